What follows belongs to an exercise in optimizing a design on an open flow for small area, a short achievable clock period and few clock cycles per item; a production flow would make more cautious choices.
Where RTL was checked, it was by simulation tests only, not by an equivalence proof against the original.
Runs are listed by start time; runs that overlapped did not see each other's results, and the first one shown may already differ from the original design.
Some runs may be left out. An edit can pass the tests and still lose a function that they never use.
For run 2, only the layout was checked, not whether the RTL still works.

`design/flow/config.mk`:
```
export PLATFORM = sky130hd
export DESIGN_NAME = mete
export DESIGN_NICKNAME = mete
export VERILOG_FILES = /design/flow/design.v
export SDC_FILE = /design/flow/constraint.sdc
export NUM_CORES = 4
export LEC_CHECK = 0
export CAP_MARGIN = 20
export CORE_MARGIN = 2
export CORE_UTILIZATION = 30
export SLEW_MARGIN = 20
```
`design/flow/constraint.sdc`:
```
create_clock -name core_clock -period 27.0 [get_ports {clk}]
set_input_delay 5.4000 -clock core_clock [delete_from_list [all_inputs] [get_ports {clk}]]
set_output_delay 5.4000 -clock core_clock [all_outputs]
set_load 0.01 [all_outputs]
```
`design/flow/design.v`:
```
module mete_fmul (
    input  wire [31:0] a,
    input  wire [31:0] b,
    output reg  [31:0] y
);
    wire        sa = a[31];
    wire        sb = b[31];
    wire [7:0]  ea = a[30:23];
    wire [7:0]  eb = b[30:23];
    wire [22:0] fa = a[22:0];
    wire [22:0] fb = b[22:0];
    wire a_nan  = (ea == 8'hFF) && (fa != 0);
    wire b_nan  = (eb == 8'hFF) && (fb != 0);
    wire a_inf  = (ea == 8'hFF) && (fa == 0);
    wire b_inf  = (eb == 8'hFF) && (fb == 0);
    wire a_zero = (ea == 8'h00) && (fa == 0);
    wire b_zero = (eb == 8'h00) && (fb == 0);
    wire sy     = sa ^ sb;
    wire [23:0] ma = {ea != 0, fa};
    wire [23:0] mb = {eb != 0, fb};
    wire [9:0]  xa = (ea == 0) ? 10'd1 : {2'b0, ea};
    wire [9:0]  xb = (eb == 0) ? 10'd1 : {2'b0, eb};
    wire [47:0] prod = ma * mb;
    reg [5:0] lz;
    integer i;
    always @* begin
        lz = 6'd48;
        for (i = 0; i < 48; i = i + 1)
            if (prod[i]) lz = 6'd47 - i[5:0];
    end
    wire [47:0]       pn = prod << lz;
    wire signed [11:0] er = $signed({2'b0, xa}) + $signed({2'b0, xb}) - 12'sd126 - $signed({6'b0, lz});
    wire signed [11:0] rsh   = 12'sd1 - er;
    wire [5:0]         shamt = (rsh > 12'sd48) ? 6'd48 : rsh[5:0];
    wire [95:0]        wide  = {pn, 48'b0} >> shamt;
    wire [47:0]        ps    = wide[95:48];
    wire               ps_lost = |wide[47:0];
    reg [30:0] pack;
    reg        guard, sticky;
    always @* begin
        if (er >= 12'sd1) begin
            pack   = {er[7:0], pn[46:24]};
            guard  = pn[23];
            sticky = |pn[22:0];
        end else begin
            pack   = {8'd0, ps[46:24]};
            guard  = ps[23];
            sticky = (|ps[22:0]) | ps_lost;
        end
    end
    wire        round_up = guard & (sticky | pack[0]);
    wire [30:0] rounded  = pack + {30'd0, round_up};
    always @* begin
        if (a_nan || b_nan || (a_inf && b_zero) || (b_inf && a_zero))
            y = 32'h7FC00000;
        else if (a_inf || b_inf)
            y = {sy, 8'hFF, 23'd0};
        else if (a_zero || b_zero)
            y = {sy, 31'd0};
        else if (er >= 12'sd255)
            y = {sy, 8'hFF, 23'd0};
        else
            y = {sy, rounded};
    end
endmodule
module mete_fadd (
    input  wire [31:0] a,
    input  wire [31:0] b,
    output reg  [31:0] y
);
    wire a_nan = (a[30:23] == 8'hFF) && (a[22:0] != 0);
    wire b_nan = (b[30:23] == 8'hFF) && (b[22:0] != 0);
    wire a_inf = (a[30:23] == 8'hFF) && (a[22:0] == 0);
    wire b_inf = (b[30:23] == 8'hFF) && (b[22:0] == 0);
    wire        swap = b[30:0] > a[30:0];
    wire [31:0] x = swap ? b : a;
    wire [31:0] w = swap ? a : b;
    wire        sx = x[31];
    wire        sw = w[31];
    wire [7:0]  ex = (x[30:23] == 0) ? 8'd1 : x[30:23];
    wire [7:0]  ew = (w[30:23] == 0) ? 8'd1 : w[30:23];
    wire [26:0] mx = {x[30:23] != 0, x[22:0], 3'b000};
    wire [26:0] mw = {w[30:23] != 0, w[22:0], 3'b000};
    wire [7:0]  d      = ex - ew;
    wire [53:0] wwide  = {mw, 27'd0} >> ((d > 8'd27) ? 8'd27 : d);
    wire [26:0] mwa    = {wwide[53:28], wwide[27] | (|wwide[26:0])};
    wire        subtract = sx ^ sw;
    wire [27:0] sum = subtract ? ({1'b0, mx} - {1'b0, mwa}) : ({1'b0, mx} + {1'b0, mwa});
    reg [4:0] lz;
    integer i;
    always @* begin
        lz = 5'd27;
        for (i = 0; i < 27; i = i + 1)
            if (sum[i]) lz = 5'd26 - i[4:0];
    end
    reg [26:0] m;
    reg [8:0]  e;
    reg [4:0]  sh;
    always @* begin
        if (sum[27]) begin
            m  = {sum[27:2], sum[1] | sum[0]};
            e  = {1'b0, ex} + 9'd1;
            sh = 5'd0;
        end else begin
            sh = ({3'b0, lz} < ex) ? lz : (ex[4:0] - 5'd1);
            m  = sum[26:0] << sh;
            e  = {1'b0, ex} - {4'b0, sh};
        end
    end
    wire [30:0] pack     = {(m[26] ? e[7:0] : 8'd0), m[25:3]};
    wire        round_up = m[2] & (m[1] | m[0] | m[3]);
    wire [30:0] rounded  = pack + {30'd0, round_up};
    always @* begin
        if (a_nan || b_nan || (a_inf && b_inf && (a[31] != b[31])))
            y = 32'h7FC00000;
        else if (a_inf)
            y = a;
        else if (b_inf)
            y = b;
        else if (sum == 0)
            y = {a[31] & b[31], 31'd0};
        else if (e >= 9'd255)
            y = {sx, 8'hFF, 23'd0};
        else
            y = {sx, rounded};
    end
endmodule
module mete (
    input  wire        clk,
    input  wire        rst,
    input  wire        bus_sel,
    input  wire        bus_we,
    input  wire [7:2]  bus_addr,
    input  wire [31:0] bus_wdata,
    output reg  [31:0] bus_rdata,
    output wire        bus_ack,
    output wire        irq
);
    localparam [31:0] ID_VALUE     = 32'h4D455445;
    localparam [31:0] PARAM_VALUE  = 32'h001001FF;
    localparam [31:0] THRESH_VALUE = 32'h40800000;
    localparam [5:0] A_ID = 6'd0, A_CTRL = 6'd1, A_CMD = 6'd2, A_STATUS = 6'd3,
                     A_PIX = 6'd4, A_CRE = 6'd5, A_CIM = 6'd6, A_RESULT = 6'd7,
                     A_RGB = 6'd8, A_ZRE = 6'd9, A_ZIM = 6'd10, A_MOD2 = 6'd11,
                     A_ITER = 6'd12, A_PARAM = 6'd13, A_THRESH = 6'd14;
    localparam [3:0] E_ILLEGAL = 4'd1, E_START_BUSY = 4'd2, E_BAD_CONFIG = 4'd3,
                     E_COORD = 4'd4, E_ABORTED = 4'd5, E_OPERAND_BUSY = 4'd6;
    reg        ie_done, ie_err;
    reg [4:0]  log2n;
    reg        busy, done, err;
    reg [3:0]  errcode;
    reg [31:0] pix_xy;
    reg [31:0] c_re, c_im;
    reg [7:0]  intensity;
    reg        valid;
    reg [31:0] z_re, z_im, mod2;
    reg [7:0]  iter;
    reg [3:0]  phase;
    reg [31:0] t1, t2, t3, t4;
    assign bus_ack = bus_sel;
    wire wr = bus_sel & bus_we;
    wire [5:0] addr = bus_addr;
    always @* begin
        case (addr)
            A_ID:     bus_rdata = ID_VALUE;
            A_CTRL:   bus_rdata = {19'd0, log2n, 6'd0, ie_err, ie_done};
            A_STATUS: bus_rdata = {24'd0, errcode, 1'b0, err, done, busy};
            A_PIX:    bus_rdata = pix_xy;
            A_CRE:    bus_rdata = c_re;
            A_CIM:    bus_rdata = c_im;
            A_RESULT: bus_rdata = {23'd0, valid, intensity};
            A_RGB:    bus_rdata = valid ? {8'd0, intensity, intensity, intensity} : 32'd0;
            A_ZRE:    bus_rdata = z_re;
            A_ZIM:    bus_rdata = z_im;
            A_MOD2:   bus_rdata = mod2;
            A_ITER:   bus_rdata = {24'd0, iter};
            A_PARAM:  bus_rdata = PARAM_VALUE;
            A_THRESH: bus_rdata = THRESH_VALUE;
            default:  bus_rdata = 32'd0;
        endcase
    end
    assign irq = (done & ie_done) | (err & ie_err);
    reg  [31:0] mul_a, mul_b, add_a, add_b;
    wire [31:0] mul_y, add_y;
    mete_fmul u_mul (.a(mul_a), .b(mul_b), .y(mul_y));
    mete_fadd u_add (.a(add_a), .b(add_b), .y(add_y));
    always @* begin
        mul_a = z_re; mul_b = z_re;
        add_a = t1;   add_b = {~t2[31], t2[30:0]};
        case (phase)
            4'd1: begin mul_a = z_im; mul_b = z_im; end
            4'd2: begin mul_a = z_re; mul_b = z_im; end
            4'd7: begin mul_a = t1;   mul_b = t1;   end
            4'd8: begin mul_a = t3;   mul_b = t3;   end
            default: ;
        endcase
        case (phase)
            4'd4: begin add_a = t1; add_b = c_re; end
            4'd5: begin add_a = t3; add_b = t3;   end
            4'd6: begin add_a = t3; add_b = c_im; end
            4'd9: begin add_a = t2; add_b = t4;   end
            default: ;
        endcase
    end
    wire m_nan     = (add_y[30:23] == 8'hFF) && (add_y[22:0] != 0);
    wire diverged  = !add_y[31] && !m_nan && (add_y[30:0] > THRESH_VALUE[30:0]);
    wire step_end  = busy && (phase == 4'd9);
    wire budget    = (iter == 8'd254);
    wire finishing = step_end && (diverged || budget);
    wire [15:0] px = pix_xy[15:0];
    wire [15:0] py = pix_xy[31:16];
    wire [16:0] half = 17'd1 << (log2n - 5'd1);
    wire signed [17:0] dx = $signed({2'b0, px}) - $signed({1'b0, half});
    wire signed [17:0] dy = $signed({1'b0, half}) - $signed({2'b0, py});    
    wire [31:0] map_re, map_im;
    mete_map u_map_re (.v(dx), .log2n(log2n), .y(map_re));
    mete_map u_map_im (.v(dy), .log2n(log2n), .y(map_im));
    wire l_ok  = (log2n >= 5'd1) && (log2n <= 5'd16);
    wire xy_ok = ((px >> log2n) == 16'd0) && ((py >> log2n) == 16'd0);
    wire        busy_after = busy & ~finishing;    
    wire        is_cmd     = wr && (addr == A_CMD);
    wire        cmd_legal  = (bus_wdata[31:4] == 28'd0) && (bus_wdata[3:0] < 4'd4);
    wire [3:0]  op         = bus_wdata[3:0];
    reg        rec_err;
    reg [3:0]  rec_code;
    reg        do_start, do_map, do_abort;
    always @* begin
        rec_err = 1'b0; rec_code = 4'd0;
        do_start = 1'b0; do_map = 1'b0; do_abort = 1'b0;
        if (is_cmd) begin
            if (!cmd_legal) begin
                rec_err = 1'b1; rec_code = E_ILLEGAL;
            end else if (op == 4'd1 || op == 4'd2) begin
                if (busy_after) begin
                    rec_err = 1'b1; rec_code = E_START_BUSY;
                end else if (op == 4'd1 && !l_ok) begin
                    rec_err = 1'b1; rec_code = E_BAD_CONFIG;
                end else if (op == 4'd1 && !xy_ok) begin
                    rec_err = 1'b1; rec_code = E_COORD;
                end else begin
                    do_start = 1'b1;
                    do_map   = (op == 4'd1);
                end
            end else if (op == 4'd3 && busy_after) begin
                do_abort = 1'b1;
                rec_err  = 1'b1; rec_code = E_ABORTED;
            end
        end
        if (wr && (addr == A_CRE || addr == A_CIM) && busy_after) begin
            rec_err = 1'b1; rec_code = E_OPERAND_BUSY;
        end
    end
    always @(posedge clk) begin
        if (rst) begin
            ie_done <= 1'b0; ie_err <= 1'b0; log2n <= 5'd10;
            busy <= 1'b0; done <= 1'b0; err <= 1'b0; errcode <= 4'd0;
            pix_xy <= 32'd0; c_re <= 32'd0; c_im <= 32'd0;
            intensity <= 8'd0; valid <= 1'b0;
            z_re <= 32'd0; z_im <= 32'd0; mod2 <= 32'd0; iter <= 8'd0;
            phase <= 4'd0;
            t1 <= 32'd0; t2 <= 32'd0; t3 <= 32'd0; t4 <= 32'd0;
        end else begin
            if (busy) begin
                case (phase)
                    4'd0: t1 <= mul_y;
                    4'd1: t2 <= mul_y;
                    4'd2: t3 <= mul_y;
                    4'd3: t1 <= add_y;
                    4'd4: t1 <= add_y;
                    4'd5: t3 <= add_y;
                    4'd6: t3 <= add_y;
                    4'd7: t2 <= mul_y;
                    4'd8: t4 <= mul_y;
                    default: ;
                endcase
                if (phase == 4'd9) begin
                    phase <= 4'd0;
                    z_re  <= t1;
                    z_im  <= t3;
                    mod2  <= add_y;
                    iter  <= iter + 8'd1;
                    if (diverged || budget) begin
                        busy      <= 1'b0;
                        done      <= 1'b1;
                        valid     <= 1'b1;
                        intensity <= diverged ? (8'd255 - iter) : 8'd0;
                    end
                end else begin
                    phase <= phase + 4'd1;
                end
            end
            if (wr) begin
                case (addr)
                    A_CTRL: begin
                        ie_done <= bus_wdata[0];
                        ie_err  <= bus_wdata[1];
                        log2n   <= bus_wdata[12:8];
                    end
                    A_STATUS: begin
                        if (bus_wdata[1]) done <= 1'b0;
                        if (bus_wdata[2]) begin err <= 1'b0; errcode <= 4'd0; end
                    end
                    A_PIX: pix_xy <= bus_wdata;
                    A_CRE: if (!busy_after) c_re <= bus_wdata;
                    A_CIM: if (!busy_after) c_im <= bus_wdata;
                    default: ;
                endcase
            end
            if (rec_err && !err) begin
                err     <= 1'b1;
                errcode <= rec_code;
            end
            if (do_abort) begin
                busy  <= 1'b0;
                phase <= 4'd0;
            end
            if (do_start) begin
                if (do_map) begin
                    c_re <= map_re;
                    c_im <= map_im;
                end
                z_re <= 32'd0; z_im <= 32'd0; mod2 <= 32'd0; iter <= 8'd0;
                intensity <= 8'd0; valid <= 1'b0;
                done  <= 1'b0;
                busy  <= 1'b1;
                phase <= 4'd0;
            end
        end
    end
endmodule
module mete_map (
    input  wire signed [17:0] v,
    input  wire [4:0]         log2n,
    output reg  [31:0]        y
);
    wire        s   = v[17];
    wire [17:0] neg = -v;
    wire [16:0] mag = s ? neg[16:0] : v[16:0];
    reg [4:0] msb;
    integer i;
    always @* begin
        msb = 5'd0;
        for (i = 0; i < 17; i = i + 1)
            if (mag[i]) msb = i[4:0];
    end
    wire [16:0] norm = mag << (5'd16 - msb);    
    wire [7:0]  ex   = 8'd129 + {3'd0, msb} - {3'd0, log2n};
    always @* begin
        if (mag == 17'd0)
            y = 32'd0;
        else
            y = {s, ex, norm[15:0], 7'd0};
    end
endmodule
```
`design/flow/run.sh`:
```
#!/bin/bash
# synth_recipe.tcl (not shown) runs the flow's synth.tcl, then flattens the netlist and writes it again
# the make line also repeats each setting of config.mk as NAME=value (left out here)
make -C /OpenROAD-flow-scripts/flow DESIGN_CONFIG=/design/flow/config.mk WORK_HOME=/design/flow/orfs CLKGATE_MAP_FILE= SYNTH_SCRIPT=/design/flow/synth_recipe.tcl finish
```
==> results of run 1 <==
[synthesized netlist by cell type, types with 63 or more instances]
cell	n	area [sq um]
sky130_fd_sc_hd__a211oi_1	101	758
sky130_fd_sc_hd__a21oi_1	580	2900
sky130_fd_sc_hd__a22oi_1	119	893
sky130_fd_sc_hd__a31oi_1	79	494
sky130_fd_sc_hd__and2_1	64	400
sky130_fd_sc_hd__clkbuf_1	441	1660
sky130_fd_sc_hd__dfxtp_1	354	7090
sky130_fd_sc_hd__fa_1	493	9870
sky130_fd_sc_hd__ha_1	361	4520
sky130_fd_sc_hd__inv_1	780	2930
sky130_fd_sc_hd__mux2_2	79	890
sky130_fd_sc_hd__mux2i_1	248	2480
sky130_fd_sc_hd__nand2_1	1008	3780
sky130_fd_sc_hd__nand2b_1	102	638
sky130_fd_sc_hd__nand3_1	256	1280
sky130_fd_sc_hd__nand4_1	104	651
sky130_fd_sc_hd__nor2_1	1087	4080
sky130_fd_sc_hd__nor3_1	172	861
sky130_fd_sc_hd__o211ai_1	116	871
sky130_fd_sc_hd__o21a_1	63	473
sky130_fd_sc_hd__o21ai_0	414	2070
sky130_fd_sc_hd__o22ai_1	106	663
sky130_fd_sc_hd__or3_1	63	394
sky130_fd_sc_hd__xnor2_1	152	1330
sky130_fd_sc_hd__xor2_1	63	552
[cells in the final DEF, fill, tap and decap left out, types with 54 or more instances in the layout]
master                            synthesis  layout
sky130_fd_sc_hd__a211oi_1               101     101
sky130_fd_sc_hd__a21o_1                  56      54
sky130_fd_sc_hd__a21oi_1                580     576
sky130_fd_sc_hd__a22oi_1                119     119
sky130_fd_sc_hd__a31oi_1                 79      77
sky130_fd_sc_hd__and2_1                  64      64
sky130_fd_sc_hd__buf_4                   10     203
sky130_fd_sc_hd__clkdlybuf4s50_1          0      72
sky130_fd_sc_hd__dfxtp_1                354     352
sky130_fd_sc_hd__fa_1                   493     493
sky130_fd_sc_hd__ha_1                   361     360
sky130_fd_sc_hd__inv_1                  780     779
sky130_fd_sc_hd__mux2_2                  79      79
sky130_fd_sc_hd__mux2i_1                248     246
sky130_fd_sc_hd__nand2_1               1008    1005
sky130_fd_sc_hd__nand2b_1               102     102
sky130_fd_sc_hd__nand3_1                256     255
sky130_fd_sc_hd__nand4_1                104     104
sky130_fd_sc_hd__nor2_1                1087    1081
sky130_fd_sc_hd__nor3_1                 172     166
sky130_fd_sc_hd__o211ai_1               116     116
sky130_fd_sc_hd__o21a_1                  63      63
sky130_fd_sc_hd__o21ai_0                414     399
sky130_fd_sc_hd__o22ai_1                106     105
sky130_fd_sc_hd__or3_1                   63      63
sky130_fd_sc_hd__xnor2_1                152     151
sky130_fd_sc_hd__xor2_1                  63      62
[worst min-delay path: stages (launching register included)]
cell and delay [ns]:
sky130_fd_sc_hd__dfxtp_1 0.31, sky130_fd_sc_hd__nand2_1 0.05, sky130_fd_sc_hd__a21oi_1 0.05
[registers in the layout, indices dropped and copies added (netlist names), 3 cells and up]
name and cells:
log2n 5, t1 32, t4 32, errcode 3, iter 8, t2 32
z_re 32, z_im 32, c_re 32, intensity 8, mod2 32, pix_xy 32
phase 4, t3 32, c_im 32
[final cells by class]
class,instances,share of cell area (%)
multi-input cells,6949,74.6
diodes,4,0.0147
clock inverters,15,0.343
repair buffers,283,3.44
clock buffers,61,1.78
inverters,787,4.33
well taps,2788,5.11
flip-flops and latches,354,10.4
[through the flow]
stage               worst slack [ns]  instance area, sq um
floorplan                       6.92                 62600
global placement                3.27                 66700
finish                          2.63                 68200
CTS                             3.01                 68100
detailed placement              3.05                 66700
global route                   0.947                 68200
[kinds of logic after synthesis]
group                      count (synthesis)  synth area share (%)
xor gates and xnor gates                 218                  3.11
buffers and inverters                   1333                  8.23
AOI/OAI and AO/OA                       2304                  24.6
and+or+nand+nor                         3221                  23.6
DFF                                      354                  11.3
adders and majority gates                854                  23.0
muxes                                    352                  6.18
[metal layers]
metal  vias to the layer above  share of wire [%]  track usage (%)
li1                      30000                  -                -
met1                     33500                 43             37.4
met2                      3792                 42             40.0
met3                       728                9.7             5.30
met4                        12                5.5             12.5
met5                         -              0.024                0
[path summary, 6_finish.rpt]
path / startpoint / end / slack (ns) / cells after the start
max reg2reg: phase[2] / c_re[27] / 2.63 / 76
max: phase[2] / c_re[27] / 2.63 / 76
min reg2reg: mod2[28] / mod2[28] / 0.45 / 2
min: mod2[28] / mod2[28] / 0.45 / 2
==> results.cfg, run 1 <==
[status]
run_status = no timing/DRC/antenna violations

[synth]
synth.avg_cell_area_sq_um = 7.25
postSynth.asyncResetShare_pct = 0
synthCells = 8636
yosys_most_used_dff = sky130_fd_sc_hd__dfxtp_1
synth_enable_flop_cells = 0
synth-warning-count = 4
synth_cell_types = 127
post_synth_instance_area_sq_um = 62600
synth-seq-area-share_pct = 11.3
synth.ff_latch_count = 354

[clocking]
ctsHoldBuffers = 0
cts.root.buffer_cell = sky130_fd_sc_hd__clkbuf_16
cts_tree = built
htree_levels = 2
post-cts-setup-buffer-count = 0
postCtsResizedCells = 0
numCtsBuffers = 42
clock_latency_ns = 0.61
ctsLongestPathBuffers = 3
clkSlewWorstSetupHoldPaths_ns = 0.07
cts_sinks = 354

[drt]
detailedRoute.firstIterationViolations = 8304
drcViolationCount = 0
routed-via-count = 68100
route.detailed.wl_per_inst_microns = 26.5
ant_nets = 0
detail_route.wirelength_microns = 298000
avgViaCountPerCell = 6.06
drt_first_pass_iters = 7

[placement]
dp_hpwl_microns = 233000
dp_cells = 11200
gp_congestion = 1.03
io_buffer_count = 75

[sta]
hold-worst-slack_ns = 0.453
worst-slew-pin-transition_ns = 1.25
timing.fmax_mhz = 41.0
slew_headroom_pct = 16.4
period_minus_slack_ns = 24.37
clock_skew_ns = 0.0416
final_hold_viol_count = 0
rsz0062_at_grt = no
layout_worst_path_cycle_share_pct = 90.3
setup_violations = 0
tns_ns = 0
number_of_max_slew_violations_in_the_final_report = 0

[global_route]
grt_first_pass_wirelength_microns = 436000
grt_antenna_before_repair = 11
track_usage_pct = 27.0
largest_net_degree_at_the_start_of_global_routing = 119
number_of_global_route_vias_before_repair = 64400
overflow_left_after_global_routing = 0

[floorplanning]
die_y_microns = 461
die-width_microns = 461
die_area_sq_um = 212000
start_util_pct = 30.2
standard_cell_row_count = 167
core_area_sq_um = 207000
io-pin-count = 76

[layout]
finalCoreUtilization_pct = 32.9
final.fill_count = 22400
layoutNonFillerInstCount = 11200
area_delta_synth_final_pct = 8.89
share_of_post_route_cells_with_drive_strength_above_1_pct = 6.99
multi_input_comb_area_sq_um = 50900
nets = 9313
seqCellArea_sq_um = 7090

[critical_path]
timing.critical_path.required_ns = 27.43
timing.critical_path.slowest_stage_cell = sky130_fd_sc_hd__a222oi_1
worst_path_most_repeated_cell = sky130_fd_sc_hd__ha_1
timing_worst_setup_path_type = reg2reg
cp.buffers_inverters = 10
cp_max_fo = 36
top_delay_family_on_crit_path = compound AO/OA/AOI/OAI gates
critical_path.endpoint_type = flip-flop
worst_ep_arrival_time_ns = 24.80
startpoint_type = flip-flop
cpPeakStageDelay_ns = 0.94

[worst_hold_path]
hold_path_class = reg2reg

[job]
max-cap-violations = 0
Testbench counts, summed over its fixed seeds: cycles 535,530, pixels 2,048.
Power of run 1 is not shown: the default activity estimate is doubtful for this run.
==> inputs of run 2 (changes only) <==
==> design/flow/design.v (replaced) <==
module mete_fmul (
    input  wire        clk,
    input  wire [31:0] a,
    input  wire [31:0] b,
    input  wire        dbl,
    output reg  [31:0] y
);
    wire [7:0]  ea = a[30:23];
    wire [7:0]  eb = b[30:23];
    wire        a_ez = (ea == 8'd0);
    wire        b_ez = (eb == 8'd0);
    wire        a_fz = (a[22:0] == 23'd0);
    wire        b_fz = (b[22:0] == 23'd0);
    wire        a_em = &ea;
    wire        b_em = &eb;
    wire s_nan  = (a_em & ~a_fz) | (b_em & ~b_fz) | (a_em & b_ez & b_fz) | (b_em & a_ez & a_fz);
    wire s_inf  = a_em | b_em;
    wire s_zero = (a_ez & a_fz) | (b_ez & b_fz) | (a_ez & b_ez);
    wire [23:0] ma = {~a_ez, a[22:0]};
    wire [23:0] mb = {~b_ez, b[22:0]};
    wire [22:0] fs = a_ez ? a[22:0] : b[22:0];
    reg  [4:0]  lzs;
    integer i;
    always @* begin
        lzs = 5'd0;
        for (i = 0; i < 23; i = i + 1)
            if (fs[i]) lzs = 5'd23 - i[4:0];
    end
    wire [4:0]  lz0 = (a_ez | b_ez) ? lzs : 5'd0;
    wire signed [10:0] K = $signed({3'b0, a_ez ? 8'd1 : ea}) + $signed({3'b0, b_ez ? 8'd1 : eb}) - 11'sd126;
    wire signed [10:0] Km1 = K - 11'sd1;
    reg  [5:0]  t;
    reg         lim;    
    always @* begin
        if (K >= 11'sd1) begin
            if (Km1 < $signed({6'b0, lz0})) begin
                t = 6'd24 - Km1[5:0]; lim = 1'b1;
            end else begin
                t = 6'd24 - {1'b0, lz0}; lim = 1'b0;
            end
        end else begin
            t = ((11'sd1 - K) > 11'sd26) ? 6'd50 : (6'd24 + (6'd1 - K[5:0]));
            lim = 1'b1;
        end
    end
    wire signed [10:0] E0 = K - $signed({6'b0, lz0});
    reg [4:0] tza, tzb;
    always @* begin
        tza = 5'd24; tzb = 5'd24;
        for (i = 23; i >= 0; i = i - 1) begin
            if (ma[i]) tza = i[4:0];
            if (mb[i]) tzb = i[4:0];
        end
    end
    wire [47:0] ps, pc;
    mete_mul24 u_mul (.a(ma), .b(mb), .s(ps), .c(pc));
    reg [47:0] r_s, r_c;
    reg [5:0]  r_t;
    reg        r_lim;
    reg signed [10:0] r_E;
    reg [5:0]  r_tz;
    reg        r_sign, r_nan, r_inf, r_zero, r_dbl;
    always @(posedge clk) begin
        r_s <= ps; r_c <= pc;
        r_t <= t; r_lim <= lim | (E0 == 11'sd1); r_E <= E0;
        r_tz <= {1'b0, tza} + {1'b0, tzb};
        r_sign <= a[31] ^ b[31];
        r_nan <= s_nan; r_inf <= s_inf; r_zero <= s_zero; r_dbl <= dbl;
    end
    wire [47:0] p   = r_s + r_c;
    wire [49:0] pz  = {p, 2'b00};
    wire [25:0] w   = pz >> r_t;
    wire        sh1 = ~w[25] & ~r_lim;
    wire [23:0] m   = sh1 ? w[24:1] : w[25:2];
    wire        gg  = sh1 ? w[0] : w[1];
    wire        ss  = sh1 ? ({1'b0, r_tz} + 7'd2 < {1'b0, r_t})
                          : ({1'b0, r_tz} + 7'd1 < {1'b0, r_t});
    wire signed [10:0] Ef = sh1 ? (r_E - 11'sd1) : r_E;
    wire [7:0]  ef  = m[23] ? Ef[7:0] : 8'd0;
    wire        ovf = m[23] & (Ef >= 11'sd255);
    wire        rup = gg & (ss | m[0]);
    wire [30:0] rnd = {ef, m[22:0]} + {30'd0, rup};
    reg [30:0] mag;
    always @* begin
        if (r_nan)                      mag = 31'h7FC00000;
        else if (r_inf | ovf)           mag = {8'hFF, 23'd0};
        else if (r_zero)                mag = 31'd0;
        else                            mag = rnd;
    end
    reg [30:0] dm;
    always @* begin
        if (mag[30:23] == 8'hFF)        dm = mag;
        else if (mag[30:23] == 8'hFE)   dm = {8'hFF, 23'd0};
        else if (mag[30:23] == 8'h00)   dm = {mag[29:0], 1'b0};
        else                            dm = {mag[30:23] + 8'd1, mag[22:0]};
    end
    always @(posedge clk)
        y <= {r_nan ? 1'b0 : r_sign, r_dbl ? dm : mag};
endmodule
module mete_mul24 (
    input  wire [23:0] a,
    input  wire [23:0] b,
    output wire [47:0] s,
    output wire [47:0] c
);
    wire [26:0] bb = {2'b00, b, 1'b0};
    reg  [47:0] rows [0:14];
    reg  [2:0]  g;
    reg         neg, one, two;
    reg  [24:0] mm;
    integer j;
    always @* begin
        rows[13] = 48'd0;
        for (j = 0; j < 13; j = j + 1) begin
            g   = bb[2*j +: 3];
            neg = g[2] & ~(g[1] & g[0]);
            one = g[1] ^ g[0];
            two = (g[2] & ~g[1] & ~g[0]) | (~g[2] & g[1] & g[0]);
            mm  = ({25{one}} & {1'b0, a}) | ({25{two}} & {a, 1'b0});
            rows[j] = {22'd0, ~neg, mm ^ {25{neg}}} << (2*j);
            rows[13][2*j] = neg;
        end
        rows[14] = 48'h555556000000;
    end
    function [95:0] csa(input [47:0] x, input [47:0] y, input [47:0] z);
        csa = {x ^ y ^ z, ((x & y) | (x & z) | (y & z)) << 1};
    endfunction
    wire [95:0] l1a = csa(rows[0], rows[1], rows[2]);
    wire [95:0] l1b = csa(rows[3], rows[4], rows[5]);
    wire [95:0] l1c = csa(rows[6], rows[7], rows[8]);
    wire [95:0] l1d = csa(rows[9], rows[10], rows[11]);
    wire [95:0] l1e = csa(rows[12], rows[13], rows[14]);
    wire [95:0] l2a = csa(l1a[95:48], l1a[47:0], l1b[95:48]);
    wire [95:0] l2b = csa(l1b[47:0], l1c[95:48], l1c[47:0]);
    wire [95:0] l2c = csa(l1d[95:48], l1d[47:0], l1e[95:48]);
    wire [95:0] l3a = csa(l2a[95:48], l2a[47:0], l2b[95:48]);
    wire [95:0] l3b = csa(l2b[47:0], l2c[95:48], l2c[47:0]);
    wire [95:0] l4a = csa(l3a[95:48], l3a[47:0], l3b[95:48]);
    wire [95:0] l5a = csa(l4a[95:48], l4a[47:0], l3b[47:0]);
    wire [95:0] l6a = csa(l5a[95:48], l5a[47:0], l1e[47:0]);
    assign s = l6a[95:48];
    assign c = l6a[47:0];
endmodule
module mete_fadd (
    input  wire        clk,
    input  wire [31:0] a,
    input  wire [31:0] b,
    output reg  [31:0] y
);
    wire        a_em = &a[30:23];
    wire        b_em = &b[30:23];
    wire        a_fz = (a[22:0] == 23'd0);
    wire        b_fz = (b[22:0] == 23'd0);
    wire        a_ez = (a[30:23] == 8'd0);
    wire        b_ez = (b[30:23] == 8'd0);
    wire        a_nan = a_em & ~a_fz;
    wire        b_nan = b_em & ~b_fz;
    wire        a_inf = a_em & a_fz;
    wire        b_inf = b_em & b_fz;
    wire [7:0]  xa = a_ez ? 8'd1 : a[30:23];
    wire [7:0]  xb = b_ez ? 8'd1 : b[30:23];
    wire [8:0]  dab = {1'b0, xa} - {1'b0, xb};
    wire [8:0]  dba = {1'b0, xb} - {1'b0, xa};
    wire        swap = b[30:0] > a[30:0];
    wire [7:0]  ex   = swap ? xb : xa;
    wire [7:0]  d    = swap ? dba[7:0] : dab[7:0];
    wire [23:0] mx   = swap ? {~b_ez, b[22:0]} : {~a_ez, a[22:0]};
    wire [23:0] mw   = swap ? {~a_ez, a[22:0]} : {~b_ez, b[22:0]};
    wire        sx   = swap ? b[31] : a[31];
    wire        sub  = a[31] ^ b[31];
    reg [4:0] tza, tzb;
    integer i;
    always @* begin
        tza = 5'd31; tzb = 5'd31;
        for (i = 23; i >= 0; i = i - 1) begin
            if (i < 23 ? a[i] : ~a_ez) tza = i[4:0];
            if (i < 23 ? b[i] : ~b_ez) tzb = i[4:0];
        end
    end
    wire [4:0]  tzw = swap ? tza : tzb;
    wire        big  = (d > 8'd26);
    wire [4:0]  dd   = big ? 5'd27 : d[4:0];
    wire [26:0] mwsh = {mw, 3'b000} >> dd;
    wire        lost = ({1'b0, dd} > {1'b0, tzw} + 6'd3);
    wire [26:0] mwa  = {mwsh[26:1], mwsh[0] | lost};
    wire [27:0] sum  = sub ? ({1'b0, mx, 3'b000} - {1'b0, mwa})
                           : ({1'b0, mx, 3'b000} + {1'b0, mwa});
    reg  [27:0] r_sum;
    reg  [7:0]  r_ex;
    reg         r_sx, r_nan, r_inf, r_infs, r_zs;
    always @(posedge clk) begin
        r_sum  <= sum;
        r_ex   <= ex;
        r_sx   <= sx;
        r_nan  <= a_nan | b_nan | (a_inf & b_inf & sub);
        r_inf  <= a_inf | b_inf;
        r_infs <= a_inf ? a[31] : b[31];
        r_zs   <= a[31] & b[31];
    end
    reg [4:0] lz;
    always @* begin
        lz = 5'd27;
        for (i = 0; i < 27; i = i + 1)
            if (r_sum[i]) lz = 5'd26 - i[4:0];
    end
    reg [26:0] m;
    reg [8:0]  e;
    reg [4:0]  sh;
    always @* begin
        if (r_sum[27]) begin
            m  = {r_sum[27:2], r_sum[1] | r_sum[0]};
            e  = {1'b0, r_ex} + 9'd1;
            sh = 5'd0;
        end else begin
            sh = ({3'b0, lz} < r_ex) ? lz : (r_ex[4:0] - 5'd1);
            m  = r_sum[26:0] << sh;
            e  = {1'b0, r_ex} - {4'b0, sh};
        end
    end
    wire [30:0] pack     = {(m[26] ? e[7:0] : 8'd0), m[25:3]};
    wire        round_up = m[2] & (m[1] | m[0] | m[3]);
    wire [30:0] rounded  = pack + {30'd0, round_up};
    always @(posedge clk) begin
        if (r_nan)
            y <= 32'h7FC00000;
        else if (r_inf)
            y <= {r_infs, 8'hFF, 23'd0};
        else if (r_sum == 28'd0)
            y <= {r_zs, 31'd0};
        else if (e >= 9'd255)
            y <= {r_sx, 8'hFF, 23'd0};
        else
            y <= {r_sx, rounded};
    end
endmodule
module mete (
    input  wire        clk,
    input  wire        rst,
    input  wire        bus_sel,
    input  wire        bus_we,
    input  wire [7:2]  bus_addr,
    input  wire [31:0] bus_wdata,
    output wire [31:0] bus_rdata,
    output wire        bus_ack,
    output wire        irq
);
    localparam [31:0] ID_VALUE     = 32'h4D455445;
    localparam [31:0] PARAM_VALUE  = 32'h001001FF;
    localparam [31:0] THRESH_VALUE = 32'h40800000;
    localparam [5:0] A_ID = 6'd0, A_CTRL = 6'd1, A_CMD = 6'd2, A_STATUS = 6'd3,
                     A_PIX = 6'd4, A_CRE = 6'd5, A_CIM = 6'd6, A_RESULT = 6'd7,
                     A_RGB = 6'd8, A_ZRE = 6'd9, A_ZIM = 6'd10, A_MOD2 = 6'd11,
                     A_ITER = 6'd12, A_PARAM = 6'd13, A_THRESH = 6'd14;
    localparam [3:0] E_ILLEGAL = 4'd1, E_START_BUSY = 4'd2, E_BAD_CONFIG = 4'd3,
                     E_COORD = 4'd4, E_ABORTED = 4'd5, E_OPERAND_BUSY = 4'd6;
    reg        ie_done, ie_err;
    reg [4:0]  log2n;
    reg        busy, done, err;
    reg [3:0]  errcode;
    reg [31:0] pix_xy;
    reg [31:0] c_re, c_im;
    reg        valid, dvg;
    reg [31:0] z_re, z_im, mod2;     
    reg [7:0]  iter;                 
    reg        ack_q, we_q;
    reg [5:0]  a_q;
    reg [31:0] wd_q;
    reg [31:0] rd_q;
    reg        irq_q;
    reg        rst_q;                   
    reg        run, fin, first, xy, stall;
    reg [2:0]  phase;
    reg [31:0] zr, zi, aa, bb;
    reg [31:0] sr, si;
    reg [7:0]  s_idx;
    reg        sv, det;
    reg        dv_run;
    reg [2:0]  dv_k;
    reg [7:0]  dv_rem;
    reg [4:0]  dv_p;
    reg        relabel;
    reg [7:0]  cyc;
    assign bus_ack   = ack_q;
    assign bus_rdata = rd_q;
    assign irq       = irq_q & ~rst_q;
    reg  [31:0] mul_a, mul_b, add_a, add_b;
    reg         mul_dbl;
    wire [31:0] mo, ao;
    mete_fmul u_mul (.clk(clk), .a(mul_a), .b(mul_b), .dbl(mul_dbl), .y(mo));
    mete_fadd u_add (.clk(clk), .a(add_a), .b(add_b), .y(ao));
    wire [7:0]  mexp = 8'd152 - {3'd0, log2n};
    wire [15:0] half = 16'd1 << (log2n - 5'd1);
    wire [31:0] f_x  = {1'b0, mexp, 7'd0, pix_xy[15:0]};
    wire [31:0] f_y  = {1'b1, mexp, 7'd0, pix_xy[31:16]};
    wire [31:0] f_hp = {1'b0, mexp, 7'd0, half};
    wire [31:0] f_hn = {1'b1, mexp, 7'd0, half};
    always @* begin
        mul_a = ao; mul_b = ao; mul_dbl = 1'b0;
        if (phase == 3'd1) begin mul_a = zr; mul_b = zi; mul_dbl = 1'b1; end
        case (phase)
            3'd2:    begin add_a = mo; add_b = {~bb[31], bb[30:0]}; end
            3'd3:    begin add_a = first ? (xy ? f_hp : 32'd0) : mo; add_b = first ? (xy ? f_y : c_im) : c_im; end
            3'd4:    begin add_a = first ? (xy ? f_x : 32'd0) : ao; add_b = first ? (xy ? f_hn : c_re) : c_re; end
            default: begin add_a = aa; add_b = bb; end
        endcase
    end
    wire        m_gt4   = ~ao[31] & (ao[30:0] > 31'h40800000) & (ao[30:0] <= 31'h7F800000);
    wire        chk_now = run & (phase == 3'd1) & ~first;
    wire        fin_now = chk_now & (m_gt4 | (iter == 8'd255));
    wire        floor_ok = ~det | (cyc == 8'd255);
    wire        capture = bus_sel & ~ack_q;
    wire        commit_w = (fin | fin_now) & floor_ok;           
    wire        commit   = commit_w & ~capture;
    wire [7:0]  n_idx   = iter + 8'd1;                          
    wire        z_eq    = (zr == sr) & (zi == si);
    wire        save_pt = (n_idx[3:0] == 4'd0) | (n_idx == 8'd1) | (n_idx == 8'd2) |
                          (n_idx == 8'd4) | (n_idx == 8'd8);
    wire        pchk    = run & (phase == 3'd1) & ~det & ~fin_now;
    wire        found   = pchk & sv & z_eq;
    wire [11:0] dv_t    = {7'd0, dv_p} << dv_k;
    wire        dv_fit  = ({4'd0, dv_rem} >= dv_t);
    wire [7:0]  dv_nrem = dv_fit ? (dv_rem - dv_t[7:0]) : dv_rem;
    wire        wr        = ack_q & we_q;
    wire        busy_aft  = busy & ~commit_w;      
    wire        is_cmd    = wr & (a_q == A_CMD);
    wire        cmd_legal = (wd_q[31:4] == 28'd0) & (wd_q[3:0] < 4'd4);
    wire [3:0]  op        = wd_q[3:0];
    wire [15:0] px = pix_xy[15:0];
    wire [15:0] py = pix_xy[31:16];
    wire        l_ok  = (log2n >= 5'd1) & (log2n <= 5'd16);
    wire        xy_ok = ((px >> log2n) == 16'd0) & ((py >> log2n) == 16'd0);
    reg        rec_err;
    reg [3:0]  rec_code;
    reg        do_start, do_map, do_abort;
    always @* begin
        rec_err = 1'b0; rec_code = 4'd0;
        do_start = 1'b0; do_map = 1'b0; do_abort = 1'b0;
        if (is_cmd) begin
            if (!cmd_legal) begin
                rec_err = 1'b1; rec_code = E_ILLEGAL;
            end else if (op == 4'd1 || op == 4'd2) begin
                if (busy_aft) begin
                    rec_err = 1'b1; rec_code = E_START_BUSY;
                end else if (op == 4'd1 && !l_ok) begin
                    rec_err = 1'b1; rec_code = E_BAD_CONFIG;
                end else if (op == 4'd1 && !xy_ok) begin
                    rec_err = 1'b1; rec_code = E_COORD;
                end else begin
                    do_start = 1'b1;
                    do_map   = (op == 4'd1);
                end
            end else if (op == 4'd3 && busy_aft) begin
                do_abort = 1'b1;
                rec_err  = 1'b1; rec_code = E_ABORTED;
            end
        end
        if (wr && (a_q == A_CRE || a_q == A_CIM) && busy_aft) begin
            rec_err = 1'b1; rec_code = E_OPERAND_BUSY;
        end
    end
    reg        n_busy, n_done, n_err, n_ie_done, n_ie_err;
    reg [3:0]  n_errcode;
    always @* begin
        n_busy = busy; n_done = done; n_err = err; n_errcode = errcode;
        n_ie_done = ie_done; n_ie_err = ie_err;
        if (commit) begin n_busy = 1'b0; n_done = 1'b1; end
        if (wr && a_q == A_CTRL) begin n_ie_done = wd_q[0]; n_ie_err = wd_q[1]; end
        if (wr && a_q == A_STATUS) begin
            if (wd_q[1]) n_done = 1'b0;
            if (wd_q[2]) begin n_err = 1'b0; n_errcode = 4'd0; end
        end
        if (rec_err && !err) begin n_err = 1'b1; n_errcode = rec_code; end
        if (do_abort) n_busy = 1'b0;
        if (do_start) begin n_busy = 1'b1; n_done = 1'b0; end
    end
    wire [7:0] inten = dvg ? (8'd0 - iter) : 8'd0;
    reg [31:0] rdv;
    always @* begin
        case (bus_addr)
            A_ID:     rdv = ID_VALUE;
            A_CTRL:   rdv = {19'd0, log2n, 6'd0, ie_err, ie_done};
            A_STATUS: rdv = {24'd0, errcode, 1'b0, err, done, busy};
            A_PIX:    rdv = pix_xy;
            A_CRE:    rdv = c_re;
            A_CIM:    rdv = c_im;
            A_RESULT: rdv = {23'd0, valid, valid ? inten : 8'd0};
            A_RGB:    rdv = valid ? {8'd0, inten, inten, inten} : 32'd0;
            A_ZRE:    rdv = z_re;
            A_ZIM:    rdv = z_im;
            A_MOD2:   rdv = mod2;
            A_ITER:   rdv = {24'd0, iter};
            A_PARAM:  rdv = PARAM_VALUE;
            A_THRESH: rdv = THRESH_VALUE;
            default:  rdv = 32'd0;
        endcase
    end
    always @(posedge clk) begin
        rst_q <= rst;
        we_q <= bus_we;
        a_q  <= bus_addr;
        wd_q <= bus_wdata;
        rd_q <= rdv;
    end
    always @(posedge clk) begin
        if (rst_q) begin
            ack_q <= 1'b0; irq_q <= 1'b0;
            ie_done <= 1'b0; ie_err <= 1'b0; log2n <= 5'd10;
            busy <= 1'b0; done <= 1'b0; err <= 1'b0; errcode <= 4'd0;
            pix_xy <= 32'd0; c_re <= 32'd0; c_im <= 32'd0;
            valid <= 1'b0; dvg <= 1'b0;
            z_re <= 32'd0; z_im <= 32'd0; mod2 <= 32'd0; iter <= 8'd0;
            run <= 1'b0; fin <= 1'b0; first <= 1'b0; xy <= 1'b0; stall <= 1'b0;
            phase <= 3'd0; sv <= 1'b0; det <= 1'b0; dv_run <= 1'b0; relabel <= 1'b0;
            cyc <= 8'd0;
        end else begin
            ack_q <= bus_sel & ~ack_q & ~stall;
            busy <= n_busy; done <= n_done; err <= n_err; errcode <= n_errcode;
            ie_done <= n_ie_done; ie_err <= n_ie_err;
            irq_q <= (n_done & n_ie_done) | (n_err & n_ie_err);
            if (cyc != 8'd255) cyc <= cyc + 8'd1;
            if (run) begin
                phase <= (phase == 3'd5) ? 3'd0 : phase + 3'd1;
                case (phase)
                    3'd5: begin
                        zi <= ao; z_im <= zi;
                        if (first && xy) c_im <= ao;
                    end
                    3'd0: begin zr <= ao; z_re <= zr; if (first && xy) c_re <= ao; stall <= 1'b0; end
                    3'd1: begin
                        bb <= mo;
                        if (!first) mod2 <= ao;
                        first <= 1'b0;
                        if (fin_now) begin
                            run <= 1'b0; fin <= 1'b1;
                            dvg <= m_gt4;
                        end else
                            iter <= n_idx;
                    end
                    3'd2: aa <= mo;
                    default: ;
                endcase
                if (pchk) begin
                    if (found) begin
                        det <= 1'b1; dv_run <= 1'b1; dv_k <= 3'd7;
                        dv_rem <= ~n_idx; dv_p <= n_idx[4:0] - s_idx[4:0];
                    end else if (save_pt) begin
                        sr <= zr; si <= zi; s_idx <= n_idx; sv <= 1'b1;
                    end
                end
                if (dv_run) begin
                    dv_rem <= dv_nrem;
                    dv_k <= dv_k - 3'd1;
                    if (dv_k == 3'd0) begin dv_run <= 1'b0; relabel <= 1'b1; end
                end
                if (relabel && phase == 3'd4) begin
                    relabel <= 1'b0;
                    iter <= (dv_rem != 8'd0) ? (8'd0 - dv_rem) : (8'd0 - {3'd0, dv_p});
                end
            end
            if (commit) begin
                fin <= 1'b0; valid <= 1'b1;
            end
            if (fin_now && commit) run <= 1'b0;
            if (wr) begin
                case (a_q)
                    A_CTRL: log2n <= wd_q[12:8];
                    A_PIX:  pix_xy <= wd_q;
                    A_CRE:  if (!busy_aft) c_re <= wd_q;
                    A_CIM:  if (!busy_aft) c_im <= wd_q;
                    default: ;
                endcase
            end
            if (do_abort) begin
                run <= 1'b0; fin <= 1'b0; dv_run <= 1'b0; relabel <= 1'b0;
            end
            if (do_start) begin
                run <= 1'b1; fin <= 1'b0; first <= 1'b1; xy <= do_map;
                phase <= 3'd3; iter <= 8'd0; valid <= 1'b0; dvg <= 1'b0;
                sv <= 1'b0; det <= 1'b0; dv_run <= 1'b0; relabel <= 1'b0;
                cyc <= 8'd0;
                stall <= do_map;
            end
        end
    end
endmodule
==> run 2 against run 1 <==
  * Largest cell class unchanged
  * Worst hold slack got worse by 0.015 ns
  * Synthesized cell count fell by 4.6%
  * Clock skew is 0.011 ns lower
  * Via count down 2.8%
  * Critical path depth decreased by 29
  * Sequential share of layout area increased by 13 points
  * Sequential cell count increased by 393
  * Cell area increased by 9.3%
  * Clock-buffer cell count grew 45
  * Die area grew 7.6%
  * Cell count is 1.0% lower
==> results.cfg, run 2 <==
[placement]
gp_congestion = 1.05
io_buffer_count = 75
dp_hpwl_microns = 226000

[status]
run_status = no timing/DRC/antenna violations

[job]
max-cap-violations = 0

[critical_path]
timing.critical_path.required_ns = 27.58
cp_max_fo = 31
cpPeakStageDelay_ns = 0.86
worst_ep_arrival_time_ns = 14.25
critical_path.endpoint_type = flip-flop
startpoint_type = flip-flop
timing.critical_path.slowest_stage_cell = sky130_fd_sc_hd__dfxtp_1
timing_worst_setup_path_type = reg2reg

[sta]
worst-slew-pin-transition_ns = 1.19
rsz0062_at_grt = no
number_of_max_slew_violations_in_the_final_report = 0
slew_headroom_pct = 20.5
period_minus_slack_ns = 13.67
setup_violations = 0
timing.fmax_mhz = 73.2
tns_ns = 0
clock_skew_ns = 0.0311
final_hold_viol_count = 0
layout_worst_path_cycle_share_pct = 50.6

[drt]
avgViaCountPerCell = 5.95
detailedRoute.firstIterationViolations = 8725
detail_route.wirelength_microns = 298000
ant_nets = 0
routed-via-count = 66200
drcViolationCount = 0
route.detailed.wl_per_inst_microns = 26.8
drt_first_pass_iters = 8

[worst_hold_path]
hold_path_class = reg2reg

[layout]
nets = 8728
multi_input_comb_area_sq_um = 46200
largest_register_ffs = 48
share_of_post_route_cells_with_drive_strength_above_1_pct = 7.30
final.fill_count = 23500
layout.cells.most_common = sky130_fd_sc_hd__nand2_1
biggest_register = u_mul.r_s
seqCellArea_sq_um = 17100
layout.cells.most_common_list = 890 x sky130_fd_sc_hd__nand2_1, 620 x sky130_fd_sc_hd__nor2_1, 620 x sky130_fd_sc_hd__a21oi_1
largest_registers = u_mul.r_s: 48 flops, u_mul.r_c: 43 flops
area_delta_synth_final_pct = 10.5

[global_route]
largest_net_degree_at_the_start_of_global_routing = 103
number_of_global_route_vias_before_repair = 62700
grt_antenna_before_repair = 24
grt_first_pass_wirelength_microns = 434000
track_usage_pct = 25.1
overflow_left_after_global_routing = 0

[clocking]
cts_tree = built
ctsHoldBuffers = 0
cts_sinks = 747
clkSlewWorstSetupHoldPaths_ns = 0.06
cts.root.buffer_cell = sky130_fd_sc_hd__clkbuf_16
ctsLongestPathBuffers = 3
postCtsResizedCells = 0
post-cts-setup-buffer-count = 0
htree_levels = 3
clock_latency_ns = 0.72
numCtsBuffers = 85

[synth]
synth.ff_latch_count = 747
synth_cell_types = 132
synth.avg_cell_area_sq_um = 8.19
synthCells = 8239
post_synth_instance_area_sq_um = 67500
postSynth.asyncResetShare_pct = 0
synth_commonest_cells = 894 x sky130_fd_sc_hd__nand2_1, 637 x sky130_fd_sc_hd__nor2_1, 622 x sky130_fd_sc_hd__a21oi_1
synthMostInstantiatedCell = sky130_fd_sc_hd__nand2_1
synth_enable_flop_cells = 213
synth_largest_type_area_fraction_pct = 15.8
synth_area_leader_cell = sky130_fd_sc_hd__dfxtp_1
synth-seq-area-share_pct = 25.3
synth-warning-count = 5
yosys_most_used_dff = sky130_fd_sc_hd__dfxtp_1
cell_types_with_the_largest_area_share_after_synthesis = sky130_fd_sc_hd__dfxtp_1 16%, sky130_fd_sc_hd__edfxtp_1 9.5%, sky130_fd_sc_hd__fa_1 8.1%

[floorplanning]
core_area_sq_um = 224000
start_util_pct = 30.1
standard_cell_row_count = 174
die_area_sq_um = 229000
die-width_microns = 478
die_y_microns = 478
io-pin-count = 76
-- run 2: cell types whose count changed after synthesis, moves of 109 or more --
cell,change
sky130_fd_sc_hd__nor2_1,-450
sky130_fd_sc_hd__a22oi_1,+240
sky130_fd_sc_hd__xnor2_1,+224
sky130_fd_sc_hd__fa_1,-220
sky130_fd_sc_hd__edfxtp_1,+213
sky130_fd_sc_hd__inv_1,-191
sky130_fd_sc_hd__dfxtp_1,+180
sky130_fd_sc_hd__nand2_1,-114
sky130_fd_sc_hd__o21ai_0,-109
-- run 2: cells by family (layout without fill, tap and decap cells) --
group                      count (synthesis)  after routing  synth area share [%]
DFF                                      747            747                  25.3
xor gates and xnor gates                 518            518                  6.73
buffers and inverters                   1149           1035                  6.52
muxes                                    299            299                  4.83
other                                      0             12                     0
AOI/OAI and AO/OA                       2411           2411                  24.5
adders and majority gates                634            634                  14.8
and+or+nand+nor                         2481           2481                  17.3
-- run 2: final cells by class --
type,instances,share of cell area [%]
multi-input combinational,6343,62.0
sequential,747,22.9
tap,2992,5.02
clock buffer,106,3.10
inverter,603,3.04
timing repair buffer,273,3.03
clock inverter,53,0.861
antenna,12,0.0403
-- run 2: final timing paths --
| check | slack [ns] | cells after the start | endpoint | from |
|---|---|---|---|---|
| max | 13.33 | 47 | u_add.r_sum[25] | phase[0] |
| min | 0.44 | 1 | ack_q | stall |
| max reg2reg | 13.33 | 47 | u_add.r_sum[25] | phase[0] |
| min reg2reg | 0.44 | 1 | ack_q | stall |
-- run 2: metrics by stage --
step / std cells / util [%] / worst slack, ns / hold slack (ns) / instance area [sq um]
after detailed placement: 11000 / 31.9 / 13.50 / 0.446 / 71500
after floorplan: 8239 / - / 16.48 / 0.400 / 67500
after CTS: 11100 / 33.2 / 13.52 / 0.430 / 74500
after global placement: 11000 / 31.9 / 13.67 / 0.441 / 71500
final: 11100 / 33.3 / 13.33 / 0.438 / 74600
after global routing: 11100 / 33.2 / 12.34 / 0.439 / 74600
-- run 2: worst max-delay path, delay by kind of cell, from the launching register on --
kind	cells	cell delay, ns
mux	1	0.65
fa+ha+maj	4	1.17
buf+inv	5	1.94
flops	1	0.86
simple gates	12	3.69
compound gates	25	5.14
-- run 2: per-layer routing --
metal | vias to the layer above | track usage (%) | part of all wire (%)
li1 | 29500 | - | -
met1 | 32200 | 32.1 | 40
met2 | 3693 | 40.5 | 45
met3 | 783 | 3.79 | 8.2
met4 | 6 | 13.7 | 6.4
met5 | - | 0 | 0.015
Power of run 2 is not shown: the default activity estimate is doubtful for this run.
==> inputs of run 3 (changes only) <==
--- a/design/flow/design.v
+++ b/design/flow/design.v
@@ -28,21 +28,12 @@
     end
     wire [4:0]  lz0 = (a_ez | b_ez) ? lzs : 5'd0;
-    wire signed [10:0] K = $signed({3'b0, a_ez ? 8'd1 : ea}) + $signed({3'b0, b_ez ? 8'd1 : eb}) - 11'sd126;
-    wire signed [10:0] Km1 = K - 11'sd1;
-    reg  [5:0]  t;
-    reg         lim;    
-    always @* begin
-        if (K >= 11'sd1) begin
-            if (Km1 < $signed({6'b0, lz0})) begin
-                t = 6'd24 - Km1[5:0]; lim = 1'b1;
-            end else begin
-                t = 6'd24 - {1'b0, lz0}; lim = 1'b0;
-            end
-        end else begin
-            t = ((11'sd1 - K) > 11'sd26) ? 6'd50 : (6'd24 + (6'd1 - K[5:0]));
-            lim = 1'b1;
-        end
-    end
-    wire signed [10:0] E0 = K - $signed({6'b0, lz0});
+    wire [7:0]  xa = {ea[7:1], ea[0] | a_ez};
+    wire [7:0]  xb = {eb[7:1], eb[0] | b_ez};
+    wire signed [10:0] u  = 11'sd151 - $signed({3'b0, xa}) - $signed({3'b0, xb});
+    wire signed [10:0] v  = 11'sd24 - $signed({6'b0, lz0});
+    wire        lim = (u >= v);
+    wire [5:0]  t   = lim ? ((u > 11'sd50) ? 6'd50 : u[5:0]) : v[5:0];
+    wire signed [10:0] E0 = 11'sd25 - u - $signed({6'b0, lz0}) + $signed({10'd0, dbl});
+    wire signed [10:0] E1 = E0 - 11'sd1;
     reg [4:0] tza, tzb;
     always @* begin
@@ -58,14 +49,20 @@
     reg [5:0]  r_t;
     reg        r_lim;
-    reg signed [10:0] r_E;
-    reg [5:0]  r_tz;
+    reg [7:0]  r_e0, r_e1;
+    reg        r_ov0, r_ov1;
+    reg [4:0]  r_tza, r_tzb;
     reg        r_sign, r_nan, r_inf, r_zero, r_dbl;
     always @(posedge clk) begin
         r_s <= ps; r_c <= pc;
-        r_t <= t; r_lim <= lim | (E0 == 11'sd1); r_E <= E0;
-        r_tz <= {1'b0, tza} + {1'b0, tzb};
+        r_t <= t; r_lim <= lim;
+        r_e0 <= E0[7:0]; r_e1 <= E1[7:0];
+        r_ov0 <= (E0 >= 11'sd255); r_ov1 <= (E1 >= 11'sd255);
+        r_tza <= tza; r_tzb <= tzb;
         r_sign <= a[31] ^ b[31];
         r_nan <= s_nan; r_inf <= s_inf; r_zero <= s_zero; r_dbl <= dbl;
     end
+    wire [6:0]  tz    = {2'b0, r_tza} + {2'b0, r_tzb};
+    wire        r_st0 = (tz + 7'd1 < {1'b0, r_t});
+    wire        r_st1 = (tz + 7'd2 < {1'b0, r_t});
     wire [47:0] p   = r_s + r_c;
     wire [49:0] pz  = {p, 2'b00};
@@ -74,27 +71,18 @@
     wire [23:0] m   = sh1 ? w[24:1] : w[25:2];
     wire        gg  = sh1 ? w[0] : w[1];
-    wire        ss  = sh1 ? ({1'b0, r_tz} + 7'd2 < {1'b0, r_t})
-                          : ({1'b0, r_tz} + 7'd1 < {1'b0, r_t});
-    wire signed [10:0] Ef = sh1 ? (r_E - 11'sd1) : r_E;
-    wire [7:0]  ef  = m[23] ? Ef[7:0] : 8'd0;
-    wire        ovf = m[23] & (Ef >= 11'sd255);
+    wire        ss  = sh1 ? r_st1 : r_st0;
+    wire [7:0]  ef  = sh1 ? r_e1 : r_e0;
+    wire        ovf = m[23] & (sh1 ? r_ov1 : r_ov0);
     wire        rup = gg & (ss | m[0]);
-    wire [30:0] rnd = {ef, m[22:0]} + {30'd0, rup};
-    reg [30:0] mag;
-    always @* begin
-        if (r_nan)                      mag = 31'h7FC00000;
-        else if (r_inf | ovf)           mag = {8'hFF, 23'd0};
-        else if (r_zero)                mag = 31'd0;
-        else                            mag = rnd;
-    end
-    reg [30:0] dm;
-    always @* begin
-        if (mag[30:23] == 8'hFF)        dm = mag;
-        else if (mag[30:23] == 8'hFE)   dm = {8'hFF, 23'd0};
-        else if (mag[30:23] == 8'h00)   dm = {mag[29:0], 1'b0};
-        else                            dm = {mag[30:23] + 8'd1, mag[22:0]};
+    wire [30:0] base = m[23] ? {ef, m[22:0]} : (r_dbl ? {7'd0, m[22:0], 1'b0} : {8'd0, m[22:0]});
+    wire [1:0]  inc  = (~m[23] & r_dbl) ? {rup, 1'b0} : {1'b0, rup};
+    wire [30:0] rnd;
+    mete_padd #(.N(31)) u_rnd (.a(base), .b({29'd0, inc}), .ci(1'b0), .s(rnd));
+    always @(posedge clk) begin
+        if (r_nan)                 y <= 32'h7FC00000;
+        else if (r_inf | ovf)      y <= {r_sign, 8'hFF, 23'd0};
+        else if (r_zero)           y <= {r_sign, 31'd0};
+        else                       y <= {r_sign, rnd};
     end
-    always @(posedge clk)
-        y <= {r_nan ? 1'b0 : r_sign, r_dbl ? dm : mag};
 endmodule
 module mete_mul24 (
@@ -104,41 +92,1055 @@
     output wire [47:0] c
 );
-    wire [26:0] bb = {2'b00, b, 1'b0};
-    reg  [47:0] rows [0:14];
-    reg  [2:0]  g;
-    reg         neg, one, two;
-    reg  [24:0] mm;
-    integer j;
-    always @* begin
-        rows[13] = 48'd0;
-        for (j = 0; j < 13; j = j + 1) begin
-            g   = bb[2*j +: 3];
-            neg = g[2] & ~(g[1] & g[0]);
-            one = g[1] ^ g[0];
-            two = (g[2] & ~g[1] & ~g[0]) | (~g[2] & g[1] & g[0]);
-            mm  = ({25{one}} & {1'b0, a}) | ({25{two}} & {a, 1'b0});
-            rows[j] = {22'd0, ~neg, mm ^ {25{neg}}} << (2*j);
-            rows[13][2*j] = neg;
-        end
-        rows[14] = 48'h555556000000;
-    end
-    function [95:0] csa(input [47:0] x, input [47:0] y, input [47:0] z);
-        csa = {x ^ y ^ z, ((x & y) | (x & z) | (y & z)) << 1};
-    endfunction
-    wire [95:0] l1a = csa(rows[0], rows[1], rows[2]);
-    wire [95:0] l1b = csa(rows[3], rows[4], rows[5]);
-    wire [95:0] l1c = csa(rows[6], rows[7], rows[8]);
-    wire [95:0] l1d = csa(rows[9], rows[10], rows[11]);
-    wire [95:0] l1e = csa(rows[12], rows[13], rows[14]);
-    wire [95:0] l2a = csa(l1a[95:48], l1a[47:0], l1b[95:48]);
-    wire [95:0] l2b = csa(l1b[47:0], l1c[95:48], l1c[47:0]);
-    wire [95:0] l2c = csa(l1d[95:48], l1d[47:0], l1e[95:48]);
-    wire [95:0] l3a = csa(l2a[95:48], l2a[47:0], l2b[95:48]);
-    wire [95:0] l3b = csa(l2b[47:0], l2c[95:48], l2c[47:0]);
-    wire [95:0] l4a = csa(l3a[95:48], l3a[47:0], l3b[95:48]);
-    wire [95:0] l5a = csa(l4a[95:48], l4a[47:0], l3b[47:0]);
-    wire [95:0] l6a = csa(l5a[95:48], l5a[47:0], l1e[47:0]);
-    assign s = l6a[95:48];
-    assign c = l6a[47:0];
+    wire neg0 = b[1] & ~(b[0] & 1'b0);
+    wire one0 = b[0] ^ 1'b0;
+    wire two0 = (b[1] & ~b[0] & ~1'b0) | (~b[1] & b[0] & 1'b0);
+    wire pp0_0 = ((one0 & a[0]) | (two0 & 1'b0)) ^ neg0;
+    wire pp0_1 = ((one0 & a[1]) | (two0 & a[0])) ^ neg0;
+    wire pp0_2 = ((one0 & a[2]) | (two0 & a[1])) ^ neg0;
+    wire pp0_3 = ((one0 & a[3]) | (two0 & a[2])) ^ neg0;
+    wire pp0_4 = ((one0 & a[4]) | (two0 & a[3])) ^ neg0;
+    wire pp0_5 = ((one0 & a[5]) | (two0 & a[4])) ^ neg0;
+    wire pp0_6 = ((one0 & a[6]) | (two0 & a[5])) ^ neg0;
+    wire pp0_7 = ((one0 & a[7]) | (two0 & a[6])) ^ neg0;
+    wire pp0_8 = ((one0 & a[8]) | (two0 & a[7])) ^ neg0;
+    wire pp0_9 = ((one0 & a[9]) | (two0 & a[8])) ^ neg0;
+    wire pp0_10 = ((one0 & a[10]) | (two0 & a[9])) ^ neg0;
+    wire pp0_11 = ((one0 & a[11]) | (two0 & a[10])) ^ neg0;
+    wire pp0_12 = ((one0 & a[12]) | (two0 & a[11])) ^ neg0;
+    wire pp0_13 = ((one0 & a[13]) | (two0 & a[12])) ^ neg0;
+    wire pp0_14 = ((one0 & a[14]) | (two0 & a[13])) ^ neg0;
+    wire pp0_15 = ((one0 & a[15]) | (two0 & a[14])) ^ neg0;
+    wire pp0_16 = ((one0 & a[16]) | (two0 & a[15])) ^ neg0;
+    wire pp0_17 = ((one0 & a[17]) | (two0 & a[16])) ^ neg0;
+    wire pp0_18 = ((one0 & a[18]) | (two0 & a[17])) ^ neg0;
+    wire pp0_19 = ((one0 & a[19]) | (two0 & a[18])) ^ neg0;
+    wire pp0_20 = ((one0 & a[20]) | (two0 & a[19])) ^ neg0;
+    wire pp0_21 = ((one0 & a[21]) | (two0 & a[20])) ^ neg0;
+    wire pp0_22 = ((one0 & a[22]) | (two0 & a[21])) ^ neg0;
+    wire pp0_23 = ((one0 & a[23]) | (two0 & a[22])) ^ neg0;
+    wire pp0_24 = ((one0 & 1'b0) | (two0 & a[23])) ^ neg0;
+    wire neg1 = b[3] & ~(b[2] & b[1]);
+    wire one1 = b[2] ^ b[1];
+    wire two1 = (b[3] & ~b[2] & ~b[1]) | (~b[3] & b[2] & b[1]);
+    wire pp1_0 = ((one1 & a[0]) | (two1 & 1'b0)) ^ neg1;
+    wire pp1_1 = ((one1 & a[1]) | (two1 & a[0])) ^ neg1;
+    wire pp1_2 = ((one1 & a[2]) | (two1 & a[1])) ^ neg1;
+    wire pp1_3 = ((one1 & a[3]) | (two1 & a[2])) ^ neg1;
+    wire pp1_4 = ((one1 & a[4]) | (two1 & a[3])) ^ neg1;
+    wire pp1_5 = ((one1 & a[5]) | (two1 & a[4])) ^ neg1;
+    wire pp1_6 = ((one1 & a[6]) | (two1 & a[5])) ^ neg1;
+    wire pp1_7 = ((one1 & a[7]) | (two1 & a[6])) ^ neg1;
+    wire pp1_8 = ((one1 & a[8]) | (two1 & a[7])) ^ neg1;
+    wire pp1_9 = ((one1 & a[9]) | (two1 & a[8])) ^ neg1;
+    wire pp1_10 = ((one1 & a[10]) | (two1 & a[9])) ^ neg1;
+    wire pp1_11 = ((one1 & a[11]) | (two1 & a[10])) ^ neg1;
+    wire pp1_12 = ((one1 & a[12]) | (two1 & a[11])) ^ neg1;
+    wire pp1_13 = ((one1 & a[13]) | (two1 & a[12])) ^ neg1;
+    wire pp1_14 = ((one1 & a[14]) | (two1 & a[13])) ^ neg1;
+    wire pp1_15 = ((one1 & a[15]) | (two1 & a[14])) ^ neg1;
+    wire pp1_16 = ((one1 & a[16]) | (two1 & a[15])) ^ neg1;
+    wire pp1_17 = ((one1 & a[17]) | (two1 & a[16])) ^ neg1;
+    wire pp1_18 = ((one1 & a[18]) | (two1 & a[17])) ^ neg1;
+    wire pp1_19 = ((one1 & a[19]) | (two1 & a[18])) ^ neg1;
+    wire pp1_20 = ((one1 & a[20]) | (two1 & a[19])) ^ neg1;
+    wire pp1_21 = ((one1 & a[21]) | (two1 & a[20])) ^ neg1;
+    wire pp1_22 = ((one1 & a[22]) | (two1 & a[21])) ^ neg1;
+    wire pp1_23 = ((one1 & a[23]) | (two1 & a[22])) ^ neg1;
+    wire pp1_24 = ((one1 & 1'b0) | (two1 & a[23])) ^ neg1;
+    wire neg2 = b[5] & ~(b[4] & b[3]);
+    wire one2 = b[4] ^ b[3];
+    wire two2 = (b[5] & ~b[4] & ~b[3]) | (~b[5] & b[4] & b[3]);
+    wire pp2_0 = ((one2 & a[0]) | (two2 & 1'b0)) ^ neg2;
+    wire pp2_1 = ((one2 & a[1]) | (two2 & a[0])) ^ neg2;
+    wire pp2_2 = ((one2 & a[2]) | (two2 & a[1])) ^ neg2;
+    wire pp2_3 = ((one2 & a[3]) | (two2 & a[2])) ^ neg2;
+    wire pp2_4 = ((one2 & a[4]) | (two2 & a[3])) ^ neg2;
+    wire pp2_5 = ((one2 & a[5]) | (two2 & a[4])) ^ neg2;
+    wire pp2_6 = ((one2 & a[6]) | (two2 & a[5])) ^ neg2;
+    wire pp2_7 = ((one2 & a[7]) | (two2 & a[6])) ^ neg2;
+    wire pp2_8 = ((one2 & a[8]) | (two2 & a[7])) ^ neg2;
+    wire pp2_9 = ((one2 & a[9]) | (two2 & a[8])) ^ neg2;
+    wire pp2_10 = ((one2 & a[10]) | (two2 & a[9])) ^ neg2;
+    wire pp2_11 = ((one2 & a[11]) | (two2 & a[10])) ^ neg2;
+    wire pp2_12 = ((one2 & a[12]) | (two2 & a[11])) ^ neg2;
+    wire pp2_13 = ((one2 & a[13]) | (two2 & a[12])) ^ neg2;
+    wire pp2_14 = ((one2 & a[14]) | (two2 & a[13])) ^ neg2;
+    wire pp2_15 = ((one2 & a[15]) | (two2 & a[14])) ^ neg2;
+    wire pp2_16 = ((one2 & a[16]) | (two2 & a[15])) ^ neg2;
+    wire pp2_17 = ((one2 & a[17]) | (two2 & a[16])) ^ neg2;
+    wire pp2_18 = ((one2 & a[18]) | (two2 & a[17])) ^ neg2;
+    wire pp2_19 = ((one2 & a[19]) | (two2 & a[18])) ^ neg2;
+    wire pp2_20 = ((one2 & a[20]) | (two2 & a[19])) ^ neg2;
+    wire pp2_21 = ((one2 & a[21]) | (two2 & a[20])) ^ neg2;
+    wire pp2_22 = ((one2 & a[22]) | (two2 & a[21])) ^ neg2;
+    wire pp2_23 = ((one2 & a[23]) | (two2 & a[22])) ^ neg2;
+    wire pp2_24 = ((one2 & 1'b0) | (two2 & a[23])) ^ neg2;
+    wire neg3 = b[7] & ~(b[6] & b[5]);
+    wire one3 = b[6] ^ b[5];
+    wire two3 = (b[7] & ~b[6] & ~b[5]) | (~b[7] & b[6] & b[5]);
+    wire pp3_0 = ((one3 & a[0]) | (two3 & 1'b0)) ^ neg3;
+    wire pp3_1 = ((one3 & a[1]) | (two3 & a[0])) ^ neg3;
+    wire pp3_2 = ((one3 & a[2]) | (two3 & a[1])) ^ neg3;
+    wire pp3_3 = ((one3 & a[3]) | (two3 & a[2])) ^ neg3;
+    wire pp3_4 = ((one3 & a[4]) | (two3 & a[3])) ^ neg3;
+    wire pp3_5 = ((one3 & a[5]) | (two3 & a[4])) ^ neg3;
+    wire pp3_6 = ((one3 & a[6]) | (two3 & a[5])) ^ neg3;
+    wire pp3_7 = ((one3 & a[7]) | (two3 & a[6])) ^ neg3;
+    wire pp3_8 = ((one3 & a[8]) | (two3 & a[7])) ^ neg3;
+    wire pp3_9 = ((one3 & a[9]) | (two3 & a[8])) ^ neg3;
+    wire pp3_10 = ((one3 & a[10]) | (two3 & a[9])) ^ neg3;
+    wire pp3_11 = ((one3 & a[11]) | (two3 & a[10])) ^ neg3;
+    wire pp3_12 = ((one3 & a[12]) | (two3 & a[11])) ^ neg3;
+    wire pp3_13 = ((one3 & a[13]) | (two3 & a[12])) ^ neg3;
+    wire pp3_14 = ((one3 & a[14]) | (two3 & a[13])) ^ neg3;
+    wire pp3_15 = ((one3 & a[15]) | (two3 & a[14])) ^ neg3;
+    wire pp3_16 = ((one3 & a[16]) | (two3 & a[15])) ^ neg3;
+    wire pp3_17 = ((one3 & a[17]) | (two3 & a[16])) ^ neg3;
+    wire pp3_18 = ((one3 & a[18]) | (two3 & a[17])) ^ neg3;
+    wire pp3_19 = ((one3 & a[19]) | (two3 & a[18])) ^ neg3;
+    wire pp3_20 = ((one3 & a[20]) | (two3 & a[19])) ^ neg3;
+    wire pp3_21 = ((one3 & a[21]) | (two3 & a[20])) ^ neg3;
+    wire pp3_22 = ((one3 & a[22]) | (two3 & a[21])) ^ neg3;
+    wire pp3_23 = ((one3 & a[23]) | (two3 & a[22])) ^ neg3;
+    wire pp3_24 = ((one3 & 1'b0) | (two3 & a[23])) ^ neg3;
+    wire neg4 = b[9] & ~(b[8] & b[7]);
+    wire one4 = b[8] ^ b[7];
+    wire two4 = (b[9] & ~b[8] & ~b[7]) | (~b[9] & b[8] & b[7]);
+    wire pp4_0 = ((one4 & a[0]) | (two4 & 1'b0)) ^ neg4;
+    wire pp4_1 = ((one4 & a[1]) | (two4 & a[0])) ^ neg4;
+    wire pp4_2 = ((one4 & a[2]) | (two4 & a[1])) ^ neg4;
+    wire pp4_3 = ((one4 & a[3]) | (two4 & a[2])) ^ neg4;
+    wire pp4_4 = ((one4 & a[4]) | (two4 & a[3])) ^ neg4;
+    wire pp4_5 = ((one4 & a[5]) | (two4 & a[4])) ^ neg4;
+    wire pp4_6 = ((one4 & a[6]) | (two4 & a[5])) ^ neg4;
+    wire pp4_7 = ((one4 & a[7]) | (two4 & a[6])) ^ neg4;
+    wire pp4_8 = ((one4 & a[8]) | (two4 & a[7])) ^ neg4;
+    wire pp4_9 = ((one4 & a[9]) | (two4 & a[8])) ^ neg4;
+    wire pp4_10 = ((one4 & a[10]) | (two4 & a[9])) ^ neg4;
+    wire pp4_11 = ((one4 & a[11]) | (two4 & a[10])) ^ neg4;
+    wire pp4_12 = ((one4 & a[12]) | (two4 & a[11])) ^ neg4;
+    wire pp4_13 = ((one4 & a[13]) | (two4 & a[12])) ^ neg4;
+    wire pp4_14 = ((one4 & a[14]) | (two4 & a[13])) ^ neg4;
+    wire pp4_15 = ((one4 & a[15]) | (two4 & a[14])) ^ neg4;
+    wire pp4_16 = ((one4 & a[16]) | (two4 & a[15])) ^ neg4;
+    wire pp4_17 = ((one4 & a[17]) | (two4 & a[16])) ^ neg4;
+    wire pp4_18 = ((one4 & a[18]) | (two4 & a[17])) ^ neg4;
+    wire pp4_19 = ((one4 & a[19]) | (two4 & a[18])) ^ neg4;
+    wire pp4_20 = ((one4 & a[20]) | (two4 & a[19])) ^ neg4;
+    wire pp4_21 = ((one4 & a[21]) | (two4 & a[20])) ^ neg4;
+    wire pp4_22 = ((one4 & a[22]) | (two4 & a[21])) ^ neg4;
+    wire pp4_23 = ((one4 & a[23]) | (two4 & a[22])) ^ neg4;
+    wire pp4_24 = ((one4 & 1'b0) | (two4 & a[23])) ^ neg4;
+    wire neg5 = b[11] & ~(b[10] & b[9]);
+    wire one5 = b[10] ^ b[9];
+    wire two5 = (b[11] & ~b[10] & ~b[9]) | (~b[11] & b[10] & b[9]);
+    wire pp5_0 = ((one5 & a[0]) | (two5 & 1'b0)) ^ neg5;
+    wire pp5_1 = ((one5 & a[1]) | (two5 & a[0])) ^ neg5;
+    wire pp5_2 = ((one5 & a[2]) | (two5 & a[1])) ^ neg5;
+    wire pp5_3 = ((one5 & a[3]) | (two5 & a[2])) ^ neg5;
+    wire pp5_4 = ((one5 & a[4]) | (two5 & a[3])) ^ neg5;
+    wire pp5_5 = ((one5 & a[5]) | (two5 & a[4])) ^ neg5;
+    wire pp5_6 = ((one5 & a[6]) | (two5 & a[5])) ^ neg5;
+    wire pp5_7 = ((one5 & a[7]) | (two5 & a[6])) ^ neg5;
+    wire pp5_8 = ((one5 & a[8]) | (two5 & a[7])) ^ neg5;
+    wire pp5_9 = ((one5 & a[9]) | (two5 & a[8])) ^ neg5;
+    wire pp5_10 = ((one5 & a[10]) | (two5 & a[9])) ^ neg5;
+    wire pp5_11 = ((one5 & a[11]) | (two5 & a[10])) ^ neg5;
+    wire pp5_12 = ((one5 & a[12]) | (two5 & a[11])) ^ neg5;
+    wire pp5_13 = ((one5 & a[13]) | (two5 & a[12])) ^ neg5;
+    wire pp5_14 = ((one5 & a[14]) | (two5 & a[13])) ^ neg5;
+    wire pp5_15 = ((one5 & a[15]) | (two5 & a[14])) ^ neg5;
+    wire pp5_16 = ((one5 & a[16]) | (two5 & a[15])) ^ neg5;
+    wire pp5_17 = ((one5 & a[17]) | (two5 & a[16])) ^ neg5;
+    wire pp5_18 = ((one5 & a[18]) | (two5 & a[17])) ^ neg5;
+    wire pp5_19 = ((one5 & a[19]) | (two5 & a[18])) ^ neg5;
+    wire pp5_20 = ((one5 & a[20]) | (two5 & a[19])) ^ neg5;
+    wire pp5_21 = ((one5 & a[21]) | (two5 & a[20])) ^ neg5;
+    wire pp5_22 = ((one5 & a[22]) | (two5 & a[21])) ^ neg5;
+    wire pp5_23 = ((one5 & a[23]) | (two5 & a[22])) ^ neg5;
+    wire pp5_24 = ((one5 & 1'b0) | (two5 & a[23])) ^ neg5;
+    wire neg6 = b[13] & ~(b[12] & b[11]);
+    wire one6 = b[12] ^ b[11];
+    wire two6 = (b[13] & ~b[12] & ~b[11]) | (~b[13] & b[12] & b[11]);
+    wire pp6_0 = ((one6 & a[0]) | (two6 & 1'b0)) ^ neg6;
+    wire pp6_1 = ((one6 & a[1]) | (two6 & a[0])) ^ neg6;
+    wire pp6_2 = ((one6 & a[2]) | (two6 & a[1])) ^ neg6;
+    wire pp6_3 = ((one6 & a[3]) | (two6 & a[2])) ^ neg6;
+    wire pp6_4 = ((one6 & a[4]) | (two6 & a[3])) ^ neg6;
+    wire pp6_5 = ((one6 & a[5]) | (two6 & a[4])) ^ neg6;
+    wire pp6_6 = ((one6 & a[6]) | (two6 & a[5])) ^ neg6;
+    wire pp6_7 = ((one6 & a[7]) | (two6 & a[6])) ^ neg6;
+    wire pp6_8 = ((one6 & a[8]) | (two6 & a[7])) ^ neg6;
+    wire pp6_9 = ((one6 & a[9]) | (two6 & a[8])) ^ neg6;
+    wire pp6_10 = ((one6 & a[10]) | (two6 & a[9])) ^ neg6;
+    wire pp6_11 = ((one6 & a[11]) | (two6 & a[10])) ^ neg6;
+    wire pp6_12 = ((one6 & a[12]) | (two6 & a[11])) ^ neg6;
+    wire pp6_13 = ((one6 & a[13]) | (two6 & a[12])) ^ neg6;
+    wire pp6_14 = ((one6 & a[14]) | (two6 & a[13])) ^ neg6;
+    wire pp6_15 = ((one6 & a[15]) | (two6 & a[14])) ^ neg6;
+    wire pp6_16 = ((one6 & a[16]) | (two6 & a[15])) ^ neg6;
+    wire pp6_17 = ((one6 & a[17]) | (two6 & a[16])) ^ neg6;
+    wire pp6_18 = ((one6 & a[18]) | (two6 & a[17])) ^ neg6;
+    wire pp6_19 = ((one6 & a[19]) | (two6 & a[18])) ^ neg6;
+    wire pp6_20 = ((one6 & a[20]) | (two6 & a[19])) ^ neg6;
+    wire pp6_21 = ((one6 & a[21]) | (two6 & a[20])) ^ neg6;
+    wire pp6_22 = ((one6 & a[22]) | (two6 & a[21])) ^ neg6;
+    wire pp6_23 = ((one6 & a[23]) | (two6 & a[22])) ^ neg6;
+    wire pp6_24 = ((one6 & 1'b0) | (two6 & a[23])) ^ neg6;
+    wire neg7 = b[15] & ~(b[14] & b[13]);
+    wire one7 = b[14] ^ b[13];
+    wire two7 = (b[15] & ~b[14] & ~b[13]) | (~b[15] & b[14] & b[13]);
+    wire pp7_0 = ((one7 & a[0]) | (two7 & 1'b0)) ^ neg7;
+    wire pp7_1 = ((one7 & a[1]) | (two7 & a[0])) ^ neg7;
+    wire pp7_2 = ((one7 & a[2]) | (two7 & a[1])) ^ neg7;
+    wire pp7_3 = ((one7 & a[3]) | (two7 & a[2])) ^ neg7;
+    wire pp7_4 = ((one7 & a[4]) | (two7 & a[3])) ^ neg7;
+    wire pp7_5 = ((one7 & a[5]) | (two7 & a[4])) ^ neg7;
+    wire pp7_6 = ((one7 & a[6]) | (two7 & a[5])) ^ neg7;
+    wire pp7_7 = ((one7 & a[7]) | (two7 & a[6])) ^ neg7;
+    wire pp7_8 = ((one7 & a[8]) | (two7 & a[7])) ^ neg7;
+    wire pp7_9 = ((one7 & a[9]) | (two7 & a[8])) ^ neg7;
+    wire pp7_10 = ((one7 & a[10]) | (two7 & a[9])) ^ neg7;
+    wire pp7_11 = ((one7 & a[11]) | (two7 & a[10])) ^ neg7;
+    wire pp7_12 = ((one7 & a[12]) | (two7 & a[11])) ^ neg7;
+    wire pp7_13 = ((one7 & a[13]) | (two7 & a[12])) ^ neg7;
+    wire pp7_14 = ((one7 & a[14]) | (two7 & a[13])) ^ neg7;
+    wire pp7_15 = ((one7 & a[15]) | (two7 & a[14])) ^ neg7;
+    wire pp7_16 = ((one7 & a[16]) | (two7 & a[15])) ^ neg7;
+    wire pp7_17 = ((one7 & a[17]) | (two7 & a[16])) ^ neg7;
+    wire pp7_18 = ((one7 & a[18]) | (two7 & a[17])) ^ neg7;
+    wire pp7_19 = ((one7 & a[19]) | (two7 & a[18])) ^ neg7;
+    wire pp7_20 = ((one7 & a[20]) | (two7 & a[19])) ^ neg7;
+    wire pp7_21 = ((one7 & a[21]) | (two7 & a[20])) ^ neg7;
+    wire pp7_22 = ((one7 & a[22]) | (two7 & a[21])) ^ neg7;
+    wire pp7_23 = ((one7 & a[23]) | (two7 & a[22])) ^ neg7;
+    wire pp7_24 = ((one7 & 1'b0) | (two7 & a[23])) ^ neg7;
+    wire neg8 = b[17] & ~(b[16] & b[15]);
+    wire one8 = b[16] ^ b[15];
+    wire two8 = (b[17] & ~b[16] & ~b[15]) | (~b[17] & b[16] & b[15]);
+    wire pp8_0 = ((one8 & a[0]) | (two8 & 1'b0)) ^ neg8;
+    wire pp8_1 = ((one8 & a[1]) | (two8 & a[0])) ^ neg8;
+    wire pp8_2 = ((one8 & a[2]) | (two8 & a[1])) ^ neg8;
+    wire pp8_3 = ((one8 & a[3]) | (two8 & a[2])) ^ neg8;
+    wire pp8_4 = ((one8 & a[4]) | (two8 & a[3])) ^ neg8;
+    wire pp8_5 = ((one8 & a[5]) | (two8 & a[4])) ^ neg8;
+    wire pp8_6 = ((one8 & a[6]) | (two8 & a[5])) ^ neg8;
+    wire pp8_7 = ((one8 & a[7]) | (two8 & a[6])) ^ neg8;
+    wire pp8_8 = ((one8 & a[8]) | (two8 & a[7])) ^ neg8;
+    wire pp8_9 = ((one8 & a[9]) | (two8 & a[8])) ^ neg8;
+    wire pp8_10 = ((one8 & a[10]) | (two8 & a[9])) ^ neg8;
+    wire pp8_11 = ((one8 & a[11]) | (two8 & a[10])) ^ neg8;
+    wire pp8_12 = ((one8 & a[12]) | (two8 & a[11])) ^ neg8;
+    wire pp8_13 = ((one8 & a[13]) | (two8 & a[12])) ^ neg8;
+    wire pp8_14 = ((one8 & a[14]) | (two8 & a[13])) ^ neg8;
+    wire pp8_15 = ((one8 & a[15]) | (two8 & a[14])) ^ neg8;
+    wire pp8_16 = ((one8 & a[16]) | (two8 & a[15])) ^ neg8;
+    wire pp8_17 = ((one8 & a[17]) | (two8 & a[16])) ^ neg8;
+    wire pp8_18 = ((one8 & a[18]) | (two8 & a[17])) ^ neg8;
+    wire pp8_19 = ((one8 & a[19]) | (two8 & a[18])) ^ neg8;
+    wire pp8_20 = ((one8 & a[20]) | (two8 & a[19])) ^ neg8;
+    wire pp8_21 = ((one8 & a[21]) | (two8 & a[20])) ^ neg8;
+    wire pp8_22 = ((one8 & a[22]) | (two8 & a[21])) ^ neg8;
+    wire pp8_23 = ((one8 & a[23]) | (two8 & a[22])) ^ neg8;
+    wire pp8_24 = ((one8 & 1'b0) | (two8 & a[23])) ^ neg8;
+    wire neg9 = b[19] & ~(b[18] & b[17]);
+    wire one9 = b[18] ^ b[17];
+    wire two9 = (b[19] & ~b[18] & ~b[17]) | (~b[19] & b[18] & b[17]);
+    wire pp9_0 = ((one9 & a[0]) | (two9 & 1'b0)) ^ neg9;
+    wire pp9_1 = ((one9 & a[1]) | (two9 & a[0])) ^ neg9;
+    wire pp9_2 = ((one9 & a[2]) | (two9 & a[1])) ^ neg9;
+    wire pp9_3 = ((one9 & a[3]) | (two9 & a[2])) ^ neg9;
+    wire pp9_4 = ((one9 & a[4]) | (two9 & a[3])) ^ neg9;
+    wire pp9_5 = ((one9 & a[5]) | (two9 & a[4])) ^ neg9;
+    wire pp9_6 = ((one9 & a[6]) | (two9 & a[5])) ^ neg9;
+    wire pp9_7 = ((one9 & a[7]) | (two9 & a[6])) ^ neg9;
+    wire pp9_8 = ((one9 & a[8]) | (two9 & a[7])) ^ neg9;
+    wire pp9_9 = ((one9 & a[9]) | (two9 & a[8])) ^ neg9;
+    wire pp9_10 = ((one9 & a[10]) | (two9 & a[9])) ^ neg9;
+    wire pp9_11 = ((one9 & a[11]) | (two9 & a[10])) ^ neg9;
+    wire pp9_12 = ((one9 & a[12]) | (two9 & a[11])) ^ neg9;
+    wire pp9_13 = ((one9 & a[13]) | (two9 & a[12])) ^ neg9;
+    wire pp9_14 = ((one9 & a[14]) | (two9 & a[13])) ^ neg9;
+    wire pp9_15 = ((one9 & a[15]) | (two9 & a[14])) ^ neg9;
+    wire pp9_16 = ((one9 & a[16]) | (two9 & a[15])) ^ neg9;
+    wire pp9_17 = ((one9 & a[17]) | (two9 & a[16])) ^ neg9;
+    wire pp9_18 = ((one9 & a[18]) | (two9 & a[17])) ^ neg9;
+    wire pp9_19 = ((one9 & a[19]) | (two9 & a[18])) ^ neg9;
+    wire pp9_20 = ((one9 & a[20]) | (two9 & a[19])) ^ neg9;
+    wire pp9_21 = ((one9 & a[21]) | (two9 & a[20])) ^ neg9;
+    wire pp9_22 = ((one9 & a[22]) | (two9 & a[21])) ^ neg9;
+    wire pp9_23 = ((one9 & a[23]) | (two9 & a[22])) ^ neg9;
+    wire pp9_24 = ((one9 & 1'b0) | (two9 & a[23])) ^ neg9;
+    wire neg10 = b[21] & ~(b[20] & b[19]);
+    wire one10 = b[20] ^ b[19];
+    wire two10 = (b[21] & ~b[20] & ~b[19]) | (~b[21] & b[20] & b[19]);
+    wire pp10_0 = ((one10 & a[0]) | (two10 & 1'b0)) ^ neg10;
+    wire pp10_1 = ((one10 & a[1]) | (two10 & a[0])) ^ neg10;
+    wire pp10_2 = ((one10 & a[2]) | (two10 & a[1])) ^ neg10;
+    wire pp10_3 = ((one10 & a[3]) | (two10 & a[2])) ^ neg10;
+    wire pp10_4 = ((one10 & a[4]) | (two10 & a[3])) ^ neg10;
+    wire pp10_5 = ((one10 & a[5]) | (two10 & a[4])) ^ neg10;
+    wire pp10_6 = ((one10 & a[6]) | (two10 & a[5])) ^ neg10;
+    wire pp10_7 = ((one10 & a[7]) | (two10 & a[6])) ^ neg10;
+    wire pp10_8 = ((one10 & a[8]) | (two10 & a[7])) ^ neg10;
+    wire pp10_9 = ((one10 & a[9]) | (two10 & a[8])) ^ neg10;
+    wire pp10_10 = ((one10 & a[10]) | (two10 & a[9])) ^ neg10;
+    wire pp10_11 = ((one10 & a[11]) | (two10 & a[10])) ^ neg10;
+    wire pp10_12 = ((one10 & a[12]) | (two10 & a[11])) ^ neg10;
+    wire pp10_13 = ((one10 & a[13]) | (two10 & a[12])) ^ neg10;
+    wire pp10_14 = ((one10 & a[14]) | (two10 & a[13])) ^ neg10;
+    wire pp10_15 = ((one10 & a[15]) | (two10 & a[14])) ^ neg10;
+    wire pp10_16 = ((one10 & a[16]) | (two10 & a[15])) ^ neg10;
+    wire pp10_17 = ((one10 & a[17]) | (two10 & a[16])) ^ neg10;
+    wire pp10_18 = ((one10 & a[18]) | (two10 & a[17])) ^ neg10;
+    wire pp10_19 = ((one10 & a[19]) | (two10 & a[18])) ^ neg10;
+    wire pp10_20 = ((one10 & a[20]) | (two10 & a[19])) ^ neg10;
+    wire pp10_21 = ((one10 & a[21]) | (two10 & a[20])) ^ neg10;
+    wire pp10_22 = ((one10 & a[22]) | (two10 & a[21])) ^ neg10;
+    wire pp10_23 = ((one10 & a[23]) | (two10 & a[22])) ^ neg10;
+    wire pp10_24 = ((one10 & 1'b0) | (two10 & a[23])) ^ neg10;
+    wire neg11 = b[23] & ~(b[22] & b[21]);
+    wire one11 = b[22] ^ b[21];
+    wire two11 = (b[23] & ~b[22] & ~b[21]) | (~b[23] & b[22] & b[21]);
+    wire pp11_0 = ((one11 & a[0]) | (two11 & 1'b0)) ^ neg11;
+    wire pp11_1 = ((one11 & a[1]) | (two11 & a[0])) ^ neg11;
+    wire pp11_2 = ((one11 & a[2]) | (two11 & a[1])) ^ neg11;
+    wire pp11_3 = ((one11 & a[3]) | (two11 & a[2])) ^ neg11;
+    wire pp11_4 = ((one11 & a[4]) | (two11 & a[3])) ^ neg11;
+    wire pp11_5 = ((one11 & a[5]) | (two11 & a[4])) ^ neg11;
+    wire pp11_6 = ((one11 & a[6]) | (two11 & a[5])) ^ neg11;
+    wire pp11_7 = ((one11 & a[7]) | (two11 & a[6])) ^ neg11;
+    wire pp11_8 = ((one11 & a[8]) | (two11 & a[7])) ^ neg11;
+    wire pp11_9 = ((one11 & a[9]) | (two11 & a[8])) ^ neg11;
+    wire pp11_10 = ((one11 & a[10]) | (two11 & a[9])) ^ neg11;
+    wire pp11_11 = ((one11 & a[11]) | (two11 & a[10])) ^ neg11;
+    wire pp11_12 = ((one11 & a[12]) | (two11 & a[11])) ^ neg11;
+    wire pp11_13 = ((one11 & a[13]) | (two11 & a[12])) ^ neg11;
+    wire pp11_14 = ((one11 & a[14]) | (two11 & a[13])) ^ neg11;
+    wire pp11_15 = ((one11 & a[15]) | (two11 & a[14])) ^ neg11;
+    wire pp11_16 = ((one11 & a[16]) | (two11 & a[15])) ^ neg11;
+    wire pp11_17 = ((one11 & a[17]) | (two11 & a[16])) ^ neg11;
+    wire pp11_18 = ((one11 & a[18]) | (two11 & a[17])) ^ neg11;
+    wire pp11_19 = ((one11 & a[19]) | (two11 & a[18])) ^ neg11;
+    wire pp11_20 = ((one11 & a[20]) | (two11 & a[19])) ^ neg11;
+    wire pp11_21 = ((one11 & a[21]) | (two11 & a[20])) ^ neg11;
+    wire pp11_22 = ((one11 & a[22]) | (two11 & a[21])) ^ neg11;
+    wire pp11_23 = ((one11 & a[23]) | (two11 & a[22])) ^ neg11;
+    wire pp11_24 = ((one11 & 1'b0) | (two11 & a[23])) ^ neg11;
+    wire neg12 = 1'b0 & ~(1'b0 & b[23]);
+    wire one12 = 1'b0 ^ b[23];
+    wire two12 = (1'b0 & ~1'b0 & ~b[23]) | (~1'b0 & 1'b0 & b[23]);
+    wire pp12_0 = one12 & a[0];
+    wire pp12_1 = one12 & a[1];
+    wire pp12_2 = one12 & a[2];
+    wire pp12_3 = one12 & a[3];
+    wire pp12_4 = one12 & a[4];
+    wire pp12_5 = one12 & a[5];
+    wire pp12_6 = one12 & a[6];
+    wire pp12_7 = one12 & a[7];
+    wire pp12_8 = one12 & a[8];
+    wire pp12_9 = one12 & a[9];
+    wire pp12_10 = one12 & a[10];
+    wire pp12_11 = one12 & a[11];
+    wire pp12_12 = one12 & a[12];
+    wire pp12_13 = one12 & a[13];
+    wire pp12_14 = one12 & a[14];
+    wire pp12_15 = one12 & a[15];
+    wire pp12_16 = one12 & a[16];
+    wire pp12_17 = one12 & a[17];
+    wire pp12_18 = one12 & a[18];
+    wire pp12_19 = one12 & a[19];
+    wire pp12_20 = one12 & a[20];
+    wire pp12_21 = one12 & a[21];
+    wire pp12_22 = one12 & a[22];
+    wire pp12_23 = one12 & a[23];
+    wire s0 = pp0_16 ^ pp1_14;
+    wire c0 = pp0_16 & pp1_14;
+    wire s1 = pp0_17 ^ pp1_15;
+    wire c1 = pp0_17 & pp1_15;
+    wire s2 = pp0_18 ^ pp1_16 ^ pp2_14;
+    wire c2 = (pp0_18 & pp1_16) | (pp0_18 & pp2_14) | (pp1_16 & pp2_14);
+    wire s3 = pp3_12 ^ pp4_10;
+    wire c3 = pp3_12 & pp4_10;
+    wire s4 = pp0_19 ^ pp1_17 ^ pp2_15;
+    wire c4 = (pp0_19 & pp1_17) | (pp0_19 & pp2_15) | (pp1_17 & pp2_15);
+    wire s5 = pp3_13 ^ pp4_11;
+    wire c5 = pp3_13 & pp4_11;
+    wire s6 = pp0_20 ^ pp1_18 ^ pp2_16;
+    wire c6 = (pp0_20 & pp1_18) | (pp0_20 & pp2_16) | (pp1_18 & pp2_16);
+    wire s7 = pp3_14 ^ pp4_12 ^ pp5_10;
+    wire c7 = (pp3_14 & pp4_12) | (pp3_14 & pp5_10) | (pp4_12 & pp5_10);
+    wire s8 = pp6_8 ^ pp7_6;
+    wire c8 = pp6_8 & pp7_6;
+    wire s9 = pp0_21 ^ pp1_19 ^ pp2_17;
+    wire c9 = (pp0_21 & pp1_19) | (pp0_21 & pp2_17) | (pp1_19 & pp2_17);
+    wire s10 = pp3_15 ^ pp4_13 ^ pp5_11;
+    wire c10 = (pp3_15 & pp4_13) | (pp3_15 & pp5_11) | (pp4_13 & pp5_11);
+    wire s11 = pp6_9 ^ pp7_7;
+    wire c11 = pp6_9 & pp7_7;
+    wire s12 = pp0_22 ^ pp1_20 ^ pp2_18;
+    wire c12 = (pp0_22 & pp1_20) | (pp0_22 & pp2_18) | (pp1_20 & pp2_18);
+    wire s13 = pp3_16 ^ pp4_14 ^ pp5_12;
+    wire c13 = (pp3_16 & pp4_14) | (pp3_16 & pp5_12) | (pp4_14 & pp5_12);
+    wire s14 = pp6_10 ^ pp7_8 ^ pp8_6;
+    wire c14 = (pp6_10 & pp7_8) | (pp6_10 & pp8_6) | (pp7_8 & pp8_6);
+    wire s15 = pp9_4 ^ pp10_2;
+    wire c15 = pp9_4 & pp10_2;
+    wire s16 = pp0_23 ^ pp1_21 ^ pp2_19;
+    wire c16 = (pp0_23 & pp1_21) | (pp0_23 & pp2_19) | (pp1_21 & pp2_19);
+    wire s17 = pp3_17 ^ pp4_15 ^ pp5_13;
+    wire c17 = (pp3_17 & pp4_15) | (pp3_17 & pp5_13) | (pp4_15 & pp5_13);
+    wire s18 = pp6_11 ^ pp7_9 ^ pp8_7;
+    wire c18 = (pp6_11 & pp7_9) | (pp6_11 & pp8_7) | (pp7_9 & pp8_7);
+    wire s19 = pp9_5 ^ pp10_3;
+    wire c19 = pp9_5 & pp10_3;
+    wire s20 = pp0_24 ^ pp1_22 ^ pp2_20;
+    wire c20 = (pp0_24 & pp1_22) | (pp0_24 & pp2_20) | (pp1_22 & pp2_20);
+    wire s21 = pp3_18 ^ pp4_16 ^ pp5_14;
+    wire c21 = (pp3_18 & pp4_16) | (pp3_18 & pp5_14) | (pp4_16 & pp5_14);
+    wire s22 = pp6_12 ^ pp7_10 ^ pp8_8;
+    wire c22 = (pp6_12 & pp7_10) | (pp6_12 & pp8_8) | (pp7_10 & pp8_8);
+    wire s23 = pp9_6 ^ pp10_4 ^ pp11_2;
+    wire c23 = (pp9_6 & pp10_4) | (pp9_6 & pp11_2) | (pp10_4 & pp11_2);
+    wire s24 = neg0 ^ pp1_23 ^ pp2_21;
+    wire c24 = (neg0 & pp1_23) | (neg0 & pp2_21) | (pp1_23 & pp2_21);
+    wire s25 = pp3_19 ^ pp4_17 ^ pp5_15;
+    wire c25 = (pp3_19 & pp4_17) | (pp3_19 & pp5_15) | (pp4_17 & pp5_15);
+    wire s26 = pp6_13 ^ pp7_11 ^ pp8_9;
+    wire c26 = (pp6_13 & pp7_11) | (pp6_13 & pp8_9) | (pp7_11 & pp8_9);
+    wire s27 = pp9_7 ^ pp10_5 ^ pp11_3;
+    wire c27 = (pp9_7 & pp10_5) | (pp9_7 & pp11_3) | (pp10_5 & pp11_3);
+    wire s28 = neg0 ^ pp1_24 ^ pp2_22;
+    wire c28 = (neg0 & pp1_24) | (neg0 & pp2_22) | (pp1_24 & pp2_22);
+    wire s29 = pp3_20 ^ pp4_18 ^ pp5_16;
+    wire c29 = (pp3_20 & pp4_18) | (pp3_20 & pp5_16) | (pp4_18 & pp5_16);
+    wire s30 = pp6_14 ^ pp7_12 ^ pp8_10;
+    wire c30 = (pp6_14 & pp7_12) | (pp6_14 & pp8_10) | (pp7_12 & pp8_10);
+    wire s31 = pp9_8 ^ pp10_6 ^ pp11_4;
+    wire c31 = (pp9_8 & pp10_6) | (pp9_8 & pp11_4) | (pp10_6 & pp11_4);
+    wire s32 = ~neg0 ^ ~neg1 ^ pp2_23;
+    wire c32 = (~neg0 & ~neg1) | (~neg0 & pp2_23) | (~neg1 & pp2_23);
+    wire s33 = pp3_21 ^ pp4_19 ^ pp5_17;
+    wire c33 = (pp3_21 & pp4_19) | (pp3_21 & pp5_17) | (pp4_19 & pp5_17);
+    wire s34 = pp6_15 ^ pp7_13 ^ pp8_11;
+    wire c34 = (pp6_15 & pp7_13) | (pp6_15 & pp8_11) | (pp7_13 & pp8_11);
+    wire s35 = pp9_9 ^ pp10_7 ^ pp11_5;
+    wire c35 = (pp9_9 & pp10_7) | (pp9_9 & pp11_5) | (pp10_7 & pp11_5);
+    wire s36 = 1'b1 ^ pp2_24 ^ pp3_22;
+    wire c36 = (1'b1 & pp2_24) | (1'b1 & pp3_22) | (pp2_24 & pp3_22);
+    wire s37 = pp4_20 ^ pp5_18 ^ pp6_16;
+    wire c37 = (pp4_20 & pp5_18) | (pp4_20 & pp6_16) | (pp5_18 & pp6_16);
+    wire s38 = pp7_14 ^ pp8_12 ^ pp9_10;
+    wire c38 = (pp7_14 & pp8_12) | (pp7_14 & pp9_10) | (pp8_12 & pp9_10);
+    wire s39 = pp10_8 ^ pp11_6;
+    wire c39 = pp10_8 & pp11_6;
+    wire s40 = ~neg2 ^ pp3_23 ^ pp4_21;
+    wire c40 = (~neg2 & pp3_23) | (~neg2 & pp4_21) | (pp3_23 & pp4_21);
+    wire s41 = pp5_19 ^ pp6_17 ^ pp7_15;
+    wire c41 = (pp5_19 & pp6_17) | (pp5_19 & pp7_15) | (pp6_17 & pp7_15);
+    wire s42 = pp8_13 ^ pp9_11 ^ pp10_9;
+    wire c42 = (pp8_13 & pp9_11) | (pp8_13 & pp10_9) | (pp9_11 & pp10_9);
+    wire s43 = 1'b1 ^ pp3_24 ^ pp4_22;
+    wire c43 = (1'b1 & pp3_24) | (1'b1 & pp4_22) | (pp3_24 & pp4_22);
+    wire s44 = pp5_20 ^ pp6_18 ^ pp7_16;
+    wire c44 = (pp5_20 & pp6_18) | (pp5_20 & pp7_16) | (pp6_18 & pp7_16);
+    wire s45 = pp8_14 ^ pp9_12;
+    wire c45 = pp8_14 & pp9_12;
+    wire s46 = ~neg3 ^ pp4_23 ^ pp5_21;
+    wire c46 = (~neg3 & pp4_23) | (~neg3 & pp5_21) | (pp4_23 & pp5_21);
+    wire s47 = pp6_19 ^ pp7_17 ^ pp8_15;
+    wire c47 = (pp6_19 & pp7_17) | (pp6_19 & pp8_15) | (pp7_17 & pp8_15);
+    wire s48 = 1'b1 ^ pp4_24 ^ pp5_22;
+    wire c48 = (1'b1 & pp4_24) | (1'b1 & pp5_22) | (pp4_24 & pp5_22);
+    wire s49 = pp6_20 ^ pp7_18;
+    wire c49 = pp6_20 & pp7_18;
+    wire s50 = ~neg4 ^ pp5_23 ^ pp6_21;
+    wire c50 = (~neg4 & pp5_23) | (~neg4 & pp6_21) | (pp5_23 & pp6_21);
+    wire s51 = 1'b1 ^ pp5_24;
+    wire c51 = 1'b1 & pp5_24;
+    wire s52 = pp0_10 ^ pp1_8;
+    wire c52 = pp0_10 & pp1_8;
+    wire s53 = pp0_11 ^ pp1_9;
+    wire c53 = pp0_11 & pp1_9;
+    wire s54 = pp0_12 ^ pp1_10 ^ pp2_8;
+    wire c54 = (pp0_12 & pp1_10) | (pp0_12 & pp2_8) | (pp1_10 & pp2_8);
+    wire s55 = pp3_6 ^ pp4_4;
+    wire c55 = pp3_6 & pp4_4;
+    wire s56 = pp0_13 ^ pp1_11 ^ pp2_9;
+    wire c56 = (pp0_13 & pp1_11) | (pp0_13 & pp2_9) | (pp1_11 & pp2_9);
+    wire s57 = pp3_7 ^ pp4_5;
+    wire c57 = pp3_7 & pp4_5;
+    wire s58 = pp0_14 ^ pp1_12 ^ pp2_10;
+    wire c58 = (pp0_14 & pp1_12) | (pp0_14 & pp2_10) | (pp1_12 & pp2_10);
+    wire s59 = pp3_8 ^ pp4_6 ^ pp5_4;
+    wire c59 = (pp3_8 & pp4_6) | (pp3_8 & pp5_4) | (pp4_6 & pp5_4);
+    wire s60 = pp6_2 ^ pp7_0;
+    wire c60 = pp6_2 & pp7_0;
+    wire s61 = pp0_15 ^ pp1_13 ^ pp2_11;
+    wire c61 = (pp0_15 & pp1_13) | (pp0_15 & pp2_11) | (pp1_13 & pp2_11);
+    wire s62 = pp3_9 ^ pp4_7 ^ pp5_5;
+    wire c62 = (pp3_9 & pp4_7) | (pp3_9 & pp5_5) | (pp4_7 & pp5_5);
+    wire s63 = pp6_3 ^ pp7_1;
+    wire c63 = pp6_3 & pp7_1;
+    wire s64 = s0 ^ pp2_12 ^ pp3_10;
+    wire c64 = (s0 & pp2_12) | (s0 & pp3_10) | (pp2_12 & pp3_10);
+    wire s65 = pp4_8 ^ pp5_6 ^ pp6_4;
+    wire c65 = (pp4_8 & pp5_6) | (pp4_8 & pp6_4) | (pp5_6 & pp6_4);
+    wire s66 = pp7_2 ^ pp8_0 ^ neg8;
+    wire c66 = (pp7_2 & pp8_0) | (pp7_2 & neg8) | (pp8_0 & neg8);
+    wire s67 = c0 ^ s1 ^ pp2_13;
+    wire c67 = (c0 & s1) | (c0 & pp2_13) | (s1 & pp2_13);
+    wire s68 = pp3_11 ^ pp4_9 ^ pp5_7;
+    wire c68 = (pp3_11 & pp4_9) | (pp3_11 & pp5_7) | (pp4_9 & pp5_7);
+    wire s69 = pp6_5 ^ pp7_3 ^ pp8_1;
+    wire c69 = (pp6_5 & pp7_3) | (pp6_5 & pp8_1) | (pp7_3 & pp8_1);
+    wire s70 = c1 ^ s2 ^ s3;
+    wire c70 = (c1 & s2) | (c1 & s3) | (s2 & s3);
+    wire s71 = pp5_8 ^ pp6_6 ^ pp7_4;
+    wire c71 = (pp5_8 & pp6_6) | (pp5_8 & pp7_4) | (pp6_6 & pp7_4);
+    wire s72 = pp8_2 ^ pp9_0 ^ neg9;
+    wire c72 = (pp8_2 & pp9_0) | (pp8_2 & neg9) | (pp9_0 & neg9);
+    wire s73 = c2 ^ c3 ^ s4;
+    wire c73 = (c2 & c3) | (c2 & s4) | (c3 & s4);
+    wire s74 = s5 ^ pp5_9 ^ pp6_7;
+    wire c74 = (s5 & pp5_9) | (s5 & pp6_7) | (pp5_9 & pp6_7);
+    wire s75 = pp7_5 ^ pp8_3 ^ pp9_1;
+    wire c75 = (pp7_5 & pp8_3) | (pp7_5 & pp9_1) | (pp8_3 & pp9_1);
+    wire s76 = c4 ^ c5 ^ s6;
+    wire c76 = (c4 & c5) | (c4 & s6) | (c5 & s6);
+    wire s77 = s7 ^ s8 ^ pp8_4;
+    wire c77 = (s7 & s8) | (s7 & pp8_4) | (s8 & pp8_4);
+    wire s78 = pp9_2 ^ pp10_0 ^ neg10;
+    wire c78 = (pp9_2 & pp10_0) | (pp9_2 & neg10) | (pp10_0 & neg10);
+    wire s79 = c6 ^ c7 ^ c8;
+    wire c79 = (c6 & c7) | (c6 & c8) | (c7 & c8);
+    wire s80 = s9 ^ s10 ^ s11;
+    wire c80 = (s9 & s10) | (s9 & s11) | (s10 & s11);
+    wire s81 = pp8_5 ^ pp9_3 ^ pp10_1;
+    wire c81 = (pp8_5 & pp9_3) | (pp8_5 & pp10_1) | (pp9_3 & pp10_1);
+    wire s82 = c9 ^ c10 ^ c11;
+    wire c82 = (c9 & c10) | (c9 & c11) | (c10 & c11);
+    wire s83 = s12 ^ s13 ^ s14;
+    wire c83 = (s12 & s13) | (s12 & s14) | (s13 & s14);
+    wire s84 = s15 ^ pp11_0 ^ neg11;
+    wire c84 = (s15 & pp11_0) | (s15 & neg11) | (pp11_0 & neg11);
+    wire s85 = c12 ^ c13 ^ c14;
+    wire c85 = (c12 & c13) | (c12 & c14) | (c13 & c14);
+    wire s86 = c15 ^ s16 ^ s17;
+    wire c86 = (c15 & s16) | (c15 & s17) | (s16 & s17);
+    wire s87 = s18 ^ s19 ^ pp11_1;
+    wire c87 = (s18 & s19) | (s18 & pp11_1) | (s19 & pp11_1);
+    wire s88 = c16 ^ c17 ^ c18;
+    wire c88 = (c16 & c17) | (c16 & c18) | (c17 & c18);
+    wire s89 = c19 ^ s20 ^ s21;
+    wire c89 = (c19 & s20) | (c19 & s21) | (s20 & s21);
+    wire s90 = s22 ^ s23 ^ pp12_0;
+    wire c90 = (s22 & s23) | (s22 & pp12_0) | (s23 & pp12_0);
+    wire s91 = c20 ^ c21 ^ c22;
+    wire c91 = (c20 & c21) | (c20 & c22) | (c21 & c22);
+    wire s92 = c23 ^ s24 ^ s25;
+    wire c92 = (c23 & s24) | (c23 & s25) | (s24 & s25);
+    wire s93 = s26 ^ s27 ^ pp12_1;
+    wire c93 = (s26 & s27) | (s26 & pp12_1) | (s27 & pp12_1);
+    wire s94 = c24 ^ c25 ^ c26;
+    wire c94 = (c24 & c25) | (c24 & c26) | (c25 & c26);
+    wire s95 = c27 ^ s28 ^ s29;
+    wire c95 = (c27 & s28) | (c27 & s29) | (s28 & s29);
+    wire s96 = s30 ^ s31 ^ pp12_2;
+    wire c96 = (s30 & s31) | (s30 & pp12_2) | (s31 & pp12_2);
+    wire s97 = c28 ^ c29 ^ c30;
+    wire c97 = (c28 & c29) | (c28 & c30) | (c29 & c30);
+    wire s98 = c31 ^ s32 ^ s33;
+    wire c98 = (c31 & s32) | (c31 & s33) | (s32 & s33);
+    wire s99 = s34 ^ s35 ^ pp12_3;
+    wire c99 = (s34 & s35) | (s34 & pp12_3) | (s35 & pp12_3);
+    wire s100 = c32 ^ c33 ^ c34;
+    wire c100 = (c32 & c33) | (c32 & c34) | (c33 & c34);
+    wire s101 = c35 ^ s36 ^ s37;
+    wire c101 = (c35 & s36) | (c35 & s37) | (s36 & s37);
+    wire s102 = s38 ^ s39 ^ pp12_4;
+    wire c102 = (s38 & s39) | (s38 & pp12_4) | (s39 & pp12_4);
+    wire s103 = c36 ^ c37 ^ c38;
+    wire c103 = (c36 & c37) | (c36 & c38) | (c37 & c38);
+    wire s104 = c39 ^ s40 ^ s41;
+    wire c104 = (c39 & s40) | (c39 & s41) | (s40 & s41);
+    wire s105 = s42 ^ pp11_7 ^ pp12_5;
+    wire c105 = (s42 & pp11_7) | (s42 & pp12_5) | (pp11_7 & pp12_5);
+    wire s106 = c40 ^ c41 ^ c42;
+    wire c106 = (c40 & c41) | (c40 & c42) | (c41 & c42);
+    wire s107 = s43 ^ s44 ^ s45;
+    wire c107 = (s43 & s44) | (s43 & s45) | (s44 & s45);
+    wire s108 = pp10_10 ^ pp11_8 ^ pp12_6;
+    wire c108 = (pp10_10 & pp11_8) | (pp10_10 & pp12_6) | (pp11_8 & pp12_6);
+    wire s109 = c43 ^ c44 ^ c45;
+    wire c109 = (c43 & c44) | (c43 & c45) | (c44 & c45);
+    wire s110 = s46 ^ s47 ^ pp9_13;
+    wire c110 = (s46 & s47) | (s46 & pp9_13) | (s47 & pp9_13);
+    wire s111 = pp10_11 ^ pp11_9 ^ pp12_7;
+    wire c111 = (pp10_11 & pp11_9) | (pp10_11 & pp12_7) | (pp11_9 & pp12_7);
+    wire s112 = c46 ^ c47 ^ s48;
+    wire c112 = (c46 & c47) | (c46 & s48) | (c47 & s48);
+    wire s113 = s49 ^ pp8_16 ^ pp9_14;
+    wire c113 = (s49 & pp8_16) | (s49 & pp9_14) | (pp8_16 & pp9_14);
+    wire s114 = pp10_12 ^ pp11_10 ^ pp12_8;
+    wire c114 = (pp10_12 & pp11_10) | (pp10_12 & pp12_8) | (pp11_10 & pp12_8);
+    wire s115 = c48 ^ c49 ^ s50;
+    wire c115 = (c48 & c49) | (c48 & s50) | (c49 & s50);
+    wire s116 = pp7_19 ^ pp8_17 ^ pp9_15;
+    wire c116 = (pp7_19 & pp8_17) | (pp7_19 & pp9_15) | (pp8_17 & pp9_15);
+    wire s117 = pp10_13 ^ pp11_11 ^ pp12_9;
+    wire c117 = (pp10_13 & pp11_11) | (pp10_13 & pp12_9) | (pp11_11 & pp12_9);
+    wire s118 = c50 ^ s51 ^ pp6_22;
+    wire c118 = (c50 & s51) | (c50 & pp6_22) | (s51 & pp6_22);
+    wire s119 = pp7_20 ^ pp8_18 ^ pp9_16;
+    wire c119 = (pp7_20 & pp8_18) | (pp7_20 & pp9_16) | (pp8_18 & pp9_16);
+    wire s120 = pp10_14 ^ pp11_12 ^ pp12_10;
+    wire c120 = (pp10_14 & pp11_12) | (pp10_14 & pp12_10) | (pp11_12 & pp12_10);
+    wire s121 = c51 ^ ~neg5 ^ pp6_23;
+    wire c121 = (c51 & ~neg5) | (c51 & pp6_23) | (~neg5 & pp6_23);
+    wire s122 = pp7_21 ^ pp8_19 ^ pp9_17;
+    wire c122 = (pp7_21 & pp8_19) | (pp7_21 & pp9_17) | (pp8_19 & pp9_17);
+    wire s123 = pp10_15 ^ pp11_13 ^ pp12_11;
+    wire c123 = (pp10_15 & pp11_13) | (pp10_15 & pp12_11) | (pp11_13 & pp12_11);
+    wire s124 = 1'b1 ^ pp6_24 ^ pp7_22;
+    wire c124 = (1'b1 & pp6_24) | (1'b1 & pp7_22) | (pp6_24 & pp7_22);
+    wire s125 = pp8_20 ^ pp9_18 ^ pp10_16;
+    wire c125 = (pp8_20 & pp9_18) | (pp8_20 & pp10_16) | (pp9_18 & pp10_16);
+    wire s126 = pp11_14 ^ pp12_12;
+    wire c126 = pp11_14 & pp12_12;
+    wire s127 = ~neg6 ^ pp7_23 ^ pp8_21;
+    wire c127 = (~neg6 & pp7_23) | (~neg6 & pp8_21) | (pp7_23 & pp8_21);
+    wire s128 = pp9_19 ^ pp10_17 ^ pp11_15;
+    wire c128 = (pp9_19 & pp10_17) | (pp9_19 & pp11_15) | (pp10_17 & pp11_15);
+    wire s129 = 1'b1 ^ pp7_24 ^ pp8_22;
+    wire c129 = (1'b1 & pp7_24) | (1'b1 & pp8_22) | (pp7_24 & pp8_22);
+    wire s130 = pp9_20 ^ pp10_18;
+    wire c130 = pp9_20 & pp10_18;
+    wire s131 = ~neg7 ^ pp8_23 ^ pp9_21;
+    wire c131 = (~neg7 & pp8_23) | (~neg7 & pp9_21) | (pp8_23 & pp9_21);
+    wire s132 = 1'b1 ^ pp8_24;
+    wire c132 = 1'b1 & pp8_24;
+    wire s133 = pp0_6 ^ pp1_4;
+    wire c133 = pp0_6 & pp1_4;
+    wire s134 = pp0_7 ^ pp1_5;
+    wire c134 = pp0_7 & pp1_5;
+    wire s135 = pp0_8 ^ pp1_6 ^ pp2_4;
+    wire c135 = (pp0_8 & pp1_6) | (pp0_8 & pp2_4) | (pp1_6 & pp2_4);
+    wire s136 = pp3_2 ^ pp4_0;
+    wire c136 = pp3_2 & pp4_0;
+    wire s137 = pp0_9 ^ pp1_7 ^ pp2_5;
+    wire c137 = (pp0_9 & pp1_7) | (pp0_9 & pp2_5) | (pp1_7 & pp2_5);
+    wire s138 = pp3_3 ^ pp4_1;
+    wire c138 = pp3_3 & pp4_1;
+    wire s139 = s52 ^ pp2_6 ^ pp3_4;
+    wire c139 = (s52 & pp2_6) | (s52 & pp3_4) | (pp2_6 & pp3_4);
+    wire s140 = pp4_2 ^ pp5_0 ^ neg5;
+    wire c140 = (pp4_2 & pp5_0) | (pp4_2 & neg5) | (pp5_0 & neg5);
+    wire s141 = c52 ^ s53 ^ pp2_7;
+    wire c141 = (c52 & s53) | (c52 & pp2_7) | (s53 & pp2_7);
+    wire s142 = pp3_5 ^ pp4_3 ^ pp5_1;
+    wire c142 = (pp3_5 & pp4_3) | (pp3_5 & pp5_1) | (pp4_3 & pp5_1);
+    wire s143 = c53 ^ s54 ^ s55;
+    wire c143 = (c53 & s54) | (c53 & s55) | (s54 & s55);
+    wire s144 = pp5_2 ^ pp6_0 ^ neg6;
+    wire c144 = (pp5_2 & pp6_0) | (pp5_2 & neg6) | (pp6_0 & neg6);
+    wire s145 = c54 ^ c55 ^ s56;
+    wire c145 = (c54 & c55) | (c54 & s56) | (c55 & s56);
+    wire s146 = s57 ^ pp5_3 ^ pp6_1;
+    wire c146 = (s57 & pp5_3) | (s57 & pp6_1) | (pp5_3 & pp6_1);
+    wire s147 = c56 ^ c57 ^ s58;
+    wire c147 = (c56 & c57) | (c56 & s58) | (c57 & s58);
+    wire s148 = s59 ^ s60 ^ neg7;
+    wire c148 = (s59 & s60) | (s59 & neg7) | (s60 & neg7);
+    wire s149 = c58 ^ c59 ^ c60;
+    wire c149 = (c58 & c59) | (c58 & c60) | (c59 & c60);
+    wire s150 = s61 ^ s62 ^ s63;
+    wire c150 = (s61 & s62) | (s61 & s63) | (s62 & s63);
+    wire s151 = c61 ^ c62 ^ c63;
+    wire c151 = (c61 & c62) | (c61 & c63) | (c62 & c63);
+    wire s152 = s64 ^ s65 ^ s66;
+    wire c152 = (s64 & s65) | (s64 & s66) | (s65 & s66);
+    wire s153 = c64 ^ c65 ^ c66;
+    wire c153 = (c64 & c65) | (c64 & c66) | (c65 & c66);
+    wire s154 = s67 ^ s68 ^ s69;
+    wire c154 = (s67 & s68) | (s67 & s69) | (s68 & s69);
+    wire s155 = c67 ^ c68 ^ c69;
+    wire c155 = (c67 & c68) | (c67 & c69) | (c68 & c69);
+    wire s156 = s70 ^ s71 ^ s72;
+    wire c156 = (s70 & s71) | (s70 & s72) | (s71 & s72);
+    wire s157 = c70 ^ c71 ^ c72;
+    wire c157 = (c70 & c71) | (c70 & c72) | (c71 & c72);
+    wire s158 = s73 ^ s74 ^ s75;
+    wire c158 = (s73 & s74) | (s73 & s75) | (s74 & s75);
+    wire s159 = c73 ^ c74 ^ c75;
+    wire c159 = (c73 & c74) | (c73 & c75) | (c74 & c75);
+    wire s160 = s76 ^ s77 ^ s78;
+    wire c160 = (s76 & s77) | (s76 & s78) | (s77 & s78);
+    wire s161 = c76 ^ c77 ^ c78;
+    wire c161 = (c76 & c77) | (c76 & c78) | (c77 & c78);
+    wire s162 = s79 ^ s80 ^ s81;
+    wire c162 = (s79 & s80) | (s79 & s81) | (s80 & s81);
+    wire s163 = c79 ^ c80 ^ c81;
+    wire c163 = (c79 & c80) | (c79 & c81) | (c80 & c81);
+    wire s164 = s82 ^ s83 ^ s84;
+    wire c164 = (s82 & s83) | (s82 & s84) | (s83 & s84);
+    wire s165 = c82 ^ c83 ^ c84;
+    wire c165 = (c82 & c83) | (c82 & c84) | (c83 & c84);
+    wire s166 = s85 ^ s86 ^ s87;
+    wire c166 = (s85 & s86) | (s85 & s87) | (s86 & s87);
+    wire s167 = c85 ^ c86 ^ c87;
+    wire c167 = (c85 & c86) | (c85 & c87) | (c86 & c87);
+    wire s168 = s88 ^ s89 ^ s90;
+    wire c168 = (s88 & s89) | (s88 & s90) | (s89 & s90);
+    wire s169 = c88 ^ c89 ^ c90;
+    wire c169 = (c88 & c89) | (c88 & c90) | (c89 & c90);
+    wire s170 = s91 ^ s92 ^ s93;
+    wire c170 = (s91 & s92) | (s91 & s93) | (s92 & s93);
+    wire s171 = c91 ^ c92 ^ c93;
+    wire c171 = (c91 & c92) | (c91 & c93) | (c92 & c93);
+    wire s172 = s94 ^ s95 ^ s96;
+    wire c172 = (s94 & s95) | (s94 & s96) | (s95 & s96);
+    wire s173 = c94 ^ c95 ^ c96;
+    wire c173 = (c94 & c95) | (c94 & c96) | (c95 & c96);
+    wire s174 = s97 ^ s98 ^ s99;
+    wire c174 = (s97 & s98) | (s97 & s99) | (s98 & s99);
+    wire s175 = c97 ^ c98 ^ c99;
+    wire c175 = (c97 & c98) | (c97 & c99) | (c98 & c99);
+    wire s176 = s100 ^ s101 ^ s102;
+    wire c176 = (s100 & s101) | (s100 & s102) | (s101 & s102);
+    wire s177 = c100 ^ c101 ^ c102;
+    wire c177 = (c100 & c101) | (c100 & c102) | (c101 & c102);
+    wire s178 = s103 ^ s104 ^ s105;
+    wire c178 = (s103 & s104) | (s103 & s105) | (s104 & s105);
+    wire s179 = c103 ^ c104 ^ c105;
+    wire c179 = (c103 & c104) | (c103 & c105) | (c104 & c105);
+    wire s180 = s106 ^ s107 ^ s108;
+    wire c180 = (s106 & s107) | (s106 & s108) | (s107 & s108);
+    wire s181 = c106 ^ c107 ^ c108;
+    wire c181 = (c106 & c107) | (c106 & c108) | (c107 & c108);
+    wire s182 = s109 ^ s110 ^ s111;
+    wire c182 = (s109 & s110) | (s109 & s111) | (s110 & s111);
+    wire s183 = c109 ^ c110 ^ c111;
+    wire c183 = (c109 & c110) | (c109 & c111) | (c110 & c111);
+    wire s184 = s112 ^ s113 ^ s114;
+    wire c184 = (s112 & s113) | (s112 & s114) | (s113 & s114);
+    wire s185 = c112 ^ c113 ^ c114;
+    wire c185 = (c112 & c113) | (c112 & c114) | (c113 & c114);
+    wire s186 = s115 ^ s116 ^ s117;
+    wire c186 = (s115 & s116) | (s115 & s117) | (s116 & s117);
+    wire s187 = c115 ^ c116 ^ c117;
+    wire c187 = (c115 & c116) | (c115 & c117) | (c116 & c117);
+    wire s188 = s118 ^ s119 ^ s120;
+    wire c188 = (s118 & s119) | (s118 & s120) | (s119 & s120);
+    wire s189 = c118 ^ c119 ^ c120;
+    wire c189 = (c118 & c119) | (c118 & c120) | (c119 & c120);
+    wire s190 = s121 ^ s122 ^ s123;
+    wire c190 = (s121 & s122) | (s121 & s123) | (s122 & s123);
+    wire s191 = c121 ^ c122 ^ c123;
+    wire c191 = (c121 & c122) | (c121 & c123) | (c122 & c123);
+    wire s192 = s124 ^ s125 ^ s126;
+    wire c192 = (s124 & s125) | (s124 & s126) | (s125 & s126);
+    wire s193 = c124 ^ c125 ^ c126;
+    wire c193 = (c124 & c125) | (c124 & c126) | (c125 & c126);
+    wire s194 = s127 ^ s128 ^ pp12_13;
+    wire c194 = (s127 & s128) | (s127 & pp12_13) | (s128 & pp12_13);
+    wire s195 = c127 ^ c128 ^ s129;
+    wire c195 = (c127 & c128) | (c127 & s129) | (c128 & s129);
+    wire s196 = s130 ^ pp11_16 ^ pp12_14;
+    wire c196 = (s130 & pp11_16) | (s130 & pp12_14) | (pp11_16 & pp12_14);
+    wire s197 = c129 ^ c130 ^ s131;
+    wire c197 = (c129 & c130) | (c129 & s131) | (c130 & s131);
+    wire s198 = pp10_19 ^ pp11_17 ^ pp12_15;
+    wire c198 = (pp10_19 & pp11_17) | (pp10_19 & pp12_15) | (pp11_17 & pp12_15);
+    wire s199 = c131 ^ s132 ^ pp9_22;
+    wire c199 = (c131 & s132) | (c131 & pp9_22) | (s132 & pp9_22);
+    wire s200 = pp10_20 ^ pp11_18 ^ pp12_16;
+    wire c200 = (pp10_20 & pp11_18) | (pp10_20 & pp12_16) | (pp11_18 & pp12_16);
+    wire s201 = c132 ^ ~neg8 ^ pp9_23;
+    wire c201 = (c132 & ~neg8) | (c132 & pp9_23) | (~neg8 & pp9_23);
+    wire s202 = pp10_21 ^ pp11_19 ^ pp12_17;
+    wire c202 = (pp10_21 & pp11_19) | (pp10_21 & pp12_17) | (pp11_19 & pp12_17);
+    wire s203 = 1'b1 ^ pp9_24 ^ pp10_22;
+    wire c203 = (1'b1 & pp9_24) | (1'b1 & pp10_22) | (pp9_24 & pp10_22);
+    wire s204 = pp11_20 ^ pp12_18;
+    wire c204 = pp11_20 & pp12_18;
+    wire s205 = ~neg9 ^ pp10_23 ^ pp11_21;
+    wire c205 = (~neg9 & pp10_23) | (~neg9 & pp11_21) | (pp10_23 & pp11_21);
+    wire s206 = 1'b1 ^ pp10_24;
+    wire c206 = 1'b1 & pp10_24;
+    wire s207 = pp0_4 ^ pp1_2;
+    wire c207 = pp0_4 & pp1_2;
+    wire s208 = pp0_5 ^ pp1_3;
+    wire c208 = pp0_5 & pp1_3;
+    wire s209 = s133 ^ pp2_2 ^ pp3_0;
+    wire c209 = (s133 & pp2_2) | (s133 & pp3_0) | (pp2_2 & pp3_0);
+    wire s210 = c133 ^ s134 ^ pp2_3;
+    wire c210 = (c133 & s134) | (c133 & pp2_3) | (s134 & pp2_3);
+    wire s211 = c134 ^ s135 ^ s136;
+    wire c211 = (c134 & s135) | (c134 & s136) | (s135 & s136);
+    wire s212 = c135 ^ c136 ^ s137;
+    wire c212 = (c135 & c136) | (c135 & s137) | (c136 & s137);
+    wire s213 = c137 ^ c138 ^ s139;
+    wire c213 = (c137 & c138) | (c137 & s139) | (c138 & s139);
+    wire s214 = c139 ^ c140 ^ s141;
+    wire c214 = (c139 & c140) | (c139 & s141) | (c140 & s141);
+    wire s215 = c141 ^ c142 ^ s143;
+    wire c215 = (c141 & c142) | (c141 & s143) | (c142 & s143);
+    wire s216 = c143 ^ c144 ^ s145;
+    wire c216 = (c143 & c144) | (c143 & s145) | (c144 & s145);
+    wire s217 = c145 ^ c146 ^ s147;
+    wire c217 = (c145 & c146) | (c145 & s147) | (c146 & s147);
+    wire s218 = c147 ^ c148 ^ s149;
+    wire c218 = (c147 & c148) | (c147 & s149) | (c148 & s149);
+    wire s219 = c149 ^ c150 ^ s151;
+    wire c219 = (c149 & c150) | (c149 & s151) | (c150 & s151);
+    wire s220 = c151 ^ c152 ^ s153;
+    wire c220 = (c151 & c152) | (c151 & s153) | (c152 & s153);
+    wire s221 = c153 ^ c154 ^ s155;
+    wire c221 = (c153 & c154) | (c153 & s155) | (c154 & s155);
+    wire s222 = c155 ^ c156 ^ s157;
+    wire c222 = (c155 & c156) | (c155 & s157) | (c156 & s157);
+    wire s223 = c157 ^ c158 ^ s159;
+    wire c223 = (c157 & c158) | (c157 & s159) | (c158 & s159);
+    wire s224 = c159 ^ c160 ^ s161;
+    wire c224 = (c159 & c160) | (c159 & s161) | (c160 & s161);
+    wire s225 = c161 ^ c162 ^ s163;
+    wire c225 = (c161 & c162) | (c161 & s163) | (c162 & s163);
+    wire s226 = c163 ^ c164 ^ s165;
+    wire c226 = (c163 & c164) | (c163 & s165) | (c164 & s165);
+    wire s227 = c165 ^ c166 ^ s167;
+    wire c227 = (c165 & c166) | (c165 & s167) | (c166 & s167);
+    wire s228 = c167 ^ c168 ^ s169;
+    wire c228 = (c167 & c168) | (c167 & s169) | (c168 & s169);
+    wire s229 = c169 ^ c170 ^ s171;
+    wire c229 = (c169 & c170) | (c169 & s171) | (c170 & s171);
+    wire s230 = c171 ^ c172 ^ s173;
+    wire c230 = (c171 & c172) | (c171 & s173) | (c172 & s173);
+    wire s231 = c173 ^ c174 ^ s175;
+    wire c231 = (c173 & c174) | (c173 & s175) | (c174 & s175);
+    wire s232 = c175 ^ c176 ^ s177;
+    wire c232 = (c175 & c176) | (c175 & s177) | (c176 & s177);
+    wire s233 = c177 ^ c178 ^ s179;
+    wire c233 = (c177 & c178) | (c177 & s179) | (c178 & s179);
+    wire s234 = c179 ^ c180 ^ s181;
+    wire c234 = (c179 & c180) | (c179 & s181) | (c180 & s181);
+    wire s235 = c181 ^ c182 ^ s183;
+    wire c235 = (c181 & c182) | (c181 & s183) | (c182 & s183);
+    wire s236 = c183 ^ c184 ^ s185;
+    wire c236 = (c183 & c184) | (c183 & s185) | (c184 & s185);
+    wire s237 = c185 ^ c186 ^ s187;
+    wire c237 = (c185 & c186) | (c185 & s187) | (c186 & s187);
+    wire s238 = c187 ^ c188 ^ s189;
+    wire c238 = (c187 & c188) | (c187 & s189) | (c188 & s189);
+    wire s239 = c189 ^ c190 ^ s191;
+    wire c239 = (c189 & c190) | (c189 & s191) | (c190 & s191);
+    wire s240 = c191 ^ c192 ^ s193;
+    wire c240 = (c191 & c192) | (c191 & s193) | (c192 & s193);
+    wire s241 = c193 ^ c194 ^ s195;
+    wire c241 = (c193 & c194) | (c193 & s195) | (c194 & s195);
+    wire s242 = c195 ^ c196 ^ s197;
+    wire c242 = (c195 & c196) | (c195 & s197) | (c196 & s197);
+    wire s243 = c197 ^ c198 ^ s199;
+    wire c243 = (c197 & c198) | (c197 & s199) | (c198 & s199);
+    wire s244 = c199 ^ c200 ^ s201;
+    wire c244 = (c199 & c200) | (c199 & s201) | (c200 & s201);
+    wire s245 = c201 ^ c202 ^ s203;
+    wire c245 = (c201 & c202) | (c201 & s203) | (c202 & s203);
+    wire s246 = c203 ^ c204 ^ s205;
+    wire c246 = (c203 & c204) | (c203 & s205) | (c204 & s205);
+    wire s247 = c205 ^ s206 ^ pp11_22;
+    wire c247 = (c205 & s206) | (c205 & pp11_22) | (s206 & pp11_22);
+    wire s248 = c206 ^ ~neg10 ^ pp11_23;
+    wire c248 = (c206 & ~neg10) | (c206 & pp11_23) | (~neg10 & pp11_23);
+    wire s249 = 1'b1 ^ pp11_24;
+    wire c249 = 1'b1 & pp11_24;
+    wire s250 = pp0_2 ^ pp1_0;
+    wire c250 = pp0_2 & pp1_0;
+    wire s251 = pp0_3 ^ pp1_1;
+    wire c251 = pp0_3 & pp1_1;
+    wire s252 = s207 ^ pp2_0 ^ neg2;
+    wire c252 = (s207 & pp2_0) | (s207 & neg2) | (pp2_0 & neg2);
+    wire s253 = c207 ^ s208 ^ pp2_1;
+    wire c253 = (c207 & s208) | (c207 & pp2_1) | (s208 & pp2_1);
+    wire s254 = c208 ^ s209 ^ neg3;
+    wire c254 = (c208 & s209) | (c208 & neg3) | (s209 & neg3);
+    wire s255 = c209 ^ s210 ^ pp3_1;
+    wire c255 = (c209 & s210) | (c209 & pp3_1) | (s210 & pp3_1);
+    wire s256 = c210 ^ s211 ^ neg4;
+    wire c256 = (c210 & s211) | (c210 & neg4) | (s211 & neg4);
+    wire s257 = c211 ^ s212 ^ s138;
+    wire c257 = (c211 & s212) | (c211 & s138) | (s212 & s138);
+    wire s258 = c212 ^ s213 ^ s140;
+    wire c258 = (c212 & s213) | (c212 & s140) | (s213 & s140);
+    wire s259 = c213 ^ s214 ^ s142;
+    wire c259 = (c213 & s214) | (c213 & s142) | (s214 & s142);
+    wire s260 = c214 ^ s215 ^ s144;
+    wire c260 = (c214 & s215) | (c214 & s144) | (s215 & s144);
+    wire s261 = c215 ^ s216 ^ s146;
+    wire c261 = (c215 & s216) | (c215 & s146) | (s216 & s146);
+    wire s262 = c216 ^ s217 ^ s148;
+    wire c262 = (c216 & s217) | (c216 & s148) | (s217 & s148);
+    wire s263 = c217 ^ s218 ^ s150;
+    wire c263 = (c217 & s218) | (c217 & s150) | (s218 & s150);
+    wire s264 = c218 ^ s219 ^ s152;
+    wire c264 = (c218 & s219) | (c218 & s152) | (s219 & s152);
+    wire s265 = c219 ^ s220 ^ s154;
+    wire c265 = (c219 & s220) | (c219 & s154) | (s220 & s154);
+    wire s266 = c220 ^ s221 ^ s156;
+    wire c266 = (c220 & s221) | (c220 & s156) | (s221 & s156);
+    wire s267 = c221 ^ s222 ^ s158;
+    wire c267 = (c221 & s222) | (c221 & s158) | (s222 & s158);
+    wire s268 = c222 ^ s223 ^ s160;
+    wire c268 = (c222 & s223) | (c222 & s160) | (s223 & s160);
+    wire s269 = c223 ^ s224 ^ s162;
+    wire c269 = (c223 & s224) | (c223 & s162) | (s224 & s162);
+    wire s270 = c224 ^ s225 ^ s164;
+    wire c270 = (c224 & s225) | (c224 & s164) | (s225 & s164);
+    wire s271 = c225 ^ s226 ^ s166;
+    wire c271 = (c225 & s226) | (c225 & s166) | (s226 & s166);
+    wire s272 = c226 ^ s227 ^ s168;
+    wire c272 = (c226 & s227) | (c226 & s168) | (s227 & s168);
+    wire s273 = c227 ^ s228 ^ s170;
+    wire c273 = (c227 & s228) | (c227 & s170) | (s228 & s170);
+    wire s274 = c228 ^ s229 ^ s172;
+    wire c274 = (c228 & s229) | (c228 & s172) | (s229 & s172);
+    wire s275 = c229 ^ s230 ^ s174;
+    wire c275 = (c229 & s230) | (c229 & s174) | (s230 & s174);
+    wire s276 = c230 ^ s231 ^ s176;
+    wire c276 = (c230 & s231) | (c230 & s176) | (s231 & s176);
+    wire s277 = c231 ^ s232 ^ s178;
+    wire c277 = (c231 & s232) | (c231 & s178) | (s232 & s178);
+    wire s278 = c232 ^ s233 ^ s180;
+    wire c278 = (c232 & s233) | (c232 & s180) | (s233 & s180);
+    wire s279 = c233 ^ s234 ^ s182;
+    wire c279 = (c233 & s234) | (c233 & s182) | (s234 & s182);
+    wire s280 = c234 ^ s235 ^ s184;
+    wire c280 = (c234 & s235) | (c234 & s184) | (s235 & s184);
+    wire s281 = c235 ^ s236 ^ s186;
+    wire c281 = (c235 & s236) | (c235 & s186) | (s236 & s186);
+    wire s282 = c236 ^ s237 ^ s188;
+    wire c282 = (c236 & s237) | (c236 & s188) | (s237 & s188);
+    wire s283 = c237 ^ s238 ^ s190;
+    wire c283 = (c237 & s238) | (c237 & s190) | (s238 & s190);
+    wire s284 = c238 ^ s239 ^ s192;
+    wire c284 = (c238 & s239) | (c238 & s192) | (s239 & s192);
+    wire s285 = c239 ^ s240 ^ s194;
+    wire c285 = (c239 & s240) | (c239 & s194) | (s240 & s194);
+    wire s286 = c240 ^ s241 ^ s196;
+    wire c286 = (c240 & s241) | (c240 & s196) | (s241 & s196);
+    wire s287 = c241 ^ s242 ^ s198;
+    wire c287 = (c241 & s242) | (c241 & s198) | (s242 & s198);
+    wire s288 = c242 ^ s243 ^ s200;
+    wire c288 = (c242 & s243) | (c242 & s200) | (s243 & s200);
+    wire s289 = c243 ^ s244 ^ s202;
+    wire c289 = (c243 & s244) | (c243 & s202) | (s244 & s202);
+    wire s290 = c244 ^ s245 ^ s204;
+    wire c290 = (c244 & s245) | (c244 & s204) | (s245 & s204);
+    wire s291 = c245 ^ s246 ^ pp12_19;
+    wire c291 = (c245 & s246) | (c245 & pp12_19) | (s246 & pp12_19);
+    wire s292 = c246 ^ s247 ^ pp12_20;
+    wire c292 = (c246 & s247) | (c246 & pp12_20) | (s247 & pp12_20);
+    wire s293 = c247 ^ s248 ^ pp12_21;
+    wire c293 = (c247 & s248) | (c247 & pp12_21) | (s248 & pp12_21);
+    wire s294 = c248 ^ s249 ^ pp12_22;
+    wire c294 = (c248 & s249) | (c248 & pp12_22) | (s249 & pp12_22);
+    wire s295 = c249 ^ ~neg11 ^ pp12_23;
+    wire c295 = (c249 & ~neg11) | (c249 & pp12_23) | (~neg11 & pp12_23);
+    assign s[0] = pp0_0;
+    assign c[0] = neg0;
+    assign s[1] = pp0_1;
+    assign c[1] = 1'b0;
+    assign s[2] = s250;
+    assign c[2] = neg1;
+    assign s[3] = c250;
+    assign c[3] = s251;
+    assign s[4] = c251;
+    assign c[4] = s252;
+    assign s[5] = c252;
+    assign c[5] = s253;
+    assign s[6] = c253;
+    assign c[6] = s254;
+    assign s[7] = c254;
+    assign c[7] = s255;
+    assign s[8] = c255;
+    assign c[8] = s256;
+    assign s[9] = c256;
+    assign c[9] = s257;
+    assign s[10] = c257;
+    assign c[10] = s258;
+    assign s[11] = c258;
+    assign c[11] = s259;
+    assign s[12] = c259;
+    assign c[12] = s260;
+    assign s[13] = c260;
+    assign c[13] = s261;
+    assign s[14] = c261;
+    assign c[14] = s262;
+    assign s[15] = c262;
+    assign c[15] = s263;
+    assign s[16] = c263;
+    assign c[16] = s264;
+    assign s[17] = c264;
+    assign c[17] = s265;
+    assign s[18] = c265;
+    assign c[18] = s266;
+    assign s[19] = c266;
+    assign c[19] = s267;
+    assign s[20] = c267;
+    assign c[20] = s268;
+    assign s[21] = c268;
+    assign c[21] = s269;
+    assign s[22] = c269;
+    assign c[22] = s270;
+    assign s[23] = c270;
+    assign c[23] = s271;
+    assign s[24] = c271;
+    assign c[24] = s272;
+    assign s[25] = c272;
+    assign c[25] = s273;
+    assign s[26] = c273;
+    assign c[26] = s274;
+    assign s[27] = c274;
+    assign c[27] = s275;
+    assign s[28] = c275;
+    assign c[28] = s276;
+    assign s[29] = c276;
+    assign c[29] = s277;
+    assign s[30] = c277;
+    assign c[30] = s278;
+    assign s[31] = c278;
+    assign c[31] = s279;
+    assign s[32] = c279;
+    assign c[32] = s280;
+    assign s[33] = c280;
+    assign c[33] = s281;
+    assign s[34] = c281;
+    assign c[34] = s282;
+    assign s[35] = c282;
+    assign c[35] = s283;
+    assign s[36] = c283;
+    assign c[36] = s284;
+    assign s[37] = c284;
+    assign c[37] = s285;
+    assign s[38] = c285;
+    assign c[38] = s286;
+    assign s[39] = c286;
+    assign c[39] = s287;
+    assign s[40] = c287;
+    assign c[40] = s288;
+    assign s[41] = c288;
+    assign c[41] = s289;
+    assign s[42] = c289;
+    assign c[42] = s290;
+    assign s[43] = c290;
+    assign c[43] = s291;
+    assign s[44] = c291;
+    assign c[44] = s292;
+    assign s[45] = c292;
+    assign c[45] = s293;
+    assign s[46] = c293;
+    assign c[46] = s294;
+    assign s[47] = c294;
+    assign c[47] = s295;
 endmodule
 module mete_fadd (
@@ -158,35 +1160,45 @@
     wire        a_inf = a_em & a_fz;
     wire        b_inf = b_em & b_fz;
-    wire [7:0]  xa = a_ez ? 8'd1 : a[30:23];
-    wire [7:0]  xb = b_ez ? 8'd1 : b[30:23];
-    wire [8:0]  dab = {1'b0, xa} - {1'b0, xb};
-    wire [8:0]  dba = {1'b0, xb} - {1'b0, xa};
-    wire        swap = b[30:0] > a[30:0];
+    wire [7:0]  xa = {a[30:24], a[23] | a_ez};
+    wire [7:0]  xb = {b[30:24], b[23] | b_ez};
+    wire [8:0]  dab, dba;
+    mete_padd #(.N(9)) u_dab (.a({1'b0, xa}), .b(~{1'b0, xb}), .ci(1'b1), .s(dab));
+    mete_padd #(.N(9)) u_dba (.a({1'b0, xb}), .b(~{1'b0, xa}), .ci(1'b1), .s(dba));
+    wire        swap = dab[8];                  
+    wire        eqe  = (xa == xb);
     wire [7:0]  ex   = swap ? xb : xa;
     wire [7:0]  d    = swap ? dba[7:0] : dab[7:0];
-    wire [23:0] mx   = swap ? {~b_ez, b[22:0]} : {~a_ez, a[22:0]};
-    wire [23:0] mw   = swap ? {~a_ez, a[22:0]} : {~b_ez, b[22:0]};
-    wire        sx   = swap ? b[31] : a[31];
+    wire [23:0] ma   = {~a_ez, a[22:0]};
+    wire [23:0] mb   = {~b_ez, b[22:0]};
+    wire [23:0] mx   = swap ? mb : ma;
+    wire [23:0] mw   = swap ? ma : mb;
     wire        sub  = a[31] ^ b[31];
-    reg [4:0] tza, tzb;
+    reg [5:0] tza, tzb;
     integer i;
     always @* begin
-        tza = 5'd31; tzb = 5'd31;
+        tza = 6'd63; tzb = 6'd63;
         for (i = 23; i >= 0; i = i - 1) begin
-            if (i < 23 ? a[i] : ~a_ez) tza = i[4:0];
-            if (i < 23 ? b[i] : ~b_ez) tzb = i[4:0];
+            if (ma[i]) tza = i[5:0] + 6'd3;
+            if (mb[i]) tzb = i[5:0] + 6'd3;
         end
     end
-    wire [4:0]  tzw = swap ? tza : tzb;
-    wire        big  = (d > 8'd26);
+    wire [5:0]  tzw = swap ? tza : tzb;
+    wire        big  = (d[7:5] != 3'd0) | (d[4:0] > 5'd26);
     wire [4:0]  dd   = big ? 5'd27 : d[4:0];
     wire [26:0] mwsh = {mw, 3'b000} >> dd;
-    wire        lost = ({1'b0, dd} > {1'b0, tzw} + 6'd3);
+    wire        lost = ({1'b0, dd} > tzw);
     wire [26:0] mwa  = {mwsh[26:1], mwsh[0] | lost};
-    wire [27:0] sum  = sub ? ({1'b0, mx, 3'b000} - {1'b0, mwa})
-                           : ({1'b0, mx, 3'b000} + {1'b0, mwa});
+    wire [28:0] s1;
+    mete_padd #(.N(29)) u_sum (.a({2'b0, mx, 3'b000}), .b({2'b0, mwa} ^ {29{sub}}), .ci(sub), .s(s1));
+    wire [24:0] s2;
+    mete_padd #(.N(25)) u_rev (.a({1'b0, mb}), .b(~{1'b0, ma}), .ci(1'b1), .s(s2));
+    wire        bgt;
+    mete_pgt #(.N(24)) u_cmp (.a(mb), .b(ma), .gt(bgt));
+    wire        neg  = sub & eqe & bgt;
+    wire [27:0] sum  = neg ? {1'b0, s2[23:0], 3'b000} : s1[27:0];
+    wire        sx   = swap ? b[31] : (neg ? b[31] : a[31]);
     reg  [27:0] r_sum;
     reg  [7:0]  r_ex;
-    reg         r_sx, r_nan, r_inf, r_infs, r_zs;
+    reg         r_sx, r_nan, r_inf, r_infs, r_zs, r_e254;
     always @(posedge clk) begin
         r_sum  <= sum;
@@ -197,4 +1209,5 @@
         r_infs <= a_inf ? a[31] : b[31];
         r_zs   <= a[31] & b[31];
+        r_e254 <= (ex == 8'd254);
     end
     reg [4:0] lz;
@@ -204,21 +1217,18 @@
             if (r_sum[i]) lz = 5'd26 - i[4:0];
     end
-    reg [26:0] m;
-    reg [8:0]  e;
-    reg [4:0]  sh;
-    always @* begin
-        if (r_sum[27]) begin
-            m  = {r_sum[27:2], r_sum[1] | r_sum[0]};
-            e  = {1'b0, r_ex} + 9'd1;
-            sh = 5'd0;
-        end else begin
-            sh = ({3'b0, lz} < r_ex) ? lz : (r_ex[4:0] - 5'd1);
-            m  = r_sum[26:0] << sh;
-            e  = {1'b0, r_ex} - {4'b0, sh};
-        end
-    end
-    wire [30:0] pack     = {(m[26] ? e[7:0] : 8'd0), m[25:3]};
+    wire        lz_lt;
+    mete_pgt #(.N(8)) u_lzc (.a(r_ex), .b({3'b0, lz}), .gt(lz_lt));
+    wire [4:0]  exm1  = r_ex[4:0] - 5'd1;
+    wire [4:0]  sh    = lz_lt ? lz : exm1;
+    wire [26:0] ml    = r_sum[26:0] << sh;
+    wire [7:0]  exl, exi;
+    mete_padd #(.N(8)) u_exl (.a(r_ex), .b(~{3'b0, lz}), .ci(1'b1), .s(exl));
+    mete_pinc #(.N(8)) u_exi (.a(r_ex), .ci(1'b1), .s(exi));
+    wire [7:0]  e     = r_sum[27] ? exi : (lz_lt ? exl : 8'd1);
+    wire [26:0] m     = r_sum[27] ? {r_sum[27:2], r_sum[1] | r_sum[0]} : ml;
+    wire [30:0] pack     = {(m[26] ? e : 8'd0), m[25:3]};
     wire        round_up = m[2] & (m[1] | m[0] | m[3]);
-    wire [30:0] rounded  = pack + {30'd0, round_up};
+    wire [30:0] rounded;
+    mete_pinc #(.N(31)) u_inc (.a(pack), .ci(round_up), .s(rounded));
     always @(posedge clk) begin
         if (r_nan)
@@ -228,5 +1238,5 @@
         else if (r_sum == 28'd0)
             y <= {r_zs, 31'd0};
-        else if (e >= 9'd255)
+        else if (r_sum[27] & r_e254)
             y <= {r_sx, 8'hFF, 23'd0};
         else
@@ -234,4 +1244,59 @@
     end
 endmodule
+module mete_padd #(parameter N = 8) (
+    input  wire [N-1:0] a,
+    input  wire [N-1:0] b,
+    input  wire         ci,
+    output wire [N-1:0] s
+);
+    reg [N:0] g, p;
+    integer lvl, k;
+    always @* begin
+        g = {a & b, ci};
+        p = {a ^ b, 1'b0};
+        for (lvl = 1; lvl <= N; lvl = lvl * 2)
+            for (k = 0; k <= N; k = k + 1)
+                if ((k / lvl) % 2 == 1) begin
+                    g[k] = g[k] | (p[k] & g[(k / lvl) * lvl - 1]);
+                    p[k] = p[k] & p[(k / lvl) * lvl - 1];
+                end
+    end
+    assign s = (a ^ b) ^ g[N-1:0];
+endmodule
+module mete_pgt #(parameter N = 8) (
+    input  wire [N-1:0] a,
+    input  wire [N-1:0] b,
+    output wire         gt
+);
+    reg [N-1:0] g, p;
+    integer lvl, k;
+    always @* begin
+        g = a & ~b;
+        p = a | ~b;
+        for (lvl = 1; lvl < N; lvl = lvl * 2)
+            for (k = 0; k < N; k = k + 1)
+                if ((k / lvl) % 2 == 1) begin
+                    g[k] = g[k] | (p[k] & g[(k / lvl) * lvl - 1]);
+                    p[k] = p[k] & p[(k / lvl) * lvl - 1];
+                end
+    end
+    assign gt = g[N-1];
+endmodule
+module mete_pinc #(parameter N = 8) (
+    input  wire [N-1:0] a,
+    input  wire         ci,
+    output wire [N-1:0] s
+);
+    reg [N:0] p;
+    integer lvl, k;
+    always @* begin
+        p = {a, ci};
+        for (lvl = 1; lvl <= N; lvl = lvl * 2)
+            for (k = 0; k <= N; k = k + 1)
+                if ((k / lvl) % 2 == 1)
+                    p[k] = p[k] & p[(k / lvl) * lvl - 1];
+    end
+    assign s = a ^ p[N-1:0];
+endmodule
 module mete (
     input  wire        clk,
@@ -270,6 +1335,8 @@
     reg        rst_q;                   
     reg        run, fin, first, xy, stall;
-    reg [2:0]  phase;
-    reg [31:0] zr, zi, aa, bb;
+    reg [5:0]  ph;                   
+    reg [31:0] zr, zi, bb;
+    reg [7:0]  mexp;                 
+    reg [15:0] half;
     reg [31:0] sr, si;
     reg [7:0]  s_idx;
@@ -289,22 +1356,34 @@
     mete_fmul u_mul (.clk(clk), .a(mul_a), .b(mul_b), .dbl(mul_dbl), .y(mo));
     mete_fadd u_add (.clk(clk), .a(add_a), .b(add_b), .y(ao));
-    wire [7:0]  mexp = 8'd152 - {3'd0, log2n};
-    wire [15:0] half = 16'd1 << (log2n - 5'd1);
     wire [31:0] f_x  = {1'b0, mexp, 7'd0, pix_xy[15:0]};
     wire [31:0] f_y  = {1'b1, mexp, 7'd0, pix_xy[31:16]};
     wire [31:0] f_hp = {1'b0, mexp, 7'd0, half};
     wire [31:0] f_hn = {1'b1, mexp, 7'd0, half};
+    wire sm_zr  = ph[1] | ph[3];
+    wire sm_zi  = ph[1];
+    wire sm_zr2 = ph[3];
+    wire sm_ao  = ~(ph[1] | ph[3]);
+    wire sa_mo  = ph[2] | ph[5] | (ph[3] & ~first);
+    wire sa_ao  = ph[4] & ~first;
+    wire sa_hp  = ph[3] & first & xy;
+    wire sa_x   = ph[4] & first & xy;
+    wire sb_nbb = ph[2];
+    wire sb_bb  = ~(ph[2] | ph[3] | ph[4]);
+    wire sb_ci  = ph[3] & ~(first & xy);
+    wire sb_cr  = ph[4] & ~(first & xy);
+    wire sb_y   = ph[3] & first & xy;
+    wire sb_hn  = ph[4] & first & xy;
     always @* begin
-        mul_a = ao; mul_b = ao; mul_dbl = 1'b0;
-        if (phase == 3'd1) begin mul_a = zr; mul_b = zi; mul_dbl = 1'b1; end
-        case (phase)
-            3'd2:    begin add_a = mo; add_b = {~bb[31], bb[30:0]}; end
-            3'd3:    begin add_a = first ? (xy ? f_hp : 32'd0) : mo; add_b = first ? (xy ? f_y : c_im) : c_im; end
-            3'd4:    begin add_a = first ? (xy ? f_x : 32'd0) : ao; add_b = first ? (xy ? f_hn : c_re) : c_re; end
-            default: begin add_a = aa; add_b = bb; end
-        endcase
+        mul_dbl = ph[1];
+        mul_a = ({32{sm_zr}} & zr) | ({32{sm_ao}} & ao);
+        mul_b = ({32{sm_zi}} & zi) | ({32{sm_zr2}} & zr) | ({32{sm_ao}} & ao);
+        add_a = ({32{sa_mo}} & mo) | ({32{sa_ao}} & ao) |
+                ({32{sa_hp}} & f_hp) | ({32{sa_x}} & f_x);
+        add_b = ({32{sb_nbb}} & {~bb[31], bb[30:0]}) | ({32{sb_bb}} & bb) |
+                ({32{sb_ci}} & c_im) | ({32{sb_cr}} & c_re) |
+                ({32{sb_y}} & f_y) | ({32{sb_hn}} & f_hn);
     end
     wire        m_gt4   = ~ao[31] & (ao[30:0] > 31'h40800000) & (ao[30:0] <= 31'h7F800000);
-    wire        chk_now = run & (phase == 3'd1) & ~first;
+    wire        chk_now = run & ph[1] & ~first;
     wire        fin_now = chk_now & (m_gt4 | (iter == 8'd255));
     wire        floor_ok = ~det | (cyc == 8'd255);
@@ -316,6 +1395,9 @@
     wire        save_pt = (n_idx[3:0] == 4'd0) | (n_idx == 8'd1) | (n_idx == 8'd2) |
                           (n_idx == 8'd4) | (n_idx == 8'd8);
-    wire        pchk    = run & (phase == 3'd1) & ~det & ~fin_now;
-    wire        found   = pchk & sv & z_eq;
+    reg         p_found, p_save;
+    always @(posedge clk) begin
+        p_found <= run & ph[1] & ~det & sv & z_eq;
+        p_save  <= run & ph[1] & ~det & save_pt;
+    end
     wire [11:0] dv_t    = {7'd0, dv_p} << dv_k;
     wire        dv_fit  = ({4'd0, dv_rem} >= dv_t);
@@ -397,4 +1479,6 @@
     always @(posedge clk) begin
         rst_q <= rst;
+        mexp <= 8'd152 - {3'd0, log2n};
+        half <= 16'd1 << (log2n - 5'd1);
         we_q <= bus_we;
         a_q  <= bus_addr;
@@ -411,5 +1495,5 @@
             z_re <= 32'd0; z_im <= 32'd0; mod2 <= 32'd0; iter <= 8'd0;
             run <= 1'b0; fin <= 1'b0; first <= 1'b0; xy <= 1'b0; stall <= 1'b0;
-            phase <= 3'd0; sv <= 1'b0; det <= 1'b0; dv_run <= 1'b0; relabel <= 1'b0;
+            ph <= 6'd0; sv <= 1'b0; det <= 1'b0; dv_run <= 1'b0; relabel <= 1'b0;
             cyc <= 8'd0;
         end else begin
@@ -420,12 +1504,12 @@
             if (cyc != 8'd255) cyc <= cyc + 8'd1;
             if (run) begin
-                phase <= (phase == 3'd5) ? 3'd0 : phase + 3'd1;
-                case (phase)
-                    3'd5: begin
+                ph <= {ph[4:0], ph[5]};
+                case (1'b1)
+                    ph[5]: begin
                         zi <= ao; z_im <= zi;
                         if (first && xy) c_im <= ao;
                     end
-                    3'd0: begin zr <= ao; z_re <= zr; if (first && xy) c_re <= ao; stall <= 1'b0; end
-                    3'd1: begin
+                    ph[0]: begin zr <= ao; z_re <= zr; if (first && xy) c_re <= ao; stall <= 1'b0; end
+                    ph[1]: begin
                         bb <= mo;
                         if (!first) mod2 <= ao;
@@ -437,14 +1521,11 @@
                             iter <= n_idx;
                     end
-                    3'd2: aa <= mo;
                     default: ;
                 endcase
-                if (pchk) begin
-                    if (found) begin
-                        det <= 1'b1; dv_run <= 1'b1; dv_k <= 3'd7;
-                        dv_rem <= ~n_idx; dv_p <= n_idx[4:0] - s_idx[4:0];
-                    end else if (save_pt) begin
-                        sr <= zr; si <= zi; s_idx <= n_idx; sv <= 1'b1;
-                    end
+                if (p_found) begin
+                    det <= 1'b1; dv_run <= 1'b1; dv_k <= 3'd7;
+                    dv_rem <= ~iter; dv_p <= iter[4:0] - s_idx[4:0];
+                end else if (p_save) begin
+                    sr <= zr; si <= zi; s_idx <= iter; sv <= 1'b1;
                 end
                 if (dv_run) begin
@@ -453,5 +1534,5 @@
                     if (dv_k == 3'd0) begin dv_run <= 1'b0; relabel <= 1'b1; end
                 end
-                if (relabel && phase == 3'd4) begin
+                if (relabel && ph[5]) begin
                     relabel <= 1'b0;
                     iter <= (dv_rem != 8'd0) ? (8'd0 - dv_rem) : (8'd0 - {3'd0, dv_p});
@@ -476,5 +1557,5 @@
             if (do_start) begin
                 run <= 1'b1; fin <= 1'b0; first <= 1'b1; xy <= do_map;
-                phase <= 3'd3; iter <= 8'd0; valid <= 1'b0; dvg <= 1'b0;
+                ph <= 6'b001000; iter <= 8'd0; valid <= 1'b0; dvg <= 1'b0;
                 sv <= 1'b0; det <= 1'b0; dv_run <= 1'b0; relabel <= 1'b0;
                 cyc <= 8'd0;
--- a/design/flow/config.mk
+++ b/design/flow/config.mk
@@ -8,4 +8,4 @@
 export CAP_MARGIN = 20
 export CORE_MARGIN = 2
-export CORE_UTILIZATION = 30
+export CORE_UTILIZATION = 45
 export SLEW_MARGIN = 20
==> run 3 against run 2 <==
  * Sequential share of layout area up 1.3 points
  * Still clean
  * Cell area is 5.8% lower
  * Critical path type unchanged
  * Clock skew increased by 0.046 ns
  * Via count fell by 5.5%
  * First-iteration DRC count down 16%
  * Utilization grew 16 points
  * Global-route usage up 12 points
==> results.cfg, run 3 <==
[global_route]
grt_antenna_before_repair = 6
largest_net_degree_at_the_start_of_global_routing = 81
grtUsageMet3_pct = 7.32
number_of_global_route_vias_before_repair = 59700
grt_first_pass_wirelength_microns = 405000
global_route.usage.met2_pct = 59.2
globalRouteMet1Util_pct = 44.7
overflow_left_after_global_routing = 0
track_usage_pct = 36.9
gr-max-usage-layer = met2

[synth]
post_synth_instance_area_sq_um = 64500
postSynth.asyncResetShare_pct = 0
synth-warning-count = 12
synthMostInstantiatedCell = sky130_fd_sc_hd__nand2_1
yosys_most_used_dff = sky130_fd_sc_hd__dfxtp_1
synth.ff_latch_count = 760
synth_enable_flop_cells = 181
synth_commonest_cells = 828 x sky130_fd_sc_hd__nand2_1, 643 x sky130_fd_sc_hd__nor2_1, 579 x sky130_fd_sc_hd__dfxtp_1
synth_area_leader_cell = sky130_fd_sc_hd__dfxtp_1
synth_cell_types = 125
synth-seq-area-share_pct = 26.4
synth_largest_type_area_fraction_pct = 18.0
cell_types_with_the_largest_area_share_after_synthesis = sky130_fd_sc_hd__dfxtp_1 18%, sky130_fd_sc_hd__edfxtp_1 8.4%, sky130_fd_sc_hd__fa_1 8.3%
synth.avg_cell_area_sq_um = 8.24
synthCells = 7827

[layout]
layoutNonFillerInstCount = 9608
largest_register_ffs = 48
layout.cells.most_common_list = 826 x sky130_fd_sc_hd__nand2_1, 623 x sky130_fd_sc_hd__nor2_1, 571 x sky130_fd_sc_hd__dfxtp_1
biggest_register = u_mul.r_s
largest_registers = u_mul.r_s: 48 flops, u_mul.r_c: 47 flops
area_delta_synth_final_pct = 8.89
nets = 8249
share_of_post_route_cells_with_drive_strength_above_1_pct = 7.38
layout.cells.most_common = sky130_fd_sc_hd__nand2_1

[critical_path]
timing.rr.start = first
timing.critical_path.slowest_stage_cell = sky130_fd_sc_hd__dfxtp_1
timing_worst_setup_path_type = reg2reg
startpoint_type = flip-flop
regToRegSetupSlack_ns = 14.49
worst_ep_arrival_time_ns = 13.14
worst_path_most_repeated_cell = sky130_fd_sc_hd__nor2b_1
r2r.worst_path.cells = 45
timing.critical_path.required_ns = 27.63
critical_path.endpoint_type = flip-flop
cp_max_fo = 73
crit-reg2reg-capture = u_add.r_sum[27]
cpPeakStageDelay_ns = 0.90

[drt]
routed-via-count = 62600
detail_route.wirelength_microns = 279000
route.detailed.wl_per_inst_microns = 29.0
avgViaCountPerCell = 6.51
ant_nets = 0
drt_first_pass_iters = 9
detailedRoute.firstIterationViolations = 7330
drcViolationCount = 0

[sta]
rsz0062_at_grt = no
timing.fmax_mhz = 80.0
final_hold_viol_count = 0
setup_violations = 0
tns_ns = 0
period_minus_slack_ns = 12.51
clock_skew_ns = 0.0766
layout_worst_path_cycle_share_pct = 46.3
worst-slew-pin-transition_ns = 1.30
number_of_max_slew_violations_in_the_final_report = 0
slew_headroom_pct = 12.3

[floorplanning]
die_area_sq_um = 146000
standard_cell_row_count = 138
core_area_sq_um = 142000
die-width_microns = 383
die_y_microns = 383
io-pin-count = 76
start_util_pct = 45.5

[clocking]
ctsHoldBuffers = 0
clock_latency_ns = 0.72
postCtsResizedCells = 0
cts_tree = built
cts_sinks = 760
numCtsBuffers = 86
cts.root.buffer_cell = sky130_fd_sc_hd__clkbuf_16
htree_levels = 3
ctsLongestPathBuffers = 3
post-cts-setup-buffer-count = 0
clkSlewWorstSetupHoldPaths_ns = 0.06

[placement]
dp_cells = 9436
gp_congestion = 1.04
dp_hpwl_microns = 205000
io_buffer_count = 75

[job]
max-cap-violations = 0

[worst_hold_path]
min_from = u_mul.y[23]
whs_endpoint = bb[23]
min_path_cells = 0
hold_path_class = reg2reg

[status]
run_status = no timing/DRC/antenna violations
-- run 3: cell types whose count changed in the layout (fill, tap and decap cells not counted), moves of 39 or more --
cell	previous run	this run
sky130_fd_sc_hd__dfxtp_1	528	571
sky130_fd_sc_hd__mux2i_1	227	156
sky130_fd_sc_hd__nand2_1	890	826
sky130_fd_sc_hd__and2_1	59	98
sky130_fd_sc_hd__a21oi_1	620	533
sky130_fd_sc_hd__a221oi_1	43	83
sky130_fd_sc_hd__a211oi_1	125	82
sky130_fd_sc_hd__ha_1	360	298
-- run 3: area by class of cell --
class | count | area (sq um)
Clock inverter | 47 | 689
Timing Repair Buffer | 256 | 2160
Tap cell | 1890 | 2360
Sequential cell | 760 | 17000
Clock buffer | 114 | 2420
Fill cell | 13800 | 71700
Multi-Input combinational cell | 5969 | 43400
Antenna cell | 4 | 10.0
Inverter | 568 | 2130
-- run 3: cell families (layout without fill, tap and decap cells) --
family                   count (synthesis)  after routing  synth area share (%)
adder cells (fa/ha/maj)                567            567                  14.1
flip-flops                             760            760                  26.4
multiplexers                           231            231                  4.27
buffers and inverters                 1103            985                  6.71
XOR/XNOR                               566            566                  7.68
other                                    1             10               0.00581
AO/OA/AOI/OAI                         2195           2195                  23.4
AND/OR/NAND/NOR                       2404           2404                  17.4
-- run 3: worst max-delay path by stage --
stage / start / to / slack, ns
final: first / u_add.r_sum[27] / 14.49
after CTS: first / u_add.r_sum[27] / 14.67
after global placement: first / u_add.r_sum[27] / 14.93
after global routing: first / u_add.r_sum[27] / 13.50
after detailed placement: first / u_add.r_sum[27] / 14.74
after floorplan: ph[5] / u_add.r_sum[27] / 18.29
-- run 3: routing by layer --
metal	wire, microns	vias to the layer above
li1	-	27600
met3	25900	955
met5	27	-
met2	126000	3677
met1	104000	30300
met4	23600	4
-- run 3: critical path, delay by kind of cell (launching register included) --
family          cells  cell delay, ns
fa+ha+maj           4            1.69
flops               1            0.90
buf+inv             5            2.30
compound gates     19            4.29
simple gates       16            2.93
mux                 1            0.20
-- run 3: metrics by stage --
step | hold slack [ns] | instance area (sq um) | utilization (%) | worst slack [ns]
after floorplan | 0.357 | 64500 | - | 18.29
after global placement | 0.412 | 67000 | 47.2 | 14.93
after detailed placement | 0.420 | 67000 | 47.2 | 14.74
after CTS | 0.434 | 70100 | 49.4 | 14.67
after global routing | 0.448 | 70200 | 49.5 | 13.50
final | 0.437 | 70200 | 49.5 | 14.49
Testbench counts for the RTL of run 3, summed over its fixed seeds: cycles 191,228, pixels 2,048.
Power of run 3 is not shown: the default activity estimate is doubtful for this run.
==> inputs of run 4 (changes only) <==
--- a/design/flow/design.v
+++ b/design/flow/design.v
@@ -1146,4 +1146,6 @@
 module mete_fadd (
     input  wire        clk,
+    input  wire        rst,      
+    input  wire        en,       
     input  wire [31:0] a,
     input  wire [31:0] b,
@@ -1232,5 +1234,9 @@
     mete_pinc #(.N(31)) u_inc (.a(pack), .ci(round_up), .s(rounded));
     always @(posedge clk) begin
-        if (r_nan)
+        if (rst)
+            y <= 32'd0;
+        else if (!en)
+            y <= y;
+        else if (r_nan)
             y <= 32'h7FC00000;
         else if (r_inf)
@@ -1250,17 +1256,6 @@
     output wire [N-1:0] s
 );
-    reg [N:0] g, p;
-    integer lvl, k;
-    always @* begin
-        g = {a & b, ci};
-        p = {a ^ b, 1'b0};
-        for (lvl = 1; lvl <= N; lvl = lvl * 2)
-            for (k = 0; k <= N; k = k + 1)
-                if ((k / lvl) % 2 == 1) begin
-                    g[k] = g[k] | (p[k] & g[(k / lvl) * lvl - 1]);
-                    p[k] = p[k] & p[(k / lvl) * lvl - 1];
-                end
-    end
-    assign s = (a ^ b) ^ g[N-1:0];
+    wire [N:0] t = {a, 1'b1} + {b, ci};
+    assign s = t[N:1];
 endmodule
 module mete_pgt #(parameter N = 8) (
@@ -1269,17 +1264,5 @@
     output wire         gt
 );
-    reg [N-1:0] g, p;
-    integer lvl, k;
-    always @* begin
-        g = a & ~b;
-        p = a | ~b;
-        for (lvl = 1; lvl < N; lvl = lvl * 2)
-            for (k = 0; k < N; k = k + 1)
-                if ((k / lvl) % 2 == 1) begin
-                    g[k] = g[k] | (p[k] & g[(k / lvl) * lvl - 1]);
-                    p[k] = p[k] & p[(k / lvl) * lvl - 1];
-                end
-    end
-    assign gt = g[N-1];
+    assign gt = (a > b);
 endmodule
 module mete_pinc #(parameter N = 8) (
@@ -1288,14 +1271,5 @@
     output wire [N-1:0] s
 );
-    reg [N:0] p;
-    integer lvl, k;
-    always @* begin
-        p = {a, ci};
-        for (lvl = 1; lvl <= N; lvl = lvl * 2)
-            for (k = 0; k <= N; k = k + 1)
-                if ((k / lvl) % 2 == 1)
-                    p[k] = p[k] & p[(k / lvl) * lvl - 1];
-    end
-    assign s = a ^ p[N-1:0];
+    assign s = a + {{(N-1){1'b0}}, ci};
 endmodule
 module mete (
@@ -1326,13 +1300,15 @@
     reg [31:0] c_re, c_im;
     reg        valid, dvg;
-    reg [31:0] z_re, z_im, mod2;     
+    reg [31:0] z_re, z_im;           
     reg [7:0]  iter;                 
     reg        ack_q, we_q;
     reg [5:0]  a_q;
-    reg [31:0] wd_q;
+    reg [3:0]  wd_q;                 
+    reg        wd_hz;                
     reg [31:0] rd_q;
     reg        irq_q;
     reg        rst_q;                   
     reg        run, fin, first, xy, stall;
+    reg        idle_q;               
     reg [5:0]  ph;                   
     reg [31:0] zr, zi, bb;
@@ -1355,23 +1331,38 @@
     wire [31:0] mo, ao;
     mete_fmul u_mul (.clk(clk), .a(mul_a), .b(mul_b), .dbl(mul_dbl), .y(mo));
-    mete_fadd u_add (.clk(clk), .a(add_a), .b(add_b), .y(ao));
+    mete_fadd u_add (.clk(clk), .rst(rst_q), .en(run & ~fin_now), .a(add_a), .b(add_b), .y(ao));
     wire [31:0] f_x  = {1'b0, mexp, 7'd0, pix_xy[15:0]};
     wire [31:0] f_y  = {1'b1, mexp, 7'd0, pix_xy[31:16]};
     wire [31:0] f_hp = {1'b0, mexp, 7'd0, half};
     wire [31:0] f_hn = {1'b1, mexp, 7'd0, half};
-    wire sm_zr  = ph[1] | ph[3];
-    wire sm_zi  = ph[1];
-    wire sm_zr2 = ph[3];
-    wire sm_ao  = ~(ph[1] | ph[3]);
-    wire sa_mo  = ph[2] | ph[5] | (ph[3] & ~first);
-    wire sa_ao  = ph[4] & ~first;
-    wire sa_hp  = ph[3] & first & xy;
-    wire sa_x   = ph[4] & first & xy;
-    wire sb_nbb = ph[2];
-    wire sb_bb  = ~(ph[2] | ph[3] | ph[4]);
-    wire sb_ci  = ph[3] & ~(first & xy);
-    wire sb_cr  = ph[4] & ~(first & xy);
-    wire sb_y   = ph[3] & first & xy;
-    wire sb_hn  = ph[4] & first & xy;
+    reg sm_zr, sm_zi, sm_zr2, sm_ao;
+    reg sa_mo, sa_ao, sa_hp, sa_x;
+    reg sb_nbb, sb_bb, sb_ci, sb_cr, sb_y, sb_hn;
+    reg [5:0] ph_n;
+    reg       first_n, xy_n;
+    always @* begin
+        ph_n    = run ? {ph[4:0], ph[5]} : ph;
+        first_n = first & ~(run & ph[1]);
+        xy_n    = xy;
+        if (do_start) begin ph_n = (do_map & idle_q) ? 6'b010000 : 6'b001000; first_n = 1'b1; xy_n = do_map; end
+    end
+    wire idle_n = ~(do_start | (run & ~fin_now & ~do_abort));
+    always @(posedge clk) begin
+        idle_q <= idle_n;
+        sm_zr  <= ph_n[1] | ph_n[3];
+        sm_zi  <= ph_n[1];
+        sm_zr2 <= ph_n[3];
+        sm_ao  <= ~(ph_n[1] | ph_n[3]);
+        sa_mo  <= ~idle_n & (ph_n[2] | ph_n[5] | (ph_n[3] & ~first_n));
+        sa_ao  <= ~idle_n & ph_n[4] & ~first_n;
+        sa_hp  <= idle_n | (ph_n[3] & first_n & xy_n);
+        sa_x   <= ~idle_n & ph_n[4] & first_n & xy_n;
+        sb_nbb <= ~idle_n & ph_n[2];
+        sb_bb  <= ~idle_n & ~(ph_n[2] | ph_n[3] | ph_n[4]);
+        sb_ci  <= ~idle_n & ph_n[3] & ~(first_n & xy_n);
+        sb_cr  <= ~idle_n & ph_n[4] & ~(first_n & xy_n);
+        sb_y   <= idle_n | (ph_n[3] & first_n & xy_n);
+        sb_hn  <= ~idle_n & ph_n[4] & first_n & xy_n;
+    end
     always @* begin
         mul_dbl = ph[1];
@@ -1406,5 +1397,5 @@
     wire        busy_aft  = busy & ~commit_w;      
     wire        is_cmd    = wr & (a_q == A_CMD);
-    wire        cmd_legal = (wd_q[31:4] == 28'd0) & (wd_q[3:0] < 4'd4);
+    wire        cmd_legal = wd_hz & (wd_q[3:0] < 4'd4);
     wire [3:0]  op        = wd_q[3:0];
     wire [15:0] px = pix_xy[15:0];
@@ -1447,8 +1438,8 @@
         n_ie_done = ie_done; n_ie_err = ie_err;
         if (commit) begin n_busy = 1'b0; n_done = 1'b1; end
-        if (wr && a_q == A_CTRL) begin n_ie_done = wd_q[0]; n_ie_err = wd_q[1]; end
+        if (wr && a_q == A_CTRL) begin n_ie_done = bus_wdata[0]; n_ie_err = bus_wdata[1]; end
         if (wr && a_q == A_STATUS) begin
-            if (wd_q[1]) n_done = 1'b0;
-            if (wd_q[2]) begin n_err = 1'b0; n_errcode = 4'd0; end
+            if (bus_wdata[1]) n_done = 1'b0;
+            if (bus_wdata[2]) begin n_err = 1'b0; n_errcode = 4'd0; end
         end
         if (rec_err && !err) begin n_err = 1'b1; n_errcode = rec_code; end
@@ -1470,5 +1461,5 @@
             A_ZRE:    rdv = z_re;
             A_ZIM:    rdv = z_im;
-            A_MOD2:   rdv = mod2;
+            A_MOD2:   rdv = ao;
             A_ITER:   rdv = {24'd0, iter};
             A_PARAM:  rdv = PARAM_VALUE;
@@ -1483,5 +1474,6 @@
         we_q <= bus_we;
         a_q  <= bus_addr;
-        wd_q <= bus_wdata;
+        wd_q <= bus_wdata[3:0];
+        wd_hz <= (bus_wdata[31:4] == 28'd0);
         rd_q <= rdv;
     end
@@ -1493,10 +1485,10 @@
             pix_xy <= 32'd0; c_re <= 32'd0; c_im <= 32'd0;
             valid <= 1'b0; dvg <= 1'b0;
-            z_re <= 32'd0; z_im <= 32'd0; mod2 <= 32'd0; iter <= 8'd0;
+            z_re <= 32'd0; z_im <= 32'd0; iter <= 8'd0;
             run <= 1'b0; fin <= 1'b0; first <= 1'b0; xy <= 1'b0; stall <= 1'b0;
             ph <= 6'd0; sv <= 1'b0; det <= 1'b0; dv_run <= 1'b0; relabel <= 1'b0;
             cyc <= 8'd0;
         end else begin
-            ack_q <= bus_sel & ~ack_q & ~stall;
+            ack_q <= bus_sel & ~ack_q & ~(stall & ((bus_addr == A_CRE) | (bus_addr == A_CIM)));
             busy <= n_busy; done <= n_done; err <= n_err; errcode <= n_errcode;
             ie_done <= n_ie_done; ie_err <= n_ie_err;
@@ -1513,5 +1505,4 @@
                     ph[1]: begin
                         bb <= mo;
-                        if (!first) mod2 <= ao;
                         first <= 1'b0;
                         if (fin_now) begin
@@ -1545,8 +1536,8 @@
             if (wr) begin
                 case (a_q)
-                    A_CTRL: log2n <= wd_q[12:8];
-                    A_PIX:  pix_xy <= wd_q;
-                    A_CRE:  if (!busy_aft) c_re <= wd_q;
-                    A_CIM:  if (!busy_aft) c_im <= wd_q;
+                    A_CTRL: log2n <= bus_wdata[12:8];
+                    A_PIX:  pix_xy <= bus_wdata;
+                    A_CRE:  if (!busy_aft) c_re <= bus_wdata;
+                    A_CIM:  if (!busy_aft) c_im <= bus_wdata;
                     default: ;
                 endcase
@@ -1557,5 +1548,5 @@
             if (do_start) begin
                 run <= 1'b1; fin <= 1'b0; first <= 1'b1; xy <= do_map;
-                ph <= 6'b001000; iter <= 8'd0; valid <= 1'b0; dvg <= 1'b0;
+                ph <= (do_map & idle_q) ? 6'b010000 : 6'b001000; iter <= 8'd0; valid <= 1'b0; dvg <= 1'b0;
                 sv <= 1'b0; det <= 1'b0; dv_run <= 1'b0; relabel <= 1'b0;
                 cyc <= 8'd0;
==> design/flow/flow/run.sh (new file) <==
#!/bin/bash
# Own layout flow: the standard synthesis and layout (standard.sh), with
# repair_timing asked for a large setup margin so that the layout is timed
# well below the 27 ns clock. The clock, its period and the I/O constraints
# are the design's (constraint.sdc is not changed).
set -euo pipefail
bash standard.sh synth > synth.log 2>&1
bash standard.sh SETUP_SLACK_MARGIN=20 finish > layout.log 2>&1
==> design/flow/standard.sh (new file) <==
#!/bin/bash
# synth_recipe.tcl (not shown) runs the flow's synth.tcl, then flattens the netlist and writes it again
# the make line also repeats each setting of config.mk as NAME=value (left out here)
make -C /OpenROAD-flow-scripts/flow DESIGN_CONFIG=/design/flow/config.mk WORK_HOME=/design/flow/orfs CLKGATE_MAP_FILE= SYNTH_SCRIPT=/design/flow/synth_recipe.tcl "${@:-finish}"
removed: design/flow/run.sh
==> run 4 against run 3 <==
  * Worst setup slack improved by 4.9 ns
  * Critical path depth shrank 9
  * Area after synthesis fell by 3.3%
  * Sequential share of layout area fell by 2.1 points
  * Critical path type unchanged
==> results.cfg, run 4 <==
[clocking]
cts.root.buffer_cell = sky130_fd_sc_hd__clkbuf_16
cts_sinks = 714
cts_tree = built
clock_latency_ns = 0.72
ctsLongestPathBuffers = 3
htree_levels = 3
clkSlewWorstSetupHoldPaths_ns = 0.06
numCtsBuffers = 86

[placement]
gp_congestion = 1.01
dp_hpwl_microns = 211000
placed_area_sq_um = 65300
io_buffer_count = 75

[global_route]
number_of_global_route_vias_before_repair = 58700
largest_net_degree_at_the_start_of_global_routing = 75
overflow_left_after_global_routing = 0
track_usage_pct = 39.5
grt_antenna_before_repair = 27
grt_first_pass_wirelength_microns = 415000

[floorplanning]
io-pin-count = 76
die_y_microns = 376
die_area_sq_um = 142000
standard_cell_row_count = 136
start_util_pct = 45.4
die-width_microns = 376
core_area_sq_um = 137000

[critical_path]
crit-reg2reg-capture = u_add.r_sum[25]
timing.critical_path.required_ns = 27.62
critical_path.endpoint_type = flip-flop
worst_ep_arrival_time_ns = 8.18
timing_worst_setup_path_type = reg2reg
timing.rr.start = sa_hp
timing.critical_path.slowest_stage_cell = sky130_fd_sc_hd__or3_4
r2r.worst_path.cells = 36
worst_path_most_repeated_cell = sky130_fd_sc_hd__a21o_1
regToRegSetupSlack_ns = 19.44
cp_max_fo = 8
startpoint_type = flip-flop
cpPeakStageDelay_ns = 0.43

[synth]
synth_largest_type_area_fraction_pct = 17.1
yosys_most_used_dff = sky130_fd_sc_hd__dfxtp_1
synth.ff_latch_count = 714
post_synth_instance_area_sq_um = 62400
synthCells = 7619
synth_enable_flop_cells = 181
postSynth.asyncResetShare_pct = 0
synth-warning-count = 3
synth_cell_types = 110
synth.avg_cell_area_sq_um = 8.19
cell_types_with_the_largest_area_share_after_synthesis = sky130_fd_sc_hd__dfxtp_1 17%, sky130_fd_sc_hd__edfxtp_1 8.7%, sky130_fd_sc_hd__fa_1 8.2%
synthMostInstantiatedCell = sky130_fd_sc_hd__nand2_1
synth-seq-area-share_pct = 25.8
synth_commonest_cells = 749 x sky130_fd_sc_hd__nand2_1, 588 x sky130_fd_sc_hd__nor2_1, 533 x sky130_fd_sc_hd__dfxtp_1
synth_area_leader_cell = sky130_fd_sc_hd__dfxtp_1

[sta]
layout_worst_path_cycle_share_pct = 28.0
clock_skew_ns = 0.0498
timing.fmax_mhz = 132
rsz0062_at_grt = yes
hold-worst-slack_ns = 0.431
worst-slew-pin-transition_ns = 1.26
number_of_max_slew_violations_in_the_final_report = 0
slew_headroom_pct = 16.2
setup_violations = 0
final_hold_viol_count = 0
tns_ns = 0
period_minus_slack_ns = 7.56

[drt]
ant_nets = 0
avgViaCountPerCell = 6.67
route.detailed.wl_per_inst_microns = 30.5
drcViolationCount = 0
detail_route.wirelength_microns = 292000
drt_first_pass_iters = 9
detailedRoute.firstIterationViolations = 9781
routed-via-count = 63900

[layout]
layout.cells.most_common = sky130_fd_sc_hd__nand2_1
layout.cells.most_common_list = 734 x sky130_fd_sc_hd__nand2_1, 548 x sky130_fd_sc_hd__nor2_1, 510 x sky130_fd_sc_hd__inv_1
area_delta_synth_final_pct = 16.7
largest_registers = u_mul.r_s: 48 flops, u_mul.r_c: 47 flops
final.fill_count = 13000
share_of_post_route_cells_with_drive_strength_above_1_pct = 14.1
finalCoreUtilization_pct = 53.0
nets = 8269
largest_register_ffs = 48
finalInstanceArea_sq_um = 72800
biggest_register = u_mul.r_s

[worst_hold_path]
min_path_cells = 0
whs_endpoint = bb[31]
min_from = u_mul.y[31]
hold_path_class = reg2reg

[status]
run_status = no timing/DRC/antenna violations

[job]
max-cap-violations = 0
-- run 4: cell count changes after synthesis, sizes merged, moves of 26 or more --
cell	change
buf	-26
a311oi	-64
ha	-40
a221oi	-40
mux2i	+63
a211oi	+55
clkbuf	+29
dfxtp	-46
a22oi	+82
xnor2	-28
nor2	-53
a21oi	-52
inv	-37
nand2	-78
-- run 4: final cells by class --
cell class	instances	area, sq um	area share (%)
Antenna cell	12	30.0	0.0412
Timing Repair Buffer	528	4820	6.61
Timing Repair inverter	2	22.5	0.0309
Clock inverter	38	513	0.705
Sequential cell	714	16200	22.2
Tap cell	1794	2240	3.08
Inverter	529	2040	2.80
Multi-Input combinational cell	5850	44500	61.1
Clock buffer	123	2480	3.41
-- run 4: metrics by stage --
stage,cells,setup slack (ns)
2_1_floorplan,7624,19.76
3_3_place_gp,9163,17.51
3_5_place_dp,9166,17.52
4_1_cts,9470,19.53
5_1_grt,9581,19.17
6_report,9590,19.44
-- run 4: cell families (layout without fill, tap and decap cells) --
kind of cell             after synthesis  in the layout  synth area share, %
AND/OR/NAND/NOR                     2245           2250                 16.8
AO/OA/AOI/OAI                       2235           2237                 24.6
buffers and inverters               1067           1220                 6.49
flip-flops                           714            714                 25.8
XOR/XNOR                             561            561                 7.89
adder cells (fa/ha/maj)              517            517                 13.5
multiplexers                         279            279                 4.96
other                                  1             18              0.00601
-- run 4: worst max path at each step --
stage	startpoint	endpoint	slack, ns	cells after the start
after floorplan	sa_hp	u_add.r_sum[25]	19.76	36
after global placement	sb_nbb	u_add.r_sum[25]	17.51	33
after global routing	sa_hp	u_add.r_sum[25]	19.17	38
after detailed placement	sb_nbb	u_add.r_sum[25]	17.52	33
after CTS	sa_x	u_add.r_sum[25]	19.53	34
final	sa_hp	u_add.r_sum[25]	19.44	36
-- run 4: metal layers --
metal	global-route usage, %	wire (microns)	vias up
met5	0	23	-
met4	16.0	14200	4
met3	12.8	40200	716
met2	54.3	115000	4165
met1	56.4	123000	31300
li1	-	-	27700
-- run 4: worst max-delay path: cells and delay by family, from the launching register on --
| family | cells | cell delay (ns) |
|---|---|---|
| AO/OA/AOI/OAI | 19 | 3.63 |
| AND/OR/NAND/NOR | 7 | 1.76 |
| adder cells (fa/ha/maj) | 3 | 0.81 |
| buffers and inverters | 6 | 0.72 |
| flip-flops | 1 | 0.36 |
| XOR/XNOR | 1 | 0.17 |
-- run 4: timing repair --
| action | in CTS | in global routing |
|---|---|---|
| cloned | 15 | 11 |
| hold buffers | 0 | 0 |
| setup buffers | 128 | 94 |
| gates resized for setup | 353 | 235 |
| endpoints found under the setup margin | 146 | 94 |
| pin swaps | 115 | 114 |
Testbench counts for the RTL of run 4, summed over its fixed seeds: cycles 187,222, pixels 2,048.
Power of run 4 is not shown: the default activity estimate is doubtful for this run.
==> inputs of run 5 (changes only) <==
--- a/design/flow/design.v
+++ b/design/flow/design.v
@@ -77,6 +77,5 @@
     wire [30:0] base = m[23] ? {ef, m[22:0]} : (r_dbl ? {7'd0, m[22:0], 1'b0} : {8'd0, m[22:0]});
     wire [1:0]  inc  = (~m[23] & r_dbl) ? {rup, 1'b0} : {1'b0, rup};
-    wire [30:0] rnd;
-    mete_padd #(.N(31)) u_rnd (.a(base), .b({29'd0, inc}), .ci(1'b0), .s(rnd));
+    wire [30:0] rnd  = base + {29'd0, inc};
     always @(posedge clk) begin
         if (r_nan)                 y <= 32'h7FC00000;
@@ -1162,17 +1161,18 @@
     wire        a_inf = a_em & a_fz;
     wire        b_inf = b_em & b_fz;
-    wire [7:0]  xa = {a[30:24], a[23] | a_ez};
-    wire [7:0]  xb = {b[30:24], b[23] | b_ez};
-    wire [8:0]  dab, dba;
-    mete_padd #(.N(9)) u_dab (.a({1'b0, xa}), .b(~{1'b0, xb}), .ci(1'b1), .s(dab));
-    mete_padd #(.N(9)) u_dba (.a({1'b0, xb}), .b(~{1'b0, xa}), .ci(1'b1), .s(dba));
+    wire [8:0]  dab = {1'b0, a[30:23]} - {1'b0, b[30:23]};
+    wire [8:0]  dba = {1'b0, b[30:23]} - {1'b0, a[30:23]};
     wire        swap = dab[8];                  
-    wire        eqe  = (xa == xb);
-    wire [7:0]  ex   = swap ? xb : xa;
+    wire [7:0]  ex   = swap ? (b[30:23] | {7'd0, b_ez}) : (a[30:23] | {7'd0, a_ez});
     wire [7:0]  d    = swap ? dba[7:0] : dab[7:0];
+    wire        eqe  = (a[30:23] == b[30:23]) | (a_ez & (b[30:23] == 8'd1)) | (b_ez & (a[30:23] == 8'd1));
     wire [23:0] ma   = {~a_ez, a[22:0]};
     wire [23:0] mb   = {~b_ez, b[22:0]};
     wire [23:0] mx   = swap ? mb : ma;
-    wire [23:0] mw   = swap ? ma : mb;
+    wire        wsub = swap ? a_ez : b_ez;      
+    wire        xsub = swap ? b_ez : a_ez;
+    wire        wup  = wsub & ~xsub;
+    wire [23:0] mw   = swap ? (a_ez & ~b_ez ? {a[22:0], 1'b0} : ma)
+                            : (b_ez & ~a_ez ? {b[22:0], 1'b0} : mb);
     wire        sub  = a[31] ^ b[31];
     reg [5:0] tza, tzb;
@@ -1181,6 +1181,6 @@
         tza = 6'd63; tzb = 6'd63;
         for (i = 23; i >= 0; i = i - 1) begin
-            if (ma[i]) tza = i[5:0] + 6'd3;
-            if (mb[i]) tzb = i[5:0] + 6'd3;
+            if (ma[i]) tza = i[5:0] + 6'd3 + {5'd0, a_ez};
+            if (mb[i]) tzb = i[5:0] + 6'd3 + {5'd0, b_ez};
         end
     end
@@ -1191,12 +1191,10 @@
     wire        lost = ({1'b0, dd} > tzw);
     wire [26:0] mwa  = {mwsh[26:1], mwsh[0] | lost};
-    wire [28:0] s1;
-    mete_padd #(.N(29)) u_sum (.a({2'b0, mx, 3'b000}), .b({2'b0, mwa} ^ {29{sub}}), .ci(sub), .s(s1));
-    wire [24:0] s2;
-    mete_padd #(.N(25)) u_rev (.a({1'b0, mb}), .b(~{1'b0, ma}), .ci(1'b1), .s(s2));
-    wire        bgt;
-    mete_pgt #(.N(24)) u_cmp (.a(mb), .b(ma), .gt(bgt));
+    wire [28:0] s1c  = {1'b0, mx, 3'b000, 1'b1} + {{1'b0, mwa} ^ {28{sub}}, sub};
+    wire [27:0] s1   = s1c[28:1];
+    wire [24:0] s2   = {1'b0, mb} - {1'b0, ma};
+    wire        bgt  = (mb > ma);
     wire        neg  = sub & eqe & bgt;
-    wire [27:0] sum  = neg ? {1'b0, s2[23:0], 3'b000} : s1[27:0];
+    wire [27:0] sum  = neg ? {1'b0, s2[23:0], 3'b000} : s1;
     wire        sx   = swap ? b[31] : (neg ? b[31] : a[31]);
     reg  [27:0] r_sum;
@@ -1219,18 +1217,15 @@
             if (r_sum[i]) lz = 5'd26 - i[4:0];
     end
-    wire        lz_lt;
-    mete_pgt #(.N(8)) u_lzc (.a(r_ex), .b({3'b0, lz}), .gt(lz_lt));
+    wire        lz_lt = (r_ex > {3'b0, lz});
     wire [4:0]  exm1  = r_ex[4:0] - 5'd1;
     wire [4:0]  sh    = lz_lt ? lz : exm1;
     wire [26:0] ml    = r_sum[26:0] << sh;
-    wire [7:0]  exl, exi;
-    mete_padd #(.N(8)) u_exl (.a(r_ex), .b(~{3'b0, lz}), .ci(1'b1), .s(exl));
-    mete_pinc #(.N(8)) u_exi (.a(r_ex), .ci(1'b1), .s(exi));
+    wire [7:0]  exl = r_ex - {3'b0, lz};
+    wire [7:0]  exi = r_ex + 8'd1;
     wire [7:0]  e     = r_sum[27] ? exi : (lz_lt ? exl : 8'd1);
     wire [26:0] m     = r_sum[27] ? {r_sum[27:2], r_sum[1] | r_sum[0]} : ml;
     wire [30:0] pack     = {(m[26] ? e : 8'd0), m[25:3]};
     wire        round_up = m[2] & (m[1] | m[0] | m[3]);
-    wire [30:0] rounded;
-    mete_pinc #(.N(31)) u_inc (.a(pack), .ci(round_up), .s(rounded));
+    wire [30:0] rounded  = pack + {30'd0, round_up};
     always @(posedge clk) begin
         if (rst)
@@ -1250,27 +1245,4 @@
     end
 endmodule
-module mete_padd #(parameter N = 8) (
-    input  wire [N-1:0] a,
-    input  wire [N-1:0] b,
-    input  wire         ci,
-    output wire [N-1:0] s
-);
-    wire [N:0] t = {a, 1'b1} + {b, ci};
-    assign s = t[N:1];
-endmodule
-module mete_pgt #(parameter N = 8) (
-    input  wire [N-1:0] a,
-    input  wire [N-1:0] b,
-    output wire         gt
-);
-    assign gt = (a > b);
-endmodule
-module mete_pinc #(parameter N = 8) (
-    input  wire [N-1:0] a,
-    input  wire         ci,
-    output wire [N-1:0] s
-);
-    assign s = a + {{(N-1){1'b0}}, ci};
-endmodule
 module mete (
     input  wire        clk,
@@ -1303,4 +1275,5 @@
     reg [7:0]  iter;                 
     reg        ack_q, we_q;
+    reg        rp;                   
     reg [5:0]  a_q;
     reg [3:0]  wd_q;                 
@@ -1379,5 +1352,5 @@
     wire        fin_now = chk_now & (m_gt4 | (iter == 8'd255));
     wire        floor_ok = ~det | (cyc == 8'd255);
-    wire        capture = bus_sel & ~ack_q;
+    wire        capture = rp;
     wire        commit_w = (fin | fin_now) & floor_ok;           
     wire        commit   = commit_w & ~capture;
@@ -1402,5 +1375,8 @@
     wire [15:0] py = pix_xy[31:16];
     wire        l_ok  = (log2n >= 5'd1) & (log2n <= 5'd16);
-    wire        xy_ok = ((px >> log2n) == 16'd0) & ((py >> log2n) == 16'd0);
+    reg  [15:0] nmask;
+    integer mi;
+    always @* for (mi = 0; mi < 16; mi = mi + 1) nmask[mi] = (log2n > mi[4:0]);
+    wire        xy_ok = ((px & ~nmask) == 16'd0) & ((py & ~nmask) == 16'd0);
     reg        rec_err;
     reg [3:0]  rec_code;
@@ -1450,5 +1426,5 @@
     reg [31:0] rdv;
     always @* begin
-        case (bus_addr)
+        case (a_q)
             A_ID:     rdv = ID_VALUE;
             A_CTRL:   rdv = {19'd0, log2n, 6'd0, ie_err, ie_done};
@@ -1480,5 +1456,5 @@
     always @(posedge clk) begin
         if (rst_q) begin
-            ack_q <= 1'b0; irq_q <= 1'b0;
+            ack_q <= 1'b0; rp <= 1'b0; irq_q <= 1'b0;
             ie_done <= 1'b0; ie_err <= 1'b0; log2n <= 5'd10;
             busy <= 1'b0; done <= 1'b0; err <= 1'b0; errcode <= 4'd0;
@@ -1490,5 +1466,10 @@
             cyc <= 8'd0;
         end else begin
-            ack_q <= bus_sel & ~ack_q & ~(stall & ((bus_addr == A_CRE) | (bus_addr == A_CIM)));
+            begin : bus_fsm
+                reg cap;
+                cap = bus_sel & ~ack_q & ~rp & ~(stall & ((bus_addr == A_CRE) | (bus_addr == A_CIM)));
+                ack_q <= (cap & bus_we) | rp;
+                rp    <= cap & ~bus_we;
+            end
             busy <= n_busy; done <= n_done; err <= n_err; errcode <= n_errcode;
             ie_done <= n_ie_done; ie_err <= n_ie_err;
--- a/design/flow/config.mk
+++ b/design/flow/config.mk
@@ -6,4 +6,5 @@
 export NUM_CORES = 4
 export LEC_CHECK = 0
+export ABC_AREA = 1
 export CAP_MARGIN = 20
 export CORE_MARGIN = 2
==> run 5 against run 4 <==
  * Sequential cell count is 1 higher
  * Utilization down 2.7 points
  * First-iteration DRC count decreased by 14%
  * Die area fell by 0.23%
  * Wire length decreased by 4.1%
  * Critical endpoint is now bus_rdata[7]
==> results.cfg, run 5 <==
[drt]
ant_nets = 0
routed-via-count = 64800
detailedRoute.firstIterationViolations = 8404
detail_route.wirelength_microns = 281000
route.detailed.wl_per_inst_microns = 25.9
drcViolationCount = 0
avgViaCountPerCell = 5.98
drt_first_pass_iters = 6

[job]
max-cap-violations = 0

[floorplanning]
start_util_pct = 45.3
io-pin-count = 76
core_area_sq_um = 137000
die_area_sq_um = 141000
die-width_microns = 376
die_y_microns = 376
standard_cell_row_count = 136

[synth]
synth_commonest_cells = 1,885 x sky130_fd_sc_hd__nand2_1, 1,254 x sky130_fd_sc_hd__inv_1, 772 x sky130_fd_sc_hd__nor2_1
synthCells = 9008
synth.avg_cell_area_sq_um = 6.91
synth-warning-count = 3
synth_area_leader_cell = sky130_fd_sc_hd__dfxtp_1
synth.ff_latch_count = 715
synthMostInstantiatedCell = sky130_fd_sc_hd__nand2_1
post_synth_instance_area_sq_um = 62200
synth_largest_type_area_fraction_pct = 17.2
cell_types_with_the_largest_area_share_after_synthesis = sky130_fd_sc_hd__dfxtp_1 17%, sky130_fd_sc_hd__nand2_1 11%, sky130_fd_sc_hd__edfxtp_1 8.7%
synth-seq-area-share_pct = 25.9
synth_enable_flop_cells = 181
yosys_most_used_dff = sky130_fd_sc_hd__dfxtp_1
synth_cell_types = 81
postSynth.asyncResetShare_pct = 0

[placement]
dpl_worst_slack_ns = 17.98
gp_congestion = 1.05
dp_cells = 10600
dp_hpwl_microns = 216000
io_buffer_count = 75

[sta]
rsz0062_at_grt = yes
setup_violations = 0
number_of_max_slew_violations_in_the_final_report = 0
final_hold_viol_count = 0
worst_slack_ns = 20.03
tns_ns = 0
timing.fmax_mhz = 143
clock_skew_ns = 0.0498
layout_worst_path_cycle_share_pct = 25.8
period_minus_slack_ns = 6.97
slew_headroom_pct = 16.4
hold-worst-slack_ns = 0.436
worst-slew-pin-transition_ns = 1.25

[layout]
layoutNonFillerInstCount = 10800
nets = 9538
final.fill_count = 14000
num_antenna_cells = 0
multi_input_comb_area_sq_um = 40200
layout.cells.most_common = sky130_fd_sc_hd__nand2_1
largest_register_ffs = 48
area_delta_synth_final_pct = 10.9
share_of_post_route_cells_with_drive_strength_above_1_pct = 7.18
layout.cells.most_common_list = 1,872 x sky130_fd_sc_hd__nand2_1, 1,242 x sky130_fd_sc_hd__inv_1, 748 x sky130_fd_sc_hd__nor2_1
seqCellArea_sq_um = 16100
biggest_register = u_mul.r_s
largest_registers = u_mul.r_s: 48 flops, u_mul.r_c: 47 flops

[global_route]
grt_first_pass_wirelength_microns = 408000
grt_antenna_before_repair = 7
number_of_global_route_vias_before_repair = 61100
track_usage_pct = 38.6
largest_net_degree_at_the_start_of_global_routing = 79
overflow_left_after_global_routing = 0

[clocking]
htree_levels = 3
numCtsBuffers = 85
clkSlewWorstSetupHoldPaths_ns = 0.06
cts.root.buffer_cell = sky130_fd_sc_hd__clkbuf_16
cts_sinks = 715
ctsHoldBuffers = 0
ctsLongestPathBuffers = 3
clock_latency_ns = 0.71
cts_tree = built

[critical_path]
timing.critical_path.required_ns = 21.60
startpoint_type = flip-flop
timing.critical_path.slowest_stage_cell = sky130_fd_sc_hd__clkdlybuf4s50_1
timing_worst_setup_path_type = reg2out
critical_path.cell_chain = clkdlybuf4s50_1
top_delay_family_on_crit_path = buffers and inverters
critical_path.endpoint_type = primary output
cpPeakStageDelay_ns = 0.57
cp_max_fo = 1
cp.buffers_inverters = 1
worst_ep_arrival_time_ns = 1.57

[status]
run_status = no timing/DRC/antenna violations

[worst_hold_path]
hold_path_class = reg2reg
==> run 5: area by class of cell <==
| cell class | count | share of cell area, % |
|---|---|---|
| inverters | 1319 | 7.26 |
| repair buffers | 289 | 3.58 |
| multi-input cells | 6560 | 58.3 |
| clock inverters | 50 | 0.796 |
| clock buffers | 107 | 3.43 |
| flip-flops and latches | 715 | 23.4 |
| well taps | 1794 | 3.25 |
| repair inverters | 4 | 0.0399 |
==> run 5: path summary, 6_finish.rpt <==
check         startpoint               to  slack [ns]  cells after the start
max              rd_q[7]     bus_rdata[7]       20.03                      1
min          u_mul.y[17]           bb[17]        0.44                      0
max reg2reg        sb_ci  u_add.r_sum[22]       20.29                     39
min reg2reg  u_mul.y[17]           bb[17]        0.44                      0
==> run 5: routing by layer <==
layer,part of all wire [%],GRT usage [%],vias to the layer above
met3,9.9,8.03,735
li1,-,-,29800
met1,41,51.4,30700
met5,0.032,0.515,-
met2,42,58.4,3547
met4,6.2,20.7,3
==> run 5: metrics by stage <==
stage | util (%) | instance area [sq um]
finish | 50.2 | 69000
global route | 50.2 | 69000
CTS | 49.7 | 68200
detailed placement | 47.3 | 65000
global placement | 47.3 | 65000
floorplan | - | 62300
==> run 5: logic make-up after synthesis <==
| family | Yosys count | share of synthesized area [%] |
|---|---|---|
| compound gates | 1982 | 18.9 |
| simple gates | 3562 | 24.0 |
| mux | 18 | 0.312 |
| buf+inv | 1741 | 10.7 |
| flops | 715 | 25.9 |
| other cells | 1 | 0.00603 |
| fa+ha+maj | 522 | 13.6 |
| xor+xnor | 467 | 6.57 |
==> run 5: what timing repair did <==
item                       4_1_cts  5_1_grt
pin swaps                        2       17
resized for setup               52      139
setup buffers                   11       30
setup endpoints to repair       47       71
gates cloned                     5        4
Testbench counts for the RTL of run 5, summed over its fixed seeds: cycles 189,270, pixels 2,048.
Power of run 5 is not shown: the default activity estimate is doubtful for this run.
==> inputs of run 6 (changes only) <==
--- a/design/flow/design.v
+++ b/design/flow/design.v
@@ -1277,6 +1277,5 @@
     reg        rp;                   
     reg [5:0]  a_q;
-    reg [3:0]  wd_q;                 
-    reg        wd_hz;                
+    reg [31:0] wd_q;                 
     reg [31:0] rd_q;
     reg        irq_q;
@@ -1370,5 +1369,5 @@
     wire        busy_aft  = busy & ~commit_w;      
     wire        is_cmd    = wr & (a_q == A_CMD);
-    wire        cmd_legal = wd_hz & (wd_q[3:0] < 4'd4);
+    wire        cmd_legal = (wd_q[31:4] == 28'd0) & (wd_q[3:0] < 4'd4);
     wire [3:0]  op        = wd_q[3:0];
     wire [15:0] px = pix_xy[15:0];
@@ -1414,8 +1413,8 @@
         n_ie_done = ie_done; n_ie_err = ie_err;
         if (commit) begin n_busy = 1'b0; n_done = 1'b1; end
-        if (wr && a_q == A_CTRL) begin n_ie_done = bus_wdata[0]; n_ie_err = bus_wdata[1]; end
+        if (wr && a_q == A_CTRL) begin n_ie_done = wd_q[0]; n_ie_err = wd_q[1]; end
         if (wr && a_q == A_STATUS) begin
-            if (bus_wdata[1]) n_done = 1'b0;
-            if (bus_wdata[2]) begin n_err = 1'b0; n_errcode = 4'd0; end
+            if (wd_q[1]) n_done = 1'b0;
+            if (wd_q[2]) begin n_err = 1'b0; n_errcode = 4'd0; end
         end
         if (rec_err && !err) begin n_err = 1'b1; n_errcode = rec_code; end
@@ -1450,6 +1449,5 @@
         we_q <= bus_we;
         a_q  <= bus_addr;
-        wd_q <= bus_wdata[3:0];
-        wd_hz <= (bus_wdata[31:4] == 28'd0);
+        wd_q <= bus_wdata;
         rd_q <= rdv;
     end
@@ -1517,8 +1515,8 @@
             if (wr) begin
                 case (a_q)
-                    A_CTRL: log2n <= bus_wdata[12:8];
-                    A_PIX:  pix_xy <= bus_wdata;
-                    A_CRE:  if (!busy_aft) c_re <= bus_wdata;
-                    A_CIM:  if (!busy_aft) c_im <= bus_wdata;
+                    A_CTRL: log2n <= wd_q[12:8];
+                    A_PIX:  pix_xy <= wd_q;
+                    A_CRE:  if (!busy_aft) c_re <= wd_q;
+                    A_CIM:  if (!busy_aft) c_im <= wd_q;
                     default: ;
                 endcase
--- a/design/flow/flow/run.sh
+++ b/design/flow/flow/run.sh
@@ -6,3 +6,3 @@
 set -euo pipefail
 bash standard.sh synth > synth.log 2>&1
-bash standard.sh SETUP_SLACK_MARGIN=20 finish > layout.log 2>&1
+bash standard.sh SETUP_SLACK_MARGIN=20.5 finish > layout.log 2>&1
==> run 6 against run 5 <==
  * Synthesized cell count rose by 0.33%
  * Utilization rose by 2.4 points
  * Cell area rose by 5.0%
  * Clock-buffer cell count rose by 7
  * Area after synthesis rose by 0.42%
  * Critical path depth rose by 1
  * Critical endpoint is now irq
==> results.cfg, run 6 <==
[status]
run_status = no timing/DRC/antenna violations

[synth]
synthMostInstantiatedCell = sky130_fd_sc_hd__nand2_1
synth_cell_types = 77
cell_types_with_the_largest_area_share_after_synthesis = sky130_fd_sc_hd__dfxtp_1 18%, sky130_fd_sc_hd__nand2_1 12%, sky130_fd_sc_hd__edfxtp_1 8.7%
synth_largest_type_area_fraction_pct = 18.0
postSynth.asyncResetShare_pct = 0
synth_area_leader_cell = sky130_fd_sc_hd__dfxtp_1
yosys_most_used_dff = sky130_fd_sc_hd__dfxtp_1
synth.ff_latch_count = 742
synth.avg_cell_area_sq_um = 6.91
synth_commonest_cells = 1,969 x sky130_fd_sc_hd__nand2_1, 1,240 x sky130_fd_sc_hd__inv_1, 768 x sky130_fd_sc_hd__nor2_1
synth-warning-count = 3
post_synth_instance_area_sq_um = 62500
synth_enable_flop_cells = 181
synthCells = 9038
synth-seq-area-share_pct = 26.7

[layout]
layout.cells.most_common = sky130_fd_sc_hd__nand2_1
largest_register_ffs = 48
nets = 9692
largest_registers = u_mul.r_s: 48 flops, u_mul.r_c: 47 flops
finalInstanceArea_sq_um = 72400
biggest_register = u_mul.r_s
area_delta_synth_final_pct = 15.9
share_of_post_route_cells_with_drive_strength_above_1_pct = 11.8
layout.cells.most_common_list = 1,907 x sky130_fd_sc_hd__nand2_1, 1,206 x sky130_fd_sc_hd__inv_1, 713 x sky130_fd_sc_hd__nor2_1

[drt]
detailedRoute.firstIterationViolations = 9113
drt_first_pass_iters = 9
route.detailed.wl_per_inst_microns = 26.4
drcViolationCount = 0
detail_route.wirelength_microns = 290000
avgViaCountPerCell = 6.04
routed-via-count = 66400
ant_nets = 0

[critical_path]
cp.buffers_inverters = 1
timing.critical_path.slowest_stage_cell = sky130_fd_sc_hd__dfxtp_4
cp_max_fo = 2
top_delay_family_on_crit_path = flip-flops
crit_start = rst_q
cpPeakStageDelay_ns = 0.35
startpoint_type = flip-flop
timing.rr.start = sa_hp
worst_ep_arrival_time_ns = 1.30
timing.critical_path.required_ns = 21.60
timing_worst_setup_path_type = reg2out
critical_path.endpoint_type = primary output
critical_path.cell_chain = nor2_1 -> buf_2

[clocking]
htree_levels = 3
numCtsBuffers = 88
cts_tree = built
clock_latency_ns = 0.75
clkSlewWorstSetupHoldPaths_ns = 0.06
cts_sinks = 742
ctsHoldBuffers = 0
cts.root.buffer_cell = sky130_fd_sc_hd__clkbuf_16
ctsLongestPathBuffers = 3

[global_route]
grt_first_pass_wirelength_microns = 414000
track_usage_pct = 39.3
overflow_left_after_global_routing = 0
grt_antenna_before_repair = 13
largest_net_degree_at_the_start_of_global_routing = 117
number_of_global_route_vias_before_repair = 60900

[floorplanning]
core_area_sq_um = 138000
die_y_microns = 377
die-width_microns = 377
die_area_sq_um = 142000
io-pin-count = 76
standard_cell_row_count = 136
start_util_pct = 45.4

[worst_hold_path]
min_from = zr[21]
hold_path_class = reg2reg

[sta]
tns_ns = 0
worst_slack_ns = 20.30
layout_worst_path_cycle_share_pct = 24.8
rsz0062_at_grt = yes
timing.fmax_mhz = 149
period_minus_slack_ns = 6.70
slew_headroom_pct = 14.2
final_hold_viol_count = 0
setup_violations = 0
clock_skew_ns = 0.0969
worst-slew-pin-transition_ns = 1.28
number_of_max_slew_violations_in_the_final_report = 0

[placement]
dp_hpwl_microns = 219000
io_buffer_count = 75
dpl_worst_slack_ns = 18.03
gp_congestion = 1.05
placed_area_sq_um = 65200

[job]
max-cap-violations = 0
-- run 6: cell types whose count changed after synthesis, moves of 11 or more --
cell                       before   now
sky130_fd_sc_hd__o21bai_1      13    24
sky130_fd_sc_hd__nand2_1     1885  1969
sky130_fd_sc_hd__inv_1       1254  1240
sky130_fd_sc_hd__o22ai_1      349   337
sky130_fd_sc_hd__a22o_1        33    15
sky130_fd_sc_hd__a21oi_1      435   417
sky130_fd_sc_hd__o21ai_0      685   712
sky130_fd_sc_hd__nand2_2       22     9
sky130_fd_sc_hd__dfxtp_1      534   561
-- run 6: worst paths after layout --
check | end | slack, ns | depth (start not counted)
hold / removal | sr[21] | 0.41 | 0
setup / recovery | irq | 20.30 | 2
hold reg to reg | sr[21] | 0.41 | 0
setup reg to reg | u_add.r_sum[19] | 20.60 | 41
-- run 6: cells by family (layout without fill, tap and decap cells) --
family	after synthesis	in the layout	synth area share [%]
adders and majority gates	522	522	13.5
other	1	8	0.00600
and+or+nand+nor	3633	3641	24.2
xor gates and xnor gates	464	464	6.50
DFF	742	742	26.7
buffers and inverters	1709	1859	10.4
AOI/OAI and AO/OA	1952	1952	18.4
muxes	15	15	0.242
-- run 6: area by class of cell --
cell class                 instances  area, sq um
clock buffer                     114         2440
sequential                       742        16700
antenna                            2         5.00
multi-input combinational       6600        41700
tap                             1794         2240
fill                           13700        65200
timing repair inverter            11         80.1
timing repair buffer             399         3690
inverter                        1286         4910
clock inverter                    49          611
-- run 6: repair_timing --
item,4_1_cts,5_1_grt
setup endpoints to repair,117,121
resized for setup,380,453
cloned,16,15
pin swaps,19,129
setup buffers,42,108
hold endpoints to repair,0,0
-- run 6: per-stage QoR --
stage          hold slack, ns  util, %  cells
6_report                0.407     52.6  11000
5_1_grt                 0.447     52.6  11000
4_1_cts                 0.407     50.5  10900
3_5_place_dp            0.420     47.4  10700
3_3_place_gp            0.415     47.4  10600
2_1_floorplan           0.351        -   9043
-- run 6: layer usage --
layer	global-route usage, %	routed length [microns]
met5	0	93
met1	52.5	116000
met4	20.1	19100
met2	59.6	123000
met3	8.44	31200
Testbench counts for the RTL of run 6, summed over its fixed seeds: cycles 189,270, pixels 2,048.
Power of run 6 is not shown: the default activity estimate is doubtful for this run.
==> inputs of run 7 (changes only) <==
--- a/design/flow/design.v
+++ b/design/flow/design.v
@@ -49,18 +49,19 @@
     reg [5:0]  r_t;
     reg        r_lim;
-    reg [7:0]  r_e0, r_e1;
+    reg [7:0]  r_e0;
     reg        r_ov0, r_ov1;
-    reg [4:0]  r_tza, r_tzb;
+    reg [5:0]  r_tz;
     reg        r_sign, r_nan, r_inf, r_zero, r_dbl;
     always @(posedge clk) begin
         r_s <= ps; r_c <= pc;
         r_t <= t; r_lim <= lim;
-        r_e0 <= E0[7:0]; r_e1 <= E1[7:0];
+        r_e0 <= E0[7:0];
         r_ov0 <= (E0 >= 11'sd255); r_ov1 <= (E1 >= 11'sd255);
-        r_tza <= tza; r_tzb <= tzb;
+        r_tz <= {1'b0, tza} + {1'b0, tzb};
         r_sign <= a[31] ^ b[31];
         r_nan <= s_nan; r_inf <= s_inf; r_zero <= s_zero; r_dbl <= dbl;
     end
-    wire [6:0]  tz    = {2'b0, r_tza} + {2'b0, r_tzb};
+    wire [6:0]  tz    = {1'b0, r_tz};
+    wire [7:0]  r_e1  = r_e0 - 8'd1;
     wire        r_st0 = (tz + 7'd1 < {1'b0, r_t});
     wire        r_st1 = (tz + 7'd2 < {1'b0, r_t});
@@ -1277,5 +1278,6 @@
     reg        rp;                   
     reg [5:0]  a_q;
-    reg [31:0] wd_q;                 
+    reg [3:0]  wd_q;                 
+    reg        wd_hz;                
     reg [31:0] rd_q;
     reg        irq_q;
@@ -1369,5 +1371,5 @@
     wire        busy_aft  = busy & ~commit_w;      
     wire        is_cmd    = wr & (a_q == A_CMD);
-    wire        cmd_legal = (wd_q[31:4] == 28'd0) & (wd_q[3:0] < 4'd4);
+    wire        cmd_legal = wd_hz & (wd_q[3:0] < 4'd4);
     wire [3:0]  op        = wd_q[3:0];
     wire [15:0] px = pix_xy[15:0];
@@ -1413,8 +1415,8 @@
         n_ie_done = ie_done; n_ie_err = ie_err;
         if (commit) begin n_busy = 1'b0; n_done = 1'b1; end
-        if (wr && a_q == A_CTRL) begin n_ie_done = wd_q[0]; n_ie_err = wd_q[1]; end
+        if (wr && a_q == A_CTRL) begin n_ie_done = bus_wdata[0]; n_ie_err = bus_wdata[1]; end
         if (wr && a_q == A_STATUS) begin
-            if (wd_q[1]) n_done = 1'b0;
-            if (wd_q[2]) begin n_err = 1'b0; n_errcode = 4'd0; end
+            if (bus_wdata[1]) n_done = 1'b0;
+            if (bus_wdata[2]) begin n_err = 1'b0; n_errcode = 4'd0; end
         end
         if (rec_err && !err) begin n_err = 1'b1; n_errcode = rec_code; end
@@ -1449,5 +1451,6 @@
         we_q <= bus_we;
         a_q  <= bus_addr;
-        wd_q <= bus_wdata;
+        wd_q <= bus_wdata[3:0];
+        wd_hz <= (bus_wdata[31:4] == 28'd0);
         rd_q <= rdv;
     end
@@ -1515,8 +1518,8 @@
             if (wr) begin
                 case (a_q)
-                    A_CTRL: log2n <= wd_q[12:8];
-                    A_PIX:  pix_xy <= wd_q;
-                    A_CRE:  if (!busy_aft) c_re <= wd_q;
-                    A_CIM:  if (!busy_aft) c_im <= wd_q;
+                    A_CTRL: log2n <= bus_wdata[12:8];
+                    A_PIX:  pix_xy <= bus_wdata;
+                    A_CRE:  if (!busy_aft) c_re <= bus_wdata;
+                    A_CIM:  if (!busy_aft) c_im <= bus_wdata;
                     default: ;
                 endcase
--- a/design/flow/flow/run.sh
+++ b/design/flow/flow/run.sh
@@ -6,3 +6,3 @@
 set -euo pipefail
 bash standard.sh synth > synth.log 2>&1
-bash standard.sh SETUP_SLACK_MARGIN=20.5 finish > layout.log 2>&1
+bash standard.sh SETUP_SLACK_MARGIN=20 finish > layout.log 2>&1
--- a/design/flow/config.mk
+++ b/design/flow/config.mk
@@ -9,4 +9,5 @@
 export CAP_MARGIN = 20
 export CORE_MARGIN = 2
-export CORE_UTILIZATION = 45
+export CORE_UTILIZATION = 50
+export CTS_BUF_LIST = sky130_fd_sc_hd__clkbuf_8
 export SLEW_MARGIN = 20
==> run 7 against run 6 <==
  * Clock skew fell by 0.027 ns
  * Non-clock buffer count shrank 108
  * Via count is 1.4% lower
  * Critical path depth shrank 1
  * Critical path type unchanged
  * Critical endpoint is now bus_rdata[16]
  * Highest routed layer unchanged
==> results.cfg, run 7 <==
[status]
run_status = no timing/DRC/antenna violations

[critical_path]
cp_max_fo = 1
r2r.worst_path.cells = 46
critical_path.cell_chain = clkdlybuf4s15_1
timing.critical_path.slowest_stage_cell = sky130_fd_sc_hd__dfxtp_1
top_delay_family_on_crit_path = flip-flops
timing.critical_path.required_ns = 21.60
cp.buffers_inverters = 1
critical_path.endpoint_type = primary output
startpoint_type = flip-flop
worst_ep_arrival_time_ns = 1.51
timing_worst_setup_path_type = reg2out
worstSetupPathDepth = 1
cpPeakStageDelay_ns = 0.36

[synth]
synth_area_leader_cell = sky130_fd_sc_hd__dfxtp_1
synthMostInstantiatedCell = sky130_fd_sc_hd__nand2_1
synth_largest_type_area_fraction_pct = 16.9
post_synth_instance_area_sq_um = 61800
cell_types_with_the_largest_area_share_after_synthesis = sky130_fd_sc_hd__dfxtp_1 17%, sky130_fd_sc_hd__nand2_1 11%, sky130_fd_sc_hd__edfxtp_1 8.8%
postSynth.asyncResetShare_pct = 0
synthCells = 8913
synth_enable_flop_cells = 181
synth.ff_latch_count = 703
synth-warning-count = 3
synth-seq-area-share_pct = 25.7
synth_commonest_cells = 1,854 x sky130_fd_sc_hd__nand2_1, 1,231 x sky130_fd_sc_hd__inv_1, 728 x sky130_fd_sc_hd__o21ai_0
synth_cell_types = 81
synth.avg_cell_area_sq_um = 6.93
yosys_most_used_dff = sky130_fd_sc_hd__dfxtp_1

[drt]
routed-via-count = 65500
drt_first_pass_iters = 7
drcViolationCount = 0
detailedRoute.firstIterationViolations = 9347
detail_route.wirelength_microns = 270000
avgViaCountPerCell = 6.15
ant_nets = 0
route.detailed.wl_per_inst_microns = 25.3

[global_route]
grt_antenna_before_repair = 14
grt_first_pass_wirelength_microns = 392000
largest_net_degree_at_the_start_of_global_routing = 101
track_usage_pct = 41.3
overflow_left_after_global_routing = 0
number_of_global_route_vias_before_repair = 60000

[layout]
multi_input_comb_area_sq_um = 40200
seqCellArea_sq_um = 15900
largest_registers = u_mul.r_s: 48 flops, u_mul.r_c: 47 flops
largest_register_ffs = 48
biggest_register = u_mul.r_s
final.fill_count = 12000
nets = 9489
area_delta_synth_final_pct = 10.8
share_of_post_route_cells_with_drive_strength_above_1_pct = 8.02
layout.cells.most_common = sky130_fd_sc_hd__nand2_1
layout.cells.most_common_list = 1,831 x sky130_fd_sc_hd__nand2_1, 1,255 x sky130_fd_sc_hd__inv_1, 700 x sky130_fd_sc_hd__o21ai_0

[sta]
tns_ns = 0
final_hold_viol_count = 0
worst-slew-pin-transition_ns = 1.28
timing.fmax_mhz = 145
clock_skew_ns = 0.0699
period_minus_slack_ns = 6.91
rsz0062_at_grt = yes
setup_violations = 0
number_of_max_slew_violations_in_the_final_report = 0
layout_worst_path_cycle_share_pct = 25.6
slew_headroom_pct = 13.1

[floorplanning]
core_area_sq_um = 122000
start_util_pct = 50.5
standard_cell_row_count = 128
io-pin-count = 76
die_area_sq_um = 126000
die_y_microns = 355
die-width_microns = 355

[placement]
gp_congestion = 1.04
io_buffer_count = 75
dp_hpwl_microns = 201000

[clocking]
clkSlewWorstSetupHoldPaths_ns = 0.06
cts_tree = built
cts_sinks = 703
numCtsBuffers = 130
clock_latency_ns = 0.92
ctsLongestPathBuffers = 3
cts.root.buffer_cell = sky130_fd_sc_hd__clkbuf_8
htree_levels = 4

[worst_hold_path]
min_path_cells = 0
hold_path_class = reg2reg

[job]
max-cap-violations = 0
[run 7: cell types whose count changed after synthesis, moves of 9 or more]
cell	before	now
sky130_fd_sc_hd__a21oi_1	417	449
sky130_fd_sc_hd__a22o_1	15	36
sky130_fd_sc_hd__buf_2	15	24
sky130_fd_sc_hd__clkinv_1	24	34
sky130_fd_sc_hd__dfxtp_1	561	522
sky130_fd_sc_hd__inv_1	1240	1231
sky130_fd_sc_hd__nand2_1	1969	1854
sky130_fd_sc_hd__nand3_1	559	543
sky130_fd_sc_hd__nor2_1	768	702
sky130_fd_sc_hd__o21ai_0	712	728
sky130_fd_sc_hd__o221ai_1	59	72
[run 7: area by class of cell]
type | instances | area share (%)
multi-input combinational | 6498 | 58.7
clock inverter | 80 | 0.826
timing repair inverter | 3 | 0.0347
clock buffer | 158 | 3.18
tap | 1625 | 2.97
sequential | 703 | 23.2
inverter | 1296 | 7.21
timing repair buffer | 291 | 3.83
antenna | 6 | 0.0219
[run 7: metrics by stage]
step	setup WS [ns]	instances	area (sq um)	util [%]	hold slack, ns
detailed placement	17.76	10400	64200	52.5	0.364
CTS	20.01	10600	67300	55.1	0.370
global placement	17.71	10400	64200	52.5	0.371
global route	19.94	10700	68400	56.0	0.379
finish	20.09	10700	68400	56.0	0.375
floorplan	20.69	8918	61800	-	0.351
[run 7: worst paths after layout]
check           start              end  slack, ns
min             ph[1]      u_mul.r_dbl       0.38
max reg2reg     sa_hp  u_add.r_sum[19]      20.27
max          rd_q[16]    bus_rdata[16]      20.09
min reg2reg     ph[1]      u_mul.r_dbl       0.38
[run 7: layer usage]
layer,vias to the layer above,routed length (microns),global-route usage (%)
met5,-,27,0
met4,4,15700,21.3
met3,747,35000,10.8
met2,4317,108000,57.6
met1,30800,111000,58.2
li1,29600,-,-
[run 7: cell families after synthesis]
| group | count (synthesis) | synth area share [%] |
|---|---|---|
| AND/OR/NAND/NOR | 3454 | 23.6 |
| buffers and inverters | 1721 | 10.6 |
| flip-flops | 703 | 25.7 |
| multiplexers | 18 | 0.296 |
| AO/OA/AOI/OAI | 2021 | 19.3 |
| XOR/XNOR | 471 | 6.69 |
| adder cells (fa/ha/maj) | 524 | 13.7 |
| other | 1 | 0.00607 |
[run 7: what timing repair did]
item                       in CTS  in global routing
hold buffers                    0                  0
gates cloned                    3                 11
setup buffers                  13                 38
gates resized for setup       114                167
setup endpoints to repair      76                 69
pin swaps                       8                 28
Testbench counts for the RTL of run 7, summed over its fixed seeds: cycles 189,270, pixels 2,048.
Power of run 7 is not shown: the default activity estimate is doubtful for this run.
==> inputs of run 8 (changes only) <==
--- a/design/flow/design.v
+++ b/design/flow/design.v
@@ -1353,5 +1353,7 @@
     wire        fin_now = chk_now & (m_gt4 | (iter == 8'd255));
     wire        floor_ok = ~det | (cyc == 8'd255);
-    wire        capture = rp;
+    wire        fast_rd = (bus_addr == A_STATUS) | (bus_addr == A_RESULT);
+    wire        st_cap  = bus_sel & ~bus_we & ~ack_q & ~rp & fast_rd;
+    wire        capture = rp | st_cap;
     wire        commit_w = (fin | fin_now) & floor_ok;           
     wire        commit   = commit_w & ~capture;
@@ -1453,5 +1455,6 @@
         wd_q <= bus_wdata[3:0];
         wd_hz <= (bus_wdata[31:4] == 28'd0);
-        rd_q <= rdv;
+        rd_q <= rp ? rdv : (bus_addr[4] ? {23'd0, valid, valid ? inten : 8'd0}
+                                        : {24'd0, errcode, 1'b0, err, done, busy});
     end
     always @(posedge clk) begin
@@ -1470,6 +1473,6 @@
                 reg cap;
                 cap = bus_sel & ~ack_q & ~rp & ~(stall & ((bus_addr == A_CRE) | (bus_addr == A_CIM)));
-                ack_q <= (cap & bus_we) | rp;
-                rp    <= cap & ~bus_we;
+                ack_q <= (cap & (bus_we | fast_rd)) | rp;
+                rp    <= cap & ~bus_we & ~fast_rd;
             end
             busy <= n_busy; done <= n_done; err <= n_err; errcode <= n_errcode;
==> run 8 against run 7 <==
  * Global-route usage grew 0.11 points
  * Via count grew 1.1%
  * Largest cell class unchanged
  * Cell count grew 1.5%
  * Maximum frequency shrank 0.79%
  * Critical endpoint is now bus_rdata[28]
  * Utilization shrank 0.080 points
  * Still clean on timing, DRC and antenna
  * Area after synthesis grew 0.87%
  * Non-clock buffer count is the same
  * Sequential share of layout area shrank 0.23 points
  * Sequential cell count is the same
==> results.cfg, run 8 <==
[status]
run_status = no timing/DRC/antenna violations

[drt]
wl_met3_microns = 30700
detailedRoute.firstIterationViolations = 9129
route.detailed.wl_per_inst_microns = 25.2
avgViaCountPerCell = 6.13
met2_length_microns = 115000
ant_nets = 0
drcViolationCount = 0
routed-via-count = 66200
drt_first_pass_iters = 9
detail_route.wirelength_microns = 273000
routed_metal_1_wire_length_microns = 109000
routed.top_layer = met5

[sta]
tns_ns = 0
setup_violations = 0
number_of_max_slew_violations_in_the_final_report = 0
timing.fmax_mhz = 144
rsz0062_at_grt = yes
hold-worst-slack_ns = 0.393
slew_headroom_pct = 11.4
period_minus_slack_ns = 6.96
clock_skew_ns = 0.0975
layout_worst_path_cycle_share_pct = 25.8
final_hold_viol_count = 0
worst-slew-pin-transition_ns = 1.31

[critical_path]
timing.critical_path.slowest_stage_cell = sky130_fd_sc_hd__dfxtp_1
worst_ep_arrival_time_ns = 1.56
top_delay_family_on_crit_path = flip-flops
timing_worst_setup_path_type = reg2out
cp.buffers_inverters = 1
cpPeakStageDelay_ns = 0.39
cp_max_fo = 1
critical_path.endpoint_type = primary output
timing.critical_path.required_ns = 21.60
critical_path.cell_chain = dlygate4sd2_1
startpoint_type = flip-flop

[floorplanning]
die_area_sq_um = 127000
standard_cell_row_count = 129
io-pin-count = 76
start_util_pct = 50.4
die-width_microns = 357
core_area_sq_um = 124000
die_y_microns = 357

[synth]
yosys_most_used_dff = sky130_fd_sc_hd__dfxtp_1
synth_largest_type_area_fraction_pct = 16.8
synth_commonest_cells = 1,875 x sky130_fd_sc_hd__nand2_1, 1,269 x sky130_fd_sc_hd__inv_1, 770 x sky130_fd_sc_hd__nor2_1
cell_types_with_the_largest_area_share_after_synthesis = sky130_fd_sc_hd__dfxtp_1 17%, sky130_fd_sc_hd__nand2_1 11%, sky130_fd_sc_hd__edfxtp_1 8.7%
synth-warning-count = 3
synth_cell_types = 81
postSynth.asyncResetShare_pct = 0
synth-seq-area-share_pct = 25.5
synthCells = 9048
synth_enable_flop_cells = 181
synth_area_leader_cell = sky130_fd_sc_hd__dfxtp_1
synth.ff_latch_count = 703
synthMostInstantiatedCell = sky130_fd_sc_hd__nand2_1
post_synth_instance_area_sq_um = 62300
synth.avg_cell_area_sq_um = 6.88

[layout]
layout.cells.most_common_list = 1,852 x sky130_fd_sc_hd__nand2_1, 1,298 x sky130_fd_sc_hd__inv_1, 740 x sky130_fd_sc_hd__nor2_1
final.fill_count = 12400
finalCoreUtilization_pct = 55.9
largest_registers = u_mul.r_s: 48 flops, u_mul.r_c: 47 flops
layout.cells.most_common = sky130_fd_sc_hd__nand2_1
finalInstanceArea_sq_um = 69100
share_of_post_route_cells_with_drive_strength_above_1_pct = 8.21
largest_register_ffs = 48
area_delta_synth_final_pct = 11.0
biggest_register = u_mul.r_s
nets = 9629

[placement]
gp_congestion = 1.08
placed_area_sq_um = 64700
io_buffer_count = 75
dp_hpwl_microns = 205000

[clocking]
clkSlewWorstSetupHoldPaths_ns = 0.06
cts_tree = built
cts_sinks = 703
cts.root.buffer_cell = sky130_fd_sc_hd__clkbuf_8
ctsLongestPathBuffers = 3
numCtsBuffers = 135
htree_levels = 4
clock_latency_ns = 0.92

[global_route]
number_of_global_route_vias_before_repair = 60800
track_usage_pct = 41.4
grt_first_pass_wirelength_microns = 395000
overflow_left_after_global_routing = 0
grt_antenna_before_repair = 10
largest_net_degree_at_the_start_of_global_routing = 72

[job]
max-cap-violations = 0

[worst_hold_path]
hold_path_class = reg2reg
-- run 8: changes by cell type in the layout (fill, tap and decap cells not counted), sizes merged, moves of 10 or more --
cell | previous run | this run
a31oi | 36 | 51
nand4 | 87 | 65
nand2 | 1877 | 1905
a41oi | 1 | 12
inv | 1300 | 1338
o221ai | 72 | 84
nor2 | 717 | 789
a21oi | 454 | 475
a22o | 36 | 18
nand3b | 20 | 10
o21bai | 24 | 10
or2 | 40 | 54
clkinv | 61 | 44
o22ai | 343 | 326
-- run 8: area by class of cell --
class / instances / area [sq um] / share of cell area, %
Multi-Input combinational cell: 6603 / 40600 / 58.7
Sequential cell: 703 / 15900 / 23.0
Inverter: 1325 / 5050 / 7.30
Timing Repair Buffer: 291 / 2580 / 3.73
Clock buffer: 166 / 2280 / 3.30
Tap cell: 1637 / 2050 / 2.96
Clock inverter: 79 / 641 / 0.927
Timing Repair inverter: 5 / 30.0 / 0.0434
Antenna cell: 6 / 15.0 / 0.0217
-- run 8: cell families after synthesis --
logic type / synth area share [%]
compound gates: 19.1
xor+xnor: 6.62
fa+ha+maj: 13.6
buf+inv: 10.7
flops: 25.5
mux: 0.404
other cells: 0.00602
simple gates: 24.0
-- run 8: routing by layer --
metal	up-vias	GRT usage, %
met3	893	8.66
met5	-	0
li1	30000	-
met1	31100	55.5
met4	8	24.1
met2	4206	61.5
-- run 8: worst paths after layout --
kind	slack (ns)	to	startpoint	cells past startpoint
worst max register to register	20.10	u_mul.r_c[29]	sm_zr2	14
worst min register to register	0.39	u_mul.r_dbl	ph[1]	0
worst min-delay path	0.39	u_mul.r_dbl	ph[1]	0
worst max-delay path	20.04	bus_rdata[28]	rd_q[28]	1
-- run 8: what timing repair did --
action                                  in CTS  in global routing
endpoints found under the setup margin      84                 61
pin swaps                                    6                 34
gates cloned                                 7                  8
hold buffers                                 0                  0
resized for setup                          101                158
setup buffers                               20                 42
-- run 8: through the flow --
step,cells,worst slack [ns]
2_1_floorplan,9053,20.67
3_3_place_gp,10500,18.28
3_5_place_dp,10500,18.16
4_1_cts,10800,20.00
5_1_grt,10800,19.88
6_report,10800,20.04
Testbench counts for the RTL of run 8, summed over its fixed seeds: cycles 187,222, pixels 2,048.
Power of run 8 is not shown: the default activity estimate is doubtful for this run.
==> inputs of run 9 (changes only) <==
--- a/design/flow/design.v
+++ b/design/flow/design.v
@@ -1162,19 +1162,15 @@
     wire        a_inf = a_em & a_fz;
     wire        b_inf = b_em & b_fz;
-    wire [8:0]  dab = {1'b0, a[30:23]} - {1'b0, b[30:23]};
-    wire [8:0]  dba = {1'b0, b[30:23]} - {1'b0, a[30:23]};
-    wire        swap = dab[8];                  
-    wire [7:0]  ex   = swap ? (b[30:23] | {7'd0, b_ez}) : (a[30:23] | {7'd0, a_ez});
-    wire [7:0]  d    = swap ? dba[7:0] : dab[7:0];
-    wire        eqe  = (a[30:23] == b[30:23]) | (a_ez & (b[30:23] == 8'd1)) | (b_ez & (a[30:23] == 8'd1));
+    wire        swap = (b[30:0] > a[30:0]);
+    wire [7:0]  xa   = a[30:23] | {7'd0, a_ez};
+    wire [7:0]  xb   = b[30:23] | {7'd0, b_ez};
+    wire [7:0]  ex   = swap ? xb : xa;
+    wire [7:0]  d    = swap ? (xb - xa) : (xa - xb);
     wire [23:0] ma   = {~a_ez, a[22:0]};
     wire [23:0] mb   = {~b_ez, b[22:0]};
     wire [23:0] mx   = swap ? mb : ma;
-    wire        wsub = swap ? a_ez : b_ez;      
-    wire        xsub = swap ? b_ez : a_ez;
-    wire        wup  = wsub & ~xsub;
-    wire [23:0] mw   = swap ? (a_ez & ~b_ez ? {a[22:0], 1'b0} : ma)
-                            : (b_ez & ~a_ez ? {b[22:0], 1'b0} : mb);
+    wire [23:0] mw   = swap ? ma : mb;
     wire        sub  = a[31] ^ b[31];
+    wire        sx   = swap ? b[31] : a[31];
     reg [5:0] tza, tzb;
     integer i;
@@ -1182,6 +1178,6 @@
         tza = 6'd63; tzb = 6'd63;
         for (i = 23; i >= 0; i = i - 1) begin
-            if (ma[i]) tza = i[5:0] + 6'd3 + {5'd0, a_ez};
-            if (mb[i]) tzb = i[5:0] + 6'd3 + {5'd0, b_ez};
+            if (ma[i]) tza = i[5:0] + 6'd3;
+            if (mb[i]) tzb = i[5:0] + 6'd3;
         end
     end
@@ -1193,10 +1189,5 @@
     wire [26:0] mwa  = {mwsh[26:1], mwsh[0] | lost};
     wire [28:0] s1c  = {1'b0, mx, 3'b000, 1'b1} + {{1'b0, mwa} ^ {28{sub}}, sub};
-    wire [27:0] s1   = s1c[28:1];
-    wire [24:0] s2   = {1'b0, mb} - {1'b0, ma};
-    wire        bgt  = (mb > ma);
-    wire        neg  = sub & eqe & bgt;
-    wire [27:0] sum  = neg ? {1'b0, s2[23:0], 3'b000} : s1;
-    wire        sx   = swap ? b[31] : (neg ? b[31] : a[31]);
+    wire [27:0] sum  = s1c[28:1];
     reg  [27:0] r_sum;
     reg  [7:0]  r_ex;
==> run 9 against run 8 <==
  * Maximum frequency grew 0.45%
  * Worst hold slack gained 0.049 ns
  * Clock-buffer cell count is 6 lower
  * Worst setup slack improved by 0.032 ns
  * Area after synthesis shrank 2.1%
  * Wire length down 1.3%
  * Clock skew shrank 0.0094 ns
  * Critical path depth unchanged
  * Register-to-register slack gained 0.14 ns
  * Sequential cell count unchanged
  * Critical path type unchanged
==> results.cfg, run 9 <==
[drt]
avgViaCountPerCell = 6.08
routed-via-count = 64400
detail_route.wirelength_microns = 269000
drcViolationCount = 0
detailedRoute.firstIterationViolations = 8711
route.detailed.wl_per_inst_microns = 25.4
drt_first_pass_iters = 9
ant_nets = 0

[layout]
layout.cells.most_common_list = 1,896 x sky130_fd_sc_hd__nand2_1, 1,267 x sky130_fd_sc_hd__inv_1, 709 x sky130_fd_sc_hd__nor2_1
finalCoreUtilization_pct = 56.0
nets = 9412
largest_registers = u_mul.r_s: 48 flops, u_mul.r_c: 47 flops
share_of_post_route_cells_with_drive_strength_above_1_pct = 8.60
largest_register_ffs = 48
layoutNonFillerInstCount = 10600
final.fill_count = 12000
area_delta_synth_final_pct = 11.4
layout.cells.most_common = sky130_fd_sc_hd__nand2_1
biggest_register = u_mul.r_s

[global_route]
grt_antenna_before_repair = 23
grt_first_pass_wirelength_microns = 386000
track_usage_pct = 41.2
largest_net_degree_at_the_start_of_global_routing = 104
number_of_global_route_vias_before_repair = 58900
overflow_left_after_global_routing = 0

[floorplanning]
die_y_microns = 353
die-width_microns = 353
core_area_sq_um = 121000
io-pin-count = 76
die_area_sq_um = 125000
standard_cell_row_count = 128
start_util_pct = 50.2

[sta]
period_minus_slack_ns = 6.93
setup_violations = 0
worst-slew-pin-transition_ns = 1.26
slew_headroom_pct = 15.1
final_hold_viol_count = 0
number_of_max_slew_violations_in_the_final_report = 0
clock_skew_ns = 0.0881
tns_ns = 0
timing.fmax_mhz = 144
rsz0062_at_grt = yes
layout_worst_path_cycle_share_pct = 25.7

[critical_path]
critical_path.endpoint_type = primary output
worst_ep_arrival_time_ns = 1.53
timing.critical_path.slowest_stage_cell = sky130_fd_sc_hd__dlygate4sd2_1
top_delay_family_on_crit_path = buffers and inverters
timing.critical_path.required_ns = 21.60
cp.buffers_inverters = 1
cpPeakStageDelay_ns = 0.34
cp_max_fo = 1
critical_path.cell_chain = dlygate4sd2_1
startpoint_type = flip-flop
timing_worst_setup_path_type = reg2out

[synth]
synth_area_leader_cell = sky130_fd_sc_hd__dfxtp_1
synth_largest_type_area_fraction_pct = 17.1
synth-seq-area-share_pct = 26.0
synthCells = 8852
postSynth.asyncResetShare_pct = 0
synth.ff_latch_count = 703
synth-warning-count = 3
synth_commonest_cells = 1,919 x sky130_fd_sc_hd__nand2_1, 1,253 x sky130_fd_sc_hd__inv_1, 746 x sky130_fd_sc_hd__nor2_1
synth_enable_flop_cells = 181
synth_cell_types = 81
yosys_most_used_dff = sky130_fd_sc_hd__dfxtp_1
post_synth_instance_area_sq_um = 61000
synthMostInstantiatedCell = sky130_fd_sc_hd__nand2_1
synth.avg_cell_area_sq_um = 6.89
cell_types_with_the_largest_area_share_after_synthesis = sky130_fd_sc_hd__dfxtp_1 17%, sky130_fd_sc_hd__nand2_1 12%, sky130_fd_sc_hd__edfxtp_1 8.9%

[clocking]
cts_tree = built
htree_levels = 4
clkSlewWorstSetupHoldPaths_ns = 0.06
clock_latency_ns = 0.90
numCtsBuffers = 131
ctsHoldBuffers = 0
cts.root.buffer_cell = sky130_fd_sc_hd__clkbuf_8
ctsLongestPathBuffers = 3
cts_sinks = 703

[worst_hold_path]
hold_path_class = reg2reg

[placement]
dp_cells = 10300
io_buffer_count = 75
dp_hpwl_microns = 202000
gp_congestion = 1.03

[status]
run_status = no timing/DRC/antenna violations

[job]
max-cap-violations = 0
run 9: cell count changes in the layout (fill, tap and decap cells not counted), moves of 13 or more:
| cell | previous run | this run |
|---|---|---|
| sky130_fd_sc_hd__o211ai_1 | 79 | 62 |
| sky130_fd_sc_hd__a21oi_1 | 449 | 412 |
| sky130_fd_sc_hd__dfxtp_2 | 2 | 19 |
| sky130_fd_sc_hd__o21ai_0 | 693 | 589 |
| sky130_fd_sc_hd__nand2_1 | 1852 | 1896 |
| sky130_fd_sc_hd__dfxtp_1 | 516 | 498 |
| sky130_fd_sc_hd__mux2i_1 | 24 | 11 |
| sky130_fd_sc_hd__nand3_1 | 539 | 585 |
| sky130_fd_sc_hd__or2_2 | 46 | 24 |
| sky130_fd_sc_hd__buf_4 | 195 | 162 |
| sky130_fd_sc_hd__ha_1 | 253 | 240 |
| sky130_fd_sc_hd__o21ai_1 | 69 | 44 |
| sky130_fd_sc_hd__inv_1 | 1298 | 1267 |
| sky130_fd_sc_hd__nor2_1 | 740 | 709 |
run 9: path summary, 6_finish.rpt:
check / from / to / slack, ns / cells past startpoint
worst min-delay path: u_mul.y[12] / bb[12] / 0.44 / 0
worst max-delay path: rd_q[21] / bus_rdata[21] / 20.07 / 1
worst min register to register: u_mul.y[12] / bb[12] / 0.44 / 0
worst max register to register: u_add.y[30] / u_add.r_sum[16] / 20.24 / 43
run 9: per-layer routing:
layer  GRT usage, %  part of all wire, %
met5              0                0.032
met4           24.3                  7.2
met3           11.5                   12
met2           60.1                   41
met1           54.5                   39
run 9: cells by family after synthesis:
| kind of cell | count (synthesis) | synth area share (%) |
|---|---|---|
| AND/OR/NAND/NOR | 3600 | 24.8 |
| AO/OA/AOI/OAI | 1827 | 17.7 |
| buffers and inverters | 1720 | 10.8 |
| flip-flops | 703 | 26.0 |
| adder cells (fa/ha/maj) | 517 | 13.8 |
| XOR/XNOR | 472 | 6.78 |
| multiplexers | 12 | 0.199 |
| other | 1 | 0.00615 |
run 9: stage by stage:
stage | setup slack, ns | hold WS [ns] | area (sq um)
after floorplan | 20.34 | 0.351 | 61000
after global placement | 17.32 | 0.429 | 63100
after detailed placement | 17.20 | 0.419 | 63100
after CTS | 20.00 | 0.443 | 66400
after global routing | 19.94 | 0.462 | 67900
final | 20.07 | 0.442 | 68000
run 9: area by class of cell:
type / count / area (sq um) / area share, %
antenna: 8 / 20.0 / 0.0295
clock buffer: 160 / 2200 / 3.24
clock inverter: 76 / 609 / 0.897
inverter: 1308 / 5000 / 7.36
multi-input combinational: 6435 / 39600 / 58.3
sequential: 703 / 15900 / 23.4
tap: 1625 / 2030 / 2.99
timing repair buffer: 268 / 2490 / 3.66
timing repair inverter: 6 / 42.5 / 0.0626
run 9: repair_timing:
item	in CTS	in global routing
cloned	5	11
setup buffers	11	52
pin swaps	8	68
setup endpoints to repair	92	74
resized for setup	134	277
Testbench counts for the RTL of run 9, summed over its fixed seeds: cycles 187,222, pixels 2,048.
Power of run 9 is not shown: the default activity estimate is doubtful for this run.
==> inputs of run 10 (changes only) <==
--- a/design/flow/design.v
+++ b/design/flow/design.v
@@ -1344,7 +1344,5 @@
     wire        fin_now = chk_now & (m_gt4 | (iter == 8'd255));
     wire        floor_ok = ~det | (cyc == 8'd255);
-    wire        fast_rd = (bus_addr == A_STATUS) | (bus_addr == A_RESULT);
-    wire        st_cap  = bus_sel & ~bus_we & ~ack_q & ~rp & fast_rd;
-    wire        capture = rp | st_cap;
+    wire        capture = rp;
     wire        commit_w = (fin | fin_now) & floor_ok;           
     wire        commit   = commit_w & ~capture;
@@ -1446,6 +1444,5 @@
         wd_q <= bus_wdata[3:0];
         wd_hz <= (bus_wdata[31:4] == 28'd0);
-        rd_q <= rp ? rdv : (bus_addr[4] ? {23'd0, valid, valid ? inten : 8'd0}
-                                        : {24'd0, errcode, 1'b0, err, done, busy});
+        rd_q <= rdv;
     end
     always @(posedge clk) begin
@@ -1464,6 +1461,6 @@
                 reg cap;
                 cap = bus_sel & ~ack_q & ~rp & ~(stall & ((bus_addr == A_CRE) | (bus_addr == A_CIM)));
-                ack_q <= (cap & (bus_we | fast_rd)) | rp;
-                rp    <= cap & ~bus_we & ~fast_rd;
+                ack_q <= (cap & bus_we) | rp;
+                rp    <= cap & ~bus_we;
             end
             busy <= n_busy; done <= n_done; err <= n_err; errcode <= n_errcode;
==> run 10 against run 9 <==
  * Utilization fell by 0.59 points
  * Via count fell by 0.76%
  * Cell count fell by 0.95%
  * Synthesized cell count fell by 1.2%
  * Clock skew fell by 0.036 ns
  * Still clean on timing, DRC and antenna
  * Clock-buffer cell count fell by 12
  * Worst hold slack got worse by 0.0049 ns
  * Register-to-register slack improved by 0.04 ns
  * Maximum frequency fell by 0.27%
==> results.cfg, run 10 <==
[sta]
number_of_max_slew_violations_in_the_final_report = 0
period_minus_slack_ns = 6.95
timing.fmax_mhz = 144
hold-worst-slack_ns = 0.437
tns_ns = 0
rsz0062_at_grt = yes
final_hold_viol_count = 0
layout_worst_path_cycle_share_pct = 25.7
slew_headroom_pct = 18.7
setup_violations = 0
clock_skew_ns = 0.0525
worst-slew-pin-transition_ns = 1.21

[placement]
dp_hpwl_microns = 204000
io_buffer_count = 75
dp_cells = 10200
gp_congestion = 1.04

[global_route]
track_usage_pct = 41.3
grt_first_pass_wirelength_microns = 387000
number_of_global_route_vias_before_repair = 59800
overflow_left_after_global_routing = 0
largest_net_degree_at_the_start_of_global_routing = 75
grt_antenna_before_repair = 9

[status]
run_status = no timing/DRC/antenna violations

[synth]
synthCells = 8749
synth_commonest_cells = 1,766 x sky130_fd_sc_hd__nand2_1, 1,236 x sky130_fd_sc_hd__inv_1, 696 x sky130_fd_sc_hd__nor2_1
synth_largest_type_area_fraction_pct = 17.1
synth-warning-count = 3
synth-seq-area-share_pct = 26.0
cell_types_with_the_largest_area_share_after_synthesis = sky130_fd_sc_hd__dfxtp_1 17%, sky130_fd_sc_hd__nand2_1 11%, sky130_fd_sc_hd__edfxtp_1 8.9%
synth.ff_latch_count = 703
synth_cell_types = 87
post_synth_instance_area_sq_um = 61000
synth_area_leader_cell = sky130_fd_sc_hd__dfxtp_1
postSynth.asyncResetShare_pct = 0
synth_enable_flop_cells = 181
yosys_most_used_dff = sky130_fd_sc_hd__dfxtp_1
synth.avg_cell_area_sq_um = 6.97
synthMostInstantiatedCell = sky130_fd_sc_hd__nand2_1

[clocking]
ctsLongestPathBuffers = 3
clkSlewWorstSetupHoldPaths_ns = 0.06
htree_levels = 4
numCtsBuffers = 130
cts_tree = built
cts.root.buffer_cell = sky130_fd_sc_hd__clkbuf_8
clock_latency_ns = 0.89
cts_sinks = 703

[floorplanning]
standard_cell_row_count = 128
die_y_microns = 353
core_area_sq_um = 121000
io-pin-count = 76
die-width_microns = 353
die_area_sq_um = 125000
start_util_pct = 50.2

[worst_hold_path]
min_from = u_mul.y[19]
min_path_cells = 0
hold_path_class = reg2reg
whs_endpoint = bb[19]

[critical_path]
critical_path.cell_chain = clkdlybuf4s15_1
cp.buffers_inverters = 1
cpPeakStageDelay_ns = 0.39
timing.rr.start = u_add.y[20]
timing.critical_path.required_ns = 21.60
critical_path.endpoint_type = primary output
worst_ep_arrival_time_ns = 1.55
regToRegSetupSlack_ns = 20.28
r2r.worst_path.cells = 36
crit-reg2reg-capture = u_add.r_sum[24]
timing_worst_setup_path_type = reg2out
top_delay_family_on_crit_path = flip-flops
timing.critical_path.slowest_stage_cell = sky130_fd_sc_hd__dfxtp_1
cp_max_fo = 1
startpoint_type = flip-flop

[drt]
route.detailed.wl_per_inst_microns = 25.5
detailedRoute.firstIterationViolations = 7986
drt_first_pass_iters = 9
ant_nets = 0
avgViaCountPerCell = 6.09
detail_route.wirelength_microns = 267000
routed-via-count = 63900
drcViolationCount = 0

[layout]
layoutNonFillerInstCount = 10500
finalCoreUtilization_pct = 55.4
biggest_register = u_mul.r_s
area_delta_synth_final_pct = 10.3
largest_register_ffs = 48
layout.cells.most_common = sky130_fd_sc_hd__nand2_1
share_of_post_route_cells_with_drive_strength_above_1_pct = 8.10
final.fill_count = 12200
layout.cells.most_common_list = 1,749 x sky130_fd_sc_hd__nand2_1, 1,275 x sky130_fd_sc_hd__inv_1, 662 x sky130_fd_sc_hd__nor2_1
nets = 9309
largest_registers = u_mul.r_s: 48 flops, u_mul.r_c: 47 flops

[job]
max-cap-violations = 0
## run 10: cell count changes in the layout (fill, tap and decap cells not counted), moves of 16 or more
cell | previous run | this run
sky130_fd_sc_hd__or2_2 | 24 | 42
sky130_fd_sc_hd__nand2_1 | 1896 | 1749
sky130_fd_sc_hd__o21ai_0 | 589 | 613
sky130_fd_sc_hd__nor2_1 | 709 | 662
sky130_fd_sc_hd__dfxtp_1 | 498 | 514
sky130_fd_sc_hd__nand3_1 | 585 | 631
## run 10: stage by stage
step / setup slack [ns] / instance area [sq um]
4_1_cts: 20.00 / 66200
2_1_floorplan: 20.39 / 61000
3_5_place_dp: 17.94 / 63200
6_report: 20.05 / 67200
3_3_place_gp: 18.07 / 63200
5_1_grt: 19.96 / 67200
## run 10: routing by layer
metal	GRT usage (%)	share of wire [%]	up-vias
met5	0.113	0.019	-
met2	63.8	44	3920
met4	26.2	7.7	8
li1	-	-	29000
met3	10.1	11	899
met1	51.5	38	30100
## run 10: cells by family after synthesis
kind of cell	count (synthesis)	share of synthesized area, %
flip-flops	703	26.0
multiplexers	7	0.117
other	1	0.00615
AO/OA/AOI/OAI	1848	17.9
adder cells (fa/ha/maj)	517	13.8
AND/OR/NAND/NOR	3493	24.5
buffers and inverters	1701	10.8
XOR/XNOR	479	6.89
## run 10: timing repair
action,in CTS,in global routing
gates resized for setup,106,171
hold buffers,0,0
pin swaps,7,29
setup buffers,7,35
hold endpoints to repair,0,0
cloned,6,9
endpoints found under the setup margin,71,74
## run 10: worst max path at each step
stage | start | to | slack, ns | cells past startpoint
after floorplan | rst_q | irq | 20.39 | 4
after global placement | sb_bb | u_add.r_sum[20] | 18.07 | 35
after detailed placement | sb_bb | u_add.r_sum[20] | 17.94 | 34
after CTS | sa_x | u_add.r_sum[24] | 20.00 | 48
after global routing | sa_hp | u_add.r_sum[21] | 19.96 | 47
final | rd_q[19] | bus_rdata[19] | 20.05 | 1
## run 10: area by class of cell
cell class                      instances  area [sq um]  share of cell area (%)
Timing Repair Buffer                  265          2430                    3.61
Timing Repair inverter                  8          55.1                  0.0819
Antenna cell                            6          15.0                  0.0223
Sequential cell                       703         15900                    23.6
Inverter                             1291          4910                    7.30
Clock inverter                         91           626                   0.930
Clock buffer                          148          2040                    3.03
Tap cell                             1625          2030                    3.02
Multi-Input combinational cell       6351         39200                    58.4
Testbench counts for the RTL of run 10, summed over its fixed seeds: cycles 189,270, pixels 2,048.
Power of run 10 is not shown: the default activity estimate is doubtful for this run.
==> inputs of run 11 (changes only) <==
--- a/design/flow/design.v
+++ b/design/flow/design.v
@@ -1344,5 +1344,7 @@
     wire        fin_now = chk_now & (m_gt4 | (iter == 8'd255));
     wire        floor_ok = ~det | (cyc == 8'd255);
-    wire        capture = rp;
+    wire        fast_rd = (bus_addr == A_STATUS) | (bus_addr == A_RESULT);
+    wire        st_cap  = bus_sel & ~bus_we & ~ack_q & ~rp & fast_rd;
+    wire        capture = rp | st_cap;
     wire        commit_w = (fin | fin_now) & floor_ok;           
     wire        commit   = commit_w & ~capture;
@@ -1444,5 +1446,6 @@
         wd_q <= bus_wdata[3:0];
         wd_hz <= (bus_wdata[31:4] == 28'd0);
-        rd_q <= rdv;
+        rd_q <= rp ? rdv : (bus_addr[4] ? {23'd0, valid, valid ? inten : 8'd0}
+                                        : {24'd0, errcode, 1'b0, err, done, busy});
     end
     always @(posedge clk) begin
@@ -1461,6 +1464,6 @@
                 reg cap;
                 cap = bus_sel & ~ack_q & ~rp & ~(stall & ((bus_addr == A_CRE) | (bus_addr == A_CIM)));
-                ack_q <= (cap & bus_we) | rp;
-                rp    <= cap & ~bus_we;
+                ack_q <= (cap & (bus_we | fast_rd)) | rp;
+                rp    <= cap & ~bus_we & ~fast_rd;
             end
             busy <= n_busy; done <= n_done; err <= n_err; errcode <= n_errcode;
--- a/design/flow/config.mk
+++ b/design/flow/config.mk
@@ -9,5 +9,5 @@
 export CAP_MARGIN = 20
 export CORE_MARGIN = 2
-export CORE_UTILIZATION = 50
+export CORE_UTILIZATION = 55
 export CTS_BUF_LIST = sky130_fd_sc_hd__clkbuf_8
 export SLEW_MARGIN = 20
==> run 11 against run 10 <==
  * Still clean on timing, DRC and antenna
  * Global-route usage up 3.1 points
  * Wire length shrank 2.1%
  * Maximum frequency increased by 0.70%
  * Sequential share of layout area down 0.15 points
  * Sequential cell count did not move
  * Clock-buffer cell count fell by 9
  * Worst hold slack better by 0.0025 ns
  * Register-to-register slack got worse by 0.07 ns
==> results.cfg, run 11 <==
[status]
run_status = no timing/DRC/antenna violations

[synth]
synth_commonest_cells = 1,919 x sky130_fd_sc_hd__nand2_1, 1,253 x sky130_fd_sc_hd__inv_1, 746 x sky130_fd_sc_hd__nor2_1
synth_area_leader_cell = sky130_fd_sc_hd__dfxtp_1
synthCells = 8852
synth-seq-area-share_pct = 26.0
synth_largest_type_area_fraction_pct = 17.1
synth.avg_cell_area_sq_um = 6.89
synth.ff_latch_count = 703
synth-warning-count = 3
cell_types_with_the_largest_area_share_after_synthesis = sky130_fd_sc_hd__dfxtp_1 17%, sky130_fd_sc_hd__nand2_1 12%, sky130_fd_sc_hd__edfxtp_1 8.9%
synthMostInstantiatedCell = sky130_fd_sc_hd__nand2_1
synth_enable_flop_cells = 181
postSynth.asyncResetShare_pct = 0
synth_cell_types = 81
yosys_most_used_dff = sky130_fd_sc_hd__dfxtp_1
post_synth_instance_area_sq_um = 61000

[global_route]
grt_antenna_before_repair = 9
grt_first_pass_wirelength_microns = 377000
largest_net_degree_at_the_start_of_global_routing = 109
number_of_global_route_vias_before_repair = 59600
overflow_left_after_global_routing = 0
track_usage_pct = 44.4

[critical_path]
r2r.worst_path.cells = 42
cp_max_fo = 3
cp.buffers_inverters = 1
critical_path.cell_chain = dlygate4sd2_1
worstSetupPathDepth = 1
critical_path.endpoint_type = primary output
regToRegSetupSlack_ns = 20.21
timing_worst_setup_path_type = reg2out
crit-reg2reg-capture = u_add.r_sum[19]
timing.critical_path.required_ns = 21.60
timing.rr.start = sa_ao
startpoint_type = flip-flop
cpPeakStageDelay_ns = 0.35
timing.critical_path.slowest_stage_cell = sky130_fd_sc_hd__dfxtp_1
worst_ep_arrival_time_ns = 1.50
top_delay_family_on_crit_path = flip-flops

[placement]
io_buffer_count = 75
placed_area_sq_um = 62900
dp_hpwl_microns = 197000
gp_congestion = 1.05

[layout]
nets = 9388
area_delta_synth_final_pct = 11.0
layout.cells.most_common = sky130_fd_sc_hd__nand2_1
finalInstanceArea_sq_um = 67700
final.fill_count = 10300
biggest_register = u_mul.r_s
largest_register_ffs = 48
largest_registers = u_mul.r_s: 48 flops, u_mul.r_c: 47 flops
share_of_post_route_cells_with_drive_strength_above_1_pct = 8.31
layout.cells.most_common_list = 1,900 x sky130_fd_sc_hd__nand2_1, 1,264 x sky130_fd_sc_hd__inv_1, 712 x sky130_fd_sc_hd__nor2_1

[clocking]
cts_tree = built
cts_sinks = 703
clkSlewWorstSetupHoldPaths_ns = 0.07
ctsLongestPathBuffers = 3
ctsHoldBuffers = 0
cts.root.buffer_cell = sky130_fd_sc_hd__clkbuf_8
clock_latency_ns = 0.87
numCtsBuffers = 119
htree_levels = 3

[sta]
worst-slew-pin-transition_ns = 1.28
rsz0062_at_grt = yes
final_hold_viol_count = 0
slew_headroom_pct = 14.1
tns_ns = 0
layout_worst_path_cycle_share_pct = 25.6
setup_violations = 0
timing.fmax_mhz = 145
period_minus_slack_ns = 6.90
clock_skew_ns = 0.0900
number_of_max_slew_violations_in_the_final_report = 0

[worst_hold_path]
hold_path_class = reg2reg
min_path_cells = 0
min_from = u_mul.y[31]
whs_endpoint = bb[31]

[drt]
detail_route.wirelength_microns = 262000
ant_nets = 0
routed-via-count = 65300
route.detailed.wl_per_inst_microns = 25.1
drt_first_pass_iters = 7
detailedRoute.firstIterationViolations = 9381
drcViolationCount = 0
avgViaCountPerCell = 6.26

[floorplanning]
start_util_pct = 55.3
core_area_sq_um = 110000
die-width_microns = 337
die_area_sq_um = 114000
die_y_microns = 337
standard_cell_row_count = 122
io-pin-count = 76

[job]
max-cap-violations = 0
run 11: cell types whose count changed in the layout (fill, tap and decap cells not counted), sizes merged, moves of 11 or more:
cell	before	now
nand4	88	73
or2	48	30
nand2	1796	1952
o31ai	6	18
nor2	723	769
xnor2	65	54
clkinv	51	65
o21ai	697	671
a21oi	448	431
nand3	653	603
run 11: cell families (layout without fill, tap and decap cells):
group                    count (synthesis)  in the layout  synth area share [%]
AND/OR/NAND/NOR                       3600           3602                  24.8
AO/OA/AOI/OAI                         1827           1827                  17.7
buffers and inverters                 1720           1797                  10.8
flip-flops                             703            703                  26.0
adder cells (fa/ha/maj)                517            517                  13.8
XOR/XNOR                               472            472                  6.78
multiplexers                            12             12                 0.199
other                                    1             13               0.00615
run 11: per-layer routing:
layer	global-route usage, %	up-vias	part of all wire, %
li1	-	29200	-
met1	57.9	30200	38
met2	65.3	4751	41
met3	11.8	1155	13
met4	27.6	6	7.9
met5	0	-	0.016
run 11: worst max path at each step:
stage,startpoint,to,slack [ns]
3_5_place_dp,sb_nbb,u_add.r_sum[16],18.51
4_1_cts,sa_x,u_add.r_sum[22],19.99
6_report,ack_q,bus_ack,20.10
2_1_floorplan,sb_nbb,u_add.r_sum[16],20.34
5_1_grt,sb_ci,u_add.r_sum[27],19.83
3_3_place_gp,sb_ci,u_add.r_sum[16],18.51
run 11: final cells by class:
cell class | instances | area, sq um | area share (%)
repair buffers | 257 | 2360 | 3.49
diodes | 7 | 17.5 | 0.0259
clock inverters | 89 | 912 | 1.35
inverters | 1308 | 4970 | 7.35
repair inverters | 4 | 27.5 | 0.0407
well taps | 1488 | 1860 | 2.75
flip-flops and latches | 703 | 15900 | 23.5
multi-input cells | 6436 | 39700 | 58.7
clock buffers | 139 | 1910 | 2.83
run 11: what timing repair did:
action                                  CTS  global route
gates resized for setup                 121           255
cloned                                    4             6
pin swaps                                 6            61
setup buffers                            13            45
endpoints found under the setup margin   92            63
run 11: stage by stage:
stage,setup WS [ns],instances,hold slack [ns],utilization [%]
4_1_cts,19.99,10400,0.438,59.9
2_1_floorplan,20.34,8857,0.351,-
5_1_grt,19.83,10400,0.459,61.3
3_3_place_gp,18.51,10100,0.418,57.0
6_report,20.10,10400,0.439,61.3
3_5_place_dp,18.51,10100,0.422,57.0
run 11: worst register-to-register path, delay by kind of cell (launching register included):
kind                     cells  cell delay, ns
AO/OA/AOI/OAI               14            2.19
XOR/XNOR                     3            0.58
adder cells (fa/ha/maj)      2            0.62
buffers and inverters        9            1.31
flip-flops                   1            0.30
AND/OR/NAND/NOR             14            1.67
Testbench counts for the RTL of run 11, summed over its fixed seeds: cycles 187,222, pixels 2,048.
Power of run 11 is not shown: the default activity estimate is doubtful for this run.
==> inputs of run 12 (changes only) <==
--- a/design/flow/design.v
+++ b/design/flow/design.v
@@ -1344,7 +1344,5 @@
     wire        fin_now = chk_now & (m_gt4 | (iter == 8'd255));
     wire        floor_ok = ~det | (cyc == 8'd255);
-    wire        fast_rd = (bus_addr == A_STATUS) | (bus_addr == A_RESULT);
-    wire        st_cap  = bus_sel & ~bus_we & ~ack_q & ~rp & fast_rd;
-    wire        capture = rp | st_cap;
+    wire        capture = rp;
     wire        commit_w = (fin | fin_now) & floor_ok;           
     wire        commit   = commit_w & ~capture;
@@ -1446,6 +1444,5 @@
         wd_q <= bus_wdata[3:0];
         wd_hz <= (bus_wdata[31:4] == 28'd0);
-        rd_q <= rp ? rdv : (bus_addr[4] ? {23'd0, valid, valid ? inten : 8'd0}
-                                        : {24'd0, errcode, 1'b0, err, done, busy});
+        rd_q <= rdv;
     end
     always @(posedge clk) begin
@@ -1464,6 +1461,6 @@
                 reg cap;
                 cap = bus_sel & ~ack_q & ~rp & ~(stall & ((bus_addr == A_CRE) | (bus_addr == A_CIM)));
-                ack_q <= (cap & (bus_we | fast_rd)) | rp;
-                rp    <= cap & ~bus_we & ~fast_rd;
+                ack_q <= (cap & bus_we) | rp;
+                rp    <= cap & ~bus_we;
             end
             busy <= n_busy; done <= n_done; err <= n_err; errcode <= n_errcode;
==> run 12 against run 11 <==
  * Still clean
  * Cell area grew 0.28%
  * Cell count is 0.39% lower
  * Wire length grew 3.5%
==> results.cfg, run 12 <==
[global_route]
track_usage_pct = 46.1
overflow_left_after_global_routing = 0
number_of_global_route_vias_before_repair = 59000
grt_antenna_before_repair = 30
grt_first_pass_wirelength_microns = 387000
largest_net_degree_at_the_start_of_global_routing = 95

[clocking]
ctsLongestPathBuffers = 3
cts_tree = built
numCtsBuffers = 130
htree_levels = 4
clock_latency_ns = 0.93
cts_sinks = 703
clkSlewWorstSetupHoldPaths_ns = 0.07
ctsHoldBuffers = 0
cts.root.buffer_cell = sky130_fd_sc_hd__clkbuf_8

[floorplanning]
die_area_sq_um = 114000
io-pin-count = 76
standard_cell_row_count = 122
die-width_microns = 337
die_y_microns = 337
start_util_pct = 55.3
core_area_sq_um = 110000

[synth]
postSynth.asyncResetShare_pct = 0
synth_area_leader_cell = sky130_fd_sc_hd__dfxtp_1
synth.avg_cell_area_sq_um = 6.97
yosys_most_used_dff = sky130_fd_sc_hd__dfxtp_1
synth.ff_latch_count = 703
synth_cell_types = 87
synth_enable_flop_cells = 181
post_synth_instance_area_sq_um = 61000
synth-warning-count = 3
synthMostInstantiatedCell = sky130_fd_sc_hd__nand2_1
cell_types_with_the_largest_area_share_after_synthesis = sky130_fd_sc_hd__dfxtp_1 17%, sky130_fd_sc_hd__nand2_1 11%, sky130_fd_sc_hd__edfxtp_1 8.9%
synthCells = 8749
synth-seq-area-share_pct = 26.0
synth_commonest_cells = 1,766 x sky130_fd_sc_hd__nand2_1, 1,236 x sky130_fd_sc_hd__inv_1, 696 x sky130_fd_sc_hd__nor2_1
synth_largest_type_area_fraction_pct = 17.1

[layout]
share_of_post_route_cells_with_drive_strength_above_1_pct = 9.30
biggest_register = u_mul.r_s
area_delta_synth_final_pct = 11.3
nets = 9340
layout.cells.most_common_list = 1,748 x sky130_fd_sc_hd__nand2_1, 1,255 x sky130_fd_sc_hd__inv_1, 659 x sky130_fd_sc_hd__nor2_1
final.fill_count = 10400
largest_register_ffs = 48
layout.cells.most_common = sky130_fd_sc_hd__nand2_1
largest_registers = u_mul.r_s: 48 flops, u_mul.r_c: 47 flops
finalInstanceArea_sq_um = 67900

[status]
run_status = no timing/DRC/antenna violations

[drt]
avgViaCountPerCell = 6.27
ant_nets = 0
routed-via-count = 65200
route.detailed.wl_per_inst_microns = 26.1
detailedRoute.firstIterationViolations = 10300
drt_first_pass_iters = 10
drcViolationCount = 0
detail_route.wirelength_microns = 271000

[sta]
layout_worst_path_cycle_share_pct = 26.3
final_hold_viol_count = 0
hold-worst-slack_ns = 0.452
tns_ns = 0
clock_skew_ns = 0.0721
timing.fmax_mhz = 141
setup_violations = 0
slew_headroom_pct = 15.0
rsz0062_at_grt = yes
period_minus_slack_ns = 7.10
worst_slack_ns = 19.90
worst-slew-pin-transition_ns = 1.26
number_of_max_slew_violations_in_the_final_report = 0

[placement]
gp_congestion = 1.06
io_buffer_count = 75
dp_hpwl_microns = 205000
dpl_worst_slack_ns = 17.65
placed_area_sq_um = 62900

[worst_hold_path]
hold_path_class = reg2reg

[critical_path]
critical_path.cell_chain = buf_12 -> nor2_4 -> buf_6
timing.critical_path.required_ns = 21.60
worst_ep_arrival_time_ns = 1.70
cp_max_fo = 2
timing.critical_path.slowest_stage_cell = sky130_fd_sc_hd__dfxtp_4
timing_worst_setup_path_type = reg2out
cp.buffers_inverters = 2
top_delay_family_on_crit_path = flip-flops
cpPeakStageDelay_ns = 0.35
critical_path.endpoint_type = primary output
startpoint_type = flip-flop

[job]
max-cap-violations = 0
## run 12: what timing repair did
item | in CTS | in global routing
resized for setup | 170 | 237
cloned | 11 | 13
setup buffers | 21 | 59
setup endpoints to repair | 63 | 72
pin swaps | 4 | 23
## run 12: routing by layer
metal / global-route usage (%) / wire length (microns) / vias up
li1: - / - / 29100
met1: 61.3 / 103000 / 30300
met2: 63.0 / 106000 / 4809
met3: 17.7 / 42300 / 964
met4: 27.6 / 19500 / 24
met5: 0 / 159 / -
## run 12: through the flow
| stage | util, % | cells |
|---|---|---|
| floorplan | - | 8754 |
| CTS | 60.2 | 10300 |
| global route | 61.5 | 10400 |
| finish | 61.5 | 10400 |
| global placement | 57.0 | 10000 |
| detailed placement | 57.0 | 10000 |
## run 12: logic make-up (layout without fill, tap and decap cells)
family                   count (synthesis)  after routing  share of synthesized area [%]
multiplexers                             7              7                          0.117
buffers and inverters                 1701           1830                           10.8
other                                    1             22                        0.00615
adder cells (fa/ha/maj)                517            517                           13.8
XOR/XNOR                               479            479                           6.89
AO/OA/AOI/OAI                         1848           1848                           17.9
flip-flops                             703            703                           26.0
AND/OR/NAND/NOR                       3493           3496                           24.5
## run 12: area by class of cell
type                       count  area [sq um]  share of cell area (%)
sequential                   703         16000                    23.5
tap                         1488          1860                    2.74
clock inverter                83           761                    1.12
inverter                    1291          4930                    7.26
timing repair buffer         291          2670                    3.94
multi-input combinational   6353         39500                    58.1
clock buffer                 154          2120                    3.12
antenna                       16          40.0                  0.0590
timing repair inverter        11          80.1                   0.118
## run 12: final timing paths
kind              start              end  slack, ns  cells past startpoint
max reg2reg  u_add.y[4]  u_add.r_sum[15]      20.19                     36
min               ph[1]      u_mul.r_dbl       0.45                      0
max               rst_q              irq      19.90                      3
min reg2reg       ph[1]      u_mul.r_dbl       0.45                      0
Testbench counts for the RTL of run 12, summed over its fixed seeds: cycles 189,270, pixels 2,048.
Power of run 12 is not shown: the default activity estimate is doubtful for this run.

-- port drivers added, routing unchanged --
The results above use ideal ports. As a check the final layouts listed here were re-extracted and re-timed, cells and wires unchanged.
Step 1 (the two cells are an assumption about what drives the block):
set clk [get_ports {clk}]
set_driving_cell -lib_cell sky130_fd_sc_hd__clkbuf_16 $clk
set_driving_cell -lib_cell sky130_fd_sc_hd__buf_2 [delete_from_list [all_inputs] $clk]
Step 2 moves the port delays by t, midway between the first and last clock arrival at a register: inputs arrive t later, outputs are due t later. That takes back most of the time a late clock gives input paths.
Three values: ideal ports, drivers, drivers and shift; two values: the first two.
run | shift t [ns] | setup slack, ns | clock arrival spread, ns | worst register clock-pin slew, ns
run 1 | 0.659 | 2.629 / 2.629 / 2.629 | 0.041 / 0.041 | 0.07 / 0.07
run 2 | 0.796 | 13.334 / 13.334 / 13.334 | 0.031 / 0.031 | 0.08 / 0.08
run 3 | 0.757 | 14.494 / 14.494 / 14.494 | 0.077 / 0.076 | 0.07 / 0.07
run 4 | 0.773 | 19.440 / 19.440 / 19.170 | 0.050 / 0.050 | 0.07 / 0.07
run 5 | 0.755 | 20.028 / 19.953 / 20.078 | 0.053 / 0.054 | 0.07 / 0.07
run 6 | 0.791 | 20.300 / 20.215 / 20.493 | 0.096 / 0.097 | 0.08 / 0.08
run 7 | 0.960 | 20.092 / 20.019 / 19.917 | 0.073 / 0.073 | 0.07 / 0.07
run 8 | 0.947 | 20.037 / 19.964 / 19.314 | 0.097 / 0.098 | 0.07 / 0.07
run 9 | 0.935 | 20.068 / 19.996 / 19.394 | 0.095 / 0.096 | 0.07 / 0.07
run 10 | 0.941 | 20.050 / 19.976 / 19.582 | 0.056 / 0.056 | 0.07 / 0.07
run 11 | 0.905 | 20.098 / 20.021 / 19.456 | 0.091 / 0.091 | 0.07 / 0.07
run 12 | 0.975 | 19.905 / 19.822 / 19.859 | 0.082 / 0.082 | 0.09 / 0.09
After both steps every run listed still meets setup and hold. The setup slack of run 8, which loses most, moves by -0.073 ns with the drivers and by -0.723 ns with both steps.
